Source: an optimization exercise on an open RTL-to-GDS flow (aim: small area, a short achievable clock period and few clock cycles). Production flows keep margins and buffers that such runs may drop.
Where RTL was checked, it was by simulation tests only, not by an equivalence proof against the original.
The runs stand in the order in which they began. Some may have run side by side, so a run need not build on the results above it, and the first need not be the original design.
Some runs may be left out. An edit can pass the tests and still lose a function that they never use.
Function not checked in runs 2 to 4 and 6 to 11: the RTL went through the layout flow alone.
Power figures rest on the tool's default switching activity, not on a simulated workload.

==> flow/design.v <==
module bxc_acc #(
    parameter DIGIT_CAP = 64
) (
    input  wire        clk,
    input  wire        rst,           
    input  wire        start,
    input  wire        cfg_b58,       
    input  wire        cfg_decode,    
    input  wire [8:0]  cfg_radix,     
    input  wire        in_valid,
    input  wire [8:0]  in_data,
    output wire        in_ready,
    output wire        out_valid,
    output wire [9:0]  out_data,
    input  wire        out_ready,
    output wire        busy,
    output reg  [2:0]  err_code,
    output reg  [31:0] err_pos
);
    localparam AW = $clog2(DIGIT_CAP + 1);
    localparam [2:0] S_IDLE  = 3'd0,
                     S_WAIT  = 3'd1,    
                     S_STEP  = 3'd2,    
                     S_EMIT  = 3'd3,    
                     S_END   = 3'd4,    
                     S_FLUSH = 3'd5,    
                     S_DRAIN = 3'd6;    
    localparam [2:0] E_NONE     = 3'd0,
                     E_INVALID  = 3'd1,
                     E_CAPACITY = 3'd5,
                     E_BADCFG   = 3'd7;
    function [7:0] rom58;
        input [5:0] v;
        begin
            if (v < 6'd9)       rom58 = 8'h31 + {2'b00, v};
            else if (v < 6'd17) rom58 = 8'h41 + {2'b00, v} - 8'd9;
            else if (v < 6'd22) rom58 = 8'h4A + {2'b00, v} - 8'd17;
            else if (v < 6'd33) rom58 = 8'h50 + {2'b00, v} - 8'd22;
            else if (v < 6'd44) rom58 = 8'h61 + {2'b00, v} - 8'd33;
            else                rom58 = 8'h6D + {2'b00, v} - 8'd44;
        end
    endfunction
    function [6:0] tab58;
        input [7:0] c;
        begin
            if (c >= 8'h31 && c <= 8'h39)      tab58 = {1'b1, c[5:0] - 6'h31};
            else if (c >= 8'h41 && c <= 8'h48) tab58 = {1'b1, 6'd9  + (c[5:0] - 6'h01)};
            else if (c >= 8'h4A && c <= 8'h4E) tab58 = {1'b1, 6'd17 + (c[5:0] - 6'h0A)};
            else if (c >= 8'h50 && c <= 8'h5A) tab58 = {1'b1, 6'd22 + (c[5:0] - 6'h10)};
            else if (c >= 8'h61 && c <= 8'h6B) tab58 = {1'b1, 6'd33 + (c[5:0] - 6'h21)};
            else if (c >= 8'h6D && c <= 8'h7A) tab58 = {1'b1, 6'd44 + (c[5:0] - 6'h2D)};
            else                               tab58 = 7'd0;
        end
    endfunction
    reg  [2:0]    state;
    reg  [8:0]    lr;           
    reg           ldec;         
    reg           lb58;         
    reg  [7:0]    d [0:DIGIT_CAP-1];
    reg  [AW-1:0] len;          
    reg  [AW-1:0] idx;
    reg  [7:0]    carry;
    reg  [31:0]   incnt;
    assign busy      = (state != S_IDLE);
    assign in_ready  = (state == S_WAIT) || (state == S_DRAIN);
    assign out_valid = (state == S_EMIT) || (state == S_END) || (state == S_FLUSH);
    wire [7:0] emit_cell = d[idx];
    wire [7:0] emit_char = (lb58 && !ldec) ? rom58(emit_cell[5:0]) : emit_cell;
    assign out_data = (state == S_EMIT)  ? {2'b00, emit_char} :
                      (state == S_END)   ? 10'h100 :
                      (state == S_FLUSH) ? 10'h300 : 10'h000;
    wire       in_eos   = in_data[8];
    wire [7:0] in_byte  = in_data[7:0];
    wire [6:0] in_tab58 = tab58(in_byte);
    wire       in_bad   = ldec && (lb58 ? !in_tab58[6] : ({1'b0, in_byte} >= lr));
    wire [7:0] in_value = (ldec && lb58) ? {2'b00, in_tab58[5:0]} : in_byte;
    wire        in_range  = (idx < len);
    wire [7:0]  cur_cell      = in_range ? d[idx] : 8'd0;
    wire [15:0] enc_sum   = {cur_cell, 8'd0} + {8'd0, carry};
    wire [15:0] enc_q     = enc_sum / {7'd0, lr};
    wire [15:0] enc_r     = enc_sum - enc_q[7:0] * lr;
    wire [16:0] dec_sum   = cur_cell * lr + {9'd0, carry};
    wire [7:0]  new_cell  = ldec ? dec_sum[7:0]  : enc_r[7:0];
    wire [7:0]  new_carry = ldec ? dec_sum[15:8] : enc_q[7:0];
    wire [AW-1:0] new_len = in_range ? len : len + 1'b1;
    wire [AW-1:0] nxt_idx = idx + 1'b1;
    wire        more      = (new_carry != 8'd0) || (nxt_idx < new_len);
    wire        full      = !in_range && (len == DIGIT_CAP);
    wire cfg_ok = cfg_b58 || (cfg_radix >= 9'd2 && cfg_radix <= 9'd256);
    always @(posedge clk) begin
        if (rst) begin
            state    <= S_IDLE;
            err_code <= E_NONE;
            err_pos  <= 32'd0;
            len      <= {AW{1'b0}};
            idx      <= {AW{1'b0}};
            carry    <= 8'd0;
            incnt    <= 32'd0;
            lr       <= 9'd58;
            ldec     <= 1'b0;
            lb58     <= 1'b1;
        end else begin
            case (state)
                S_IDLE: begin
                    if (start) begin
                        err_pos <= 32'd0;
                        if (cfg_ok) begin
                            err_code <= E_NONE;
                            lr       <= cfg_b58 ? 9'd58 : cfg_radix;
                            ldec     <= cfg_decode;
                            lb58     <= cfg_b58;
                            len      <= {AW{1'b0}};
                            incnt    <= 32'd0;
                                            state    <= S_WAIT;
                        end else begin
                            err_code <= E_BADCFG;
                        end
                    end
                end
                S_WAIT: begin
                    if (in_valid) begin
                        if (in_eos) begin
                            if (len == 0) begin
                                state <= S_END;
                            end else begin
                                idx   <= len - 1'b1;
                                state <= S_EMIT;
                            end
                        end else begin
                            incnt <= incnt + 32'd1;
                            if (in_bad) begin
                                err_code <= E_INVALID;
                                err_pos  <= incnt;
                                state    <= S_FLUSH;
                            end else if (in_value != 8'd0 || len != 0) begin
                                carry <= in_value;
                                idx   <= {AW{1'b0}};
                                state <= S_STEP;
                            end
                        end
                    end
                end
                S_STEP: begin
                    if (full) begin
                        err_code <= E_CAPACITY;
                        err_pos  <= incnt - 32'd1;
                        state    <= S_FLUSH;
                    end else begin
                        d[idx] <= new_cell;
                        carry  <= new_carry;
                        len    <= new_len;
                        idx    <= nxt_idx;
                        if (!more)
                            state <= S_WAIT;
                    end
                end
                S_EMIT: begin
                    if (out_ready) begin
                        if (idx == 0)
                            state <= S_END;
                        else
                            idx <= idx - 1'b1;
                    end
                end
                S_END: begin
                    if (out_ready)
                        state <= S_IDLE;
                end
                S_FLUSH: begin
                    if (out_ready)
                        state <= S_DRAIN;    
                end
                S_DRAIN: begin
                    if (in_valid && in_eos)
                        state <= S_IDLE;
                end
                default: state <= S_IDLE;
            endcase
        end
    end
endmodule
==> flow/run.sh <==
#!/bin/bash
# synth_recipe.tcl (not shown) runs the flow's synth.tcl, then flattens the netlist and writes it again
# the make line also repeats each setting of config.mk as NAME=value (left out here)
make -C /OpenROAD-flow-scripts/flow DESIGN_CONFIG=/design/flow/config.mk WORK_HOME=/design/flow/orfs CLKGATE_MAP_FILE= SYNTH_SCRIPT=/design/flow/synth_recipe.tcl finish
==> flow/config.mk <==
export PLATFORM = sky130hd
export DESIGN_NAME = bxc_acc
export DESIGN_NICKNAME = bxc_acc
export VERILOG_FILES = /design/flow/design.v
export SDC_FILE = /design/flow/constraint.sdc
export NUM_CORES = 4
export LEC_CHECK = 0
export CAP_MARGIN = 20
export CORE_MARGIN = 2
export CORE_UTILIZATION = 40
export PLACE_DENSITY = 0.6
export SLEW_MARGIN = 20
==> flow/constraint.sdc <==
create_clock -name core_clock -period 36.0 [get_ports {clk}]
set_input_delay 7.2000 -clock core_clock [delete_from_list [all_inputs] [get_ports {clk}]]
set_output_delay 7.2000 -clock core_clock [all_outputs]
set_load 0.01 [all_outputs]
==> run notes, run 1 <==
share of the synthesized area in the top cell type=between 40% and 50%; period utilisation layout=95.17%; worst path arrival time=between 30000 and 40000 ps; final cell count without fillers=4758; CTS buffer count=66; Detail Placement HPWL=between 70000 and 80000 µm; DP Cell Count=4559; DRC Markers=0; vias=27260; die footprint=~95000 µm²; Die H=308.3 µm; initial antenna violation count=0; Synth cell types=roughly 100; Total Routing Usage GR=21.84%; Slew HR=25.48%; Worst Hold Depth=2; port bufs=72; Mean Syn Cell Area=11.18 µm²; startpoint types=flip-flop; DRT antenna net count=0; Final Hold Viols=0; MaxCap Viol Count=0; status=no timing/DRC/antenna violations; CP Class=reg -> reg; most area-hungry cell type in the Yosys netlist=edfxtp_1; clock-pin slew on the worst setup and hold paths=60 ps; CTS Buffer Depth=3; post-layout minimum cycle time=34260 ps; pin count of the biggest net entering global routing=68; GPL Wtd Cong=approximately 0.9; most numerous cell in the Yosys netlist=edfxtp_1; HP Class=reg -> reg; Die X=between 300 and 400 µm; core box area=a little over 90000 µm²; Clock H-tree levels=3; n_diodes=0; clk sinks=just over 600; CTS tree=done; row count=111; ys async rst share=0%; final setup fails=0; DP Area=39790 µm²; Filler cells=roughly 8300; Least-Margin Pin Slew=between 1000 and 1500 ps; number of synthesized register bits=roughly 620; final instance area=43160 µm²; area of the multi-input gates=between 15000 and 20000 µm²; CP max stage delay=between 500 and 600 ps; clock skew=36.55 ps; Root Buffer=clkbuf_16; GRT overflow=0; share of cells above drive strength 1=16.74%; Post-synth EDFFs=512; critical path required time=36470 ps; initial core utilization=slightly above 40%; sequential element share of the synthesized area=47.41%; sequential cell area=17570 µm²; Ys Warns=1; Primary FF master, synth=edfxtp_1; hold_buf cts=0; vias in the first global route=between 20000 and 30000; Post-Syn Instances=about 3300; FMAX=29.19 MHz; vias per cell=5.729; WL/cell=22.24 µm; DRT Pass-1 Iters=6; Post-synth top cells=edfxtp_1, nor2_1, nand2_1, ha_1, inv_1; IO Count=73; Critical Path Fanout Max=27; count of pins over their slew limit=0; Area growth syn-to-layout=16.52%; Worst-Skew Late Latency=630 ps; CP Capture Type=flip-flop; reg2reg path depth=170; Netlist Area Pre-Place=37040 µm²; first-pass GRT wire length=159600 µm; # nets final=3822; most frequent CP cell=o21a_1; initial drt markers=2485; Post-Route WL=roughly 110000 µm; synth top area cells=edfxtp_1, ha_1, dfxtp_1; CP max stage cell=or4_4
-- layer usage --
| metal | vias up | wire length [µm] | track usage, % |
|---|---|---|---|
| li1 | 12740 | - | - |
| met5 | - | 0 | 0 |
| met1 | 13480 | 45710 | 29.61 |
| met4 | 0 | 2789 | 6.296 |
| met2 | 878 | 50890 | 36.51 |
| met3 | 163 | 6444 | 3.023 |
-- through the flow --
step	hold slack, ps	setup WS, ps	TNS [ps]	util [%]
2_1_floorplan	452.0	12.20	0	-
3_3_place_gp	455.0	-169.6	-10590	43.41
3_5_place_dp	462.1	-887.8	-56580	43.41
4_1_cts	475.8	3.684	0	45.91
5_1_grt	520.3	-240.8	-14580	47.08
6_report	466.6	1738	0	47.08
-- critical path, delay by kind of cell (launching register included) --
family	cells	cell delay, ps
AOI/OAI and AO/OA	86	15680
DFF	1	370
and+or+nand+nor	43	8000
xor gates and xnor gates	11	1850
adders and majority gates	19	6130
muxes	3	780
buffers and inverters	8	1220
-- registers in the layout (all words and copies together), names as in the netlist, 3 cells and up, named ones only --
register	flops
d	512
err_pos	32
incnt	32
lr	9
carry	8
idx	7
len	7
err_code	3
state	3
-- placed cells by master, fill, tap and decap left out, drive strengths merged, types with 19 or more instances in the layout --
master and count:
dfxtp 109, nand2b 33, a211oi 49, o211ai 19, or3 30, mux2 26, o31ai 27, xor2 38
clkbuf 89, and3 22, ha 212, nor2 331, and2 21, a21oi 167, nand4 24, clkinv 30
mux4 95, xnor2 72, clkdlybuf4s50 71, mux2i 114, o21ai 150, nor3 127, a22oi 48, o21a 58
inv 177, edfxtp 512, nand2 287, a21o 33, nor2b 27, buf 230, nand3 71, fa 65
-- area by class of cell --
type / count / share of cell area (%)
multi-input cells: 2350 / 42.97
flip-flops and latches: 621 / 40.71
repair buffers: 307 / 6.526
clock buffers: 83 / 4.021
well taps: 1186 / 3.439
inverters: 174 / 1.513
clock inverters: 37 / 0.8176
-- cell families (layout without fill, tap and decap cells) --
| logic type | after synthesis | in the layout | synth area share (%) |
|---|---|---|---|
| buffers and inverters | 343 | 601 | 4.105 |
| AO/OA/AOI/OAI | 683 | 683 | 12.26 |
| AND/OR/NAND/NOR | 1044 | 1044 | 13.22 |
| multiplexers | 235 | 235 | 9.679 |
| flip-flops | 621 | 621 | 47.41 |
| XOR/XNOR | 111 | 111 | 2.662 |
| adder cells (fa/ha/maj) | 277 | 277 | 10.68 |
-- path summary, 6_finish.rpt --
check / endpoint / from / slack [ps]
min: err_code[0] / err_code[0] / 470
max: d[9][7] / flip-flop / 1740
min reg2reg: err_code[0] / err_code[0] / 470
max reg2reg: d[9][7] / flip-flop / 1740
-- timing repair --
| action | in CTS | in global routing |
|---|---|---|
| endpoints found under the hold margin | 0 | 0 |
| gates cloned | 1 | 8 |
| setup buffers | 7 | 63 |
| gates resized for setup | 24 | 90 |
| setup endpoints to repair | 64 | 512 |
| pin swaps | 4 | 55 |
Testbench counts, summed over its fixed seeds: cycles 126,326.
Power of run 1 is not shown: default switching activity piles up to over one toggle a cycle in this logic, so the estimate is an artifact.
==> run 2: changes to the inputs <==
==> flow/design.v (replaced) <==
module bxc_acc (
    input  wire        clk,
    input  wire        rst,           
    input  wire        start,
    input  wire        cfg_b58,       
    input  wire        cfg_decode,    
    input  wire [8:0]  cfg_radix,     
    input  wire        in_valid,
    input  wire [8:0]  in_data,
    output wire        in_ready,
    output wire        out_valid,
    output wire [9:0]  out_data,
    input  wire        out_ready,
    output wire        busy,
    output reg  [2:0]  err_code,
    output reg  [31:0] err_pos
);
    localparam B    = 4;             
    localparam S    = 2 * B;         
    localparam NA   = 64 - S;        
    localparam TAP  = 4;             
    localparam LMIN = 4;
    localparam NBW  = 3;             
    localparam [2:0] ST_IDLE  = 3'd0,
                     ST_FILL  = 3'd1,    
                     ST_RUN   = 3'd2,    
                     ST_OUT   = 3'd3,    
                     ST_FLUSH = 3'd4,    
                     ST_DRAIN = 3'd5;    
    localparam [2:0] E_NONE     = 3'd0,
                     E_INVALID  = 3'd1,
                     E_CAPACITY = 3'd5,
                     E_BADCFG   = 3'd7;
    function [7:0] rom58;
        input [5:0] v;
        begin
            if (v < 6'd9)       rom58 = 8'h31 + {2'b00, v};
            else if (v < 6'd17) rom58 = 8'h41 + {2'b00, v} - 8'd9;
            else if (v < 6'd22) rom58 = 8'h4A + {2'b00, v} - 8'd17;
            else if (v < 6'd33) rom58 = 8'h50 + {2'b00, v} - 8'd22;
            else if (v < 6'd44) rom58 = 8'h61 + {2'b00, v} - 8'd33;
            else                rom58 = 8'h6D + {2'b00, v} - 8'd44;
        end
    endfunction
    function [6:0] tab58;
        input [7:0] c;
        begin
            if (c >= 8'h31 && c <= 8'h39)      tab58 = {1'b1, c[5:0] - 6'h31};
            else if (c >= 8'h41 && c <= 8'h48) tab58 = {1'b1, 6'd9  + (c[5:0] - 6'h01)};
            else if (c >= 8'h4A && c <= 8'h4E) tab58 = {1'b1, 6'd17 + (c[5:0] - 6'h0A)};
            else if (c >= 8'h50 && c <= 8'h5A) tab58 = {1'b1, 6'd22 + (c[5:0] - 6'h10)};
            else if (c >= 8'h61 && c <= 8'h6B) tab58 = {1'b1, 6'd33 + (c[5:0] - 6'h21)};
            else if (c >= 8'h6D && c <= 8'h7A) tab58 = {1'b1, 6'd44 + (c[5:0] - 6'h2D)};
            else                               tab58 = 7'd0;
        end
    endfunction
    function [5:0] grom;
        input       dec;
        input [5:0] grp;
        input [2:0] nb;
        begin
            case ({dec, grp, nb})
            {1'b0, 6'd0, 3'd1}: grom = 6'd8;
            {1'b0, 6'd0, 3'd2}: grom = 6'd16;
            {1'b0, 6'd0, 3'd3}: grom = 6'd24;
            {1'b0, 6'd0, 3'd4}: grom = 6'd32;
            {1'b0, 6'd1, 3'd1}: grom = 6'd3;
            {1'b0, 6'd1, 3'd2}: grom = 6'd6;
            {1'b0, 6'd1, 3'd3}: grom = 6'd8;
            {1'b0, 6'd1, 3'd4}: grom = 6'd11;
            {1'b0, 6'd2, 3'd1}: grom = 6'd2;
            {1'b0, 6'd2, 3'd2}: grom = 6'd4;
            {1'b0, 6'd2, 3'd3}: grom = 6'd6;
            {1'b0, 6'd2, 3'd4}: grom = 6'd8;
            {1'b0, 6'd3, 3'd1}: grom = 6'd2;
            {1'b0, 6'd3, 3'd2}: grom = 6'd4;
            {1'b0, 6'd3, 3'd3}: grom = 6'd6;
            {1'b0, 6'd3, 3'd4}: grom = 6'd7;
            {1'b0, 6'd4, 3'd1}: grom = 6'd2;
            {1'b0, 6'd4, 3'd2}: grom = 6'd4;
            {1'b0, 6'd4, 3'd3}: grom = 6'd5;
            {1'b0, 6'd4, 3'd4}: grom = 6'd7;
            {1'b0, 6'd5, 3'd1}: grom = 6'd2;
            {1'b0, 6'd5, 3'd2}: grom = 6'd4;
            {1'b0, 6'd5, 3'd3}: grom = 6'd5;
            {1'b0, 6'd5, 3'd4}: grom = 6'd7;
            {1'b0, 6'd6, 3'd1}: grom = 6'd2;
            {1'b0, 6'd6, 3'd2}: grom = 6'd3;
            {1'b0, 6'd6, 3'd3}: grom = 6'd5;
            {1'b0, 6'd6, 3'd4}: grom = 6'd6;
            {1'b0, 6'd7, 3'd1}: grom = 6'd2;
            {1'b0, 6'd7, 3'd2}: grom = 6'd3;
            {1'b0, 6'd7, 3'd3}: grom = 6'd5;
            {1'b0, 6'd7, 3'd4}: grom = 6'd6;
            {1'b0, 6'd8, 3'd1}: grom = 6'd2;
            {1'b0, 6'd8, 3'd2}: grom = 6'd3;
            {1'b0, 6'd8, 3'd3}: grom = 6'd4;
            {1'b0, 6'd8, 3'd4}: grom = 6'd6;
            {1'b0, 6'd9, 3'd1}: grom = 6'd2;
            {1'b0, 6'd9, 3'd2}: grom = 6'd3;
            {1'b0, 6'd9, 3'd3}: grom = 6'd4;
            {1'b0, 6'd9, 3'd4}: grom = 6'd6;
            {1'b0, 6'd10, 3'd1}: grom = 6'd2;
            {1'b0, 6'd10, 3'd2}: grom = 6'd3;
            {1'b0, 6'd10, 3'd3}: grom = 6'd4;
            {1'b0, 6'd10, 3'd4}: grom = 6'd6;
            {1'b0, 6'd11, 3'd1}: grom = 6'd2;
            {1'b0, 6'd11, 3'd2}: grom = 6'd3;
            {1'b0, 6'd11, 3'd3}: grom = 6'd4;
            {1'b0, 6'd11, 3'd4}: grom = 6'd5;
            {1'b0, 6'd12, 3'd1}: grom = 6'd2;
            {1'b0, 6'd12, 3'd2}: grom = 6'd3;
            {1'b0, 6'd12, 3'd3}: grom = 6'd4;
            {1'b0, 6'd12, 3'd4}: grom = 6'd5;
            {1'b0, 6'd13, 3'd1}: grom = 6'd2;
            {1'b0, 6'd13, 3'd2}: grom = 6'd3;
            {1'b0, 6'd13, 3'd3}: grom = 6'd4;
            {1'b0, 6'd13, 3'd4}: grom = 6'd5;
            {1'b0, 6'd14, 3'd1}: grom = 6'd2;
            {1'b0, 6'd14, 3'd2}: grom = 6'd3;
            {1'b0, 6'd14, 3'd3}: grom = 6'd4;
            {1'b0, 6'd14, 3'd4}: grom = 6'd5;
            {1'b0, 6'd15, 3'd1}: grom = 6'd2;
            {1'b0, 6'd15, 3'd2}: grom = 6'd3;
            {1'b0, 6'd15, 3'd3}: grom = 6'd4;
            {1'b0, 6'd15, 3'd4}: grom = 6'd5;
            {1'b0, 6'd16, 3'd1}: grom = 6'd2;
            {1'b0, 6'd16, 3'd2}: grom = 6'd3;
            {1'b0, 6'd16, 3'd3}: grom = 6'd4;
            {1'b0, 6'd16, 3'd4}: grom = 6'd5;
            {1'b0, 6'd17, 3'd1}: grom = 6'd2;
            {1'b0, 6'd17, 3'd2}: grom = 6'd3;
            {1'b0, 6'd17, 3'd3}: grom = 6'd4;
            {1'b0, 6'd17, 3'd4}: grom = 6'd5;
            {1'b0, 6'd18, 3'd1}: grom = 6'd2;
            {1'b0, 6'd18, 3'd2}: grom = 6'd3;
            {1'b0, 6'd18, 3'd3}: grom = 6'd4;
            {1'b0, 6'd18, 3'd4}: grom = 6'd5;
            {1'b0, 6'd19, 3'd1}: grom = 6'd2;
            {1'b0, 6'd19, 3'd2}: grom = 6'd3;
            {1'b0, 6'd19, 3'd3}: grom = 6'd4;
            {1'b0, 6'd19, 3'd4}: grom = 6'd5;
            {1'b0, 6'd20, 3'd1}: grom = 6'd2;
            {1'b0, 6'd20, 3'd2}: grom = 6'd3;
            {1'b0, 6'd20, 3'd3}: grom = 6'd4;
            {1'b0, 6'd20, 3'd4}: grom = 6'd5;
            {1'b0, 6'd21, 3'd1}: grom = 6'd2;
            {1'b0, 6'd21, 3'd2}: grom = 6'd3;
            {1'b0, 6'd21, 3'd3}: grom = 6'd4;
            {1'b0, 6'd21, 3'd4}: grom = 6'd5;
            {1'b0, 6'd22, 3'd1}: grom = 6'd2;
            {1'b0, 6'd22, 3'd2}: grom = 6'd3;
            {1'b0, 6'd22, 3'd3}: grom = 6'd4;
            {1'b0, 6'd22, 3'd4}: grom = 6'd5;
            {1'b0, 6'd23, 3'd1}: grom = 6'd2;
            {1'b0, 6'd23, 3'd2}: grom = 6'd3;
            {1'b0, 6'd23, 3'd3}: grom = 6'd4;
            {1'b0, 6'd23, 3'd4}: grom = 6'd5;
            {1'b0, 6'd24, 3'd1}: grom = 6'd2;
            {1'b0, 6'd24, 3'd2}: grom = 6'd3;
            {1'b0, 6'd24, 3'd3}: grom = 6'd4;
            {1'b0, 6'd24, 3'd4}: grom = 6'd5;
            {1'b0, 6'd25, 3'd1}: grom = 6'd2;
            {1'b0, 6'd25, 3'd2}: grom = 6'd3;
            {1'b0, 6'd25, 3'd3}: grom = 6'd4;
            {1'b0, 6'd25, 3'd4}: grom = 6'd5;
            {1'b0, 6'd26, 3'd1}: grom = 6'd2;
            {1'b0, 6'd26, 3'd2}: grom = 6'd3;
            {1'b0, 6'd26, 3'd3}: grom = 6'd4;
            {1'b0, 6'd26, 3'd4}: grom = 6'd5;
            {1'b0, 6'd27, 3'd1}: grom = 6'd2;
            {1'b0, 6'd27, 3'd2}: grom = 6'd3;
            {1'b0, 6'd27, 3'd3}: grom = 6'd4;
            {1'b0, 6'd27, 3'd4}: grom = 6'd5;
            {1'b0, 6'd28, 3'd1}: grom = 6'd2;
            {1'b0, 6'd28, 3'd2}: grom = 6'd3;
            {1'b0, 6'd28, 3'd3}: grom = 6'd4;
            {1'b0, 6'd28, 3'd4}: grom = 6'd5;
            {1'b0, 6'd29, 3'd1}: grom = 6'd2;
            {1'b0, 6'd29, 3'd2}: grom = 6'd3;
            {1'b0, 6'd29, 3'd3}: grom = 6'd4;
            {1'b0, 6'd29, 3'd4}: grom = 6'd5;
            {1'b0, 6'd30, 3'd1}: grom = 6'd2;
            {1'b0, 6'd30, 3'd2}: grom = 6'd3;
            {1'b0, 6'd30, 3'd3}: grom = 6'd4;
            {1'b0, 6'd30, 3'd4}: grom = 6'd5;
            {1'b0, 6'd31, 3'd1}: grom = 6'd2;
            {1'b0, 6'd31, 3'd2}: grom = 6'd3;
            {1'b0, 6'd31, 3'd3}: grom = 6'd4;
            {1'b0, 6'd31, 3'd4}: grom = 6'd5;
            {1'b0, 6'd32, 3'd1}: grom = 6'd1;
            {1'b0, 6'd32, 3'd2}: grom = 6'd2;
            {1'b0, 6'd32, 3'd3}: grom = 6'd3;
            {1'b0, 6'd32, 3'd4}: grom = 6'd4;
            {1'b1, 6'd0, 3'd1}: grom = 6'd1;
            {1'b1, 6'd0, 3'd2}: grom = 6'd1;
            {1'b1, 6'd0, 3'd3}: grom = 6'd2;
            {1'b1, 6'd0, 3'd4}: grom = 6'd2;
            {1'b1, 6'd1, 3'd1}: grom = 6'd1;
            {1'b1, 6'd1, 3'd2}: grom = 6'd1;
            {1'b1, 6'd1, 3'd3}: grom = 6'd2;
            {1'b1, 6'd1, 3'd4}: grom = 6'd2;
            {1'b1, 6'd2, 3'd1}: grom = 6'd1;
            {1'b1, 6'd2, 3'd2}: grom = 6'd2;
            {1'b1, 6'd2, 3'd3}: grom = 6'd2;
            {1'b1, 6'd2, 3'd4}: grom = 6'd3;
            {1'b1, 6'd3, 3'd1}: grom = 6'd1;
            {1'b1, 6'd3, 3'd2}: grom = 6'd2;
            {1'b1, 6'd3, 3'd3}: grom = 6'd2;
            {1'b1, 6'd3, 3'd4}: grom = 6'd3;
            {1'b1, 6'd4, 3'd1}: grom = 6'd1;
            {1'b1, 6'd4, 3'd2}: grom = 6'd2;
            {1'b1, 6'd4, 3'd3}: grom = 6'd2;
            {1'b1, 6'd4, 3'd4}: grom = 6'd3;
            {1'b1, 6'd5, 3'd1}: grom = 6'd1;
            {1'b1, 6'd5, 3'd2}: grom = 6'd2;
            {1'b1, 6'd5, 3'd3}: grom = 6'd3;
            {1'b1, 6'd5, 3'd4}: grom = 6'd3;
            {1'b1, 6'd6, 3'd1}: grom = 6'd1;
            {1'b1, 6'd6, 3'd2}: grom = 6'd2;
            {1'b1, 6'd6, 3'd3}: grom = 6'd3;
            {1'b1, 6'd6, 3'd4}: grom = 6'd3;
            {1'b1, 6'd7, 3'd1}: grom = 6'd1;
            {1'b1, 6'd7, 3'd2}: grom = 6'd2;
            {1'b1, 6'd7, 3'd3}: grom = 6'd3;
            {1'b1, 6'd7, 3'd4}: grom = 6'd3;
            {1'b1, 6'd8, 3'd1}: grom = 6'd1;
            {1'b1, 6'd8, 3'd2}: grom = 6'd2;
            {1'b1, 6'd8, 3'd3}: grom = 6'd3;
            {1'b1, 6'd8, 3'd4}: grom = 6'd4;
            {1'b1, 6'd9, 3'd1}: grom = 6'd1;
            {1'b1, 6'd9, 3'd2}: grom = 6'd2;
            {1'b1, 6'd9, 3'd3}: grom = 6'd3;
            {1'b1, 6'd9, 3'd4}: grom = 6'd4;
            {1'b1, 6'd10, 3'd1}: grom = 6'd1;
            {1'b1, 6'd10, 3'd2}: grom = 6'd2;
            {1'b1, 6'd10, 3'd3}: grom = 6'd3;
            {1'b1, 6'd10, 3'd4}: grom = 6'd4;
            {1'b1, 6'd11, 3'd1}: grom = 6'd1;
            {1'b1, 6'd11, 3'd2}: grom = 6'd2;
            {1'b1, 6'd11, 3'd3}: grom = 6'd3;
            {1'b1, 6'd11, 3'd4}: grom = 6'd4;
            {1'b1, 6'd12, 3'd1}: grom = 6'd1;
            {1'b1, 6'd12, 3'd2}: grom = 6'd2;
            {1'b1, 6'd12, 3'd3}: grom = 6'd3;
            {1'b1, 6'd12, 3'd4}: grom = 6'd4;
            {1'b1, 6'd13, 3'd1}: grom = 6'd1;
            {1'b1, 6'd13, 3'd2}: grom = 6'd2;
            {1'b1, 6'd13, 3'd3}: grom = 6'd3;
            {1'b1, 6'd13, 3'd4}: grom = 6'd4;
            {1'b1, 6'd14, 3'd1}: grom = 6'd1;
            {1'b1, 6'd14, 3'd2}: grom = 6'd2;
            {1'b1, 6'd14, 3'd3}: grom = 6'd3;
            {1'b1, 6'd14, 3'd4}: grom = 6'd4;
            {1'b1, 6'd15, 3'd1}: grom = 6'd1;
            {1'b1, 6'd15, 3'd2}: grom = 6'd2;
            {1'b1, 6'd15, 3'd3}: grom = 6'd3;
            {1'b1, 6'd15, 3'd4}: grom = 6'd4;
            {1'b1, 6'd16, 3'd1}: grom = 6'd1;
            {1'b1, 6'd16, 3'd2}: grom = 6'd2;
            {1'b1, 6'd16, 3'd3}: grom = 6'd3;
            {1'b1, 6'd16, 3'd4}: grom = 6'd4;
            {1'b1, 6'd17, 3'd1}: grom = 6'd1;
            {1'b1, 6'd17, 3'd2}: grom = 6'd2;
            {1'b1, 6'd17, 3'd3}: grom = 6'd3;
            {1'b1, 6'd17, 3'd4}: grom = 6'd4;
            {1'b1, 6'd18, 3'd1}: grom = 6'd1;
            {1'b1, 6'd18, 3'd2}: grom = 6'd2;
            {1'b1, 6'd18, 3'd3}: grom = 6'd3;
            {1'b1, 6'd18, 3'd4}: grom = 6'd4;
            {1'b1, 6'd19, 3'd1}: grom = 6'd1;
            {1'b1, 6'd19, 3'd2}: grom = 6'd2;
            {1'b1, 6'd19, 3'd3}: grom = 6'd3;
            {1'b1, 6'd19, 3'd4}: grom = 6'd4;
            {1'b1, 6'd20, 3'd1}: grom = 6'd1;
            {1'b1, 6'd20, 3'd2}: grom = 6'd2;
            {1'b1, 6'd20, 3'd3}: grom = 6'd3;
            {1'b1, 6'd20, 3'd4}: grom = 6'd4;
            {1'b1, 6'd21, 3'd1}: grom = 6'd1;
            {1'b1, 6'd21, 3'd2}: grom = 6'd2;
            {1'b1, 6'd21, 3'd3}: grom = 6'd3;
            {1'b1, 6'd21, 3'd4}: grom = 6'd4;
            {1'b1, 6'd22, 3'd1}: grom = 6'd1;
            {1'b1, 6'd22, 3'd2}: grom = 6'd2;
            {1'b1, 6'd22, 3'd3}: grom = 6'd3;
            {1'b1, 6'd22, 3'd4}: grom = 6'd4;
            {1'b1, 6'd23, 3'd1}: grom = 6'd1;
            {1'b1, 6'd23, 3'd2}: grom = 6'd2;
            {1'b1, 6'd23, 3'd3}: grom = 6'd3;
            {1'b1, 6'd23, 3'd4}: grom = 6'd4;
            {1'b1, 6'd24, 3'd1}: grom = 6'd1;
            {1'b1, 6'd24, 3'd2}: grom = 6'd2;
            {1'b1, 6'd24, 3'd3}: grom = 6'd3;
            {1'b1, 6'd24, 3'd4}: grom = 6'd4;
            {1'b1, 6'd25, 3'd1}: grom = 6'd1;
            {1'b1, 6'd25, 3'd2}: grom = 6'd2;
            {1'b1, 6'd25, 3'd3}: grom = 6'd3;
            {1'b1, 6'd25, 3'd4}: grom = 6'd4;
            {1'b1, 6'd26, 3'd1}: grom = 6'd1;
            {1'b1, 6'd26, 3'd2}: grom = 6'd2;
            {1'b1, 6'd26, 3'd3}: grom = 6'd3;
            {1'b1, 6'd26, 3'd4}: grom = 6'd4;
            {1'b1, 6'd27, 3'd1}: grom = 6'd1;
            {1'b1, 6'd27, 3'd2}: grom = 6'd2;
            {1'b1, 6'd27, 3'd3}: grom = 6'd3;
            {1'b1, 6'd27, 3'd4}: grom = 6'd4;
            {1'b1, 6'd28, 3'd1}: grom = 6'd1;
            {1'b1, 6'd28, 3'd2}: grom = 6'd2;
            {1'b1, 6'd28, 3'd3}: grom = 6'd3;
            {1'b1, 6'd28, 3'd4}: grom = 6'd4;
            {1'b1, 6'd29, 3'd1}: grom = 6'd1;
            {1'b1, 6'd29, 3'd2}: grom = 6'd2;
            {1'b1, 6'd29, 3'd3}: grom = 6'd3;
            {1'b1, 6'd29, 3'd4}: grom = 6'd4;
            {1'b1, 6'd30, 3'd1}: grom = 6'd1;
            {1'b1, 6'd30, 3'd2}: grom = 6'd2;
            {1'b1, 6'd30, 3'd3}: grom = 6'd3;
            {1'b1, 6'd30, 3'd4}: grom = 6'd4;
            {1'b1, 6'd31, 3'd1}: grom = 6'd1;
            {1'b1, 6'd31, 3'd2}: grom = 6'd2;
            {1'b1, 6'd31, 3'd3}: grom = 6'd3;
            {1'b1, 6'd31, 3'd4}: grom = 6'd4;
            {1'b1, 6'd32, 3'd1}: grom = 6'd1;
            {1'b1, 6'd32, 3'd2}: grom = 6'd2;
            {1'b1, 6'd32, 3'd3}: grom = 6'd3;
            {1'b1, 6'd32, 3'd4}: grom = 6'd4;
            default: grom = 6'd32;
            endcase
        end
    endfunction
    reg  [2:0]   state;
    reg          busy_r;
    reg          in_ready_r;
    reg          out_valid_r;
    reg  [9:0]   out_data_r;
    reg  [8:0]   lr;             
    reg          ldec;
    reg          lb58;
    reg          raw_v;          
    reg  [8:0]   raw_d;
    reg  [7:0]   qb [0:B-1];     
    reg  [NBW-1:0] nq;
    reg          nz_seen;        
    reg          end_taken;
    reg          stop_in;        
    reg  [7:0]   cs_cur;         
    reg  [7:0]   cs_prev;        
    reg  [6:0]   ph;             
    reg  [5:0]   L;              
    reg  [6:0]   len;            
    reg  [NBW-1:0] nbc;          
    reg  [7:0]   pb [0:B-1];     
    reg  [B-1:0] pact;           
    reg  [B-1:0] pact_prev;      
    reg  [B-1:0] ovf;            
    reg  [6:0]   wr;             
    reg  [6:0]   jn;             
    reg          endtok;         
    reg  [7:0]   R  [0:NA-1];
    reg  [7:0]   X  [0:S-1];
    reg  [7:0]   XA [0:B-1];     
    reg  [3:0]   QR [0:S-1];     
    reg  [7:0]   HR [0:B-1];     
    reg  [B-1:0] CB;             
    assign busy      = busy_r;
    assign in_ready  = in_ready_r;
    assign out_valid = out_valid_r;
    assign out_data  = out_data_r;
    wire [6:0] Lr      = {1'b0, L} + S;
    wire       ph_last = (ph == Lr - 7'd1);
    wire       run     = (state == ST_RUN);
    wire       raw_eos  = raw_d[8];
    wire [7:0] raw_byte = raw_d[7:0];
    wire [6:0] raw_t58  = tab58(raw_byte);
    wire       raw_bad  = ldec && (lb58 ? !raw_t58[6] : ({1'b0, raw_byte} >= lr));
    wire [7:0] raw_val  = (ldec && lb58) ? {2'b00, raw_t58[5:0]} : raw_byte;
    wire       taking   = (state == ST_FILL || run) && !stop_in;
    wire       use_raw  = raw_v && taking && !raw_eos;      
    wire       sym_bad  = use_raw && raw_bad;
    wire       sym_cnt  = use_raw && !raw_bad;
    wire       sym_q    = sym_cnt && (raw_val != 8'd0 || nz_seen);
    wire       in_stop  = end_taken || stop_in;
    wire       go_first = (state == ST_FILL) && (nq == B || (in_stop && nq != 0));
    wire       bnd      = go_first || (run && ph_last);
    wire [7:0] st_in  [0:S-1];
    wire [7:0] st_out [0:S-1];
    wire [3:0] st_q   [0:S-1];
    wire [7:0] st_acc [0:S-1];
    wire       st_cb  [0:S-1];
    wire       st_act [0:S-1];
    wire       st_fst [0:S-1];
    genvar k;
    generate
        for (k = 0; k < S; k = k + 1) begin : g_st
            localparam integer U = k / 2;
            localparam integer H = k % 2;
            wire [7:0] cin = (k == 0) ? R[0] : X[(k == 0) ? 0 : k - 1];
            wire       fst = run && (ph == k);
            wire       act = run && ((ph >= k) ? pact[U] : pact_prev[U]);
            wire [7:0] sym = pb[U];
            assign st_in[k]  = cin;
            assign st_act[k] = act;
            assign st_fst[k] = fst;
            reg [7:0] e_rem;
            reg [3:0] e_q;
            reg [8:0] e_t;
            reg [9:0] e_d;
            reg       e_b;
            integer   i;
            always @(*) begin
                e_rem = cin;
                for (i = 0; i < 4; i = i + 1) begin
                    e_b   = fst ? sym[(H == 0 ? 7 : 3) - i] : QR[k][i];
                    e_t   = {e_rem, e_b};
                    e_d   = {1'b0, e_t} - {1'b0, lr};
                    e_q[i] = !e_d[9];
                    e_rem = e_d[9] ? e_t[7:0] : e_d[7:0];
                end
            end
            reg [7:0] d_acc;
            reg [3:0] d_p;
            reg [8:0] d_s;
            reg [3:0] d_bits;
            reg [8:0] d_sum;
            reg [7:0] d_out;
            always @(*) begin
                d_acc  = (H == 0) ? 8'd0 : XA[U];
                d_bits = (H == 0) ? cin[3:0] : cin[7:4];
                for (i = 0; i < 4; i = i + 1) begin
                    d_s    = {1'b0, d_acc} + (d_bits[i] ? lr : 9'd0);
                    d_p[i] = d_s[0];
                    d_acc  = d_s[8:1];
                end
                if (H == 0) begin
                    d_sum = 9'd0;
                    d_out = {cin[7:4], d_p};
                end else begin
                    d_sum = {1'b0, d_p, cin[3:0]} + (fst ? {1'b0, sym} : {1'b0, HR[U]})
                            + {8'd0, (fst ? 1'b0 : CB[U])};
                    d_out = d_sum[7:0];
                end
            end
            assign st_out[k] = !act ? cin : (ldec ? d_out : e_rem);
            assign st_q[k]   = e_q;
            assign st_acc[k] = d_acc;
            assign st_cb[k]  = d_sum[8];
        end
    endgenerate
    reg [B-1:0] ovf_now;
    integer u;
    always @(*) begin
        for (u = 0; u < B; u = u + 1) begin
            ovf_now[u] = 1'b0;
            if (pact_prev[u]) begin
                if (!ldec && st_fst[2*u]   && QR[2*u]   != 4'd0) ovf_now[u] = 1'b1;
                if (!ldec && st_fst[2*u+1] && QR[2*u+1] != 4'd0) ovf_now[u] = 1'b1;
                if ( ldec && st_fst[2*u+1] && (HR[u] != 8'd0 || CB[u])) ovf_now[u] = 1'b1;
            end
        end
    end
    reg [NBW-1:0] ovf_u;
    always @(*) begin
        ovf_u = {NBW{1'b0}};
        for (u = B - 1; u >= 0; u = u - 1)
            if (ovf[u]) ovf_u = u;
    end
    wire [6:0] jx      = (ph >= S) ? ph - S : ph + L;         
    wire       jx_nz   = (X[S-1] != 8'd0);
    wire [5:0] grow    = grom(ldec, lr[8:3], nbc);
    wire [6:0] len_n   = (jx_nz && jx >= len) ? jx + 7'd1 : len;
    wire [7:0] need    = {1'b0, len_n} + {2'b00, grow};
    wire [7:0] need_l  = need - S + (TAP - 1);
    wire [5:0] L_ext   = (need_l[7:0] >= NA) ? NA[5:0] : {need_l[5:2], 2'b00};
    wire [7:0] V [0:63];
    genvar v;
    generate
        for (v = 0; v < 64; v = v + 1) begin : g_v
            if (v < NA) assign V[v] = R[v];
            else        assign V[v] = X[v - NA];
        end
    endgenerate
    wire [6:0] rd_off  = wr - {1'b0, L};
    wire [5:0] rd_idx  = (wr < {1'b0, L}) ? wr[5:0] : (6'd63 - rd_off[5:0]);
    wire [7:0] rd_cell = V[rd_idx];
    wire [7:0] rd_char = (lb58 && !ldec) ? rom58(rd_cell[5:0]) : rd_cell;
    wire drained = in_stop && nq == 0 && !use_raw && pact == {B{1'b0}} && ph > S;
    wire cfg_ok = cfg_b58 || (cfg_radix >= 9'd2 && cfg_radix <= 9'd256);
    integer j;
    always @(posedge clk) begin
        for (j = 0; j < NA; j = j + 1) begin
            if (!busy_r)
                R[j] <= 8'd0;
            else if (j == NA - 1)
                R[j] <= (L == j + 1) ? X[S-1] : 8'd0;
            else if ((j % TAP) == TAP - 1)
                R[j] <= R[j+1] | ((L == j + 1) ? X[S-1] : 8'd0);
            else
                R[j] <= R[j+1];
        end
        for (j = 0; j < S; j = j + 1) begin
            X[j] <= busy_r ? st_out[j] : 8'd0;
            if (st_act[j]) QR[j] <= st_q[j];
        end
        for (j = 0; j < B; j = j + 1) begin
            if (st_act[2*j]) XA[j] <= st_acc[2*j];
            if (st_act[2*j+1]) begin
                HR[j] <= st_acc[2*j+1];
                CB[j] <= st_cb[2*j+1];
            end
        end
        if (rst) begin
            state       <= ST_IDLE;
            busy_r      <= 1'b0;
            in_ready_r  <= 1'b0;
            out_valid_r <= 1'b0;
            out_data_r  <= 10'd0;
            err_code    <= E_NONE;
            err_pos     <= 32'd0;
            lr          <= 9'd58;
            ldec        <= 1'b0;
            lb58        <= 1'b1;
            raw_v       <= 1'b0;
            nq          <= {NBW{1'b0}};
            nz_seen     <= 1'b0;
            end_taken   <= 1'b0;
            stop_in     <= 1'b0;
            cs_cur      <= 8'd0;
            cs_prev     <= 8'd0;
            ph          <= 7'd0;
            L           <= LMIN;
            len         <= 7'd0;
            nbc         <= {NBW{1'b0}};
            pact        <= {B{1'b0}};
            pact_prev   <= {B{1'b0}};
            ovf         <= {B{1'b0}};
            wr          <= 7'd0;
            jn          <= 7'd0;
            endtok      <= 1'b0;
        end else begin
            if (in_valid && in_ready_r) begin
                raw_v <= 1'b1;
                raw_d <= in_data;
            end else if (raw_v) begin
                raw_v <= 1'b0;
            end
            if (raw_v && raw_eos && state != ST_IDLE)
                end_taken <= 1'b1;
            if (sym_bad)
                stop_in <= 1'b1;
            if (sym_cnt)
                err_pos <= err_pos + 32'd1;
            if (sym_q)
                nz_seen <= 1'b1;
            if (bnd) begin
                for (j = 0; j < B; j = j + 1) begin
                    pb[j]   <= qb[j];
                    pact[j] <= (j < nq);
                end
                pact_prev <= pact;
                nbc       <= nq;
                cs_prev   <= cs_cur + {7'd0, sym_cnt};
                cs_cur    <= {5'd0, nq} + {7'd0, sym_cnt};
                if (sym_q) begin
                    qb[0] <= raw_val;
                    nq    <= 1;
                end else begin
                    nq    <= 0;
                end
            end else begin
                cs_prev <= cs_prev + {7'd0, sym_cnt};
                cs_cur  <= cs_cur  + {7'd0, sym_cnt};
                if (sym_q) begin
                    qb[nq] <= raw_val;
                    nq     <= nq + 1'b1;
                end
            end
            if (go_first)
                ph <= 7'd0;
            else if (state != ST_IDLE && state != ST_FILL)
                ph <= ph_last ? 7'd0 : ph + 7'd1;
            if (run && ph == S - 1 && pact != {B{1'b0}} && need > {1'b0, Lr} && L_ext > L)
                L <= L_ext;
            if (busy_r && jx_nz && jx >= len && (state == ST_RUN))
                len <= jx + 7'd1;
            if (run && ph == S)
                ovf <= {B{1'b0}};
            else
                ovf <= ovf | ovf_now;
            in_ready_r <= 1'b0;
            case (state)
                ST_IDLE: begin
                    out_valid_r <= 1'b0;
                    raw_v       <= 1'b0;
                    if (start) begin
                        err_pos <= 32'd0;
                        if (cfg_ok) begin
                            err_code   <= E_NONE;
                            lr         <= cfg_b58 ? 9'd58 : cfg_radix;
                            ldec       <= cfg_decode;
                            lb58       <= cfg_b58;
                            busy_r     <= 1'b1;
                            state      <= ST_FILL;
                            in_ready_r <= 1'b1;
                            nq         <= 0;
                            nz_seen    <= 1'b0;
                            end_taken  <= 1'b0;
                            stop_in    <= 1'b0;
                            cs_cur     <= 8'd0;
                            cs_prev    <= 8'd0;
                            ph         <= 7'd0;
                            L          <= LMIN;
                            len        <= 7'd0;
                            pact       <= {B{1'b0}};
                            pact_prev  <= {B{1'b0}};
                            ovf        <= {B{1'b0}};
                        end else begin
                            err_code <= E_BADCFG;
                        end
                    end
                end
                ST_FILL, ST_RUN: begin
                    in_ready_r <= !(in_valid && in_ready_r && in_data[8]) && !end_taken
                                  && !(raw_v && raw_eos) && !stop_in && !sym_bad
                                  && ({1'b0, (bnd ? {NBW{1'b0}} : nq)} + {{NBW{1'b0}}, sym_q}
                                      + {{NBW{1'b0}}, (in_valid && in_ready_r)} < B);
                    if (state == ST_FILL && in_stop && nq == 0 && !raw_v) begin
                        if (stop_in) begin
                            err_code    <= E_INVALID;
                            state       <= ST_FLUSH;
                            out_valid_r <= 1'b1;
                            out_data_r  <= 10'h300;
                        end else begin
                            state       <= ST_OUT;
                            jn          <= 7'd0;
                            endtok      <= 1'b0;
                        end
                    end else if (state == ST_FILL && go_first) begin
                        state <= ST_RUN;
                    end else if (run && ph == S && ovf != {B{1'b0}}) begin
                        err_code    <= E_CAPACITY;
                        err_pos     <= err_pos - {24'd0, cs_prev} + {{(32-NBW){1'b0}}, ovf_u};
                        state       <= ST_FLUSH;
                        in_ready_r  <= 1'b0;
                        out_valid_r <= 1'b1;
                        out_data_r  <= 10'h300;
                    end else if (run && drained) begin
                        in_ready_r <= 1'b0;
                        if (stop_in) begin
                            err_code    <= E_INVALID;
                            state       <= ST_FLUSH;
                            out_valid_r <= 1'b1;
                            out_data_r  <= 10'h300;
                        end else begin
                            state  <= ST_OUT;
                            jn     <= len;
                            endtok <= 1'b0;
                            wr     <= ({1'b0, len} + {1'b0, Lr} - 8'd2 - {1'b0, ph} >= {1'b0, Lr})
                                      ? len - 7'd2 - ph
                                      : len + Lr - 7'd2 - ph;
                        end
                    end
                end
                ST_OUT: begin
                    if (!out_valid_r || out_ready) begin
                        if (out_valid_r && endtok) begin
                            out_valid_r <= 1'b0;
                            busy_r      <= 1'b0;
                            state       <= ST_IDLE;
                            err_code    <= E_NONE;
                            err_pos     <= 32'd0;
                        end else if (jn != 7'd0) begin
                            out_valid_r <= 1'b1;
                            out_data_r  <= {2'b00, rd_char};
                            jn          <= jn - 7'd1;
                            wr          <= (wr >= 7'd2) ? wr - 7'd2 : wr + Lr - 7'd2;
                        end else begin
                            out_valid_r <= 1'b1;
                            out_data_r  <= 10'h100;
                            endtok      <= 1'b1;
                            wr          <= (wr >= 7'd1) ? wr - 7'd1 : wr + Lr - 7'd1;
                        end
                    end else begin
                        wr <= (wr >= 7'd1) ? wr - 7'd1 : wr + Lr - 7'd1;
                    end
                end
                ST_FLUSH: begin
                    if (out_ready) begin
                        out_valid_r <= 1'b0;
                        if (end_taken || (raw_v && raw_eos)) begin
                            busy_r <= 1'b0;
                            state  <= ST_IDLE;
                        end else begin
                            state      <= ST_DRAIN;
                            in_ready_r <= 1'b1;
                        end
                    end
                end
                ST_DRAIN: begin
                    if (in_valid && in_ready_r && in_data[8]) begin
                        busy_r <= 1'b0;
                        state  <= ST_IDLE;
                    end else begin
                        in_ready_r <= 1'b1;
                    end
                end
                default: begin
                    state  <= ST_IDLE;
                    busy_r <= 1'b0;
                end
            endcase
        end
    end
endmodule
==> run notes, run 2 <==
Fail Step=synthesis (1_2_yosys); Halt Reason=ERROR: TCL interpreter returned an error: Source files actually used in the design:; status=aborted with a tool error; Ys Warns=7 (+6)
==> run 3: changes to the inputs <==
--- a/flow/design.v
+++ b/flow/design.v
@@ -340,3 +340,3 @@
     reg  [8:0]   raw_d;
-    reg  [7:0]   qb [0:B-1];     
+    reg  [8*B-1:0] qb;           
     reg  [NBW-1:0] nq;
@@ -351,3 +351,3 @@
     reg  [NBW-1:0] nbc;          
-    reg  [7:0]   pb [0:B-1];     
+    reg  [8*B-1:0] pb;           
     reg  [B-1:0] pact;           
@@ -358,7 +358,7 @@
     reg          endtok;         
-    reg  [7:0]   R  [0:NA-1];
-    reg  [7:0]   X  [0:S-1];
-    reg  [7:0]   XA [0:B-1];     
-    reg  [3:0]   QR [0:S-1];     
-    reg  [7:0]   HR [0:B-1];     
+    reg  [8*NA-1:0] R;
+    reg  [8*S-1:0]  X;
+    reg  [8*B-1:0]  XA;          
+    reg  [4*S-1:0]  QR;          
+    reg  [8*B-1:0]  HR;          
     reg  [B-1:0] CB;             
@@ -384,9 +384,8 @@
     wire       bnd      = go_first || (run && ph_last);
-    wire [7:0] st_in  [0:S-1];
-    wire [7:0] st_out [0:S-1];
-    wire [3:0] st_q   [0:S-1];
-    wire [7:0] st_acc [0:S-1];
-    wire       st_cb  [0:S-1];
-    wire       st_act [0:S-1];
-    wire       st_fst [0:S-1];
+    wire [8*S-1:0] st_out;
+    wire [4*S-1:0] st_q;
+    wire [8*S-1:0] st_acc;
+    wire [S-1:0]   st_cb;
+    wire [S-1:0]   st_act;
+    wire [S-1:0]   st_fst;
     genvar k;
@@ -396,7 +395,9 @@
             localparam integer H = k % 2;
-            wire [7:0] cin = (k == 0) ? R[0] : X[(k == 0) ? 0 : k - 1];
+            wire [7:0] cin = (k == 0) ? R[7:0] : X[8*((k == 0) ? 0 : k - 1) +: 8];
             wire       fst = run && (ph == k);
             wire       act = run && ((ph >= k) ? pact[U] : pact_prev[U]);
-            wire [7:0] sym = pb[U];
-            assign st_in[k]  = cin;
+            wire [7:0] sym = pb[8*U +: 8];
+            wire [3:0] qr  = QR[4*k +: 4];
+            wire [7:0] xa  = XA[8*U +: 8];
+            wire [7:0] hr  = HR[8*U +: 8];
             assign st_act[k] = act;
@@ -412,3 +413,3 @@
                 for (i = 0; i < 4; i = i + 1) begin
-                    e_b   = fst ? sym[(H == 0 ? 7 : 3) - i] : QR[k][i];
+                    e_b   = fst ? sym[(H == 0 ? 7 : 3) - i] : qr[i];
                     e_t   = {e_rem, e_b};
@@ -426,3 +427,3 @@
             always @(*) begin
-                d_acc  = (H == 0) ? 8'd0 : XA[U];
+                d_acc  = (H == 0) ? 8'd0 : xa;
                 d_bits = (H == 0) ? cin[3:0] : cin[7:4];
@@ -437,3 +438,3 @@
                 end else begin
-                    d_sum = {1'b0, d_p, cin[3:0]} + (fst ? {1'b0, sym} : {1'b0, HR[U]})
+                    d_sum = {1'b0, d_p, cin[3:0]} + (fst ? {1'b0, sym} : {1'b0, hr})
                             + {8'd0, (fst ? 1'b0 : CB[U])};
@@ -442,6 +443,6 @@
             end
-            assign st_out[k] = !act ? cin : (ldec ? d_out : e_rem);
-            assign st_q[k]   = e_q;
-            assign st_acc[k] = d_acc;
-            assign st_cb[k]  = d_sum[8];
+            assign st_out[8*k +: 8] = !act ? cin : (ldec ? d_out : e_rem);
+            assign st_q[4*k +: 4]   = e_q;
+            assign st_acc[8*k +: 8] = d_acc;
+            assign st_cb[k]         = d_sum[8];
         end
@@ -454,5 +455,5 @@
             if (pact_prev[u]) begin
-                if (!ldec && st_fst[2*u]   && QR[2*u]   != 4'd0) ovf_now[u] = 1'b1;
-                if (!ldec && st_fst[2*u+1] && QR[2*u+1] != 4'd0) ovf_now[u] = 1'b1;
-                if ( ldec && st_fst[2*u+1] && (HR[u] != 8'd0 || CB[u])) ovf_now[u] = 1'b1;
+                if (!ldec && st_fst[2*u]   && QR[8*u +: 4]     != 4'd0) ovf_now[u] = 1'b1;
+                if (!ldec && st_fst[2*u+1] && QR[8*u+4 +: 4]   != 4'd0) ovf_now[u] = 1'b1;
+                if ( ldec && st_fst[2*u+1] && (HR[8*u +: 8] != 8'd0 || CB[u])) ovf_now[u] = 1'b1;
             end
@@ -467,3 +468,3 @@
     wire [6:0] jx      = (ph >= S) ? ph - S : ph + L;         
-    wire       jx_nz   = (X[S-1] != 8'd0);
+    wire       jx_nz   = (X[8*S-1 -: 8] != 8'd0);
     wire [5:0] grow    = grom(ldec, lr[8:3], nbc);
@@ -473,13 +474,6 @@
     wire [5:0] L_ext   = (need_l[7:0] >= NA) ? NA[5:0] : {need_l[5:2], 2'b00};
-    wire [7:0] V [0:63];
-    genvar v;
-    generate
-        for (v = 0; v < 64; v = v + 1) begin : g_v
-            if (v < NA) assign V[v] = R[v];
-            else        assign V[v] = X[v - NA];
-        end
-    endgenerate
+    wire [511:0] V = {X, R};
     wire [6:0] rd_off  = wr - {1'b0, L};
     wire [5:0] rd_idx  = (wr < {1'b0, L}) ? wr[5:0] : (6'd63 - rd_off[5:0]);
-    wire [7:0] rd_cell = V[rd_idx];
+    wire [7:0] rd_cell = V[8*rd_idx +: 8];
     wire [7:0] rd_char = (lb58 && !ldec) ? rom58(rd_cell[5:0]) : rd_cell;
@@ -491,18 +485,18 @@
             if (!busy_r)
-                R[j] <= 8'd0;
+                R[8*j +: 8] <= 8'd0;
             else if (j == NA - 1)
-                R[j] <= (L == j + 1) ? X[S-1] : 8'd0;
+                R[8*j +: 8] <= (L == j + 1) ? X[8*S-1 -: 8] : 8'd0;
             else if ((j % TAP) == TAP - 1)
-                R[j] <= R[j+1] | ((L == j + 1) ? X[S-1] : 8'd0);
+                R[8*j +: 8] <= R[8*(j+1) +: 8] | ((L == j + 1) ? X[8*S-1 -: 8] : 8'd0);
             else
-                R[j] <= R[j+1];
+                R[8*j +: 8] <= R[8*(j+1) +: 8];
         end
+        X <= busy_r ? st_out : {8*S{1'b0}};
         for (j = 0; j < S; j = j + 1) begin
-            X[j] <= busy_r ? st_out[j] : 8'd0;
-            if (st_act[j]) QR[j] <= st_q[j];
+            if (st_act[j]) QR[4*j +: 4] <= st_q[4*j +: 4];
         end
         for (j = 0; j < B; j = j + 1) begin
-            if (st_act[2*j]) XA[j] <= st_acc[2*j];
+            if (st_act[2*j]) XA[8*j +: 8] <= st_acc[8*(2*j) +: 8];
             if (st_act[2*j+1]) begin
-                HR[j] <= st_acc[2*j+1];
+                HR[8*j +: 8] <= st_acc[8*(2*j+1) +: 8];
                 CB[j] <= st_cb[2*j+1];
@@ -554,6 +548,5 @@
             if (bnd) begin
-                for (j = 0; j < B; j = j + 1) begin
-                    pb[j]   <= qb[j];
+                pb <= qb;
+                for (j = 0; j < B; j = j + 1)
                     pact[j] <= (j < nq);
-                end
                 pact_prev <= pact;
@@ -563,3 +556,3 @@
                 if (sym_q) begin
-                    qb[0] <= raw_val;
+                    qb[7:0] <= raw_val;
                     nq    <= 1;
@@ -572,3 +565,4 @@
                 if (sym_q) begin
-                    qb[nq] <= raw_val;
+                    for (j = 0; j < B; j = j + 1)
+                        if (nq == j) qb[8*j +: 8] <= raw_val;
                     nq     <= nq + 1'b1;
==> run notes, run 3 <==
status=aborted with a tool error; Ys Warns=1 (-6); Halt Reason=ERROR: TCL interpreter returned an error: Source files actually used in the design:; Fail Step=synthesis (1_2_yosys)
==> run 4: changes to the inputs <==
--- a/flow/design.v
+++ b/flow/design.v
@@ -56,274 +56,73 @@
     endfunction
-    function [5:0] grom;
+    function [6:0] grom;
         input       dec;
         input [5:0] grp;
-        input [2:0] nb;
         begin
-            case ({dec, grp, nb})
-            {1'b0, 6'd0, 3'd1}: grom = 6'd8;
-            {1'b0, 6'd0, 3'd2}: grom = 6'd16;
-            {1'b0, 6'd0, 3'd3}: grom = 6'd24;
-            {1'b0, 6'd0, 3'd4}: grom = 6'd32;
-            {1'b0, 6'd1, 3'd1}: grom = 6'd3;
-            {1'b0, 6'd1, 3'd2}: grom = 6'd6;
-            {1'b0, 6'd1, 3'd3}: grom = 6'd8;
-            {1'b0, 6'd1, 3'd4}: grom = 6'd11;
-            {1'b0, 6'd2, 3'd1}: grom = 6'd2;
-            {1'b0, 6'd2, 3'd2}: grom = 6'd4;
-            {1'b0, 6'd2, 3'd3}: grom = 6'd6;
-            {1'b0, 6'd2, 3'd4}: grom = 6'd8;
-            {1'b0, 6'd3, 3'd1}: grom = 6'd2;
-            {1'b0, 6'd3, 3'd2}: grom = 6'd4;
-            {1'b0, 6'd3, 3'd3}: grom = 6'd6;
-            {1'b0, 6'd3, 3'd4}: grom = 6'd7;
-            {1'b0, 6'd4, 3'd1}: grom = 6'd2;
-            {1'b0, 6'd4, 3'd2}: grom = 6'd4;
-            {1'b0, 6'd4, 3'd3}: grom = 6'd5;
-            {1'b0, 6'd4, 3'd4}: grom = 6'd7;
-            {1'b0, 6'd5, 3'd1}: grom = 6'd2;
-            {1'b0, 6'd5, 3'd2}: grom = 6'd4;
-            {1'b0, 6'd5, 3'd3}: grom = 6'd5;
-            {1'b0, 6'd5, 3'd4}: grom = 6'd7;
-            {1'b0, 6'd6, 3'd1}: grom = 6'd2;
-            {1'b0, 6'd6, 3'd2}: grom = 6'd3;
-            {1'b0, 6'd6, 3'd3}: grom = 6'd5;
-            {1'b0, 6'd6, 3'd4}: grom = 6'd6;
-            {1'b0, 6'd7, 3'd1}: grom = 6'd2;
-            {1'b0, 6'd7, 3'd2}: grom = 6'd3;
-            {1'b0, 6'd7, 3'd3}: grom = 6'd5;
-            {1'b0, 6'd7, 3'd4}: grom = 6'd6;
-            {1'b0, 6'd8, 3'd1}: grom = 6'd2;
-            {1'b0, 6'd8, 3'd2}: grom = 6'd3;
-            {1'b0, 6'd8, 3'd3}: grom = 6'd4;
-            {1'b0, 6'd8, 3'd4}: grom = 6'd6;
-            {1'b0, 6'd9, 3'd1}: grom = 6'd2;
-            {1'b0, 6'd9, 3'd2}: grom = 6'd3;
-            {1'b0, 6'd9, 3'd3}: grom = 6'd4;
-            {1'b0, 6'd9, 3'd4}: grom = 6'd6;
-            {1'b0, 6'd10, 3'd1}: grom = 6'd2;
-            {1'b0, 6'd10, 3'd2}: grom = 6'd3;
-            {1'b0, 6'd10, 3'd3}: grom = 6'd4;
-            {1'b0, 6'd10, 3'd4}: grom = 6'd6;
-            {1'b0, 6'd11, 3'd1}: grom = 6'd2;
-            {1'b0, 6'd11, 3'd2}: grom = 6'd3;
-            {1'b0, 6'd11, 3'd3}: grom = 6'd4;
-            {1'b0, 6'd11, 3'd4}: grom = 6'd5;
-            {1'b0, 6'd12, 3'd1}: grom = 6'd2;
-            {1'b0, 6'd12, 3'd2}: grom = 6'd3;
-            {1'b0, 6'd12, 3'd3}: grom = 6'd4;
-            {1'b0, 6'd12, 3'd4}: grom = 6'd5;
-            {1'b0, 6'd13, 3'd1}: grom = 6'd2;
-            {1'b0, 6'd13, 3'd2}: grom = 6'd3;
-            {1'b0, 6'd13, 3'd3}: grom = 6'd4;
-            {1'b0, 6'd13, 3'd4}: grom = 6'd5;
-            {1'b0, 6'd14, 3'd1}: grom = 6'd2;
-            {1'b0, 6'd14, 3'd2}: grom = 6'd3;
-            {1'b0, 6'd14, 3'd3}: grom = 6'd4;
-            {1'b0, 6'd14, 3'd4}: grom = 6'd5;
-            {1'b0, 6'd15, 3'd1}: grom = 6'd2;
-            {1'b0, 6'd15, 3'd2}: grom = 6'd3;
-            {1'b0, 6'd15, 3'd3}: grom = 6'd4;
-            {1'b0, 6'd15, 3'd4}: grom = 6'd5;
-            {1'b0, 6'd16, 3'd1}: grom = 6'd2;
-            {1'b0, 6'd16, 3'd2}: grom = 6'd3;
-            {1'b0, 6'd16, 3'd3}: grom = 6'd4;
-            {1'b0, 6'd16, 3'd4}: grom = 6'd5;
-            {1'b0, 6'd17, 3'd1}: grom = 6'd2;
-            {1'b0, 6'd17, 3'd2}: grom = 6'd3;
-            {1'b0, 6'd17, 3'd3}: grom = 6'd4;
-            {1'b0, 6'd17, 3'd4}: grom = 6'd5;
-            {1'b0, 6'd18, 3'd1}: grom = 6'd2;
-            {1'b0, 6'd18, 3'd2}: grom = 6'd3;
-            {1'b0, 6'd18, 3'd3}: grom = 6'd4;
-            {1'b0, 6'd18, 3'd4}: grom = 6'd5;
-            {1'b0, 6'd19, 3'd1}: grom = 6'd2;
-            {1'b0, 6'd19, 3'd2}: grom = 6'd3;
-            {1'b0, 6'd19, 3'd3}: grom = 6'd4;
-            {1'b0, 6'd19, 3'd4}: grom = 6'd5;
-            {1'b0, 6'd20, 3'd1}: grom = 6'd2;
-            {1'b0, 6'd20, 3'd2}: grom = 6'd3;
-            {1'b0, 6'd20, 3'd3}: grom = 6'd4;
-            {1'b0, 6'd20, 3'd4}: grom = 6'd5;
-            {1'b0, 6'd21, 3'd1}: grom = 6'd2;
-            {1'b0, 6'd21, 3'd2}: grom = 6'd3;
-            {1'b0, 6'd21, 3'd3}: grom = 6'd4;
-            {1'b0, 6'd21, 3'd4}: grom = 6'd5;
-            {1'b0, 6'd22, 3'd1}: grom = 6'd2;
-            {1'b0, 6'd22, 3'd2}: grom = 6'd3;
-            {1'b0, 6'd22, 3'd3}: grom = 6'd4;
-            {1'b0, 6'd22, 3'd4}: grom = 6'd5;
-            {1'b0, 6'd23, 3'd1}: grom = 6'd2;
-            {1'b0, 6'd23, 3'd2}: grom = 6'd3;
-            {1'b0, 6'd23, 3'd3}: grom = 6'd4;
-            {1'b0, 6'd23, 3'd4}: grom = 6'd5;
-            {1'b0, 6'd24, 3'd1}: grom = 6'd2;
-            {1'b0, 6'd24, 3'd2}: grom = 6'd3;
-            {1'b0, 6'd24, 3'd3}: grom = 6'd4;
-            {1'b0, 6'd24, 3'd4}: grom = 6'd5;
-            {1'b0, 6'd25, 3'd1}: grom = 6'd2;
-            {1'b0, 6'd25, 3'd2}: grom = 6'd3;
-            {1'b0, 6'd25, 3'd3}: grom = 6'd4;
-            {1'b0, 6'd25, 3'd4}: grom = 6'd5;
-            {1'b0, 6'd26, 3'd1}: grom = 6'd2;
-            {1'b0, 6'd26, 3'd2}: grom = 6'd3;
-            {1'b0, 6'd26, 3'd3}: grom = 6'd4;
-            {1'b0, 6'd26, 3'd4}: grom = 6'd5;
-            {1'b0, 6'd27, 3'd1}: grom = 6'd2;
-            {1'b0, 6'd27, 3'd2}: grom = 6'd3;
-            {1'b0, 6'd27, 3'd3}: grom = 6'd4;
-            {1'b0, 6'd27, 3'd4}: grom = 6'd5;
-            {1'b0, 6'd28, 3'd1}: grom = 6'd2;
-            {1'b0, 6'd28, 3'd2}: grom = 6'd3;
-            {1'b0, 6'd28, 3'd3}: grom = 6'd4;
-            {1'b0, 6'd28, 3'd4}: grom = 6'd5;
-            {1'b0, 6'd29, 3'd1}: grom = 6'd2;
-            {1'b0, 6'd29, 3'd2}: grom = 6'd3;
-            {1'b0, 6'd29, 3'd3}: grom = 6'd4;
-            {1'b0, 6'd29, 3'd4}: grom = 6'd5;
-            {1'b0, 6'd30, 3'd1}: grom = 6'd2;
-            {1'b0, 6'd30, 3'd2}: grom = 6'd3;
-            {1'b0, 6'd30, 3'd3}: grom = 6'd4;
-            {1'b0, 6'd30, 3'd4}: grom = 6'd5;
-            {1'b0, 6'd31, 3'd1}: grom = 6'd2;
-            {1'b0, 6'd31, 3'd2}: grom = 6'd3;
-            {1'b0, 6'd31, 3'd3}: grom = 6'd4;
-            {1'b0, 6'd31, 3'd4}: grom = 6'd5;
-            {1'b0, 6'd32, 3'd1}: grom = 6'd1;
-            {1'b0, 6'd32, 3'd2}: grom = 6'd2;
-            {1'b0, 6'd32, 3'd3}: grom = 6'd3;
-            {1'b0, 6'd32, 3'd4}: grom = 6'd4;
-            {1'b1, 6'd0, 3'd1}: grom = 6'd1;
-            {1'b1, 6'd0, 3'd2}: grom = 6'd1;
-            {1'b1, 6'd0, 3'd3}: grom = 6'd2;
-            {1'b1, 6'd0, 3'd4}: grom = 6'd2;
-            {1'b1, 6'd1, 3'd1}: grom = 6'd1;
-            {1'b1, 6'd1, 3'd2}: grom = 6'd1;
-            {1'b1, 6'd1, 3'd3}: grom = 6'd2;
-            {1'b1, 6'd1, 3'd4}: grom = 6'd2;
-            {1'b1, 6'd2, 3'd1}: grom = 6'd1;
-            {1'b1, 6'd2, 3'd2}: grom = 6'd2;
-            {1'b1, 6'd2, 3'd3}: grom = 6'd2;
-            {1'b1, 6'd2, 3'd4}: grom = 6'd3;
-            {1'b1, 6'd3, 3'd1}: grom = 6'd1;
-            {1'b1, 6'd3, 3'd2}: grom = 6'd2;
-            {1'b1, 6'd3, 3'd3}: grom = 6'd2;
-            {1'b1, 6'd3, 3'd4}: grom = 6'd3;
-            {1'b1, 6'd4, 3'd1}: grom = 6'd1;
-            {1'b1, 6'd4, 3'd2}: grom = 6'd2;
-            {1'b1, 6'd4, 3'd3}: grom = 6'd2;
-            {1'b1, 6'd4, 3'd4}: grom = 6'd3;
-            {1'b1, 6'd5, 3'd1}: grom = 6'd1;
-            {1'b1, 6'd5, 3'd2}: grom = 6'd2;
-            {1'b1, 6'd5, 3'd3}: grom = 6'd3;
-            {1'b1, 6'd5, 3'd4}: grom = 6'd3;
-            {1'b1, 6'd6, 3'd1}: grom = 6'd1;
-            {1'b1, 6'd6, 3'd2}: grom = 6'd2;
-            {1'b1, 6'd6, 3'd3}: grom = 6'd3;
-            {1'b1, 6'd6, 3'd4}: grom = 6'd3;
-            {1'b1, 6'd7, 3'd1}: grom = 6'd1;
-            {1'b1, 6'd7, 3'd2}: grom = 6'd2;
-            {1'b1, 6'd7, 3'd3}: grom = 6'd3;
-            {1'b1, 6'd7, 3'd4}: grom = 6'd3;
-            {1'b1, 6'd8, 3'd1}: grom = 6'd1;
-            {1'b1, 6'd8, 3'd2}: grom = 6'd2;
-            {1'b1, 6'd8, 3'd3}: grom = 6'd3;
-            {1'b1, 6'd8, 3'd4}: grom = 6'd4;
-            {1'b1, 6'd9, 3'd1}: grom = 6'd1;
-            {1'b1, 6'd9, 3'd2}: grom = 6'd2;
-            {1'b1, 6'd9, 3'd3}: grom = 6'd3;
-            {1'b1, 6'd9, 3'd4}: grom = 6'd4;
-            {1'b1, 6'd10, 3'd1}: grom = 6'd1;
-            {1'b1, 6'd10, 3'd2}: grom = 6'd2;
-            {1'b1, 6'd10, 3'd3}: grom = 6'd3;
-            {1'b1, 6'd10, 3'd4}: grom = 6'd4;
-            {1'b1, 6'd11, 3'd1}: grom = 6'd1;
-            {1'b1, 6'd11, 3'd2}: grom = 6'd2;
-            {1'b1, 6'd11, 3'd3}: grom = 6'd3;
-            {1'b1, 6'd11, 3'd4}: grom = 6'd4;
-            {1'b1, 6'd12, 3'd1}: grom = 6'd1;
-            {1'b1, 6'd12, 3'd2}: grom = 6'd2;
-            {1'b1, 6'd12, 3'd3}: grom = 6'd3;
-            {1'b1, 6'd12, 3'd4}: grom = 6'd4;
-            {1'b1, 6'd13, 3'd1}: grom = 6'd1;
-            {1'b1, 6'd13, 3'd2}: grom = 6'd2;
-            {1'b1, 6'd13, 3'd3}: grom = 6'd3;
-            {1'b1, 6'd13, 3'd4}: grom = 6'd4;
-            {1'b1, 6'd14, 3'd1}: grom = 6'd1;
-            {1'b1, 6'd14, 3'd2}: grom = 6'd2;
-            {1'b1, 6'd14, 3'd3}: grom = 6'd3;
-            {1'b1, 6'd14, 3'd4}: grom = 6'd4;
-            {1'b1, 6'd15, 3'd1}: grom = 6'd1;
-            {1'b1, 6'd15, 3'd2}: grom = 6'd2;
-            {1'b1, 6'd15, 3'd3}: grom = 6'd3;
-            {1'b1, 6'd15, 3'd4}: grom = 6'd4;
-            {1'b1, 6'd16, 3'd1}: grom = 6'd1;
-            {1'b1, 6'd16, 3'd2}: grom = 6'd2;
-            {1'b1, 6'd16, 3'd3}: grom = 6'd3;
-            {1'b1, 6'd16, 3'd4}: grom = 6'd4;
-            {1'b1, 6'd17, 3'd1}: grom = 6'd1;
-            {1'b1, 6'd17, 3'd2}: grom = 6'd2;
-            {1'b1, 6'd17, 3'd3}: grom = 6'd3;
-            {1'b1, 6'd17, 3'd4}: grom = 6'd4;
-            {1'b1, 6'd18, 3'd1}: grom = 6'd1;
-            {1'b1, 6'd18, 3'd2}: grom = 6'd2;
-            {1'b1, 6'd18, 3'd3}: grom = 6'd3;
-            {1'b1, 6'd18, 3'd4}: grom = 6'd4;
-            {1'b1, 6'd19, 3'd1}: grom = 6'd1;
-            {1'b1, 6'd19, 3'd2}: grom = 6'd2;
-            {1'b1, 6'd19, 3'd3}: grom = 6'd3;
-            {1'b1, 6'd19, 3'd4}: grom = 6'd4;
-            {1'b1, 6'd20, 3'd1}: grom = 6'd1;
-            {1'b1, 6'd20, 3'd2}: grom = 6'd2;
-            {1'b1, 6'd20, 3'd3}: grom = 6'd3;
-            {1'b1, 6'd20, 3'd4}: grom = 6'd4;
-            {1'b1, 6'd21, 3'd1}: grom = 6'd1;
-            {1'b1, 6'd21, 3'd2}: grom = 6'd2;
-            {1'b1, 6'd21, 3'd3}: grom = 6'd3;
-            {1'b1, 6'd21, 3'd4}: grom = 6'd4;
-            {1'b1, 6'd22, 3'd1}: grom = 6'd1;
-            {1'b1, 6'd22, 3'd2}: grom = 6'd2;
-            {1'b1, 6'd22, 3'd3}: grom = 6'd3;
-            {1'b1, 6'd22, 3'd4}: grom = 6'd4;
-            {1'b1, 6'd23, 3'd1}: grom = 6'd1;
-            {1'b1, 6'd23, 3'd2}: grom = 6'd2;
-            {1'b1, 6'd23, 3'd3}: grom = 6'd3;
-            {1'b1, 6'd23, 3'd4}: grom = 6'd4;
-            {1'b1, 6'd24, 3'd1}: grom = 6'd1;
-            {1'b1, 6'd24, 3'd2}: grom = 6'd2;
-            {1'b1, 6'd24, 3'd3}: grom = 6'd3;
-            {1'b1, 6'd24, 3'd4}: grom = 6'd4;
-            {1'b1, 6'd25, 3'd1}: grom = 6'd1;
-            {1'b1, 6'd25, 3'd2}: grom = 6'd2;
-            {1'b1, 6'd25, 3'd3}: grom = 6'd3;
-            {1'b1, 6'd25, 3'd4}: grom = 6'd4;
-            {1'b1, 6'd26, 3'd1}: grom = 6'd1;
-            {1'b1, 6'd26, 3'd2}: grom = 6'd2;
-            {1'b1, 6'd26, 3'd3}: grom = 6'd3;
-            {1'b1, 6'd26, 3'd4}: grom = 6'd4;
-            {1'b1, 6'd27, 3'd1}: grom = 6'd1;
-            {1'b1, 6'd27, 3'd2}: grom = 6'd2;
-            {1'b1, 6'd27, 3'd3}: grom = 6'd3;
-            {1'b1, 6'd27, 3'd4}: grom = 6'd4;
-            {1'b1, 6'd28, 3'd1}: grom = 6'd1;
-            {1'b1, 6'd28, 3'd2}: grom = 6'd2;
-            {1'b1, 6'd28, 3'd3}: grom = 6'd3;
-            {1'b1, 6'd28, 3'd4}: grom = 6'd4;
-            {1'b1, 6'd29, 3'd1}: grom = 6'd1;
-            {1'b1, 6'd29, 3'd2}: grom = 6'd2;
-            {1'b1, 6'd29, 3'd3}: grom = 6'd3;
-            {1'b1, 6'd29, 3'd4}: grom = 6'd4;
-            {1'b1, 6'd30, 3'd1}: grom = 6'd1;
-            {1'b1, 6'd30, 3'd2}: grom = 6'd2;
-            {1'b1, 6'd30, 3'd3}: grom = 6'd3;
-            {1'b1, 6'd30, 3'd4}: grom = 6'd4;
-            {1'b1, 6'd31, 3'd1}: grom = 6'd1;
-            {1'b1, 6'd31, 3'd2}: grom = 6'd2;
-            {1'b1, 6'd31, 3'd3}: grom = 6'd3;
-            {1'b1, 6'd31, 3'd4}: grom = 6'd4;
-            {1'b1, 6'd32, 3'd1}: grom = 6'd1;
-            {1'b1, 6'd32, 3'd2}: grom = 6'd2;
-            {1'b1, 6'd32, 3'd3}: grom = 6'd3;
-            {1'b1, 6'd32, 3'd4}: grom = 6'd4;
-            default: grom = 6'd32;
-            endcase
+            if ({dec, grp} == {1'b0, 6'd0}) grom = 7'd32;
+            else if ({dec, grp} == {1'b0, 6'd1}) grom = 7'd11;
+            else if ({dec, grp} == {1'b0, 6'd2}) grom = 7'd8;
+            else if ({dec, grp} == {1'b0, 6'd3}) grom = 7'd7;
+            else if ({dec, grp} == {1'b0, 6'd4}) grom = 7'd7;
+            else if ({dec, grp} == {1'b0, 6'd5}) grom = 7'd7;
+            else if ({dec, grp} == {1'b0, 6'd6}) grom = 7'd6;
+            else if ({dec, grp} == {1'b0, 6'd7}) grom = 7'd6;
+            else if ({dec, grp} == {1'b0, 6'd8}) grom = 7'd6;
+            else if ({dec, grp} == {1'b0, 6'd9}) grom = 7'd6;
+            else if ({dec, grp} == {1'b0, 6'd10}) grom = 7'd6;
+            else if ({dec, grp} == {1'b0, 6'd11}) grom = 7'd5;
+            else if ({dec, grp} == {1'b0, 6'd12}) grom = 7'd5;
+            else if ({dec, grp} == {1'b0, 6'd13}) grom = 7'd5;
+            else if ({dec, grp} == {1'b0, 6'd14}) grom = 7'd5;
+            else if ({dec, grp} == {1'b0, 6'd15}) grom = 7'd5;
+            else if ({dec, grp} == {1'b0, 6'd16}) grom = 7'd5;
+            else if ({dec, grp} == {1'b0, 6'd17}) grom = 7'd5;
+            else if ({dec, grp} == {1'b0, 6'd18}) grom = 7'd5;
+            else if ({dec, grp} == {1'b0, 6'd19}) grom = 7'd5;
+            else if ({dec, grp} == {1'b0, 6'd20}) grom = 7'd5;
+            else if ({dec, grp} == {1'b0, 6'd21}) grom = 7'd5;
+            else if ({dec, grp} == {1'b0, 6'd22}) grom = 7'd5;
+            else if ({dec, grp} == {1'b0, 6'd23}) grom = 7'd5;
+            else if ({dec, grp} == {1'b0, 6'd24}) grom = 7'd5;
+            else if ({dec, grp} == {1'b0, 6'd25}) grom = 7'd5;
+            else if ({dec, grp} == {1'b0, 6'd26}) grom = 7'd5;
+            else if ({dec, grp} == {1'b0, 6'd27}) grom = 7'd5;
+            else if ({dec, grp} == {1'b0, 6'd28}) grom = 7'd5;
+            else if ({dec, grp} == {1'b0, 6'd29}) grom = 7'd5;
+            else if ({dec, grp} == {1'b0, 6'd30}) grom = 7'd5;
+            else if ({dec, grp} == {1'b0, 6'd31}) grom = 7'd5;
+            else if ({dec, grp} == {1'b0, 6'd32}) grom = 7'd4;
+            else if ({dec, grp} == {1'b1, 6'd0}) grom = 7'd2;
+            else if ({dec, grp} == {1'b1, 6'd1}) grom = 7'd2;
+            else if ({dec, grp} == {1'b1, 6'd2}) grom = 7'd3;
+            else if ({dec, grp} == {1'b1, 6'd3}) grom = 7'd3;
+            else if ({dec, grp} == {1'b1, 6'd4}) grom = 7'd3;
+            else if ({dec, grp} == {1'b1, 6'd5}) grom = 7'd3;
+            else if ({dec, grp} == {1'b1, 6'd6}) grom = 7'd3;
+            else if ({dec, grp} == {1'b1, 6'd7}) grom = 7'd3;
+            else if ({dec, grp} == {1'b1, 6'd8}) grom = 7'd4;
+            else if ({dec, grp} == {1'b1, 6'd9}) grom = 7'd4;
+            else if ({dec, grp} == {1'b1, 6'd10}) grom = 7'd4;
+            else if ({dec, grp} == {1'b1, 6'd11}) grom = 7'd4;
+            else if ({dec, grp} == {1'b1, 6'd12}) grom = 7'd4;
+            else if ({dec, grp} == {1'b1, 6'd13}) grom = 7'd4;
+            else if ({dec, grp} == {1'b1, 6'd14}) grom = 7'd4;
+            else if ({dec, grp} == {1'b1, 6'd15}) grom = 7'd4;
+            else if ({dec, grp} == {1'b1, 6'd16}) grom = 7'd4;
+            else if ({dec, grp} == {1'b1, 6'd17}) grom = 7'd4;
+            else if ({dec, grp} == {1'b1, 6'd18}) grom = 7'd4;
+            else if ({dec, grp} == {1'b1, 6'd19}) grom = 7'd4;
+            else if ({dec, grp} == {1'b1, 6'd20}) grom = 7'd4;
+            else if ({dec, grp} == {1'b1, 6'd21}) grom = 7'd4;
+            else if ({dec, grp} == {1'b1, 6'd22}) grom = 7'd4;
+            else if ({dec, grp} == {1'b1, 6'd23}) grom = 7'd4;
+            else if ({dec, grp} == {1'b1, 6'd24}) grom = 7'd4;
+            else if ({dec, grp} == {1'b1, 6'd25}) grom = 7'd4;
+            else if ({dec, grp} == {1'b1, 6'd26}) grom = 7'd4;
+            else if ({dec, grp} == {1'b1, 6'd27}) grom = 7'd4;
+            else if ({dec, grp} == {1'b1, 6'd28}) grom = 7'd4;
+            else if ({dec, grp} == {1'b1, 6'd29}) grom = 7'd4;
+            else if ({dec, grp} == {1'b1, 6'd30}) grom = 7'd4;
+            else if ({dec, grp} == {1'b1, 6'd31}) grom = 7'd4;
+            else if ({dec, grp} == {1'b1, 6'd32}) grom = 7'd4;
+            else grom = 7'd32;
         end
@@ -469,5 +268,5 @@
     wire       jx_nz   = (X[8*S-1 -: 8] != 8'd0);
-    wire [5:0] grow    = grom(ldec, lr[8:3], nbc);
+    wire [6:0] grow    = grom(ldec, lr[8:3]);
     wire [6:0] len_n   = (jx_nz && jx >= len) ? jx + 7'd1 : len;
-    wire [7:0] need    = {1'b0, len_n} + {2'b00, grow};
+    wire [7:0] need    = {1'b0, len_n} + {1'b0, grow};
     wire [7:0] need_l  = need - S + (TAP - 1);
==> run notes, run 4 <==
synth top area cells=dfxtp_1, ha_1, edfxtp_1; main combinational cell family by area after synthesis=simple AND/OR/NAND/NOR gates; number of synthesized register bits=817; GRT busiest layer=met2; die footprint=160900 µm²; P_leak=30.14 nW; first-pass GRT wire length=298600 µm; ys async rst share=0%; largest reg by FF count=R; Root Buffer=clkbuf_16; met1 GRT Util=31.55%; count of pins over their slew limit=0; CTS buffer count=96; DRC Markers=0; Die X=roughly 400 µm; vias=52500; area share of and/or/nand/nor cells after synthesis=18.57%; Min Hold Slack=around 360 ps; post-synthesis compound-gate area fraction=16.86%; row count=145; Post-synth EDFFs=173; final setup fails=0; multiplexer share of the synthesized area=6.411%; CTS tree=done; Detail Placement HPWL=139500 µm; worst path arrival time=13280 ps; most frequent CP cell=o21ai_0; DRT antenna net count=0; top flop regs=R: 448 flops, X: 64 flops; initial antenna violation count=3; clock skew=89.50 ps; status=no timing/DRC/antenna violations; share of the synthesized area in the top cell type=20.43%; initial drt markers=3693; Die H=401.2 µm; xor/xnor cell area share of the yosys netlist=~6.6%; vias in the first global route=slightly above 50000; setup TNS=0 ps; MaxCap Viol Count=0; HP Class=reg -> reg; initial core utilization=between 40% and 50%; CP Class=reg -> reg; worst slack, placed=23520 ps; CP max stage delay=870 ps; Post-synth top cells=ha_1, dfxtp_1, nand2_1, a21oi_1, and2_1; Largest register FFs=around 450; Cell Pwr Density=47.43 nW/µm²; GR Layer Usage met3=2.776%; core box area=156400 µm²; sequential element share of the synthesized area=28.67%; most numerous cell in the Yosys netlist=ha_1; vias per cell=5.575; Clock H-tree levels=3; Slew HR=a little over a fifth; FMAX=78.59 MHz; Ys Warns=1 (unchanged); Netlist Area Pre-Place=63100 µm²; DP Area=~66000 µm²; Critical Path Fanout Max=29; clock-pin slew on the worst setup and hold paths=60 ps; IO Count=73; CTS Buffer Depth=3; Post-Syn Instances=7320; share of cells above drive strength 1=7.163%; Reg2Reg Setup Slack=23280 ps; Post-CTS Setup Inserts=0; Total Routing Usage GR=a little under a quarter; Area growth syn-to-layout=9.768%; post-layout minimum cycle time=12720 ps; Post-CTS Resized=0; port bufs=72; critical path required time=between 30000 and 40000 ps; most common cell after layout, fill and taps aside=ha_1; setup ws final=23280 ps; WL/cell=20.50 µm; final instance area=approximately 69000 µm²; CP max stage cell=nor2b_1; Primary FF master, synth=dfxtp_1; DRT Pass-1 Iters=6; # nets final=8143; met2 usage=~40%; VDD IR-drop max=0.06853 mV; startpoint types=flip-flop; most frequent cells in the layout=ha_1, dfxtp_1, nand2_1; pin count of the biggest net entering global routing=137; Final Hold Viols=0; Adder-Cell Fraction of Synth Area=17.73%; RSZ-0062 raised after global routing=no; Worst-Skew Late Latency=750 ps; period utilisation layout=35.35%; Mean Syn Cell Area=8.620 µm²; Post-Route WL=193100 µm; most area-hungry cell type in the Yosys netlist=dfxtp_1; Filler cells=about 15000; CP Capture Type=flip-flop; Least-Margin Pin Slew=1168 ps; hold_buf cts=0; Synth cell types=101; GPL Wtd Cong=0.9145; clk sinks=roughly 820; GRT overflow=0
==> run 4: critical path, delay by kind of cell (launching register included) <==
kind	cells	cell delay (ps)
simple gates	13	2780
mux	4	1320
compound gates	30	5920
fa+ha+maj	4	1080
flops	1	850
buf+inv	2	560
==> run 4: routing by layer <==
layer	share of wire (%)	up-vias
met1	45	25400
li1	-	25420
met4	2.9	2
met3	5.8	286
met5	0.0078	-
met2	46	1393
==> run 4: cells by family (layout without fill, tap and decap cells) <==
kind of cell / Yosys count / count (layout)
compound gates: 1694 / 1694
xor+xnor: 473 / 473
fa+ha+maj: 845 / 845
buf+inv: 820 / 857
flops: 817 / 817
mux: 350 / 350
other cells: 0 / 2
simple gates: 2321 / 2321
==> run 4: final timing paths <==
kind,startpoint,endpoint,cells after the start
max,state[2],X[15],53
min,qb[14],pb[14],0
max reg2reg,state[2],X[15],53
min reg2reg,qb[14],pb[14],0
==> run 4: per-stage QoR <==
step	power, mW	std cells	util [%]
2_1_floorplan	1.893	7320	-
3_3_place_gp	2.233	9232	42.08
3_5_place_dp	2.237	9232	42.08
4_1_cts	3.285	9414	44.26
5_1_grt	3.436	9415	44.28
6_report	3.285	9417	44.29
==> run 4: power breakdown <==
| part | switching [mW] | internal (mW) |
|---|---|---|
| Combinational | 0.874 | 0.399 |
| Clock | 0.445 | 0.597 |
| Sequential | 0.0268 | 0.943 |
| Total | 1.35 | 1.94 |
==> run 4: final cells by class <==
cell class	count	area (µm²)	area share [%]
multi-input cells	5683	41790	60.33
clock buffers	133	2795	4.036
flip-flops and latches	817	18100	26.14
diodes	2	5.005	0.007226
clock inverters	49	620.6	0.8961
inverters	503	1889	2.728
repair buffers	172	1486	2.146
well taps	2058	2575	3.718
==> run 5: changes to the inputs <==
--- a/flow/design.v
+++ b/flow/design.v
@@ -153,2 +153,4 @@
     reg  [B-1:0] pact_prev;      
+    reg  [S-1:0] fst_r;          
+    reg  [S-1:0] act_r;          
     reg  [B-1:0] ovf;            
@@ -195,4 +197,4 @@
             wire [7:0] cin = (k == 0) ? R[7:0] : X[8*((k == 0) ? 0 : k - 1) +: 8];
-            wire       fst = run && (ph == k);
-            wire       act = run && ((ph >= k) ? pact[U] : pact_prev[U]);
+            wire       fst = fst_r[k];
+            wire       act = act_r[k];
             wire [7:0] sym = pb[8*U +: 8];
@@ -253,7 +255,5 @@
             ovf_now[u] = 1'b0;
-            if (pact_prev[u]) begin
-                if (!ldec && st_fst[2*u]   && QR[8*u +: 4]     != 4'd0) ovf_now[u] = 1'b1;
-                if (!ldec && st_fst[2*u+1] && QR[8*u+4 +: 4]   != 4'd0) ovf_now[u] = 1'b1;
-                if ( ldec && st_fst[2*u+1] && (HR[8*u +: 8] != 8'd0 || CB[u])) ovf_now[u] = 1'b1;
-            end
+            if (!ldec && fst_r[2*u]   && pact_prev[u] && QR[8*u +: 4]   != 4'd0) ovf_now[u] = 1'b1;
+            if (!ldec && fst_r[2*u+1] && pact_prev[u] && QR[8*u+4 +: 4] != 4'd0) ovf_now[u] = 1'b1;
+            if ( ldec && fst_r[2*u+1] && pact_prev[u] && (HR[8*u +: 8] != 8'd0 || CB[u])) ovf_now[u] = 1'b1;
         end
@@ -327,2 +327,4 @@
             pact_prev   <= {B{1'b0}};
+            fst_r       <= {S{1'b0}};
+            act_r       <= {S{1'b0}};
             ovf         <= {B{1'b0}};
@@ -348,5 +350,5 @@
                 pb <= qb;
+                pact_prev <= pact;
                 for (j = 0; j < B; j = j + 1)
                     pact[j] <= (j < nq);
-                pact_prev <= pact;
                 nbc       <= nq;
@@ -369,2 +371,7 @@
             end
+            fst_r <= {fst_r[S-2:0], bnd};
+            for (j = 0; j < S; j = j + 1) begin
+                if (j == 0 ? bnd : fst_r[j-1])
+                    act_r[j] <= (j == 0) ? (nq != 0) : pact[j/2];
+            end
             if (go_first)
@@ -407,2 +414,4 @@
                             pact_prev  <= {B{1'b0}};
+                            fst_r      <= {S{1'b0}};
+                            act_r      <= {S{1'b0}};
                             ovf        <= {B{1'b0}};
==> run notes, run 5 <==
status=no timing/DRC/antenna violations; critical path required time=36590 ps (+30 ps); row count=145 (unchanged); HP Class=reg -> reg; Post-CTS Resized=0 (unchanged); most frequent CP cell=o21ai_0; most frequent cells in the layout=ha_1, nand2_1, dfxtp_1; xor/xnor cell area share of the yosys netlist=6.655% (+0.089 points); startpoint types=flip-flop; most numerous cell in the Yosys netlist=ha_1; Netlist Area Pre-Place=63310 µm² (+0.33%); Reg2Reg Setup Slack=24270 ps (+990 ps); Clk network pwr share=29.3% (-2.4 points); die footprint=161500 µm² (+0.33%); vias per cell=5.551 (-0.44%); share of cells above drive strength 1=6.593% (-0.57 points); P_leak=29.99 nW (-0.50%); largest reg by FF count=R; total power=3.737 mW (+14%); GPL Wtd Cong=0.8989 (-1.7%); Seq pwr share=26.6% (-2.9 points); CP Depth=50 (-5.7%); VDD IR-drop max=0.1695 mV (+150%); Pint=2.094 mW (+8.0%); number of synthesized register bits=833 (+2.0%); port bufs=72 (unchanged); Critical Path Fanout Max=26 (-10%); CP max stage cell=nor2b_1; CP delay by family, top=compound AO/OA/AOI/OAI gates; Post-synth EDFFs=173 (unchanged); vias in the first global route=52350 (+2.8%); Die H=401.8 µm (+0.16%); Cell Pwr Density=53.66 nW/µm² (+13%); Hold EP=pb[11]; multiplexer share of the synthesized area=5.354% (-1.1 points); Synth cell types=95 (-5.9%); share of the synthesized area in the top cell type=20.87% (+0.44 points); Slew HR=21.09% (+0.19 points); clock-pin slew on the worst setup and hold paths=70 ps (about the same); period utilisation layout=32.59% (-2.8 points); worst slack, placed=23940 ps (+420.1 ps); Detail Placement HPWL=134900 µm (-3.3%); initial antenna violation count=8 (+5); Psw=1.643 mW (+22%); WL/cell=19.94 µm (-2.8%); count of pins over their slew limit=0 (unchanged); Root Buffer=clkbuf_16; Post-CTS Setup Inserts=0 (unchanged); DRT Pass-1 Iters=6 (unchanged); GRT overflow=0 (unchanged); Total Routing Usage GR=23.17% (-0.21 points); initial core utilization=40.39% (+0.041 points); top flop regs=R: 448 flops, X: 64 flops; worst path arrival time=12320 ps (-960 ps); Min Hold Slack=414.6 ps (+55.13 ps); CTS buffer count=100 (+4.2%); Mean Syn Cell Area=8.444 µm² (-2.0%); main combinational cell family by area after synthesis=simple AND/OR/NAND/NOR gates; CTS Buffer Depth=3 (unchanged); post-layout minimum cycle time=11730 ps (-992.3 ps); Least-Margin Pin Slew=1151 ps (-17.29 ps); first-pass GRT wire length=298900 µm (+0.11%); most common cell after layout, fill and taps aside=ha_1; clock skew=59.76 ps (-29.74 ps); CTS tree=done; synth top area cells=dfxtp_1, ha_1, edfxtp_1; vias=53100 (+1.1%); Post-Syn Instances=7497 (+2.4%); DRC Markers=0 (unchanged); reg2reg path depth=50 (-5.7%); most area-hungry cell type in the Yosys netlist=dfxtp_1; Final Hold Viols=0 (unchanged); RSZ-0062 raised after global routing=no; # nets final=8290 (+1.8%); post-synthesis compound-gate area fraction=16.47% (-0.39 points); FMAX=85.24 MHz (+8.5%); ys async rst share=0% (unchanged); IO Count=73 (unchanged); n_diodes=0 (-2); hold_buf cts=0 (unchanged); initial drt markers=3862 (+4.6%); Largest register FFs=448 (unchanged); worst reg2reg startpoint=lr[1]; setup TNS=0 ps (unchanged); Post-Route WL=190700 µm (-1.2%); Buf/Inv on CP=3 (+1); MaxCap Viol Count=0 (unchanged); DRT antenna net count=0 (unchanged); FF-to-FF End=X[19]; pin count of the biggest net entering global routing=252 (+84%); core box area=156800 µm² (+0.23%); hold_sp=qb[11]; Switching Fraction=43.97% (+3.0 points); CP Class=reg -> reg; clk sinks=833 (+2.0%); Adder-Cell Fraction of Synth Area=17.63% (-0.098 points); setup ws final=24270 ps (+992.3 ps); Die X=401.8 µm (+0.16%); final setup fails=0 (unchanged); Worst Hold Depth=0 (unchanged); Combinational Power Share=44.1% (+5.3 points); Area growth syn-to-layout=10.01%; Post-synth top cells=ha_1, nand2_1, dfxtp_1, and2_1, nor2_1; Worst-Skew Late Latency=760 ps (about the same); CP Capture Type=flip-flop; Clock H-tree levels=3 (unchanged); area share of and/or/nand/nor cells after synthesis=19.47% (+0.90 points); sequential element share of the synthesized area=29.08% (+0.41 points); Primary FF master, synth=dfxtp_1; CP max stage delay=670 ps (-200 ps); Ys Warns=1 (unchanged)
[run 5: cell count changes after synthesis, moves of 24 or more]
cell	change
nor2_1	+143
clkbuf_1	+24
nor2b_1	-100
a21oi_1	-42
o32ai_1	+26
nand2_1	+102
o21ai_0	-35
nand3_1	+40
[run 5: power groups by stage]
stage	registers (mW)	logic (mW)	clock network [mW]
floorplan	0.994	1.15	0
global placement	1.01	1.61	0
detailed placement	1.01	1.62	0
CTS	0.995	1.63	1.12
global route	0.997	1.78	1.15
finish	0.995	1.65	1.10
[run 5: cells by family (layout without fill, tap and decap cells)]
kind of cell	Yosys count	after routing
compound gates	1641	1641
xor+xnor	481	481
fa+ha+maj	843	843
buf+inv	868	879
flops	833	833
mux	303	303
simple gates	2528	2528
[run 5: how the worst max path moves through the flow]
stage / start / endpoint / slack [ps]
detailed placement: cfg_radix[7] / cs_cur[1] / 23940
global placement: cfg_radix[6] / pact[1] / 23990
global route: lr[0] / X[51] / 22960
floorplan: lr[1] / X[17] / 24620
finish: lr[1] / X[19] / 24270
CTS: lr[1] / X[19] / 24350
[run 5: final cells by class]
cell class / instances / area (µm²)
clock buffers: 133 / 2841
clock inverters: 55 / 749.5
fillers: 15350 / 87110
inverters: 523 / 1966
multi-input cells: 5796 / 41610
flip-flops and latches: 833 / 18420
well taps: 2058 / 2575
repair buffers: 168 / 1476
[run 5: stage by stage]
step / util, % / instance area, µm² / cells
final: 44.43 / 69640 / 9566
after global routing: 44.43 / 69640 / 9566
after CTS: 44.43 / 69640 / 9566
after detailed placement: 42.13 / 66050 / 9378
after global placement: 42.12 / 66030 / 9377
after floorplan: - / 63310 / 7497
[run 5: worst reg2reg max path, delay by kind of cell (launching register included)]
kind / cells / cell delay, ps
multiplexers: 3 / 1030
flip-flops: 1 / 340
adder cells (fa/ha/maj): 4 / 1180
AO/OA/AOI/OAI: 29 / 5500
AND/OR/NAND/NOR: 11 / 2470
buffers and inverters: 3 / 1030
[run 5: layer usage]
layer | vias up | GRT usage [%] | part of all wire (%)
met1 | 25600 | 31.70 | 46
met4 | 4 | 7.407 | 2.8
met2 | 1453 | 37.45 | 45
met5 | - | 0 | 0.013
li1 | 25770 | - | -
met3 | 267 | 3.422 | 6.7
Testbench counts for the RTL of run 5, summed over its fixed seeds: cycles 48,915.
==> run 6: changes to the inputs <==
--- a/flow/design.v
+++ b/flow/design.v
@@ -205,45 +205,7 @@
             assign st_fst[k] = fst;
-            reg [7:0] e_rem;
-            reg [3:0] e_q;
-            reg [8:0] e_t;
-            reg [9:0] e_d;
-            reg       e_b;
-            integer   i;
-            always @(*) begin
-                e_rem = cin;
-                for (i = 0; i < 4; i = i + 1) begin
-                    e_b   = fst ? sym[(H == 0 ? 7 : 3) - i] : qr[i];
-                    e_t   = {e_rem, e_b};
-                    e_d   = {1'b0, e_t} - {1'b0, lr};
-                    e_q[i] = !e_d[9];
-                    e_rem = e_d[9] ? e_t[7:0] : e_d[7:0];
-                end
-            end
-            reg [7:0] d_acc;
-            reg [3:0] d_p;
-            reg [8:0] d_s;
-            reg [3:0] d_bits;
-            reg [8:0] d_sum;
-            reg [7:0] d_out;
-            always @(*) begin
-                d_acc  = (H == 0) ? 8'd0 : xa;
-                d_bits = (H == 0) ? cin[3:0] : cin[7:4];
-                for (i = 0; i < 4; i = i + 1) begin
-                    d_s    = {1'b0, d_acc} + (d_bits[i] ? lr : 9'd0);
-                    d_p[i] = d_s[0];
-                    d_acc  = d_s[8:1];
-                end
-                if (H == 0) begin
-                    d_sum = 9'd0;
-                    d_out = {cin[7:4], d_p};
-                end else begin
-                    d_sum = {1'b0, d_p, cin[3:0]} + (fst ? {1'b0, sym} : {1'b0, hr})
-                            + {8'd0, (fst ? 1'b0 : CB[U])};
-                    d_out = d_sum[7:0];
-                end
-            end
-            assign st_out[8*k +: 8] = !act ? cin : (ldec ? d_out : e_rem);
-            assign st_q[4*k +: 4]   = e_q;
-            assign st_acc[8*k +: 8] = d_acc;
-            assign st_cb[k]         = d_sum[8];
+            bxc_acc_stage #(.H(H)) u_st (
+                .cin(cin), .sym(sym), .qr(qr), .xa(xa), .hr(hr), .cb(CB[U]),
+                .fst(fst), .act(act), .ldec(ldec), .lr(lr),
+                .cout(st_out[8*k +: 8]), .q(st_q[4*k +: 4]),
+                .acc(st_acc[8*k +: 8]), .cbo(st_cb[k]));
         end
@@ -393,2 +355,19 @@
                     raw_v       <= 1'b0;
+                    lr          <= cfg_b58 ? 9'd58 : cfg_radix;
+                    ldec        <= cfg_decode;
+                    lb58        <= cfg_b58;
+                    nq          <= 0;
+                    nz_seen     <= 1'b0;
+                    end_taken   <= 1'b0;
+                    stop_in     <= 1'b0;
+                    cs_cur      <= 8'd0;
+                    cs_prev     <= 8'd0;
+                    ph          <= 7'd0;
+                    L           <= LMIN;
+                    len         <= 7'd0;
+                    pact        <= {B{1'b0}};
+                    pact_prev   <= {B{1'b0}};
+                    fst_r       <= {S{1'b0}};
+                    act_r       <= {S{1'b0}};
+                    ovf         <= {B{1'b0}};
                     if (start) begin
@@ -397,5 +376,2 @@
                             err_code   <= E_NONE;
-                            lr         <= cfg_b58 ? 9'd58 : cfg_radix;
-                            ldec       <= cfg_decode;
-                            lb58       <= cfg_b58;
                             busy_r     <= 1'b1;
@@ -403,16 +379,2 @@
                             in_ready_r <= 1'b1;
-                            nq         <= 0;
-                            nz_seen    <= 1'b0;
-                            end_taken  <= 1'b0;
-                            stop_in    <= 1'b0;
-                            cs_cur     <= 8'd0;
-                            cs_prev    <= 8'd0;
-                            ph         <= 7'd0;
-                            L          <= LMIN;
-                            len        <= 7'd0;
-                            pact       <= {B{1'b0}};
-                            pact_prev  <= {B{1'b0}};
-                            fst_r      <= {S{1'b0}};
-                            act_r      <= {S{1'b0}};
-                            ovf        <= {B{1'b0}};
                         end else begin
@@ -515 +477,63 @@
 endmodule
+module bxc_acc_stage #(
+    parameter H = 0
+) (
+    input  wire [7:0] cin,
+    input  wire [7:0] sym,
+    input  wire [3:0] qr,
+    input  wire [7:0] xa,
+    input  wire [7:0] hr,
+    input  wire       cb,
+    input  wire       fst,
+    input  wire       act,
+    input  wire       ldec,
+    input  wire [8:0] lr,
+    output wire [7:0] cout,
+    output wire [3:0] q,
+    output wire [7:0] acc,
+    output wire       cbo
+);
+    integer i;
+    reg [7:0] e_rem;
+    reg [3:0] e_q;
+    reg [8:0] e_t;
+    reg [9:0] e_d;
+    reg       e_b;
+    always @(*) begin
+        e_rem = cin;
+        for (i = 0; i < 4; i = i + 1) begin
+            e_b   = fst ? sym[(H == 0 ? 7 : 3) - i] : qr[i];
+            e_t   = {e_rem, e_b};
+            e_d   = {1'b0, e_t} - {1'b0, lr};
+            e_q[i] = !e_d[9];
+            e_rem = e_d[9] ? e_t[7:0] : e_d[7:0];
+        end
+    end
+    reg [7:0] d_acc;
+    reg [3:0] d_p;
+    reg [8:0] d_s;
+    reg [3:0] d_bits;
+    reg [8:0] d_sum;
+    reg [7:0] d_out;
+    always @(*) begin
+        d_acc  = (H == 0) ? 8'd0 : xa;
+        d_bits = (H == 0) ? cin[3:0] : cin[7:4];
+        for (i = 0; i < 4; i = i + 1) begin
+            d_s    = {1'b0, d_acc} + (d_bits[i] ? lr : 9'd0);
+            d_p[i] = d_s[0];
+            d_acc  = d_s[8:1];
+        end
+        if (H == 0) begin
+            d_sum = 9'd0;
+            d_out = {cin[7:4], d_p};
+        end else begin
+            d_sum = {1'b0, d_p, cin[3:0]} + (fst ? {1'b0, sym} : {1'b0, hr})
+                    + {8'd0, (fst ? 1'b0 : cb)};
+            d_out = d_sum[7:0];
+        end
+    end
+    assign cout = !act ? cin : (ldec ? d_out : e_rem);
+    assign q    = e_q;
+    assign acc  = d_acc;
+    assign cbo  = d_sum[8];
+endmodule
--- a/flow/config.mk
+++ b/flow/config.mk
@@ -12 +12,2 @@
 export SLEW_MARGIN = 20
+export SYNTH_HIERARCHICAL = 1
==> run notes, run 6 <==
status=no timing/DRC/antenna violations; Area growth syn-to-layout=8.398%; CP max stage delay=600 ps (-70 ps); Slew HR=19.82% (-1.3 points); pin count of the biggest net entering global routing=314 (+25%); worst path arrival time=10470 ps (-1850 ps); CTS tree=done; WL/cell=21.21 µm (+6.4%); hold_buf cts=0 (unchanged); critical path required time=36680 ps (+90 ps); DRT Pass-1 Iters=8 (+2); largest reg by FF count=R; post-layout minimum cycle time=9788 ps (-1944 ps); most common cell after layout, fill and taps aside=ha_1; startpoint types=input port; DRT antenna net count=0 (unchanged); Total Routing Usage GR=23.33% (+0.15 points); Clock H-tree levels=3 (unchanged); Post-Syn Instances=7754 (+3.4%); Largest register FFs=448 (unchanged); Ys Warns=9 (+8); Worst-Skew Late Latency=750 ps (about the same); row count=153 (+5.5%); RSZ-0062 raised after global routing=no; worst path cell trace=clkdlybuf4s50_1, or4_1, nor4_1, mux2i_1, o21ai_0, a2111oi_0, nand2_1, mux2_2, o22ai_1, o21ai_0, a21oi_1; IO Count=73 (unchanged); most frequent CP cell=o21ai_0; Detail Placement HPWL=156400 µm (+16%); clk sinks=831 (-0.24%); CP Capture Type=flip-flop; vias in the first global route=57640 (+10%); FMAX=102.2 MHz (+20%); clock-pin slew on the worst setup and hold paths=70 ps (about the same); Min Hold Slack=392.8 ps (-21.83 ps); GPL Wtd Cong=0.9237 (+2.8%); Die X=422.3 µm (+5.1%); core box area=173800 µm² (+11%); setup TNS=0 ps (unchanged); Final Hold Viols=0 (unchanged); Post-CTS Resized=0 (unchanged); n_diodes=0 (unchanged); Mean Syn Cell Area=9.024 µm² (+6.9%); initial core utilization=40.26% (-0.13 points); die footprint=178300 µm² (+10%); # nets final=8550 (+3.1%); Die H=422.3 µm (+5.1%); final instance area=75850 µm² (+8.9%); Post-Route WL=214200 µm (+12%); Netlist Area Pre-Place=69980 µm² (+11%); vias per cell=5.772 (+4.0%); initial antenna violation count=7 (-1); top flop regs=R: 448 flops, X: 64 flops; CTS Buffer Depth=3 (unchanged); most frequent cells in the layout=ha_1, dfxtp_1, and2_1; P_leak=32.04 nW (+6.8%); CP Class=in -> reg; Root Buffer=clkbuf_16; Cell Pwr Density=46.07 nW/µm² (-14%); MaxCap Viol Count=0 (unchanged); Post-CTS Setup Inserts=0 (unchanged); Least-Margin Pin Slew=1203 ps (+52.00 ps); VDD IR-drop max=0.08538 mV (-50%); port bufs=72 (unchanged); final setup fails=0 (unchanged); DP Area=72680 µm² (+10%); CP max stage cell=a2111oi_0; final core utilization=43.64% (-0.79 points); clock skew=57.59 ps (-2.167 ps); HP Class=reg -> reg; count of pins over their slew limit=0 (unchanged); Critical Path Fanout Max=7 (-73%); DRC Markers=0 (unchanged); CTS buffer count=93 (-7.0%); period utilisation layout=27.19% (-5.4 points); GRT overflow=0 (unchanged); initial drt markers=4440 (+15%); first-pass GRT wire length=332600 µm (+11%); vias=58300 (+9.8%); share of cells above drive strength 1=7.896% (+1.3 points)
[run 6: final cells by class]
type	instances	area [µm²]
clock buffers	130	2608
well taps	2325	2909
clock inverters	42	553.0
repair buffers	154	1360
fillers	17000	97970
inverters	382	1445
multi-input cells	6237	48580
flip-flops and latches	831	18390
[run 6: metrics by stage]
| stage | std cells | setup slack, ps | power, mW |
|---|---|---|---|
| final | 10100 | 26210 | 3.494 |
| after global routing | 10100 | 25890 | 3.670 |
| after CTS | 10100 | 26280 | 3.494 |
| after detailed placement | 9929 | 25460 | 2.498 |
| after global placement | 9929 | 25320 | 2.492 |
| after floorplan | 7754 | 26350 | 2.119 |
[run 6: power by group]
group | total (mW) | internal [mW] | switching, mW
clock network | 0.990 | 0.557 | 0.432
registers | 1.01 | 0.962 | 0.0512
logic | 1.49 | 0.509 | 0.982
[run 6: final timing paths]
| path | startpoint | end | slack [ps] | cells past startpoint |
|---|---|---|---|---|
| setup / recovery | cfg_radix[6] | state[2] | 26210 | 11 |
| hold / removal | qb[16] | pb[16] | 390 | 0 |
| setup reg to reg | lr[1] | X[35] | 26520 | 30 |
| hold reg to reg | qb[16] | pb[16] | 390 | 0 |
[run 6: routing by layer]
metal  track usage (%)  up-vias  routed length, µm
met1             31.56    28280              96780
met2             37.90     1664              96600
met5                 0        -                  0
li1                  -    28030                  -
met4             8.298        0               7447
met3             3.186      329              13370
[run 6: worst max-delay path: cells and delay by family]
| kind | cells | cell delay [ps] |
|---|---|---|
| and+or+nand+nor | 3 | 1100 |
| AOI/OAI and AO/OA | 5 | 1100 |
| muxes | 2 | 650 |
| buffers and inverters | 1 | 420 |
==> run 7: changes to the inputs <==
--- a/flow/design.v
+++ b/flow/design.v
@@ -135,2 +135,4 @@
     reg  [8:0]   lr;             
+    reg  [9:0]   nlr;            
+    reg  [9:0]   nlr1;           
     reg          ldec;
@@ -153,2 +155,5 @@
     reg  [B-1:0] pact_prev;      
+    reg  [6:0]   Lr0;            
+    reg          firstp;         
+    reg          z0_r;           
     reg  [S-1:0] fst_r;          
@@ -196,3 +201,3 @@
             localparam integer H = k % 2;
-            wire [7:0] cin = (k == 0) ? R[7:0] : X[8*((k == 0) ? 0 : k - 1) +: 8];
+            wire [7:0] cin = (k == 0) ? (z0_r ? 8'd0 : R[7:0]) : X[8*((k == 0) ? 0 : k - 1) +: 8];
             wire       fst = fst_r[k];
@@ -207,3 +212,3 @@
                 .cin(cin), .sym(sym), .qr(qr), .xa(xa), .hr(hr), .cb(CB[U]),
-                .fst(fst), .act(act), .ldec(ldec), .lr(lr),
+                .fst(fst), .act(act), .ldec(ldec), .lr(lr), .nlr(H == 0 ? nlr : nlr1),
                 .cout(st_out[8*k +: 8]), .q(st_q[4*k +: 4]),
@@ -231,3 +236,5 @@
     wire [6:0] grow    = grom(ldec, lr[8:3]);
-    wire [6:0] len_n   = (jx_nz && jx >= len) ? jx + 7'd1 : len;
+    wire       jx_ok   = !(firstp && ph < S);                
+    wire       len_up  = jx_nz && jx_ok && jx >= len;
+    wire [6:0] len_n   = len_up ? jx + 7'd1 : len;
     wire [7:0] need    = {1'b0, len_n} + {1'b0, grow};
@@ -245,8 +252,6 @@
         for (j = 0; j < NA; j = j + 1) begin
-            if (!busy_r)
-                R[8*j +: 8] <= 8'd0;
-            else if (j == NA - 1)
-                R[8*j +: 8] <= (L == j + 1) ? X[8*S-1 -: 8] : 8'd0;
+            if (j == NA - 1)
+                R[8*j +: 8] <= X[8*S-1 -: 8];
             else if ((j % TAP) == TAP - 1)
-                R[8*j +: 8] <= R[8*(j+1) +: 8] | ((L == j + 1) ? X[8*S-1 -: 8] : 8'd0);
+                R[8*j +: 8] <= (L == j + 1) ? X[8*S-1 -: 8] : R[8*(j+1) +: 8];
             else
@@ -254,3 +259,3 @@
         end
-        X <= busy_r ? st_out : {8*S{1'b0}};
+        X <= st_out;
         for (j = 0; j < S; j = j + 1) begin
@@ -265,33 +270,3 @@
         end
-        if (rst) begin
-            state       <= ST_IDLE;
-            busy_r      <= 1'b0;
-            in_ready_r  <= 1'b0;
-            out_valid_r <= 1'b0;
-            out_data_r  <= 10'd0;
-            err_code    <= E_NONE;
-            err_pos     <= 32'd0;
-            lr          <= 9'd58;
-            ldec        <= 1'b0;
-            lb58        <= 1'b1;
-            raw_v       <= 1'b0;
-            nq          <= {NBW{1'b0}};
-            nz_seen     <= 1'b0;
-            end_taken   <= 1'b0;
-            stop_in     <= 1'b0;
-            cs_cur      <= 8'd0;
-            cs_prev     <= 8'd0;
-            ph          <= 7'd0;
-            L           <= LMIN;
-            len         <= 7'd0;
-            nbc         <= {NBW{1'b0}};
-            pact        <= {B{1'b0}};
-            pact_prev   <= {B{1'b0}};
-            fst_r       <= {S{1'b0}};
-            act_r       <= {S{1'b0}};
-            ovf         <= {B{1'b0}};
-            wr          <= 7'd0;
-            jn          <= 7'd0;
-            endtok      <= 1'b0;
-        end else begin
+        begin
             if (in_valid && in_ready_r) begin
@@ -333,2 +308,4 @@
             end
+            nlr  <= 10'd0 - {1'b0, lr};
+            nlr1 <= ~{1'b0, lr};
             fst_r <= {fst_r[S-2:0], bnd};
@@ -338,2 +315,7 @@
             end
+            if (bnd) begin
+                Lr0    <= Lr;
+                firstp <= go_first;
+            end
+            z0_r <= go_first || (run && !bnd && (firstp || (ph + 7'd1 >= Lr0)));
             if (go_first)
@@ -344,3 +326,3 @@
                 L <= L_ext;
-            if (busy_r && jx_nz && jx >= len && (state == ST_RUN))
+            if (run && len_up)
                 len <= jx + 7'd1;
@@ -475,2 +457,10 @@
         end
+        if (rst) begin
+            state       <= ST_IDLE;
+            busy_r      <= 1'b0;
+            in_ready_r  <= 1'b0;
+            out_valid_r <= 1'b0;
+            err_code    <= E_NONE;
+            err_pos     <= 32'd0;
+        end
     end
@@ -490,2 +480,3 @@
     input  wire [8:0] lr,
+    input  wire [9:0] nlr,
     output wire [7:0] cout,
@@ -506,3 +497,3 @@
             e_t   = {e_rem, e_b};
-            e_d   = {1'b0, e_t} - {1'b0, lr};
+            e_d   = {1'b0, e_t} + nlr + ((H == 0) ? 10'd0 : 10'd1);
             e_q[i] = !e_d[9];
==> run notes, run 7 <==
status=no timing/DRC/antenna violations; initial antenna violation count=6 (-1); core box area=166800 µm² (-4.0%); port bufs=72 (unchanged); Post-CTS Resized=0 (unchanged); CP max stage cell=xnor2_1; CP Class=reg -> reg; post-layout minimum cycle time=9836 ps (+48.80 ps); row count=150 (-2.0%); count of pins over their slew limit=0 (unchanged); HP Class=reg -> reg; FMAX=101.7 MHz (-0.50%); CTS Buffer Depth=3 (unchanged); IO Count=73 (unchanged); Final Hold Viols=0 (unchanged); period utilisation layout=27.32% (+0.14 points); Reg2Reg Setup Slack=26160 ps (-360 ps); Total Routing Usage GR=23.27% (-0.059 points); Post-Route WL=203900 µm (-4.8%); WL/cell=21.07 µm (-0.64%); Worst Hold Depth=0 (unchanged); DP Cell Count=9497 (-4.4%); top flop regs=R: 448 flops, X: 64 flops; Largest register FFs=448 (unchanged); most frequent cells in the layout=ha_1, dfxtp_1, nand2_1; Clock H-tree levels=3 (unchanged); CTS tree=done; Root Buffer=clkbuf_16; Post-CTS Setup Inserts=0 (unchanged); critical path required time=36600 ps (-80 ps); CP Capture Type=flip-flop; initial drt markers=4049 (-8.8%); setup TNS=0 ps (unchanged); CTS buffer count=95 (+2.2%); vias=55590 (-4.7%); reg2reg path depth=32 (+6.7%); Detail Placement HPWL=150100 µm (-4.0%); Least-Margin Pin Slew=1175 ps (-27.82 ps); vias in the first global route=53620 (-7.0%); die footprint=170900 µm² (-4.2%); pin count of the biggest net entering global routing=85 (-73%); Netlist Area Pre-Place=67030 µm² (-4.2%); hold_sp=R[241]; Mean Syn Cell Area=9.132 µm² (+1.2%); GRT overflow=0 (unchanged); vias per cell=5.745 (-0.48%); Post-Syn Instances=7340 (-5.3%); # nets final=8222 (-3.8%); Hold EP=R[233]; first-pass GRT wire length=312900 µm (-5.9%); most common cell after layout, fill and taps aside=ha_1; Die X=413.3 µm (-2.1%); Worst-Skew Late Latency=750 ps (about the same); final setup fails=0 (unchanged); Area growth syn-to-layout=10.08%; clock skew=47.73 ps (-9.860 ps); worst reg2reg startpoint=nlr[4]; GPL Wtd Cong=0.9307 (+0.76%); DRT antenna net count=0 (unchanged); worst path arrival time=10440 ps (-30 ps); largest reg by FF count=R; DRC Markers=0 (unchanged); share of cells above drive strength 1=10.56% (+2.7 points); final cell count without fillers=9676 (-4.2%); RSZ-0062 raised after global routing=no; Ys Warns=9 (unchanged); Critical Path Fanout Max=15 (+8); DRT Pass-1 Iters=6 (-2); MaxCap Viol Count=0 (unchanged); initial core utilization=40.17% (-0.086 points); clk sinks=857 (+3.1%); FF-to-FF End=X[21]; clock-pin slew on the worst setup and hold paths=60 ps (about the same); startpoint types=flip-flop; CP max stage delay=860 ps (+260 ps); hold_buf cts=0 (unchanged); Slew HR=21.68% (+1.9 points); Die H=413.3 µm (-2.1%)
==> run 7: worst max-delay path by stage <==
stage               slack [ps]        to  startpoint  cells after the start
detailed placement       25780      X[6]        R[3]                     31
CTS                      25750      X[6]        R[3]                     31
global route             25630     X[22]      nlr[4]                     33
floorplan                26970  state[0]    in_valid                     10
finish                   26160     X[21]      nlr[4]                     32
global placement         25930  state[0]    in_valid                     11
==> run 7: per-layer routing <==
metal	vias to the layer above	global-route usage (%)	part of all wire [%]
met4	2	7.950	3.6
met5	-	0	0.0064
li1	26590	-	-
met3	344	3.429	6.5
met2	1691	37.02	45
met1	26960	32.12	45
==> run 7: metrics by stage <==
stage / cell area, µm² / hold WS, ps / setup WS, ps / util [%]
global placement: 70360 / 327.6 / 25930 / 42.17
CTS: 73750 / 323.9 / 25750 / 44.20
global route: 73780 / 341.9 / 25630 / 44.22
detailed placement: 70370 / 331.0 / 25780 / 42.18
floorplan: 67140 / 323.5 / 26970 / -
finish: 73780 / 329.2 / 26160 / 44.22
==> run 7: worst max-delay path, delay by kind of cell (launching register included) <==
family / cells / cell delay, ps
xor gates and xnor gates: 3 / 1860
buffers and inverters: 5 / 1350
adders and majority gates: 4 / 1260
AOI/OAI and AO/OA: 11 / 2960
muxes: 1 / 210
and+or+nand+nor: 8 / 1440
DFF: 1 / 580
==> run 7: final cells by class <==
| class | count | area (µm²) |
|---|---|---|
| Clock inverter | 48 | 664.4 |
| Clock buffer | 129 | 2711 |
| Tap cell | 2204 | 2758 |
| Inverter | 480 | 1802 |
| Multi-Input combinational cell | 5769 | 44930 |
| Fill cell | 15990 | 93070 |
| Antenna cell | 2 | 5.005 |
| Sequential cell | 857 | 19310 |
| Timing Repair Buffer | 187 | 1597 |
Power of run 7 is left out: the tool's default activity adds up to more than one toggle a clock period on the data nets, which glitch-free logic cannot reach.
==> run 8: changes to the inputs <==
--- a/flow/config.mk
+++ b/flow/config.mk
@@ -9,4 +9,4 @@
 export CORE_MARGIN = 2
-export CORE_UTILIZATION = 40
-export PLACE_DENSITY = 0.6
+export CORE_UTILIZATION = 60
+export PLACE_DENSITY = 0.75
 export SLEW_MARGIN = 20
==> run notes, run 8 <==
status=no timing/DRC/antenna violations; vias=56150 (+1.0%); core box area=110700 µm² (-34%); Crit. Startpoint=nlr[0]; share of cells above drive strength 1=10.28% (-0.28 points); CP Capture Type=flip-flop; most common cell after layout, fill and taps aside=ha_1; post-layout minimum cycle time=10200 ps (+360.5 ps); CTS buffer count=90 (-5.3%); hold_buf cts=0 (unchanged); initial core utilization=60.56% (+20 points); Detail Placement HPWL=139700 µm (-6.9%); CP max stage delay=880 ps (+20 ps); Largest register FFs=448 (unchanged); # nets final=8211 (-0.13%); Die H=338.2 µm (-18%); Filler cells=9051 (-43%); startpoint types=flip-flop; Post-CTS Resized=0 (unchanged); Root Buffer=clkbuf_16; clock-pin slew on the worst setup and hold paths=60 ps (about the same); port bufs=72 (unchanged); Post-Syn Instances=7340 (unchanged); Slew HR=21.08% (-0.60 points); setup TNS=0 ps (unchanged); Ys Warns=9 (unchanged); DRC Markers=0 (unchanged); Final Hold Viols=0 (unchanged); Area growth syn-to-layout=8.210%; worst path arrival time=10750 ps (+310 ps); worst reg2reg startpoint=nlr[0]; Post-Route WL=192500 µm (-5.6%); Total Routing Usage GR=32.69% (+9.4 points); DRT antenna net count=0 (unchanged); WL/cell=21.53 µm (+2.2%); GPL Wtd Cong=0.9623 (+3.4%); Mean Syn Cell Area=9.132 µm² (unchanged); largest reg by FF count=R; pin count of the biggest net entering global routing=101 (+19%); first-pass GRT wire length=301000 µm (-3.8%); final setup fails=0 (unchanged); vias per cell=6.279 (+9.3%); vias in the first global route=54270 (+1.2%); DRT Pass-1 Iters=8 (+2); critical path required time=36560 ps (-40 ps); count of pins over their slew limit=0 (unchanged); MaxCap Viol Count=0 (unchanged); Die X=338.2 µm (-18%); initial drt markers=5047 (+25%); HP Class=reg -> reg; most frequent cells in the layout=ha_1, dfxtp_1, nand2_1; clk sinks=857 (unchanged); Min Hold Slack=326.3 ps (-2.898 ps); initial antenna violation count=7 (+1); Post-CTS Setup Inserts=0 (unchanged); Critical Path Fanout Max=13 (-2); clock skew=46.14 ps (-1.597 ps); hold_sp=R[23]; IO Count=73 (unchanged); CP Class=reg -> reg; Worst-Skew Late Latency=710 ps (-40 ps); row count=122 (-19%); Least-Margin Pin Slew=1173 ps (-1.580 ps); CTS Buffer Depth=3 (unchanged); period utilisation layout=28.32% (+1.0 points); Netlist Area Pre-Place=67030 µm² (unchanged); CTS tree=done; die footprint=114400 µm² (-33%); FMAX=98.07 MHz (-3.5%); CP max stage cell=xnor2_1; GRT overflow=0 (unchanged); Clock H-tree levels=3 (unchanged); top flop regs=R: 448 flops, X: 64 flops; RSZ-0062 raised after global routing=no
==> run 8: worst paths after layout <==
check	end	cells past startpoint	slack, ps
worst max register to register	X[21]	32	25800
worst min-delay path	R[15]	0	330
worst max-delay path	X[21]	32	25800
worst min register to register	R[15]	0	330
==> run 8: layout make-up <==
cell class / count / area [µm²] / area share (%)
Clock buffer: 128 / 2616 / 3.607
Inverter: 480 / 1802 / 2.484
Clock inverter: 38 / 431.7 / 0.5952
Tap cell: 1488 / 1862 / 2.567
Timing Repair Buffer: 181 / 1589 / 2.191
Sequential cell: 857 / 19310 / 26.63
Antenna cell: 1 / 2.502 / 0.003450
Multi-Input combinational cell: 5769 / 44910 / 61.93
==> run 8: metal layers <==
layer  share of wire (%)  vias up  wire, µm  global-route usage, %
met5               0.033        -        64                      0
met4                 5.1       10      9757                  14.78
met3                 8.7      536     16770                  6.581
met2                  44     2212     84210                  51.66
met1                  42    26830     81670                  43.14
li1                    -    26570         -                      -
==> run 8: stage by stage <==
stage	utilization (%)	instances	area, µm²	setup slack [ps]
2_1_floorplan	-	7371	67140	26970
3_3_place_gp	62.74	8773	69430	25960
3_5_place_dp	62.76	8774	69450	25990
4_1_cts	65.51	8940	72500	26120
5_1_grt	65.53	8941	72530	25390
6_report	65.54	8942	72530	25800
==> run 8: critical path, delay by kind of cell (launching register included) <==
family	cells	cell delay [ps]
AOI/OAI and AO/OA	12	3060
xor gates and xnor gates	3	2170
and+or+nand+nor	8	1640
adders and majority gates	4	1210
buffers and inverters	4	990
DFF	1	750
muxes	1	210
Power of run 8 is left out for the same reason.
==> run 9: changes to the inputs <==
--- a/flow/config.mk
+++ b/flow/config.mk
@@ -7,7 +7,7 @@
 export LEC_CHECK = 0
-export CAP_MARGIN = 20
+export CAP_MARGIN = 70
 export CORE_MARGIN = 2
-export CORE_UTILIZATION = 60
-export PLACE_DENSITY = 0.75
-export SLEW_MARGIN = 20
+export CORE_UTILIZATION = 40
+export PLACE_DENSITY = 0.6
+export SLEW_MARGIN = 70
 export SYNTH_HIERARCHICAL = 1
==> run notes, run 9 <==
worst slack, placed=26130 ps (+144.2 ps); CP max stage delay=690 ps (-190 ps); Largest register FFs=448 (unchanged); final setup fails=0 (unchanged); Mean Syn Cell Area=9.132 µm² (unchanged); CP Capture Type=output port; clock-pin slew on the worst setup and hold paths=60 ps (about the same); setup TNS=0 ps (unchanged); top flop regs=R: 448 flops, X: 64 flops; Ys Warns=9 (unchanged); MaxCap Viol Count=0 (unchanged); final instance area=75570 µm² (+4.2%); Root Buffer=clkbuf_16; count of pins over their slew limit=0 (unchanged); hold_buf cts=0 (unchanged); initial drt markers=4028 (-20%); WL/cell=20.92 µm (-2.8%); status=no timing/DRC/antenna violations; final cell count without fillers=9753 (+9.1%); pin count of the biggest net entering global routing=57 (-44%); Area growth syn-to-layout=12.74%; CTS buffer count=96 (+6.7%); CP delay by family, top=buffers and inverters; Post-CTS Resized=0 (unchanged); IO Count=73 (unchanged); # nets final=8297 (+1.0%); Worst-Skew Late Latency=760 ps (+50 ps); CTS tree=done; period utilisation layout=25.37% (-3.0 points); DRT Pass-1 Iters=6 (-2); setup ws final=26870 ps (+1065 ps); Die H=413.3 µm (+22%); DP Area=71790 µm² (+3.4%); Critical Path Fanout Max=6 (-7); clk sinks=857 (unchanged); row count=150 (+23%); worst path cell trace=clkdlybuf4s50_1; Detail Placement HPWL=152400 µm (+9.1%); core box area=166800 µm² (+51%); Filler cells=15820 (+75%); most frequent cells in the layout=ha_1, dfxtp_1, nand2_1; die footprint=170900 µm² (+49%); initial core utilization=40.17% (-20 points); critical path required time=28800 ps (-7760 ps); CTS Buffer Depth=3 (unchanged); HP Class=reg -> reg; largest reg by FF count=R; clock skew=55.80 ps (+9.668 ps); DRT antenna net count=0 (unchanged); Post-Syn Instances=7340 (unchanged); CP max stage cell=clkdlybuf4s50_1; Worst Hold Depth=0 (unchanged); Final Hold Viols=0 (unchanged); GRT overflow=0 (unchanged); first-pass GRT wire length=314800 µm (+4.6%); vias=55790 (-0.63%); Post-Route WL=204000 µm (+6.0%); Total Routing Usage GR=23.40% (-9.3 points); startpoint types=flip-flop; GPL Wtd Cong=0.9307 (-3.3%); CP Depth=1 (-97%); most common cell after layout, fill and taps aside=ha_1; Post-CTS Setup Inserts=0 (unchanged); worst path arrival time=1930 ps (-8820 ps); DRC Markers=0 (unchanged); Clock H-tree levels=3 (unchanged); DP Cell Count=9562 (+9.0%); vias per cell=5.721 (-8.9%); post-layout minimum cycle time=9132 ps (-1065 ps); reg2reg path depth=33 (+3.1%); Die X=413.3 µm (+22%); RSZ-0062 raised after global routing=no; initial antenna violation count=3 (-4); Netlist Area Pre-Place=67030 µm² (unchanged); vias in the first global route=54180 (-0.17%); share of cells above drive strength 1=13.78% (+3.5 points); Buf/Inv on CP=1 (-3); port bufs=72 (unchanged); CP Class=reg -> out; FMAX=109.5 MHz (+12%)
run 9: per-stage QoR:
step / hold WS, ps / util [%]
6_report: 339.8 / 45.29
5_1_grt: 349.2 / 45.29
4_1_cts: 339.2 / 45.09
3_5_place_dp: 332.3 / 43.03
2_1_floorplan: 323.5 / -
3_3_place_gp: 327.6 / 42.17
run 9: final timing paths:
path | from | endpoint | slack [ps]
worst max-delay path | err_pos[11] | err_pos[11] | 26870
worst max register to register | nlr[4] | X[53] | 26980
worst min register to register | R[241] | R[233] | 340
worst min-delay path | R[241] | R[233] | 340
run 9: metal layers:
| layer | up-vias | routed length [µm] | share of wire, % | track usage (%) |
|---|---|---|---|---|
| met5 | - | 0 | 0 | 0 |
| met4 | 0 | 8136 | 4.0 | 8.828 |
| met3 | 341 | 11570 | 5.7 | 3.175 |
| met2 | 1667 | 90750 | 44 | 37.20 |
| met1 | 27000 | 93530 | 46 | 32.17 |
| li1 | 26790 | - | - | - |
run 9: layout make-up:
| cell class | count | area [µm²] | share of cell area, % |
|---|---|---|---|
| Antenna cell | 1 | 2.502 | 0.003312 |
| Multi-Input combinational cell | 5769 | 45800 | 60.60 |
| Tap cell | 2204 | 2758 | 3.649 |
| Timing Repair Buffer | 261 | 2359 | 3.121 |
| Clock buffer | 136 | 2883 | 3.815 |
| Sequential cell | 857 | 19390 | 25.67 |
| Clock inverter | 45 | 560.5 | 0.7418 |
| Inverter | 480 | 1814 | 2.401 |
Power of run 9 is left out for the same reason.
==> run 10: changes to the inputs <==
--- a/flow/design.v
+++ b/flow/design.v
@@ -20,4 +20,4 @@
     localparam NA   = 64 - S;        
-    localparam TAP  = 4;             
-    localparam LMIN = 4;
+    localparam TAP  = 2;             
+    localparam LMIN = 2;
     localparam NBW  = 3;             
@@ -241,3 +241,3 @@
     wire [7:0] need_l  = need - S + (TAP - 1);
-    wire [5:0] L_ext   = (need_l[7:0] >= NA) ? NA[5:0] : {need_l[5:2], 2'b00};
+    wire [5:0] L_ext   = (need_l[7:0] >= NA) ? NA[5:0] : {need_l[5:1], 1'b0};
     wire [511:0] V = {X, R};
--- a/flow/config.mk
+++ b/flow/config.mk
@@ -7,3 +7,3 @@
 export LEC_CHECK = 0
-export CAP_MARGIN = 70
+export CAP_MARGIN = 20
 export CORE_MARGIN = 2
@@ -11,3 +11,3 @@
 export PLACE_DENSITY = 0.6
-export SLEW_MARGIN = 70
+export SLEW_MARGIN = 20
 export SYNTH_HIERARCHICAL = 1
==> run notes, run 10 <==
Clock H-tree levels=3 (unchanged); Root Buffer=clkbuf_16; area of the multi-input gates=45330 µm² (-1.0%); GR Layer Usage met3=2.825% (-0.35 points); Area growth syn-to-layout=9.802%; worst path arrival time=10430 ps (+8500 ps); met2 usage=39.24% (+2.0 points); count of pins over their slew limit=0 (unchanged); Reg2Reg Setup Slack=26150 ps (-830 ps); Total Routing Usage GR=23.77% (+0.37 points); Ys Warns=9 (unchanged); clk sinks=859 (+0.23%); Worst Hold Depth=0 (unchanged); clock-pin slew on the worst setup and hold paths=70 ps (about the same); vias=56320 (+0.94%); period utilisation layout=27.37% (+2.0 points); initial core utilization=40.34% (+0.17 points); Die X=415.2 µm (+0.44%); initial antenna violation count=15 (+12); FMAX=101.5 MHz (-7.3%); worst reg2reg startpoint=nlr[0]; DRT antenna net count=0 (unchanged); Buf/Inv on CP=4 (+3); Worst-Skew Late Latency=760 ps (about the same); FF-to-FF End=X[37]; Critical Path Fanout Max=13 (+7); largest reg by FF count=R; vias per cell=5.794 (+1.3%); CP Class=reg -> reg; most frequent cells in the layout=ha_1, dfxtp_1, a21oi_1; GPL Wtd Cong=0.9113 (-2.1%); Post-Route WL=210400 µm (+3.1%); pin count of the biggest net entering global routing=59 (+3.5%); Hold EP=R[388]; setup TNS=0 ps (unchanged); row count=150 (unchanged); Die H=415.2 µm (+0.44%); MaxCap Viol Count=0 (unchanged); final cell count without fillers=9719 (-0.35%); Slew HR=19.66%; WL/cell=21.65 µm (+3.5%); DP Cell Count=9541 (-0.22%); vias in the first global route=55550 (+2.5%); IO Count=73 (unchanged); first-pass GRT wire length=325000 µm (+3.3%); status=no timing/DRC/antenna violations; share of cells above drive strength 1=11.42% (-2.4 points); Post-CTS Setup Inserts=0 (unchanged); critical path required time=36580 ps (+7780 ps); DRC Markers=0 (unchanged); die footprint=172400 µm² (+0.88%); Mean Syn Cell Area=9.131 µm² (about the same); DRT Pass-1 Iters=6 (unchanged); most common cell after layout, fill and taps aside=ha_1; CP Depth=32 (+31); hold_sp=R[396]; Post-Syn Instances=7405 (+0.89%); sequential cell area=19360 µm² (-0.17%); reg2reg path depth=32 (-3.0%); Least-Margin Pin Slew=1194 ps; CTS Buffer Depth=3 (unchanged); CP max stage delay=840 ps (+150 ps); Detail Placement HPWL=151800 µm (-0.40%); hold_buf cts=0 (unchanged); RSZ-0062 raised after global routing=no; top flop regs=R: 448 flops, X: 64 flops; initial drt markers=4242 (+5.3%); port bufs=72 (unchanged); CP Capture Type=flip-flop; clock skew=80.22 ps (+24.41 ps); Post-CTS Resized=0 (unchanged); CTS buffer count=96 (unchanged); startpoint types=flip-flop; # nets final=8286 (-0.13%); Largest register FFs=448 (unchanged); GRT busiest layer=met2; final setup fails=0 (unchanged); post-layout minimum cycle time=9854 ps (+721.6 ps); CTS tree=done; CP max stage cell=xnor2_1; Final Hold Viols=0 (unchanged); GRT overflow=0 (unchanged); met1 GRT Util=31.93% (-0.23 points); CP delay by family, top=compound AO/OA/AOI/OAI gates; Netlist Area Pre-Place=67620 µm² (+0.88%); HP Class=reg -> reg; Filler cells=16060 (+1.5%); core box area=167600 µm² (+0.45%)
==> run 10: cell type report <==
cell class	instances	area share, %
multi-input cells	5795	61.05
flip-flops and latches	859	26.08
well taps	2204	3.714
clock buffers	120	3.647
inverters	500	2.528
repair buffers	183	2.093
clock inverters	56	0.8814
diodes	2	0.006741
==> run 10: metal layers <==
| layer | up-vias | share of wire (%) |
|---|---|---|
| met5 | - | 0.0057 |
| met4 | 2 | 3.4 |
| met3 | 351 | 6.2 |
| met2 | 1801 | 46 |
| met1 | 27310 | 45 |
| li1 | 26850 | - |
==> run 10: worst register-to-register path: cells and delay by family, from the launching register on <==
family | cells | cell delay, ps
multiplexers | 1 | 200
AO/OA/AOI/OAI | 12 | 3130
flip-flops | 1 | 700
AND/OR/NAND/NOR | 8 | 1590
adder cells (fa/ha/maj) | 4 | 1230
XOR/XNOR | 3 | 1950
buffers and inverters | 4 | 890
==> run 10: metrics by stage <==
| stage | utilization [%] | area (µm²) | hold slack, ps | setup WS (ps) |
|---|---|---|---|---|
| 3_5_place_dp | 42.27 | 70840 | 331.2 | 26110 |
| 2_1_floorplan | - | 67730 | 323.1 | 27220 |
| 5_1_grt | 44.30 | 74240 | 315.5 | 25480 |
| 6_report | 44.30 | 74250 | 293.5 | 26150 |
| 4_1_cts | 44.28 | 74200 | 299.0 | 26050 |
| 3_3_place_gp | 42.27 | 70840 | 327.9 | 26180 |
==> run 10: how the worst max path moves through the flow <==
stage                        to       from
finish                    X[37]     nlr[0]
global route              X[37]     nlr[0]
CTS                        X[6]       R[2]
detailed placement         X[5]       R[2]
global placement    err_pos[30]  out_ready
floorplan              state[1]   in_valid
Power of run 10 is left out for the same reason.
==> run 11: changes to the inputs <==
--- a/flow/config.mk
+++ b/flow/config.mk
@@ -7,3 +7,3 @@
 export LEC_CHECK = 0
-export CAP_MARGIN = 20
+export CAP_MARGIN = 90
 export CORE_MARGIN = 2
@@ -11,3 +11,3 @@
 export PLACE_DENSITY = 0.6
-export SLEW_MARGIN = 20
+export SLEW_MARGIN = 90
 export SYNTH_HIERARCHICAL = 1
==> run notes, run 11 <==
status=aborted with a tool error; Fail Step=global routing (5_1_grt); Halt Reason=[ERROR GRT-0116] Global routing finished with congestion. Check the congestion regions in the DRC Viewer.; clk sinks=859 (unchanged); port bufs=72 (unchanged); CTS buffer count=94 (-2.1%); Netlist Area Pre-Place=67620 µm² (unchanged); Detail Placement HPWL=287600 µm (+89%); GPL Wtd Cong=0.9113 (unchanged); Die H=415.2 µm (unchanged); Ys Warns=9 (unchanged); Post-CTS Setup Inserts=0 (unchanged); first-pass GRT wire length=~760000 µm; Post-CTS Resized=0 (unchanged); hold_buf cts=0 (unchanged); Clock H-tree levels=3 (unchanged); Mean Syn Cell Area=9.131 µm² (unchanged); Total Routing Usage GR=around three fifths; Root Buffer=clkbuf_16; IO Count=73 (unchanged); Post-Syn Instances=7405 (unchanged); GRT overflow=55; vias in the first global route=100100; CTS Buffer Depth=3 (unchanged); pin count of the biggest net entering global routing=19; row count=150 (unchanged); Die X=415.2 µm (unchanged); initial core utilization=40.34% (unchanged)
[run 11: per-layer routing]
layer	overflow	track usage [%]
met5	0	39.90
met4	20	58.08
met3	6	53.70
met2	27	75.50
met1	2	58.53
[run 11: stage by stage]
stage	hold WS [ps]	setup slack [ps]	utilization, %	area [µm²]	instances
after floorplan	323.1	27220	-	67730	7436
after global placement	327.9	26180	42.27	70840	9541
after detailed placement	334.9	6957	69.79	117000	12310
after CTS	341.2	6035	71.76	120300	12490
[run 11: worst max-delay path by stage]
stage | endpoint | cells after the start
floorplan | state[1] | 9
global placement | err_pos[30] | 9
detailed placement | out_data_r[5] | 77
CTS | out_data_r[5] | 77
==> run 12: changes to the inputs <==
--- a/flow/design.v
+++ b/flow/design.v
@@ -21,2 +21,3 @@
     localparam TAP  = 2;             
+    localparam FINE = 16;            
     localparam LMIN = 2;
@@ -235,3 +236,3 @@
     wire       jx_nz   = (X[8*S-1 -: 8] != 8'd0);
-    wire [6:0] grow    = grom(ldec, lr[8:3]);
+    reg  [6:0] grow;             
     wire       jx_ok   = !(firstp && ph < S);                
@@ -240,4 +241,17 @@
     wire [7:0] need    = {1'b0, len_n} + {1'b0, grow};
-    wire [7:0] need_l  = need - S + (TAP - 1);
-    wire [5:0] L_ext   = (need_l[7:0] >= NA) ? NA[5:0] : {need_l[5:1], 1'b0};
+    function [5:0] lfit;
+        input [7:0] x;
+        reg   [7:0] a, l;
+        begin
+            a = x - S;
+            l = a + ((a <= FINE) ? 8'd1 : 8'd3);
+            if (x <= S)         lfit = 6'd0;
+            else if (l >= NA)   lfit = NA[5:0];
+            else if (a <= FINE) lfit = {l[5:1], 1'b0};
+            else                lfit = {l[5:2], 2'b00};
+        end
+    endfunction
+    wire [5:0] L_lo    = lfit({1'b0, len} + {1'b0, grow});
+    wire [5:0] L_hi    = lfit({1'b0, Lr} + {1'b0, grow});
+    wire [5:0] L_ext   = (jx_nz && jx_ok) ? L_hi : L_lo;
     wire [511:0] V = {X, R};
@@ -249,2 +263,5 @@
     wire cfg_ok = cfg_b58 || (cfg_radix >= 9'd2 && cfg_radix <= 9'd256);
+    wire [NBW:0] q_after  = {1'b0, (bnd ? {NBW{1'b0}} : nq)} + {{NBW{1'b0}}, sym_q};
+    wire         rdy_room = !end_taken && !(raw_v && raw_eos) && !stop_in && !sym_bad && (q_after < B);
+    wire         rdy_full = (q_after >= B - 1);
     integer j;
@@ -254,3 +271,3 @@
                 R[8*j +: 8] <= X[8*S-1 -: 8];
-            else if ((j % TAP) == TAP - 1)
+            else if ((j < FINE) ? ((j % TAP) == TAP - 1) : ((j % (2*TAP)) == 2*TAP - 1))
                 R[8*j +: 8] <= (L == j + 1) ? X[8*S-1 -: 8] : R[8*(j+1) +: 8];
@@ -308,4 +325,5 @@
             end
+            grow <= grom(ldec, lr[8:3]);
             nlr  <= 10'd0 - {1'b0, lr};
-            nlr1 <= ~{1'b0, lr};
+            nlr1 <= nlr;
             fst_r <= {fst_r[S-2:0], bnd};
@@ -324,3 +342,3 @@
                 ph <= ph_last ? 7'd0 : ph + 7'd1;
-            if (run && ph == S - 1 && pact != {B{1'b0}} && need > {1'b0, Lr} && L_ext > L)
+            if (run && ph == S - 1 && pact != {B{1'b0}} && L_ext > L)
                 L <= L_ext;
@@ -367,6 +385,3 @@
                 ST_FILL, ST_RUN: begin
-                    in_ready_r <= !(in_valid && in_ready_r && in_data[8]) && !end_taken
-                                  && !(raw_v && raw_eos) && !stop_in && !sym_bad
-                                  && ({1'b0, (bnd ? {NBW{1'b0}} : nq)} + {{NBW{1'b0}}, sym_q}
-                                      + {{NBW{1'b0}}, (in_valid && in_ready_r)} < B);
+                    in_ready_r <= rdy_room && !(in_valid && in_ready_r && (in_data[8] || rdy_full));
                     if (state == ST_FILL && in_stop && nq == 0 && !raw_v) begin
@@ -487,17 +502,14 @@
     integer i;
-    reg [7:0] e_rem;
-    reg [3:0] e_q;
-    reg [8:0] e_t;
-    reg [9:0] e_d;
-    reg       e_b;
-    always @(*) begin
-        e_rem = cin;
-        for (i = 0; i < 4; i = i + 1) begin
-            e_b   = fst ? sym[(H == 0 ? 7 : 3) - i] : qr[i];
-            e_t   = {e_rem, e_b};
-            e_d   = {1'b0, e_t} + nlr + ((H == 0) ? 10'd0 : 10'd1);
-            e_q[i] = !e_d[9];
-            e_rem = e_d[9] ? e_t[7:0] : e_d[7:0];
+    wire [7:0] e_r [0:4];
+    wire [3:0] e_q;
+    assign e_r[0] = cin;
+    genvar g;
+    generate
+        for (g = 0; g < 4; g = g + 1) begin : g_er
+            bxc_acc_erow u_r (
+                .rem(e_r[g]), .b(fst ? sym[(H == 0 ? 7 : 3) - g] : qr[g]), .nlr(nlr),
+                .remo(e_r[g+1]), .q(e_q[g]));
         end
-    end
+    endgenerate
+    wire [7:0] e_rem = e_r[4];
     reg [7:0] d_acc;
@@ -530 +542,12 @@
 endmodule
+module bxc_acc_erow (
+    input  wire [7:0] rem,
+    input  wire       b,
+    input  wire [9:0] nlr,
+    output wire [7:0] remo,
+    output wire       q
+);
+    wire [9:0] d = {1'b0, rem, b} + nlr;
+    assign q    = !d[9];
+    assign remo = d[9] ? {rem[6:0], b} : d[7:0];
+endmodule
--- a/flow/config.mk
+++ b/flow/config.mk
@@ -7,3 +7,3 @@
 export LEC_CHECK = 0
-export CAP_MARGIN = 90
+export CAP_MARGIN = 70
 export CORE_MARGIN = 2
@@ -11,3 +11,3 @@
 export PLACE_DENSITY = 0.6
-export SLEW_MARGIN = 90
+export SLEW_MARGIN = 70
 export SYNTH_HIERARCHICAL = 1
==> run notes, run 12 <==
top flop regs=R: 448 flops, X: 64 flops; worst slack, placed=26530 ps (+19580 ps); hold_buf cts=0 (unchanged); met2 wire length=around 100000 µm; FMAX=109.2 MHz; Total Routing Usage GR=23.97%; DRT antenna net count=0; met3 wire length=14560 µm; period utilisation layout=between 20 and 30%; Post-Route WL=223300 µm; Highest Signal Layer=met5; CP Capture Type=output port; setup ws final=26840 ps; critical path required time=between 20000 and 30000 ps; Buf/Inv on CP=1; CTS Buffer Depth=3 (unchanged); Final Hold Viols=0; Setup crit end=err_pos[2]; row count=154 (+2.7%); Worst-Skew Late Latency=a little under 800 ps; status=no timing/DRC/antenna violations; HP Class=reg -> reg; Post-Syn Instances=7749 (+4.6%); Crit. Startpoint=err_pos[2]; worst path cell trace=clkdlybuf4s50_1; CP delay by family, top=buffers and inverters; Critical Path Fanout Max=8; Least-Margin Pin Slew=462.2 ps; clk sinks=865 (+0.70%); vias per cell=5.908; CP max stage cell=clkdlybuf4s50_1; startpoint types=flip-flop; core box area=roughly 180000 µm²; sequential cell area=19590 µm²; # nets final=between 8000 and 9000; initial drt markers=between 5000 and 6000; clock-pin slew on the worst setup and hold paths=60 ps; die footprint=about 180000 µm²; FF-to-FF End=X[14]; Slew HR=between 60 and 70%; Filler cells=approximately 17000; Mean Syn Cell Area=9.126 µm² (about the same); CP Depth=1; CTS tree=done; port bufs=72 (unchanged); vias in the first global route=roughly 60000; GPL Wtd Cong=0.9098 (-0.16%); DRC Markers=0; Netlist Area Pre-Place=70720 µm² (+4.6%); Post-CTS Resized=0 (unchanged); GRT overflow=0; area of the multi-input gates=49510 µm²; final core utilization=45.30%; final setup fails=0; share of cells above drive strength 1=16.23%; first-pass GRT wire length=between 300000 and 400000 µm; count of pins over their slew limit=0; clock skew=68.31 ps; pin count of the biggest net entering global routing=65; most frequent cells in the layout=ha_1, dfxtp_1, nand2_1; initial antenna violation count=13; Die X=424.5 µm (+2.2%); vias=a little over 60000; IO Count=73 (unchanged); Reg2Reg Setup Slack=27510 ps; largest reg by FF count=R; MaxCap Viol Count=0; met1 WL=around 100000 µm; post-layout minimum cycle time=9162 ps; worst path arrival time=1960 ps; Ys Warns=9 (unchanged); CP Class=reg -> out; Detail Placement HPWL=163500 µm (-43%); CP max stage delay=between 600 and 700 ps; initial core utilization=40.20% (-0.15 points); DRT Pass-1 Iters=6; Min Hold Slack=309.7 ps; Largest register FFs=448; Root Buffer=clkbuf_16; Die H=424.5 µm (+2.2%); CTS buffer count=98 (+4.3%); setup TNS=0 ps; Post-CTS Setup Inserts=0 (unchanged); Clock H-tree levels=3 (unchanged); WL/cell=21.70 µm; RSZ-0062 raised after global routing=no; reg2reg path depth=28; Area growth syn-to-layout=12.69%; most common cell after layout, fill and taps aside=ha_1; worst reg2reg startpoint=nlr1[4]
[run 12: per-stage QoR]
stage,instances,cell area [µm²]
after CTS,10270,79260
after detailed placement,10090,75640
after floorplan,7749,70720
after global placement,10040,74270
final,10290,79690
after global routing,10280,79680
[run 12: worst min path at each step]
stage | from | slack, ps | end | cells past startpoint
3_5_place_dp | R[402] | 330 | R[394] | 0
3_3_place_gp | R[402] | 330 | R[394] | 0
2_1_floorplan | R[147] | 320 | R[139] | 0
5_1_grt | R[213] | 300 | R[205] | 0
6_report | R[213] | 310 | R[205] | 0
4_1_cts | R[213] | 300 | R[205] | 0
[run 12: area by class of cell]
class	instances	area share [%]
well taps	2340	3.674
inverters	435	2.065
clock buffers	136	3.683
repair buffers	254	2.988
multi-input cells	6204	62.13
clock inverters	49	0.8557
diodes	7	0.02198
flip-flops and latches	865	24.58
[run 12: routing by layer]
metal | vias to the layer above | track usage [%]
met5 | - | 0
met4 | 2 | 8.891
met3 | 425 | 3.240
met2 | 1925 | 39.22
met1 | 29520 | 32.07
li1 | 28920 | -
Testbench counts for the RTL of run 12, summed over its fixed seeds: cycles 47,571.
Power of run 12 is left out for the same reason.
==> run 13: changes to the inputs <==
==> flow/flow/run.sh (new file) <==
#!/bin/bash
# Layout flow: the standard ORFS flow (standard.sh, synthesis unchanged),
# with the port buffers built from sky130_fd_sc_hd__buf_2 cells instead of the
# delay-buffer cells buffer_ports picks by default. Every input and output
# port still gets its own buffer.
set -euo pipefail
export BUFFER_PORTS_ARGS="-buffer_cell sky130_fd_sc_hd__buf_2"
bash standard.sh finish > standard_flow.log 2>&1
==> flow/standard.sh (new file) <==
#!/bin/bash
# synth_recipe.tcl (not shown) runs the flow's synth.tcl, then flattens the netlist and writes it again
# the make line also repeats each setting of config.mk as NAME=value (left out here)
make -C /OpenROAD-flow-scripts/flow DESIGN_CONFIG=/design/flow/config.mk WORK_HOME=/design/flow/orfs CLKGATE_MAP_FILE= SYNTH_SCRIPT=/design/flow/synth_recipe.tcl "${@:-finish}"
removed: flow/run.sh
==> run notes, run 13 <==
status=no timing/DRC/antenna violations; GPL Wtd Cong=0.8898 (-2.2%); die footprint=180200 µm² (unchanged); Post-CTS Resized=0 (unchanged); initial core utilization=40.20% (unchanged); Buf/Inv on CP=1 (unchanged); Min Hold Slack=288.6 ps (-21.06 ps); initial antenna violation count=13 (unchanged); Post-CTS Setup Inserts=0 (unchanged); critical path required time=28800 ps (about the same); startpoint types=flip-flop; CTS buffer count=98 (unchanged); area of the multi-input gates=49480 µm² (about the same); vias=60930 (+0.22%); sequential cell area=19580 µm² (about the same); DRC Markers=0 (unchanged); Final Hold Viols=0 (unchanged); CTS tree=done; most common cell after layout, fill and taps aside=ha_1; vias per cell=5.924 (+0.28%); Area growth syn-to-layout=11.82%; port bufs=72 (unchanged); MaxCap Viol Count=0 (unchanged); CP delay by family, top=flip-flops; setup TNS=0 ps (unchanged); # nets final=8707 (-0.023%); period utilisation layout=24.26% (-1.2 points); post-layout minimum cycle time=8735 ps (-426.7 ps); CP max stage delay=570 ps (-50 ps); hold_sp=R[173]; Ys Warns=9 (unchanged); Post-Route WL=222000 µm (-0.59%); largest reg by FF count=R; Die X=424.5 µm (unchanged); share of cells above drive strength 1=16.80% (+0.57 points); worst path arrival time=1530 ps (-430 ps); DRT Pass-1 Iters=6 (unchanged); FF-to-FF End=X[59]; first-pass GRT wire length=341300 µm (-0.51%); Total Routing Usage GR=23.82% (-0.15 points); Post-Syn Instances=7749 (unchanged); FMAX=114.5 MHz (+4.9%); Clock H-tree levels=3 (unchanged); setup ws final=27270 ps (+426.7 ps); Root Buffer=clkbuf_16; HP Class=reg -> reg; RSZ-0062 raised after global routing=no; Mean Syn Cell Area=9.126 µm² (unchanged); pin count of the biggest net entering global routing=56 (-14%); Die H=424.5 µm (unchanged); Least-Margin Pin Slew=488.0 ps (+25.78 ps); Worst Hold Depth=0 (unchanged); reg2reg path depth=27 (-3.6%); WL/cell=21.58 µm (-0.54%); IO Count=73 (unchanged); most frequent cells in the layout=ha_1, dfxtp_1, nand2_1; Slew HR=67.04% (-1.8 points); worst path cell trace=buf_2; CP Capture Type=output port; count of pins over their slew limit=0 (unchanged); core box area=175900 µm² (unchanged); Critical Path Fanout Max=8 (unchanged); DRT antenna net count=0 (unchanged); Worst-Skew Late Latency=770 ps (about the same); GRT overflow=0 (unchanged); row count=154 (unchanged); Netlist Area Pre-Place=70720 µm² (unchanged); clock-pin slew on the worst setup and hold paths=60 ps (about the same); Largest register FFs=448 (unchanged); worst slack, placed=26870 ps (+334.6 ps); vias in the first global route=58870 (+0.13%); CP Class=reg -> out; Filler cells=16680 (-0.066%); top flop regs=R: 448 flops, X: 64 flops; initial drt markers=4671 (-6.8%); hold_buf cts=0 (unchanged); final setup fails=0 (unchanged); Reg2Reg Setup Slack=27580 ps (+70 ps); CP max stage cell=dfxtp_1; CTS Buffer Depth=3 (unchanged); clk sinks=865 (unchanged); clock skew=74.18 ps (+5.867 ps); worst reg2reg startpoint=nlr1[6]; Hold EP=R[165]; Detail Placement HPWL=162300 µm (-0.74%)
[run 13: worst register-to-register path, cell delays in order (launching register included)]
cell,delay [ps]
dfxtp_2,570
buf_4,320
ha_1,330
a21oi_1,260
o21ai_0,160
nand2b_1,200
o211ai_4,350
mux2_2,410
ha_1,380
and2_4,190
a221oi_4,320
a21oi_2,120
o211ai_4,380
mux2_2,400
ha_1,380
and2_4,180
a221oi_4,320
a21oi_2,120
o211ai_4,380
mux2_2,400
ha_1,380
and2_4,190
a221oi_4,320
a21oi_2,120
o211ai_4,380
mux2_2,400
mux2i_1,220
a21oi_1,120
[run 13: how the worst max path moves through the flow]
stage                       from          to  slack [ps]  cells past startpoint
floorplan           cfg_radix[6]  in_ready_r       27260                     10
global placement    cfg_radix[6]  in_ready_r       26800                     11
detailed placement  cfg_radix[6]  in_ready_r       26870                     11
CTS                   err_pos[2]  err_pos[2]       27230                      1
global route             nlr1[6]       X[62]       27100                     28
finish                err_pos[2]  err_pos[2]       27270                      1
[run 13: metrics by stage]
step           instance area, µm²  utilization [%]  instances
6_report                    79080            44.95      10280
5_1_grt                     79070            44.95      10280
4_1_cts                     78810            44.80      10280
3_5_place_dp                75260            42.78      10090
3_3_place_gp                73930            42.02      10040
2_1_floorplan               70720                -       7749
[run 13: area by class of cell]
type,count,area share (%)
inverters,435,2.081
multi-input cells,6204,62.57
repair buffers,252,2.396
flip-flops and latches,865,24.76
well taps,2340,3.703
clock inverters,41,0.6820
clock buffers,144,3.799
diodes,3,0.009494
[run 13: layer usage]
| metal | track usage (%) | vias to the layer above | routed length, µm |
|---|---|---|---|
| li1 | - | 28930 | - |
| met1 | 31.68 | 29570 | 96890 |
| met2 | 38.81 | 1971 | 100500 |
| met3 | 3.255 | 456 | 15320 |
| met4 | 9.632 | 4 | 9265 |
| met5 | 0 | - | 20 |
Power of run 13 is left out for the same reason.
==> run 14: changes to the inputs <==
--- a/flow/design.v
+++ b/flow/design.v
@@ -232,3 +232,3 @@
         for (u = B - 1; u >= 0; u = u - 1)
-            if (ovf[u]) ovf_u = u;
+            if (ovf[u] || ovf_now[u]) ovf_u = u;
     end
@@ -257,7 +257,10 @@
     wire [511:0] V = {X, R};
-    wire [6:0] rd_off  = wr - {1'b0, L};
-    wire [5:0] rd_idx  = (wr < {1'b0, L}) ? wr[5:0] : (6'd63 - rd_off[5:0]);
+    wire [7:0] w0_t    = {1'b0, len} - 8'd1 - {1'b0, ph};
+    wire [6:0] w0      = w0_t[7] ? w0_t[6:0] + Lr : w0_t[6:0];
+    wire [6:0] rd_w    = (state == ST_OUT) ? wr : w0;
+    wire [6:0] rd_off  = rd_w - {1'b0, L};
+    wire [5:0] rd_idx  = (rd_w < {1'b0, L}) ? rd_w[5:0] : (6'd63 - rd_off[5:0]);
     wire [7:0] rd_cell = V[8*rd_idx +: 8];
     wire [7:0] rd_char = (lb58 && !ldec) ? rom58(rd_cell[5:0]) : rd_cell;
-    wire drained = in_stop && nq == 0 && !use_raw && pact == {B{1'b0}} && ph > S;
+    wire drained = in_stop && nq == 0 && !use_raw && pact == {B{1'b0}} && ph >= S;
     wire cfg_ok = cfg_b58 || (cfg_radix >= 9'd2 && cfg_radix <= 9'd256);
@@ -346,3 +349,3 @@
                 len <= jx + 7'd1;
-            if (run && ph == S)
+            if (run && ph == S - 1)
                 ovf <= {B{1'b0}};
@@ -399,3 +402,3 @@
                         state <= ST_RUN;
-                    end else if (run && ph == S && ovf != {B{1'b0}}) begin
+                    end else if (run && ph == S - 1 && (ovf | ovf_now) != {B{1'b0}}) begin
                         err_code    <= E_CAPACITY;
@@ -414,8 +417,14 @@
                         end else begin
-                            state  <= ST_OUT;
-                            jn     <= len;
-                            endtok <= 1'b0;
-                            wr     <= ({1'b0, len} + {1'b0, Lr} - 8'd2 - {1'b0, ph} >= {1'b0, Lr})
-                                      ? len - 7'd2 - ph
-                                      : len + Lr - 7'd2 - ph;
+                            state       <= ST_OUT;
+                            out_valid_r <= 1'b1;
+                            if (len == 7'd0) begin
+                                out_data_r <= 10'h100;
+                                endtok     <= 1'b1;
+                                jn         <= 7'd0;
+                            end else begin
+                                out_data_r <= {2'b00, rd_char};
+                                endtok     <= 1'b0;
+                                jn         <= len - 7'd1;
+                                wr         <= (w0 >= 7'd2) ? w0 - 7'd2 : w0 + Lr - 7'd2;
+                            end
                         end
==> run notes, run 14 <==
CTS buffer count=93 (-5.1%); worst path arrival time=9450 ps (+7920 ps); vias per cell=5.773 (-2.6%); WL/cell=21.35 µm (-1.1%); DRT antenna net count=0 (unchanged); Detail Placement HPWL=157900 µm (-2.7%); CP Capture Type=flip-flop; pin count of the biggest net entering global routing=51 (-8.9%); Post-CTS Setup Inserts=0 (unchanged); Largest register FFs=448 (unchanged); # nets final=8370 (-3.9%); most common cell after layout, fill and taps aside=ha_1; row count=153 (-0.65%); period utilisation layout=24.94% (+0.68 points); setup TNS=0 ps (unchanged); initial core utilization=40.16% (about the same); MaxCap Viol Count=0 (unchanged); vias=57360 (-5.9%); Area growth syn-to-layout=11.69%; GRT overflow=0 (unchanged); final core utilization=44.86% (-0.091 points); CTS Buffer Depth=3 (unchanged); IO Count=73 (unchanged); Highest Signal Layer=met5; Post-Syn Instances=7378 (-4.8%); met1 WL=96290 µm (-0.62%); CP Class=reg -> reg; initial drt markers=4638 (-0.71%); Final Hold Viols=0 (unchanged); clock skew=53.45 ps (-20.73 ps); HP Class=reg -> reg; most frequent cells in the layout=ha_1, dfxtp_1, nand2_1; status=no timing/DRC/antenna violations; Netlist Area Pre-Place=69730 µm² (-1.4%); share of cells above drive strength 1=18.17% (+1.4 points); DRT Pass-1 Iters=6 (unchanged); die footprint=177700 µm² (-1.4%); met2 wire length=95090 µm (-5.4%); RSZ-0062 raised after global routing=no; largest reg by FF count=R; vias in the first global route=55230 (-6.2%); final setup fails=0 (unchanged); Root Buffer=clkbuf_16; DRC Markers=0 (unchanged); Slew HR=69.24% (+2.2 points); count of pins over their slew limit=0 (unchanged); critical path required time=36470 ps (+7670 ps); hold_buf cts=0 (unchanged); CP max stage delay=540 ps (-30 ps); CP max stage cell=fa_1; clock-pin slew on the worst setup and hold paths=70 ps (about the same); Die X=421.5 µm (-0.69%); Ys Warns=9 (unchanged); Total Routing Usage GR=23.20% (-0.62 points); Critical Path Fanout Max=22 (+14); Clock H-tree levels=3 (unchanged); GPL Wtd Cong=0.9205 (+3.5%); clk sinks=865 (unchanged); Mean Syn Cell Area=9.452 µm² (+3.6%); Worst-Skew Late Latency=730 ps (-40 ps); startpoint types=flip-flop; Least-Margin Pin Slew=459.3 ps (-28.64 ps); Post-Route WL=212100 µm (-4.4%); initial antenna violation count=15 (+2); met3 wire length=13750 µm (-10%); Die H=421.5 µm (-0.69%); post-layout minimum cycle time=8979 ps (+243.7 ps); first-pass GRT wire length=326900 µm (-4.2%); FMAX=111.4 MHz (-2.7%); top flop regs=R: 448 flops, X: 64 flops; CTS tree=done; core box area=173600 µm² (-1.3%); port bufs=72 (unchanged); Post-CTS Resized=0 (unchanged)
==> run 14: path summary, 6_finish.rpt <==
kind              startpoint       endpoint  slack, ps  cells past startpoint
hold / removal        R[249]         R[241]        330                      0
setup / recovery       ph[0]  out_data_r[2]      27020                     35
setup reg to reg       ph[0]  out_data_r[2]      27020                     35
hold reg to reg       R[249]         R[241]        330                      0
==> run 14: metrics by stage <==
stage | std cells | worst slack (ps) | cell area [µm²] | hold slack (ps)
2_1_floorplan | 7378 | 27290 | 69730 | 324.1
3_3_place_gp | 9709 | 26430 | 73180 | 328.1
3_5_place_dp | 9752 | 27000 | 74280 | 331.5
4_1_cts | 9926 | 27080 | 77590 | 334.1
5_1_grt | 9932 | 26470 | 77880 | 337.5
6_report | 9936 | 27020 | 77890 | 329.3
==> run 14: layout make-up <==
class / instances / area [µm²]
antenna: 4 / 10.01
clock buffer: 119 / 2621
clock inverter: 55 / 681.9
fill: 16540 / 95740
inverter: 428 / 1609
multi-input combinational: 5894 / 48660
sequential: 865 / 19570
tap: 2325 / 2909
timing repair buffer: 246 / 1832
==> run 14: metal layers <==
metal	vias to the layer above	track usage (%)
met3	321	3.247
li1	27500	-
met5	-	0
met2	1625	37.15
met1	27910	32.13
met4	4	7.461
==> run 14: worst max-delay path: cells and delay by family (launching register included) <==
| kind | cells | cell delay, ps |
|---|---|---|
| flops | 1 | 520 |
| compound gates | 7 | 1500 |
| buf+inv | 8 | 1510 |
| simple gates | 12 | 2490 |
| xor+xnor | 1 | 200 |
| fa+ha+maj | 6 | 1970 |
| mux | 1 | 540 |
Testbench counts for the RTL of run 14, summed over its fixed seeds: cycles 47,093.
Power of run 14 is left out for the same reason.
==> run 15: changes to the inputs <==
--- a/flow/config.mk
+++ b/flow/config.mk
@@ -7,3 +7,3 @@
 export LEC_CHECK = 0
-export CAP_MARGIN = 70
+export CAP_MARGIN = 45
 export CORE_MARGIN = 2
@@ -11,3 +11,3 @@
 export PLACE_DENSITY = 0.6
-export SLEW_MARGIN = 70
+export SLEW_MARGIN = 45
 export SYNTH_HIERARCHICAL = 1
==> run notes, run 15 <==
status=no timing/DRC/antenna violations; startpoint types=flip-flop; Post-CTS Resized=0 (unchanged); reg2reg path depth=33 (-5.7%); Die H=421.5 µm (unchanged); CP max stage delay=650 ps (+110 ps); sequential cell area=19490 µm² (-0.40%); Post-Syn Instances=7378 (unchanged); top flop regs=R: 448 flops, X: 64 flops; DRT antenna net count=0 (unchanged); FMAX=102.4 MHz (-8.0%); die footprint=177700 µm² (unchanged); CP max stage cell=nor2_8; vias=56960 (-0.70%); row count=153 (unchanged); share of cells above drive strength 1=15.97% (-2.2 points); clock-pin slew on the worst setup and hold paths=60 ps (about the same); hold_sp=R[349]; period utilisation layout=27.12% (+2.2 points); CP Capture Type=flip-flop; RSZ-0062 raised after global routing=no; Area growth syn-to-layout=9.698%; Slew HR=44.62% (-25 points); count of pins over their slew limit=0 (unchanged); Critical Path Fanout Max=34 (+55%); DRC Markers=0 (unchanged); Least-Margin Pin Slew=828.8 ps (+369.4 ps); CTS tree=done; core box area=173600 µm² (unchanged); Post-CTS Setup Inserts=0 (unchanged); port bufs=72 (unchanged); Worst-Skew Late Latency=760 ps (+30 ps); Hold EP=R[341]; Worst Hold Depth=0 (unchanged); hold_buf cts=0 (unchanged); Netlist Area Pre-Place=69730 µm² (unchanged); clk sinks=865 (unchanged); most common cell after layout, fill and taps aside=ha_1; pin count of the biggest net entering global routing=61 (+20%); MaxCap Viol Count=0 (unchanged); Filler cells=16710 (+1.1%); Final Hold Viols=0 (unchanged); Mean Syn Cell Area=9.452 µm² (unchanged); IO Count=73 (unchanged); initial core utilization=40.16% (unchanged); Post-Route WL=211200 µm (-0.44%); worst path arrival time=10260 ps (+810 ps); FF-to-FF End=out_data_r[2]; first-pass GRT wire length=324300 µm (-0.79%); GPL Wtd Cong=0.9205 (unchanged); final setup fails=0 (unchanged); initial drt markers=4924 (+6.2%); WL/cell=21.36 µm (about the same); Ys Warns=9 (unchanged); vias in the first global route=54440 (-1.4%); GRT overflow=0 (unchanged); Die X=421.5 µm (unchanged); most frequent cells in the layout=ha_1, dfxtp_1, nand2_1; post-layout minimum cycle time=9762 ps (+782.8 ps); vias per cell=5.761 (-0.21%); Total Routing Usage GR=23.06% (-0.14 points); initial antenna violation count=15 (unchanged); clock skew=53.74 ps (+0.2931 ps); DRT Pass-1 Iters=5 (-1); most frequent CP cell=inv_1; largest reg by FF count=R; CTS Buffer Depth=3 (unchanged); # nets final=8322 (-0.57%); area of the multi-input gates=47980 µm² (-1.4%); Detail Placement HPWL=156400 µm (-0.96%); Largest register FFs=448 (unchanged); CTS buffer count=93 (unchanged); critical path required time=36500 ps (+30 ps); CP Class=reg -> reg; worst reg2reg startpoint=ph[0]; Clock H-tree levels=3 (unchanged); setup TNS=0 ps (unchanged); HP Class=reg -> reg; Reg2Reg Setup Slack=26240 ps (-780 ps); Root Buffer=clkbuf_16
-- run 15: critical path, delay by kind of cell, from the launching register on --
| kind | cells | cell delay, ps |
|---|---|---|
| multiplexers | 1 | 530 |
| adder cells (fa/ha/maj) | 5 | 1760 |
| AO/OA/AOI/OAI | 7 | 1590 |
| AND/OR/NAND/NOR | 12 | 2920 |
| flip-flops | 1 | 410 |
| buffers and inverters | 6 | 1500 |
| XOR/XNOR | 2 | 790 |
-- run 15: area by class of cell --
cell class | count | area share (%)
Antenna cell | 3 | 0.009814
Clock buffer | 122 | 3.399
Clock inverter | 52 | 0.7720
Inverter | 428 | 2.103
Multi-Input combinational cell | 5894 | 62.72
Sequential cell | 865 | 25.48
Tap cell | 2325 | 3.803
Timing Repair Buffer | 198 | 1.719
-- run 15: how the worst max path moves through the flow --
stage,depth (start not counted),end,start
2_1_floorplan,7,err_code[2],start
3_3_place_gp,33,out_data_r[2],ph[0]
3_5_place_dp,33,out_data_r[2],ph[0]
4_1_cts,33,out_data_r[2],ph[0]
5_1_grt,33,out_data_r[5],ph[0]
6_report,33,out_data_r[2],ph[0]
-- run 15: per-stage QoR --
stage	worst slack, ps	utilization [%]	cells	hold slack, ps	area [µm²]
after global routing	25530	44.05	9884	324.5	76490
after floorplan	27290	-	7378	324.1	69730
after global placement	26430	42.15	9709	328.1	73180
after CTS	26330	44.04	9884	315.6	76470
after detailed placement	26330	42.21	9710	331.5	73280
final	26240	44.06	9887	320.9	76500
-- run 15: routing by layer --
layer  vias up  GRT usage, %  part of all wire [%]
met3       331         3.377                   6.5
li1      27350             -                     -
met2      1631         36.51                    45
met4         0         7.312                   3.3
met1     27650         32.21                    46
met5         -             0                     0
Power of run 15 is left out for the same reason.
==> run 16: changes to the inputs <==
--- a/flow/config.mk
+++ b/flow/config.mk
@@ -7,3 +7,3 @@
 export LEC_CHECK = 0
-export CAP_MARGIN = 45
+export CAP_MARGIN = 80
 export CORE_MARGIN = 2
@@ -11,3 +11,3 @@
 export PLACE_DENSITY = 0.6
-export SLEW_MARGIN = 45
+export SLEW_MARGIN = 80
 export SYNTH_HIERARCHICAL = 1
==> run notes, run 16 <==
status=no timing/DRC/antenna violations; hold_buf cts=0 (unchanged); Die H=421.5 µm (unchanged); largest reg by FF count=R; CP max stage cell=clkdlybuf4s50_1; Post-CTS Setup Inserts=0 (unchanged); startpoint types=flip-flop; GRT overflow=0 (unchanged); Least-Margin Pin Slew=324.7 ps (-504.1 ps); vias per cell=5.785 (+0.42%); GPL Wtd Cong=0.9205 (unchanged); pin count of the biggest net entering global routing=35 (-43%); initial drt markers=4674 (-5.1%); share of cells above drive strength 1=23.54% (+7.6 points); RSZ-0062 raised after global routing=no; CP Class=reg -> reg; CP max stage delay=550 ps (-100 ps); initial antenna violation count=18 (+3); clock-pin slew on the worst setup and hold paths=60 ps (about the same); Area growth syn-to-layout=17.56%; Die X=421.5 µm (unchanged); Clock H-tree levels=3 (unchanged); worst path arrival time=9710 ps (-550 ps); clock skew=63.00 ps (+9.265 ps); CTS buffer count=95 (+2.2%); Post-Route WL=216700 µm (+2.6%); # nets final=8555 (+2.8%); die footprint=177700 µm² (unchanged); Buf/Inv on CP=6 (unchanged); post-layout minimum cycle time=9102 ps (-659.2 ps); Slew HR=78.35% (+34 points); CP delay by family, top=compound AO/OA/AOI/OAI gates; CP Capture Type=flip-flop; Post-Syn Instances=7378 (unchanged); Mean Syn Cell Area=9.452 µm² (unchanged); DRT antenna net count=0 (unchanged); core box area=173600 µm² (unchanged); MaxCap Viol Count=0 (unchanged); initial core utilization=40.16% (unchanged); Root Buffer=clkbuf_16; Final Hold Viols=0 (unchanged); Netlist Area Pre-Place=69730 µm² (unchanged); IO Count=73 (unchanged); HP Class=reg -> reg; row count=153 (unchanged); CTS tree=done; CTS Buffer Depth=3 (unchanged); Largest register FFs=448 (unchanged); vias=58550 (+2.8%); FMAX=109.9 MHz (+7.2%); most frequent cells in the layout=ha_1, dfxtp_1, nand2_1; Total Routing Usage GR=23.57% (+0.51 points); period utilisation layout=25.28% (-1.8 points); Worst-Skew Late Latency=760 ps (about the same); most common cell after layout, fill and taps aside=ha_1; final setup fails=0 (unchanged); DRC Markers=0 (unchanged); count of pins over their slew limit=0 (unchanged); WL/cell=21.41 µm (+0.24%); vias in the first global route=56470 (+3.7%); Detail Placement HPWL=163100 µm (+4.3%); clk sinks=865 (unchanged); top flop regs=R: 448 flops, X: 64 flops; Post-CTS Resized=0 (unchanged); Ys Warns=9 (unchanged); first-pass GRT wire length=332000 µm (+2.4%); DRT Pass-1 Iters=5 (unchanged); Critical Path Fanout Max=12 (-65%); setup TNS=0 ps (unchanged); critical path required time=36610 ps (+110 ps); port bufs=72 (unchanged)
run 16: cell count changes in the layout (fill, tap and decap cells not counted), sizes merged, moves of 6 or more:
| cell | before | now |
|---|---|---|
| buf | 198 | 376 |
| clkbuf | 122 | 137 |
| clkdlybuf4s18 | 0 | 6 |
| clkdlybuf4s25 | 0 | 8 |
| clkdlybuf4s50 | 0 | 13 |
| clkinvlp | 5 | 12 |
run 16: area by class of cell:
type                    count  area [µm²]
fillers                 16120       91650
clock inverters            62       691.9
clock buffers             117        2615
repair buffers            429        3721
well taps                2325        2909
flip-flops and latches    865       19700
diodes                      1       2.502
inverters                 428        1619
multi-input cells        5894       50720
run 16: stage by stage:
step	setup WS (ps)	area [µm²]	instances	hold slack, ps	util [%]
finish	26900	81980	10120	336.3	47.22
CTS	27260	80710	10090	327.7	46.48
global route	26590	81980	10120	341.8	47.22
detailed placement	27110	77400	9910	333.5	44.58
global placement	26430	73180	9709	328.1	42.15
floorplan	27290	69730	7378	324.1	-
run 16: routing by layer:
layer | vias up | share of wire, % | GRT usage, %
met4 | 0 | 3.4 | 7.575
li1 | 27860 | - | -
met3 | 354 | 6.4 | 3.647
met1 | 28580 | 45 | 32.39
met2 | 1759 | 45 | 37.79
met5 | - | 0 | 0
run 16: final timing paths:
check / start / to / slack [ps] / cells after the start
setup / recovery: R[2] / X[3] / 26900 / 33
hold / removal: R[79] / R[71] / 340 / 0
setup reg to reg: R[2] / X[3] / 26900 / 33
hold reg to reg: R[79] / R[71] / 340 / 0
Power of run 16 is left out for the same reason.
==> run 17: changes to the inputs <==
--- a/flow/design.v
+++ b/flow/design.v
@@ -257,4 +257,6 @@
     wire [511:0] V = {X, R};
-    wire [7:0] w0_t    = {1'b0, len} - 8'd1 - {1'b0, ph};
-    wire [6:0] w0      = w0_t[7] ? w0_t[6:0] + Lr : w0_t[6:0];
+    reg  [6:0] w0;
+    wire [6:0] len_nx  = (run && len_up) ? jx + 7'd1 : len;
+    wire [6:0] ph_nx   = ph_last ? 7'd0 : ph + 7'd1;
+    wire [7:0] w0_t    = {1'b0, len_nx} - 8'd1 - {1'b0, ph_nx};
     wire [6:0] rd_w    = (state == ST_OUT) ? wr : w0;
@@ -331,2 +333,3 @@
             nlr1 <= nlr;
+            w0 <= w0_t[7] ? w0_t[6:0] + Lr : w0_t[6:0];
             fst_r <= {fst_r[S-2:0], bnd};
--- a/flow/config.mk
+++ b/flow/config.mk
@@ -7,3 +7,3 @@
 export LEC_CHECK = 0
-export CAP_MARGIN = 80
+export CAP_MARGIN = 70
 export CORE_MARGIN = 2
@@ -11,3 +11,3 @@
 export PLACE_DENSITY = 0.6
-export SLEW_MARGIN = 80
+export SLEW_MARGIN = 70
 export SYNTH_HIERARCHICAL = 1
==> run notes, run 17 <==
port bufs=72 (unchanged); share of cells above drive strength 1=17.76% (-5.8 points); core box area=169300 µm² (-2.5%); DRT Pass-1 Iters=6 (+1); setup TNS=0 ps (unchanged); Die H=416.9 µm (-1.1%); final setup fails=0 (unchanged); Netlist Area Pre-Place=68180 µm² (-2.2%); GRT overflow=0 (unchanged); largest reg by FF count=R; RSZ-0062 raised after global routing=no; Hold EP=R[101]; FF-to-FF End=X[14]; vias=55490 (-5.2%); critical path required time=28800 ps (-7810 ps); Clock H-tree levels=3 (unchanged); worst path cell trace=buf_2; clock-pin slew on the worst setup and hold paths=60 ps (about the same); setup ws final=27350 ps (+449.2 ps); Area growth syn-to-layout=12.05%; status=no timing/DRC/antenna violations; first-pass GRT wire length=313200 µm (-5.7%); Post-Syn Instances=7193 (-2.5%); vias per cell=5.737 (-0.83%); worst path arrival time=1450 ps (-8260 ps); hold_sp=R[109]; initial drt markers=4239 (-9.3%); CP Depth=1 (-97%); CP max stage cell=dfxtp_1; GPL Wtd Cong=0.9004 (-2.2%); HP Class=reg -> reg; CTS Buffer Depth=3 (unchanged); Post-CTS Setup Inserts=0 (unchanged); Largest register FFs=448 (unchanged); Mean Syn Cell Area=9.479 µm² (+0.29%); Worst Hold Depth=0 (unchanged); Total Routing Usage GR=22.63% (-0.94 points); CP max stage delay=520 ps (-30 ps); Worst-Skew Late Latency=770 ps (about the same); Post-Route WL=201300 µm (-7.1%); CP Capture Type=output port; # nets final=8209 (-4.0%); Root Buffer=clkbuf_16; clk sinks=872 (+0.81%); CTS tree=done; reg2reg path depth=28 (-15%); Critical Path Fanout Max=8 (-4); Die X=416.9 µm (-1.1%); vias in the first global route=54320 (-3.8%); Least-Margin Pin Slew=484.6 ps (+160.0 ps); Post-CTS Resized=0 (unchanged); MaxCap Viol Count=0 (unchanged); worst reg2reg startpoint=nlr1[4]; Ys Warns=9 (unchanged); Detail Placement HPWL=150600 µm (-7.6%); DRT antenna net count=0 (unchanged); Buf/Inv on CP=1 (-5); pin count of the biggest net entering global routing=48 (+37%); initial core utilization=40.28% (+0.12 points); period utilisation layout=24.04% (-1.2 points); DRC Markers=0 (unchanged); initial antenna violation count=7 (-11); Final Hold Viols=0 (unchanged); top flop regs=R: 448 flops, X: 64 flops; hold_buf cts=0 (unchanged); FMAX=115.6 MHz (+5.2%); CTS buffer count=99 (+4.2%); CP Class=reg -> out; Reg2Reg Setup Slack=27480 ps (+580 ps); most frequent cells in the layout=ha_1, dfxtp_1, a21oi_1; Slew HR=67.65% (-11 points); die footprint=173800 µm² (-2.2%); CP delay by family, top=flip-flops; clock skew=82.85 ps (+19.84 ps); most common cell after layout, fill and taps aside=ha_1; row count=151 (-1.3%); post-layout minimum cycle time=8653 ps (-449.2 ps); count of pins over their slew limit=0 (unchanged); WL/cell=20.81 µm (-2.8%); startpoint types=flip-flop; IO Count=73 (unchanged); worst slack, placed=26700 ps (-403.2 ps)
==> run 17: layout make-up <==
class | count | area, µm²
diodes | 4 | 10.01
clock buffers | 138 | 2818
clock inverters | 48 | 550.5
fillers | 16130 | 92880
inverters | 433 | 1625
multi-input cells | 5715 | 47070
flip-flops and latches | 872 | 19710
well taps | 2218 | 2775
repair buffers | 244 | 1841
==> run 17: through the flow <==
stage                     hold WS (ps)  instances  instance area, µm²  util, %
after floorplan                  322.0       7193               68180        -
after global placement           324.6       9416               71380    42.17
after detailed placement         329.7       9474               72700    42.95
after CTS                        309.4       9660               76070    44.93
after global routing             329.5       9668               76390    45.13
final                            309.0       9672               76400    45.13
==> run 17: worst max path at each step <==
stage,to,startpoint
after CTS,out_valid,out_valid_r
after detailed placement,state[0],cfg_radix[6]
after global routing,X[46],nlr1[6]
after global placement,state[2],cfg_radix[6]
final,out_valid,out_valid_r
after floorplan,state[0],cfg_radix[6]
==> run 17: routing by layer <==
layer | wire, µm | vias up | track usage (%)
met5 | 34 | - | 0
met3 | 10940 | 386 | 3.031
met2 | 90480 | 1469 | 36.51
met4 | 7462 | 4 | 7.762
li1 | - | 26840 | -
met1 | 92390 | 26800 | 31.02
Testbench counts for the RTL of run 17, summed over its fixed seeds: cycles 47,093.
Power of run 17 is left out for the same reason.
==> run 18: changes to the inputs <==
--- a/flow/config.mk
+++ b/flow/config.mk
@@ -7,3 +7,3 @@
 export LEC_CHECK = 0
-export CAP_MARGIN = 70
+export CAP_MARGIN = 60
 export CORE_MARGIN = 2
@@ -11,3 +11,3 @@
 export PLACE_DENSITY = 0.6
-export SLEW_MARGIN = 70
+export SLEW_MARGIN = 60
 export SYNTH_HIERARCHICAL = 1
==> run notes, run 18 <==
die footprint=173800 µm² (unchanged); worst reg2reg startpoint=R[5]; Post-Syn Instances=7193 (unchanged); first-pass GRT wire length=312400 µm (-0.28%); Mean Syn Cell Area=9.479 µm² (unchanged); startpoint types=flip-flop; worst path cell trace=buf_2; Root Buffer=clkbuf_16; # nets final=8171 (-0.46%); setup TNS=0 ps (unchanged); CP delay by family, top=flip-flops; pin count of the biggest net entering global routing=64 (+33%); Detail Placement HPWL=149000 µm (-1.1%); vias in the first global route=54150 (-0.31%); core box area=169300 µm² (unchanged); Ys Warns=9 (unchanged); Post-CTS Setup Inserts=0 (unchanged); port bufs=72 (unchanged); hold_buf cts=0 (unchanged); clock-pin slew on the worst setup and hold paths=70 ps (about the same); Least-Margin Pin Slew=635.3 ps (+150.6 ps); CP max stage delay=530 ps (about the same); CTS Buffer Depth=3 (unchanged); DRT antenna net count=0 (unchanged); CTS buffer count=101 (+2.0%); Die H=416.9 µm (unchanged); WL/cell=20.83 µm (about the same); Final Hold Viols=0 (unchanged); CP Class=reg -> out; vias=55160 (-0.60%); row count=151 (unchanged); most common cell after layout, fill and taps aside=ha_1; period utilisation layout=24.04% (unchanged); post-layout minimum cycle time=8653 ps (unchanged); GRT overflow=0 (unchanged); final instance area=75480 µm² (-1.2%); clock skew=100.6 ps (+17.80 ps); Total Routing Usage GR=22.59% (-0.039 points); worst slack, placed=26610 ps (-91.60 ps); CP Capture Type=output port; setup ws final=27350 ps (unchanged); Clock H-tree levels=3 (unchanged); Post-CTS Resized=0 (unchanged); Area growth syn-to-layout=10.69%; largest reg by FF count=R; Netlist Area Pre-Place=68180 µm² (unchanged); clk sinks=872 (unchanged); IO Count=73 (unchanged); initial core utilization=40.28% (unchanged); MaxCap Viol Count=0 (unchanged); Post-Route WL=200800 µm (-0.27%); FMAX=115.6 MHz (about the same); DP Area=71900 µm² (-1.1%); Die X=416.9 µm (unchanged); initial antenna violation count=8 (+1); CTS tree=done; most frequent cells in the layout=ha_1, dfxtp_1, a21oi_1; hold_sp=R[209]; top flop regs=R: 448 flops, X: 64 flops; Worst-Skew Late Latency=800 ps (+30 ps); Buf/Inv on CP=1 (unchanged); Crit. Startpoint=err_pos[11]; Slew HR=56.44% (-11 points); final setup fails=0 (unchanged); Largest register FFs=448 (unchanged); Critical Path Fanout Max=6 (-2); vias per cell=5.724 (-0.24%); CP max stage cell=dfxtp_1; DRC Markers=0 (unchanged); count of pins over their slew limit=0 (unchanged); status=no timing/DRC/antenna violations; initial drt markers=4011 (-5.4%); RSZ-0062 raised after global routing=no; worst path arrival time=1450 ps (about the same); HP Class=reg -> reg; Min Hold Slack=275.1 ps (-33.93 ps); DRT Pass-1 Iters=6 (unchanged); critical path required time=28800 ps (about the same); share of cells above drive strength 1=16.44% (-1.3 points); GPL Wtd Cong=0.9004 (unchanged)
-- run 18: per-stage QoR --
| stage | cells | utilization (%) |
|---|---|---|
| finish | 9637 | 44.59 |
| global route | 9633 | 44.58 |
| CTS | 9633 | 44.53 |
| detailed placement | 9442 | 42.47 |
| global placement | 9416 | 42.17 |
| floorplan | 7193 | - |
-- run 18: worst paths after layout --
check	endpoint	slack, ps	cells after the start
setup / recovery	err_pos[11]	27350	1
hold / removal	R[201]	280	0
setup reg to reg	X[4]	27450	26
hold reg to reg	R[201]	280	0
-- run 18: metal layers --
| layer | global-route usage [%] | share of wire, % | vias up |
|---|---|---|---|
| met5 | 0 | 0.016 | - |
| met4 | 7.418 | 3.5 | 4 |
| met3 | 3.028 | 5.6 | 355 |
| met1 | 30.79 | 46 | 26660 |
| li1 | - | - | 26750 |
| met2 | 36.80 | 45 | 1386 |
-- run 18: layout make-up --
class                      count  area (µm²)
tap                         2218        2775
multi-input combinational   5715       46540
fill                       16160       93810
antenna                        4       10.01
timing repair buffer         204        1368
clock inverter                62       713.2
inverter                     433        1625
sequential                   872       19670
clock buffer                 129        2776
Power of run 18 is left out for the same reason.
==> run 19: changes to the inputs <==
--- a/flow/config.mk
+++ b/flow/config.mk
@@ -7,3 +7,3 @@
 export LEC_CHECK = 0
-export CAP_MARGIN = 60
+export CAP_MARGIN = 20
 export CORE_MARGIN = 2
@@ -11,3 +11,3 @@
 export PLACE_DENSITY = 0.6
-export SLEW_MARGIN = 60
+export SLEW_MARGIN = 70
 export SYNTH_HIERARCHICAL = 1
==> run notes, run 19 <==
status=no timing/DRC/antenna violations; most frequent cells in the layout=ha_1, dfxtp_1, a21oi_1; initial core utilization=40.28% (unchanged); Mean Syn Cell Area=9.479 µm² (unchanged); share of cells above drive strength 1=17.89% (+1.5 points); worst path arrival time=1460 ps (about the same); vias=55720 (+1.0%); first-pass GRT wire length=313100 µm (+0.23%); clk sinks=872 (unchanged); Post-CTS Resized=0 (unchanged); GRT overflow=0 (unchanged); initial drt markers=4123 (+2.8%); Die X=416.9 µm (unchanged); Post-Route WL=201300 µm (+0.28%); IO Count=73 (unchanged); vias per cell=5.759 (+0.62%); period utilisation layout=24.06% (about the same); row count=151 (unchanged); setup TNS=0 ps (unchanged); count of pins over their slew limit=0 (unchanged); RSZ-0062 raised after global routing=no; final instance area=76550 µm² (+1.4%); pin count of the biggest net entering global routing=48 (-25%); initial antenna violation count=10 (+2); Slew HR=67.95% (+12 points); Post-CTS Setup Inserts=0 (unchanged); Area growth syn-to-layout=12.27%; CP max stage cell=dfxtp_1; CP Class=reg -> out; Clock H-tree levels=3 (unchanged); CP delay by family, top=flip-flops; CTS Buffer Depth=3 (unchanged); CTS tree=done; final setup fails=0 (unchanged); DP Area=72700 µm² (+1.1%); startpoint types=flip-flop; worst path cell trace=buf_2; final core utilization=45.22% (+0.63 points); Largest register FFs=448 (unchanged); Root Buffer=clkbuf_16; post-layout minimum cycle time=8661 ps (+7.600 ps); Netlist Area Pre-Place=68180 µm² (unchanged); Least-Margin Pin Slew=474.0 ps (-161.3 ps); HP Class=reg -> reg; Worst-Skew Late Latency=780 ps (-20 ps); port bufs=72 (unchanged); largest reg by FF count=R; Post-Syn Instances=7193 (unchanged); Critical Path Fanout Max=6 (unchanged); # nets final=8213 (+0.51%); Ys Warns=9 (unchanged); FMAX=115.5 MHz (about the same); Detail Placement HPWL=150600 µm (+1.0%); CP Capture Type=output port; critical path required time=28800 ps (about the same); WL/cell=20.81 µm (-0.12%); most common cell after layout, fill and taps aside=ha_1; MaxCap Viol Count=0 (unchanged); core box area=169300 µm² (unchanged); GPL Wtd Cong=0.9004 (unchanged); Total Routing Usage GR=22.63% (+0.037 points); DRC Markers=0 (unchanged); DRT antenna net count=0 (unchanged); CP max stage delay=540 ps (about the same); Buf/Inv on CP=1 (unchanged); hold_buf cts=0 (unchanged); top flop regs=R: 448 flops, X: 64 flops; die footprint=173800 µm² (unchanged); clock-pin slew on the worst setup and hold paths=60 ps (about the same); vias in the first global route=54450 (+0.56%); CTS buffer count=101 (unchanged); Final Hold Viols=0 (unchanged); Die H=416.9 µm (unchanged); clock skew=84.49 ps (-16.16 ps); DRT Pass-1 Iters=5 (-1)
==> run 19: worst paths after layout <==
| kind | slack (ps) | start | depth (start not counted) | to |
|---|---|---|---|---|
| setup / recovery | 27340 | err_pos[10] | 1 | err_pos[10] |
| hold / removal | 280 | R[265] | 0 | R[257] |
| setup reg to reg | 27510 | nlr1[6] | 28 | X[62] |
| hold reg to reg | 280 | R[265] | 0 | R[257] |
==> run 19: through the flow <==
stage,std cells,worst slack (ps),hold slack (ps)
after global placement,9416,26260,324.6
after CTS,9664,27270,274.2
after detailed placement,9475,26700,329.7
after floorplan,7193,27190,322.0
final,9676,27340,284.6
after global routing,9673,27080,292.9
==> run 19: area by class of cell <==
cell class                      instances  area [µm²]
Sequential cell                       872       19710
Multi-Input combinational cell       5715       47060
Inverter                              433        1625
Timing Repair Buffer                  246        1849
Tap cell                             2218        2775
Clock inverter                         54       706.9
Antenna cell                            3       7.507
Fill cell                           16150       92730
Clock buffer                          135        2815
==> run 19: routing by layer <==
| layer | global-route usage, % | wire length, µm |
|---|---|---|
| met1 | 30.98 | 92360 |
| met2 | 36.64 | 91040 |
| met3 | 2.965 | 10760 |
| met4 | 7.670 | 7144 |
| met5 | 0 | 26 |
Power of run 19 is left out for the same reason.
==> run 20: changes to the inputs <==
--- a/flow/config.mk
+++ b/flow/config.mk
@@ -7,3 +7,3 @@
 export LEC_CHECK = 0
-export CAP_MARGIN = 20
+export CAP_MARGIN = 70
 export CORE_MARGIN = 2
@@ -11,3 +11,3 @@
 export PLACE_DENSITY = 0.6
-export SLEW_MARGIN = 70
+export SLEW_MARGIN = 20
 export SYNTH_HIERARCHICAL = 1
==> run notes, run 20 <==
status=no timing/DRC/antenna violations; CP max stage cell=dfxtp_1; Mean Syn Cell Area=9.479 µm² (unchanged); RSZ-0062 raised after global routing=no; Area growth syn-to-layout=12.43%; DRC Markers=0 (unchanged); largest reg by FF count=R; Slew HR=64.43% (-3.5 points); top flop regs=R: 448 flops, X: 64 flops; met2 wire length=91970 µm (+1.0%); # nets final=8367 (+1.9%); Ys Warns=9 (unchanged); port bufs=72 (unchanged); Netlist Area Pre-Place=68180 µm² (unchanged); die footprint=173800 µm² (unchanged); core box area=169300 µm² (unchanged); met1 WL=92560 µm (+0.22%); Die X=416.9 µm (unchanged); Critical Path Fanout Max=8 (+2); CTS Buffer Depth=3 (unchanged); final cell count without fillers=9829 (+1.6%); hold_buf cts=0 (unchanged); clock skew=96.94 ps (+12.45 ps); worst path arrival time=1430 ps (-30 ps); Post-CTS Setup Inserts=0 (unchanged); share of cells above drive strength 1=16.72% (-1.2 points); startpoint types=flip-flop; Largest register FFs=448 (unchanged); Least-Margin Pin Slew=530.3 ps (+56.30 ps); Highest Signal Layer=met5; DRT Pass-1 Iters=6 (+1); Detail Placement HPWL=154500 µm (+2.6%); DP Cell Count=9632 (+1.7%); IO Count=73 (unchanged); most frequent cells in the layout=ha_1, dfxtp_1, a21oi_1; vias=56340 (+1.1%); first-pass GRT wire length=314300 µm (+0.38%); setup TNS=0 ps (unchanged); Clock H-tree levels=3 (unchanged); count of pins over their slew limit=0 (unchanged); Filler cells=16120 (-0.15%); CTS tree=done; Buf/Inv on CP=1 (unchanged); CTS buffer count=101 (unchanged); initial drt markers=4319 (+4.8%); Worst-Skew Late Latency=800 ps (+20 ps); Root Buffer=clkbuf_16; vias per cell=5.732 (-0.46%); final setup fails=0 (unchanged); WL/cell=20.54 µm (-1.3%); met3 wire length=10780 µm (+0.19%); MaxCap Viol Count=0 (unchanged); worst path cell trace=buf_2; CP Class=reg -> out; Post-CTS Resized=0 (unchanged); row count=151 (unchanged); post-layout minimum cycle time=8631 ps (-29.90 ps); CP max stage delay=470 ps (-70 ps); DRT antenna net count=0 (unchanged); period utilisation layout=23.97% (-0.083 points); critical path required time=28800 ps (about the same); vias in the first global route=54920 (+0.86%); clock-pin slew on the worst setup and hold paths=60 ps (about the same); Die H=416.9 µm (unchanged); Post-Syn Instances=7193 (unchanged); CP Capture Type=output port; CP delay by family, top=flip-flops; FMAX=115.9 MHz (+0.35%); GRT overflow=0 (unchanged); GPL Wtd Cong=0.9004 (unchanged); Total Routing Usage GR=22.68% (+0.053 points); Final Hold Viols=0 (unchanged); HP Class=reg -> reg; most common cell after layout, fill and taps aside=ha_1; pin count of the biggest net entering global routing=34 (-29%); initial core utilization=40.28% (unchanged); Reg2Reg Setup Slack=27570 ps (+60 ps); clk sinks=872 (unchanged); initial antenna violation count=9 (-1); Post-Route WL=201900 µm (+0.31%)
## run 20: final cells by class
cell class	instances	area (µm²)	area share, %
antenna	2	5.005	0.006528
clock buffer	139	2865	3.738
clock inverter	50	515.5	0.6724
inverter	433	1625	2.120
multi-input combinational	5715	46210	60.27
sequential	872	19620	25.59
tap	2218	2775	3.620
timing repair buffer	400	3049	3.977
## run 20: final timing paths
path | from | endpoint | cells past startpoint
worst max-delay path | out_valid_r | out_valid | 1
worst max register to register | nlr1[6] | X[30] | 28
worst min-delay path | R[177] | R[169] | 0
worst min register to register | R[177] | R[169] | 0
## run 20: per-stage QoR
stage | hold WS, ps | area, µm² | util (%) | worst slack, ps
3_5_place_dp | 330.7 | 73230 | 43.26 | 26650
4_1_cts | 264.6 | 76610 | 45.26 | 27300
6_report | 271.7 | 76660 | 45.29 | 27370
2_1_floorplan | 322.0 | 68180 | - | 27190
5_1_grt | 271.5 | 76660 | 45.28 | 27090
3_3_place_gp | 324.6 | 71380 | 42.17 | 26260
## run 20: routing by layer
layer	GRT usage, %	vias up
met2	37.24	1569
met4	7.136	2
met3	2.846	339
met5	0	-
li1	-	27160
met1	30.91	27270
Power of run 20 is left out for the same reason.
==> run 21: changes to the inputs <==
--- a/flow/design.v
+++ b/flow/design.v
@@ -283,10 +283,8 @@
         for (j = 0; j < S; j = j + 1) begin
-            if (st_act[j]) QR[4*j +: 4] <= st_q[4*j +: 4];
+            QR[4*j +: 4] <= st_q[4*j +: 4];
         end
         for (j = 0; j < B; j = j + 1) begin
-            if (st_act[2*j]) XA[8*j +: 8] <= st_acc[8*(2*j) +: 8];
-            if (st_act[2*j+1]) begin
-                HR[8*j +: 8] <= st_acc[8*(2*j+1) +: 8];
-                CB[j] <= st_cb[2*j+1];
-            end
+            XA[8*j +: 8] <= st_acc[8*(2*j) +: 8];
+            HR[8*j +: 8] <= st_acc[8*(2*j+1) +: 8];
+            CB[j]        <= st_cb[2*j+1];
         end
--- a/flow/config.mk
+++ b/flow/config.mk
@@ -11,3 +11,3 @@
 export PLACE_DENSITY = 0.6
-export SLEW_MARGIN = 20
+export SLEW_MARGIN = 70
 export SYNTH_HIERARCHICAL = 1
==> run notes, run 21 <==
status=no timing/DRC/antenna violations; final setup fails=0 (unchanged); DRT antenna net count=0 (unchanged); MaxCap Viol Count=0 (unchanged); largest reg by FF count=R; post-layout minimum cycle time=8696 ps (+65.20 ps); clock-pin slew on the worst setup and hold paths=60 ps (about the same); initial antenna violation count=8 (-1); CP max stage cell=dfxtp_1; final core utilization=44.76% (-0.53 points); worst path arrival time=1500 ps (+70 ps); Netlist Area Pre-Place=66840 µm² (-2.0%); critical path required time=28800 ps (about the same); vias per cell=5.650 (-1.4%); DP Cell Count=9486 (-1.5%); row count=150 (-0.66%); worst slack, placed=26660 ps (+4.600 ps); CTS tree=done; worst path cell trace=buf_2; core box area=166700 µm² (-1.5%); startpoint types=flip-flop; Final Hold Viols=0 (unchanged); hold_buf cts=0 (unchanged); vias=54670 (-3.0%); setup ws final=27300 ps (-65.20 ps); Detail Placement HPWL=141700 µm (-8.3%); clk sinks=872 (unchanged); setup TNS=0 ps (unchanged); HP Class=reg -> reg; CP max stage delay=550 ps (+80 ps); Die X=412.8 µm (-0.98%); count of pins over their slew limit=0 (unchanged); GRT overflow=0 (unchanged); top flop regs=R: 448 flops, X: 64 flops; period utilisation layout=24.16% (+0.18 points); Buf/Inv on CP=1 (unchanged); Critical Path Fanout Max=8 (unchanged); Largest register FFs=448 (unchanged); Die H=412.8 µm (-0.98%); Clock H-tree levels=3 (unchanged); pin count of the biggest net entering global routing=73 (+110%); most common cell after layout, fill and taps aside=ha_1; port bufs=72 (unchanged); CP Capture Type=output port; IO Count=73 (unchanged); die footprint=170400 µm² (-1.9%); share of cells above drive strength 1=16.66% (-0.053 points); WL/cell=19.95 µm (-2.9%); Area growth syn-to-layout=11.59%; CTS buffer count=94 (-6.9%); most frequent cells in the layout=ha_1, dfxtp_1, nand2_1; Worst-Skew Late Latency=750 ps (-50 ps); Mean Syn Cell Area=9.188 µm² (-3.1%); initial core utilization=40.11% (-0.17 points); Slew HR=70.31% (+5.9 points); Root Buffer=clkbuf_16; GPL Wtd Cong=0.9017 (+0.14%); initial drt markers=3688 (-15%); CP delay by family, top=flip-flops; DRT Pass-1 Iters=6 (unchanged); CTS Buffer Depth=3 (unchanged); FMAX=115.0 MHz (-0.75%); final cell count without fillers=9675 (-1.6%); Post-CTS Resized=0 (unchanged); vias in the first global route=54230 (-1.3%); Post-Route WL=193000 µm (-4.4%); RSZ-0062 raised after global routing=no; Post-Syn Instances=7275 (+1.1%); Post-CTS Setup Inserts=0 (unchanged); Ys Warns=9 (unchanged); clock skew=52.12 ps (-44.83 ps); # nets final=8234 (-1.6%); DRC Markers=0 (unchanged); Total Routing Usage GR=22.19% (-0.49 points); Least-Margin Pin Slew=441.7 ps (-88.58 ps); CP Class=reg -> out; first-pass GRT wire length=302400 µm (-3.8%)
-- run 21: final timing paths --
kind	start	end	slack, ps	cells past startpoint
hold reg to reg	R[89]	R[81]	340	0
setup reg to reg	nlr1[4]	X[30]	27460	28
setup / recovery	err_pos[0]	err_pos[0]	27300	1
hold / removal	R[89]	R[81]	340	0
-- run 21: metrics by stage --
step	cell area, µm²	hold slack (ps)
floorplan	66840	323.1
detailed placement	71000	330.3
global route	74580	340.4
global placement	69860	327.7
finish	74590	339.3
CTS	74250	332.8
-- run 21: layout make-up --
class | instances | area [µm²]
Fill cell | 16110 | 92070
Multi-Input combinational cell | 5782 | 46580
Sequential cell | 872 | 18680
Tap cell | 2204 | 2758
Clock buffer | 130 | 2711
Timing Repair Buffer | 207 | 1675
Inverter | 432 | 1622
Clock inverter | 42 | 545.5
Antenna cell | 6 | 15.01
-- run 21: layer usage --
layer	global-route usage, %	vias up	share of wire, %
li1	-	26750	-
met1	29.77	26290	46
met2	36.80	1305	46
met3	2.622	319	5.0
met4	7.567	4	3.3
met5	0	-	0.013
Testbench counts for the RTL of run 21, summed over its fixed seeds: cycles 47,093.
Power of run 21 is left out for the same reason.
==> run 22: changes to the inputs <==
--- a/flow/config.mk
+++ b/flow/config.mk
@@ -7,3 +7,3 @@
 export LEC_CHECK = 0
-export CAP_MARGIN = 70
+export CAP_MARGIN = 20
 export CORE_MARGIN = 2
@@ -11,3 +11,3 @@
 export PLACE_DENSITY = 0.6
-export SLEW_MARGIN = 70
+export SLEW_MARGIN = 20
 export SYNTH_HIERARCHICAL = 1
==> run notes, run 22 <==
worst path arrival time=9310 ps (+7810 ps); vias in the first global route=53800 (-0.79%); status=no timing/DRC/antenna violations; Total Routing Usage GR=22.21% (about the same); clk sinks=872 (unchanged); area of the multi-input gates=45820 µm² (-1.6%); Detail Placement HPWL=140200 µm (-1.1%); sequential cell area=18620 µm² (-0.34%); # nets final=8191 (-0.52%); row count=150 (unchanged); DRC Markers=0 (unchanged); most common cell after layout, fill and taps aside=dfxtp_1; IO Count=73 (unchanged); largest reg by FF count=R; pin count of the biggest net entering global routing=73 (unchanged); MaxCap Viol Count=0 (unchanged); period utilisation layout=24.17% (about the same); CTS Buffer Depth=3 (unchanged); FMAX=114.9 MHz (about the same); DP Cell Count=9453 (-0.35%); Filler cells=16230 (+0.75%); Post-Syn Instances=7275 (unchanged); final setup fails=0 (unchanged); Post-Route WL=192600 µm (-0.24%); share of cells above drive strength 1=14.08% (-2.6 points); port bufs=72 (unchanged); count of pins over their slew limit=0 (unchanged); startpoint types=input port; critical path required time=36610 ps (+7810 ps); WL/cell=20.00 µm (+0.26%); Least-Margin Pin Slew=1059 ps (+616.8 ps); CP Class=in -> reg; final cell count without fillers=9627 (-0.50%); worst slack, placed=26560 ps (-91.90 ps); HP Class=reg -> reg; n_diodes=0 (-6); setup ws final=27300 ps (-4.300 ps); Final Hold Viols=0 (unchanged); Critical Path Fanout Max=7 (-1); vias=54430 (-0.43%); Ys Warns=9 (unchanged); Mean Syn Cell Area=9.188 µm² (unchanged); final core utilization=43.85% (-0.90 points); Post-CTS Setup Inserts=0 (unchanged); Area growth syn-to-layout=9.337%; initial core utilization=40.11% (unchanged); GRT overflow=0 (unchanged); Die X=412.8 µm (unchanged); CTS buffer count=95 (+1.1%); initial drt markers=3543 (-3.9%); Netlist Area Pre-Place=66840 µm² (unchanged); Die H=412.8 µm (unchanged); die footprint=170400 µm² (unchanged); Slew HR=28.84% (-41 points); CTS tree=done; DRT Pass-1 Iters=6 (unchanged); Root Buffer=clkbuf_16; first-pass GRT wire length=301600 µm (-0.26%); RSZ-0062 raised after global routing=no; initial antenna violation count=4 (-4); GPL Wtd Cong=0.9017 (unchanged); hold_buf cts=0 (unchanged); Post-CTS Resized=0 (unchanged); top flop regs=R: 448 flops, X: 64 flops; core box area=166700 µm² (unchanged); post-layout minimum cycle time=8700 ps (+4.300 ps); most frequent cells in the layout=dfxtp_1, ha_1, nand2_1; setup TNS=0 ps (unchanged); clock skew=52.28 ps (+0.1690 ps); Worst-Skew Late Latency=740 ps (about the same); Clock H-tree levels=3 (unchanged); clock-pin slew on the worst setup and hold paths=60 ps (about the same); CP Capture Type=flip-flop; DRT antenna net count=0 (unchanged); Largest register FFs=448 (unchanged); vias per cell=5.654 (about the same)
run 22: metrics by stage:
stage	cell area [µm²]	hold slack, ps
final	73090	339.9
after global routing	73090	351.0
after CTS	73080	344.1
after detailed placement	69860	332.3
after global placement	69860	327.7
after floorplan	66840	323.1
run 22: path summary, 6_finish.rpt:
check | start | end | slack (ps) | cells past startpoint
worst max register to register | z0_r | X[5] | 27340 | 26
worst max-delay path | cfg_radix[6] | state[0] | 27300 | 12
worst min register to register | R[318] | R[310] | 340 | 0
worst min-delay path | R[318] | R[310] | 340 | 0
run 22: layout make-up:
type                       count  area share, %
tap                         2204          3.773
timing repair buffer         163          1.445
inverter                     432          2.219
sequential                   872          25.47
clock inverter                49         0.8782
multi-input combinational   5782          62.69
clock buffer                 125          3.516
run 22: worst max-delay path, cell delays in order:
cell and delay (ps):
buf_2 110, nor4_1 380, a21o_1 170, nand2_1 50, or2_2 280, a21oi_1 180, a211oi_1 100, o21ai_1 320
o21ai_0 150, o2bb2ai_1 140, a22oi_1 160, nor2_1 60
run 22: metal layers:
layer	track usage [%]	routed length, µm	share of wire [%]
met3	2.744	9271	4.8
met2	37.00	88260	46
met4	7.618	6265	3.3
met1	29.56	88760	46
met5	0	26	0.014
Power of run 22 is left out for the same reason.

afterwards: timing with drivers on the ports:
The flow's constraints put no driver on any port. The routed layouts listed below were extracted and timed again, unchanged, in two steps. Step 1, drivers: a clkbuf_16 drives clk and a buf_2 each remaining input, both assumed. Step 2, shift: input delay + t, output delay - t, t = (earliest + latest rising clock arrival at the registers) / 2. This alone moves slack from input paths to output paths. Three values: ideal, step 1, step 2; two values: the first two.
run	t, ns	setup WS [ns]	hold WS [ns]	worst setup path after step 2	slew at the worst register clock pin (ns)
run 1	0.674	1.738 / 1.738 / 1.738	0.467 / 0.467 / 0.467	register to register	0.07 / 0.07
run 4	0.784	23.276 / 23.276 / 23.276	0.359 / 0.359 / 0.359	register to register	0.07 / 0.07
run 5	0.811	24.268 / 24.268 / 23.823	0.415 / 0.415 / 0.415	input to register	0.07 / 0.07
run 6	0.805	26.212 / 26.274 / 25.469	0.393 / 0.393 / 0.393	input to register	0.07 / 0.07
run 7	0.812	26.164 / 26.164 / 25.854	0.329 / 0.329 / 0.329	input to register	0.07 / 0.07
run 8	0.762	25.803 / 25.803 / 25.803	0.326 / 0.326 / 0.326	register to register	0.07 / 0.07
run 9	0.816	26.868 / 26.787 / 26.235	0.340 / 0.340 / 0.340	input to register	0.07 / 0.07
run 10	0.804	26.147 / 26.147 / 26.116	0.294 / 0.294 / 0.294	input to register	0.07 / 0.07
run 12	0.814	26.838 / 26.755 / 26.533	0.310 / 0.310 / 0.310	input to register	0.07 / 0.07
run 13	0.818	27.265 / 27.182 / 26.891	0.289 / 0.289 / 0.289	input to register	0.07 / 0.07
run 14	0.786	27.021 / 27.021 / 26.956	0.329 / 0.329 / 0.329	input to register	0.07 / 0.07
run 15	0.808	26.239 / 26.239 / 26.239	0.321 / 0.321 / 0.321	register to register	0.07 / 0.07
run 16	0.821	26.898 / 26.898 / 26.898	0.336 / 0.336 / 0.336	register to register	0.07 / 0.07
run 17	0.807	27.347 / 27.269 / 26.699	0.309 / 0.309 / 0.309	input to register	0.07 / 0.07
run 18	0.835	27.347 / 27.259 / 26.664	0.275 / 0.275 / 0.275	input to register	0.07 / 0.07
run 19	0.825	27.339 / 27.252 / 26.706	0.285 / 0.285 / 0.285	input to register	0.07 / 0.07
run 20	0.832	27.369 / 27.285 / 26.628	0.272 / 0.272 / 0.272	input to register	0.07 / 0.07
run 21	0.803	27.304 / 27.221 / 26.765	0.339 / 0.339 / 0.339	input to register	0.07 / 0.07
run 22	0.798	27.300 / 27.238 / 26.557	0.340 / 0.340 / 0.340	input to register	0.08 / 0.08
After both steps every run listed still meets setup and hold.
